This design comes from an exercise in tuning for small area, a short achievable clock period and few clock cycles per item on the open sky130 flow, not from production work. RTL that was checked went through simulation tests only; none was proved equivalent to the original. Order is by start time. A run may have started before the one above it ended, and the first run may already hold edits. Some runs may be left out. An edit can pass the tests and still lose a function that they never use. For runs 3 to 6, 12, 14, 17, 20 and 22, only the layout was checked, not whether the RTL still works.

<file path="design/flow/config.mk">
export PLATFORM = sky130hd
export DESIGN_NAME = cobs_enc
export DESIGN_NICKNAME = cobs_enc
export VERILOG_FILES = /design/flow/design.v
export SDC_FILE = /design/flow/constraint.sdc
export NUM_CORES = 4
export LEC_CHECK = 0
export CAP_MARGIN = 20
export CORE_MARGIN = 2
export CORE_UTILIZATION = 40
export SLEW_MARGIN = 20
</file>
<file path="design/flow/constraint.sdc">
create_clock -name core_clock -period 8.0 [get_ports {clk}]
set_input_delay 1.6000 -clock core_clock [delete_from_list [all_inputs] [get_ports {clk}]]
set_output_delay 1.6000 -clock core_clock [all_outputs]
set_load 0.01 [all_outputs]
</file>
<file path="design/flow/design.v">
module csum8_table (
    input  wire [7:0] idx,
    output reg  [7:0] val
);
    always @(*) begin
        case (idx)
            8'h00: val = 8'h00;
            8'h01: val = 8'h5E;
            8'h02: val = 8'hBC;
            8'h03: val = 8'hE2;
            8'h04: val = 8'h61;
            8'h05: val = 8'h3F;
            8'h06: val = 8'hDD;
            8'h07: val = 8'h83;
            8'h08: val = 8'hC2;
            8'h09: val = 8'h9C;
            8'h0A: val = 8'h7E;
            8'h0B: val = 8'h20;
            8'h0C: val = 8'hA3;
            8'h0D: val = 8'hFD;
            8'h0E: val = 8'h1F;
            8'h0F: val = 8'h41;
            8'h10: val = 8'h9D;
            8'h11: val = 8'hC3;
            8'h12: val = 8'h21;
            8'h13: val = 8'h7F;
            8'h14: val = 8'hFC;
            8'h15: val = 8'hA2;
            8'h16: val = 8'h40;
            8'h17: val = 8'h1E;
            8'h18: val = 8'h5F;
            8'h19: val = 8'h01;
            8'h1A: val = 8'hE3;
            8'h1B: val = 8'hBD;
            8'h1C: val = 8'h3E;
            8'h1D: val = 8'h60;
            8'h1E: val = 8'h82;
            8'h1F: val = 8'hDC;
            8'h20: val = 8'h23;
            8'h21: val = 8'h7D;
            8'h22: val = 8'h9F;
            8'h23: val = 8'hC1;
            8'h24: val = 8'h42;
            8'h25: val = 8'h1C;
            8'h26: val = 8'hFE;
            8'h27: val = 8'hA0;
            8'h28: val = 8'hE1;
            8'h29: val = 8'hBF;
            8'h2A: val = 8'h5D;
            8'h2B: val = 8'h03;
            8'h2C: val = 8'h80;
            8'h2D: val = 8'hDE;
            8'h2E: val = 8'h3C;
            8'h2F: val = 8'h62;
            8'h30: val = 8'hBE;
            8'h31: val = 8'hE0;
            8'h32: val = 8'h02;
            8'h33: val = 8'h5C;
            8'h34: val = 8'hDF;
            8'h35: val = 8'h81;
            8'h36: val = 8'h63;
            8'h37: val = 8'h3D;
            8'h38: val = 8'h7C;
            8'h39: val = 8'h22;
            8'h3A: val = 8'hC0;
            8'h3B: val = 8'h9E;
            8'h3C: val = 8'h1D;
            8'h3D: val = 8'h43;
            8'h3E: val = 8'hA1;
            8'h3F: val = 8'hFF;
            8'h40: val = 8'h46;
            8'h41: val = 8'h18;
            8'h42: val = 8'hFA;
            8'h43: val = 8'hA4;
            8'h44: val = 8'h27;
            8'h45: val = 8'h79;
            8'h46: val = 8'h9B;
            8'h47: val = 8'hC5;
            8'h48: val = 8'h84;
            8'h49: val = 8'hDA;
            8'h4A: val = 8'h38;
            8'h4B: val = 8'h66;
            8'h4C: val = 8'hE5;
            8'h4D: val = 8'hBB;
            8'h4E: val = 8'h59;
            8'h4F: val = 8'h07;
            8'h50: val = 8'hDB;
            8'h51: val = 8'h85;
            8'h52: val = 8'h67;
            8'h53: val = 8'h39;
            8'h54: val = 8'hBA;
            8'h55: val = 8'hE4;
            8'h56: val = 8'h06;
            8'h57: val = 8'h58;
            8'h58: val = 8'h19;
            8'h59: val = 8'h47;
            8'h5A: val = 8'hA5;
            8'h5B: val = 8'hFB;
            8'h5C: val = 8'h78;
            8'h5D: val = 8'h26;
            8'h5E: val = 8'hC4;
            8'h5F: val = 8'h9A;
            8'h60: val = 8'h65;
            8'h61: val = 8'h3B;
            8'h62: val = 8'hD9;
            8'h63: val = 8'h87;
            8'h64: val = 8'h04;
            8'h65: val = 8'h5A;
            8'h66: val = 8'hB8;
            8'h67: val = 8'hE6;
            8'h68: val = 8'hA7;
            8'h69: val = 8'hF9;
            8'h6A: val = 8'h1B;
            8'h6B: val = 8'h45;
            8'h6C: val = 8'hC6;
            8'h6D: val = 8'h98;
            8'h6E: val = 8'h7A;
            8'h6F: val = 8'h24;
            8'h70: val = 8'hF8;
            8'h71: val = 8'hA6;
            8'h72: val = 8'h44;
            8'h73: val = 8'h1A;
            8'h74: val = 8'h99;
            8'h75: val = 8'hC7;
            8'h76: val = 8'h25;
            8'h77: val = 8'h7B;
            8'h78: val = 8'h3A;
            8'h79: val = 8'h64;
            8'h7A: val = 8'h86;
            8'h7B: val = 8'hD8;
            8'h7C: val = 8'h5B;
            8'h7D: val = 8'h05;
            8'h7E: val = 8'hE7;
            8'h7F: val = 8'hB9;
            8'h80: val = 8'h8C;
            8'h81: val = 8'hD2;
            8'h82: val = 8'h30;
            8'h83: val = 8'h6E;
            8'h84: val = 8'hED;
            8'h85: val = 8'hB3;
            8'h86: val = 8'h51;
            8'h87: val = 8'h0F;
            8'h88: val = 8'h4E;
            8'h89: val = 8'h10;
            8'h8A: val = 8'hF2;
            8'h8B: val = 8'hAC;
            8'h8C: val = 8'h2F;
            8'h8D: val = 8'h71;
            8'h8E: val = 8'h93;
            8'h8F: val = 8'hCD;
            8'h90: val = 8'h11;
            8'h91: val = 8'h4F;
            8'h92: val = 8'hAD;
            8'h93: val = 8'hF3;
            8'h94: val = 8'h70;
            8'h95: val = 8'h2E;
            8'h96: val = 8'hCC;
            8'h97: val = 8'h92;
            8'h98: val = 8'hD3;
            8'h99: val = 8'h8D;
            8'h9A: val = 8'h6F;
            8'h9B: val = 8'h31;
            8'h9C: val = 8'hB2;
            8'h9D: val = 8'hEC;
            8'h9E: val = 8'h0E;
            8'h9F: val = 8'h50;
            8'hA0: val = 8'hAF;
            8'hA1: val = 8'hF1;
            8'hA2: val = 8'h13;
            8'hA3: val = 8'h4D;
            8'hA4: val = 8'hCE;
            8'hA5: val = 8'h90;
            8'hA6: val = 8'h72;
            8'hA7: val = 8'h2C;
            8'hA8: val = 8'h6D;
            8'hA9: val = 8'h33;
            8'hAA: val = 8'hD1;
            8'hAB: val = 8'h8F;
            8'hAC: val = 8'h0C;
            8'hAD: val = 8'h52;
            8'hAE: val = 8'hB0;
            8'hAF: val = 8'hEE;
            8'hB0: val = 8'h32;
            8'hB1: val = 8'h6C;
            8'hB2: val = 8'h8E;
            8'hB3: val = 8'hD0;
            8'hB4: val = 8'h53;
            8'hB5: val = 8'h0D;
            8'hB6: val = 8'hEF;
            8'hB7: val = 8'hB1;
            8'hB8: val = 8'hF0;
            8'hB9: val = 8'hAE;
            8'hBA: val = 8'h4C;
            8'hBB: val = 8'h12;
            8'hBC: val = 8'h91;
            8'hBD: val = 8'hCF;
            8'hBE: val = 8'h2D;
            8'hBF: val = 8'h73;
            8'hC0: val = 8'hCA;
            8'hC1: val = 8'h94;
            8'hC2: val = 8'h76;
            8'hC3: val = 8'h28;
            8'hC4: val = 8'hAB;
            8'hC5: val = 8'hF5;
            8'hC6: val = 8'h17;
            8'hC7: val = 8'h49;
            8'hC8: val = 8'h08;
            8'hC9: val = 8'h56;
            8'hCA: val = 8'hB4;
            8'hCB: val = 8'hEA;
            8'hCC: val = 8'h69;
            8'hCD: val = 8'h37;
            8'hCE: val = 8'hD5;
            8'hCF: val = 8'h8B;
            8'hD0: val = 8'h57;
            8'hD1: val = 8'h09;
            8'hD2: val = 8'hEB;
            8'hD3: val = 8'hB5;
            8'hD4: val = 8'h36;
            8'hD5: val = 8'h68;
            8'hD6: val = 8'h8A;
            8'hD7: val = 8'hD4;
            8'hD8: val = 8'h95;
            8'hD9: val = 8'hCB;
            8'hDA: val = 8'h29;
            8'hDB: val = 8'h77;
            8'hDC: val = 8'hF4;
            8'hDD: val = 8'hAA;
            8'hDE: val = 8'h48;
            8'hDF: val = 8'h16;
            8'hE0: val = 8'hE9;
            8'hE1: val = 8'hB7;
            8'hE2: val = 8'h55;
            8'hE3: val = 8'h0B;
            8'hE4: val = 8'h88;
            8'hE5: val = 8'hD6;
            8'hE6: val = 8'h34;
            8'hE7: val = 8'h6A;
            8'hE8: val = 8'h2B;
            8'hE9: val = 8'h75;
            8'hEA: val = 8'h97;
            8'hEB: val = 8'hC9;
            8'hEC: val = 8'h4A;
            8'hED: val = 8'h14;
            8'hEE: val = 8'hF6;
            8'hEF: val = 8'hA8;
            8'hF0: val = 8'h74;
            8'hF1: val = 8'h2A;
            8'hF2: val = 8'hC8;
            8'hF3: val = 8'h96;
            8'hF4: val = 8'h15;
            8'hF5: val = 8'h4B;
            8'hF6: val = 8'hA9;
            8'hF7: val = 8'hF7;
            8'hF8: val = 8'hB6;
            8'hF9: val = 8'hE8;
            8'hFA: val = 8'h0A;
            8'hFB: val = 8'h54;
            8'hFC: val = 8'hD7;
            8'hFD: val = 8'h89;
            8'hFE: val = 8'h6B;
            8'hFF: val = 8'h35;
            default: val = 8'h00;
        endcase
    end
endmodule
module cobs_enc (
    input  wire       clk,
    input  wire       rst,           
    input  wire       in_valid,
    output wire       in_ready,
    input  wire [7:0] in_data,
    input  wire       in_last,       
    input  wire       in_empty,      
    input  wire       in_pre,        
    input  wire       in_cs,         
    output wire       out_valid,
    input  wire       out_ready,
    output reg  [7:0] out_data,
    output wire       out_last       
);
    localparam [7:0] SEED = 8'h55;
    localparam [2:0] S_IDLE   = 3'd0,    
                     S_PRE    = 3'd1,    
                     S_GATHER = 3'd2,    
                     S_CSUM   = 3'd3,    
                     S_CODE   = 3'd4,    
                     S_LIT    = 3'd5,    
                     S_TERM   = 3'd6;    
    reg  [2:0] state;
    reg        cs_r;
    reg  [7:0] crc;
    reg  [7:0] lit_buf [0:62];
    reg  [5:0] n;              
    reg  [1:0] k;              
    reg  [5:0] idx;            
    reg        payload_done;   
    reg        eob;            
    wire [7:0] crc_next;
    csum8_table u_table (.idx(crc ^ in_data), .val(crc_next));
    wire [7:0] b      = (state == S_CSUM) ? crc : in_data;
    wire       b_zero = (b == 8'h00);
    wire       group_full = !b_zero && (k != 2'd0 || n == 6'd63);
    assign in_ready  = (state == S_GATHER) && (in_empty || !group_full);
    assign out_valid = (state == S_PRE) || (state == S_CODE) ||
                       (state == S_LIT) || (state == S_TERM);
    assign out_last  = (state == S_TERM);
    always @(*) begin
        case (state)
            S_CODE:  out_data = {k, n};
            S_LIT:   out_data = lit_buf[idx];
            default: out_data = 8'h00;
        endcase
    end
    wire [2:0] after_group = eob ? S_TERM : (payload_done ? S_CSUM : S_GATHER);
    always @(posedge clk) begin
        if (rst) begin
            state <= S_IDLE;
        end else begin
            case (state)
                S_IDLE: begin
                    if (in_valid) begin
                        cs_r         <= in_cs;
                        crc          <= SEED;
                        n            <= 6'd0;
                        k            <= 2'd0;
                        payload_done <= 1'b0;
                        eob          <= 1'b0;
                        state        <= in_pre ? S_PRE : S_GATHER;
                    end
                end
                S_PRE: begin
                    if (out_ready)
                        state <= S_GATHER;
                end
                S_GATHER: begin
                    if (in_valid) begin
                        if (in_empty) begin
                            payload_done <= 1'b1;
                            eob          <= !cs_r;
                            state        <= cs_r ? S_CSUM : S_TERM;
                        end else if (group_full) begin
                            idx   <= 6'd0;
                            state <= S_CODE;
                        end else begin
                            crc <= crc_next;
                            if (b_zero) begin
                                k <= k + 2'd1;
                            end else begin
                                lit_buf[n] <= b;
                                n <= n + 6'd1;
                            end
                            if (in_last) begin
                                payload_done <= 1'b1;
                                eob          <= !cs_r;
                            end
                            idx <= 6'd0;
                            if (b_zero && k == 2'd2)
                                state <= S_CODE;
                            else if (in_last)
                                state <= cs_r ? S_CSUM : S_CODE;
                        end
                    end
                end
                S_CSUM: begin
                    idx <= 6'd0;
                    if (!group_full) begin
                        if (b_zero) begin
                            k <= k + 2'd1;
                        end else begin
                            lit_buf[n] <= b;
                            n <= n + 6'd1;
                        end
                        eob <= 1'b1;
                    end
                    state <= S_CODE;
                end
                S_CODE: begin
                    if (out_ready) begin
                        if (n != 6'd0) begin
                            state <= S_LIT;
                        end else begin
                            k     <= 2'd0;
                            state <= after_group;
                        end
                    end
                end
                S_LIT: begin
                    if (out_ready) begin
                        if (idx == n - 6'd1) begin
                            n     <= 6'd0;
                            k     <= 2'd0;
                            state <= after_group;
                        end else begin
                            idx <= idx + 6'd1;
                        end
                    end
                end
                S_TERM: begin
                    if (out_ready)
                        state <= S_IDLE;
                end
                default: state <= S_IDLE;
            endcase
        end
    end
endmodule
</file>
<file path="design/flow/run.sh">
#!/bin/bash
# synth_recipe.tcl (not shown) runs the flow's synth.tcl, then flattens the netlist and writes it again
# the make line also repeats each setting of config.mk as NAME=value (left out here)
make -C /OpenROAD-flow-scripts/flow DESIGN_CONFIG=/design/flow/config.mk WORK_HOME=/design/flow/orfs CLKGATE_MAP_FILE= SYNTH_SCRIPT=/design/flow/synth_recipe.tcl finish
</file>
==> metrics.csv, run 1 <==
stage;metric;value;unit
floorplan;ioPinCount;27;
clocking;clk_latency;0.62;ns
synth;synthesis.area;22000;um2
clocking;cts_resized;0;
sta;max_freq;170;MHz
synth;ys_seq_elements;538;
synth;ys_async_sr_fraction;0;%
global_route;gr-total-overflow;0;
routing;drt_iter0_markers;1153;
cells_and_area;num-nets-final;1232;
sta;relSlewSlack;27.9;%
worst_setup_path;cp_max_fo;65;
sta;worst-slew-pin-transition;1.08;ns
cells_and_area;drive_gt1_share;20.2;%
cells_and_area;fin_util;45.4;%
clocking;cts.path.max_buffers;3;
routing;drt-vias-per-instance;5.66;
worst_setup_path;critPathBufInv;2;
synth;syn_inst;1171;
worst_setup_path;critPathTopFamily;multiplexers;
synth;synth_top_area_share;72.1;%
placement;gp_congestion;0.848;
synth;synth_area_leader_cell;edfxtp_1;
clocking;postCtsHoldBufs;0;
worst_setup_path;required;6.40;ns
clocking;path_clk_slew;0.06;ns
sta;fin_crit_sh;73.7;%
sta;skew;0.0152;ns
floorplan;coreArea;54800;um2
sta;fin_ws;2.10;ns
clocking;cts-root-buf;clkbuf_16;
synth;synthMuxAreaShare;15.1;%
synth;syn_nets;1192;
clocking;cts_buffers;54;
global_route;grt_max_degree;66;
placement;place_inst;1859;
cells_and_area;final_cells;1959;
routing;drcViolationCount;0;
synth;post_synth_and_or_nand_nor_area_fraction;5.12;%
routing;wl;49800;um
sta;setup_tns;0;ns
floorplan;num_rows;86;
global_route;grt_pass1_wl;74300;um
synth;avgSynthCellArea;18.8;um2
synth;synth_most_common_cell;edfxtp_1;
synth;synth_area_leaders;edfxtp_1 (72%), mux4_2 (13%), nor2_1 (1.7%), mux2i_1 (1.1%), xnor2_1 (0.91%);
global_route;grt_pass1_vias;11304;
worst_setup_path;cp_cell_sequence;buf_4 > mux4_2 > mux4_2 > mux2_2 > a221o_1 > clkdlybuf4s50_1;
placement;io_buffers;26;
clocking;htreeDepth;2;
floorplan;die_w;239;um
placement;dpl_worst_slack;2.63;ns
sta;period_needed;5.90;ns
sta;rsz0062_at_grt;false;
worst_setup_path;path_class;reg -> out;
global_route;antenna_found_initial;1;
synth;synth_compound_area_share;3.54;%
synth;synth_comb_area_leader;multiplexers;
worst_setup_path;slowest_delay;0.97;ns
floorplan;die_h;239;um
worst_setup_path;critPathMostFrequentCell;mux4_2;
worst_setup_path;crit_slowest_cell;dfxtp_4;
clocking;post-cts-setup-buffers;0;
routing;ant_nets;0;
sta;final_max_slew_viol_count;0;
cells_and_area;num_antenna_cells;0;
synth;synth_cell_types;62;
synth;synthAdderAreaFrac;0.284;%
placement;place_hpwl;30500;um
floorplan;start_util;40.2;%
synth;synthTopCellsByCount;edfxtp_1 (529), mux4_2 (130), nor2_1 (102), nand2_1 (53), clkbuf_1 (28);
clocking;cts.sinks;538;
synth;ys_seq_area_share;72.9;%
floorplan;die_area;57000;um2
sta;finalHoldViolations;0;
flow_run;maxCapViolations;0;
clocking;cts_tree;done;
worst_setup_path;worstSetupEndpointType;output pin;
sta;finalSetupViolations;0;
synth;synthXorXnorAreaFrac;1.35;%
worst_setup_path;startpoint_type;flip-flop;
global_route;grt_usage;17.8;%
hold_path;min_path_type;reg -> reg;
status;status;timing/DRC/antenna clean;
routing;drt-wirelength-per-cell;25.4;um
cells_and_area;synthToLayoutAreaGrowth;12.7;%
synth;synth_enable_flop_cells;529;
worst_setup_path;crit_arrival;4.30;ns
synth;synth_ff_type;edfxtp_1;
routing;via_count;11083;
synth;yosys_warnings;2;
routing;drt-pass1-iter-count;5;
## area by class of cell
type	instances	area (um2)
inverters	11	41.3
fillers	4567	29900
repair buffers	46	410
clock inverters	37	450
clock buffers	63	1390
flip-flops and latches	538	16100
well taps	704	881
multi-input cells	560	5600
## through the flow
step	hold WS [ns]	cell area (um2)
2_1_floorplan	0.513	22000
4_1_cts	0.605	24800
3_5_place_dp	0.560	23000
6_report	0.601	24800
3_3_place_gp	0.564	23000
5_1_grt	0.629	24800
## kinds of logic after synthesis
| group | after synthesis |
|---|---|
| fa+ha+maj | 5 |
| compound gates | 116 |
| buf+inv | 73 |
| xor+xnor | 34 |
| simple gates | 238 |
| mux | 167 |
| flops | 538 |
## worst register-to-register path, cell delays in order (launching register included)
cell	delay, ns
dfxtp_1	0.74
nand3b_1	0.52
and3_1	0.38
or3_1	0.57
nor3_4	0.36
nand2_1	0.31
nor2_1	0.80
## metal layers
metal / vias up / track usage (%) / part of all wire [%] / wire length [um]
met5: - / 0 / 0 / 0
met3: 85 / 2.69 / 6.4 / 3180
li1: 4834 / - / - / -
met1: 5779 / 25.5 / 44 / 21800
met2: 385 / 28.0 / 47 / 23500
met4: 0 / 5.85 / 2.5 / 1250
## path summary, 6_finish.rpt
| check | startpoint | end | slack (ns) | cells past startpoint |
|---|---|---|---|---|
| worst max-delay path | flip-flop | out_data[5] | 2.10 | 6 |
| worst min-delay path | idx[5]$_DFFE_PP_ | flip-flop | 0.60 | 1 |
| worst max register to register | state[1]$_SDFFE_PP0P_ | lit_buf[14][1]$_DFFE_PP_ | 3.94 | 6 |
| worst min register to register | idx[5]$_DFFE_PP_ | flip-flop | 0.60 | 1 |
## cell usage in the layout (no fill, tap or decap), types with 6 or more instances in the layout
cell and count:
a221oi_1 10, bufinv_16 8, o21ai_0 26, nand2_1 53
edfxtp_1 529, a211oi_1 8, inv_1 11, clkbuf_16 54
xor2_1 11, or3_1 12, buf_4 20, nand2b_1 7
mux2_2 12, a21oi_1 26, clkinvlp_4 6, nor2_1 102
clkdlybuf4s50_1 26, clkinv_1 10, xnor2_1 23, a31oi_1 6
clkbuf_1 9, nand3_1 15, nor2b_1 19, mux2i_1 24
mux4_2 130
## sequential cells by signal, indices dropped and copies added, names as in the netlist, named ones only
signal and cells:
k 2, cs_r 1, eob 1, payload_done 1, lit_buf 504, state 3, idx 6, n 6
crc 8
Testbench counts, summed over its fixed seeds: cycles 46,196, bytes 21,605.
Power of run 1 is not shown: the default activity estimate is doubtful for this run.
==> run 2, diff against run 1 <==
==> design/flow/design.v (replaced) <==
module csum8_table (
    input  wire [7:0] idx,
    output wire [7:0] val
);
    assign val[0] = idx[2] ^ idx[4] ^ idx[5];
    assign val[1] = idx[0] ^ idx[3] ^ idx[5] ^ idx[6];
    assign val[2] = idx[0] ^ idx[1] ^ idx[4] ^ idx[6] ^ idx[7];
    assign val[3] = idx[0] ^ idx[1] ^ idx[4] ^ idx[7];
    assign val[4] = idx[0] ^ idx[1] ^ idx[4];
    assign val[5] = idx[1] ^ idx[2] ^ idx[5];
    assign val[6] = idx[0] ^ idx[2] ^ idx[3] ^ idx[6];
    assign val[7] = idx[1] ^ idx[3] ^ idx[4] ^ idx[7];
endmodule
module cobs_enc (
    input  wire       clk,
    input  wire       rst,           
    input  wire       in_valid,
    output wire       in_ready,
    input  wire [7:0] in_data,
    input  wire       in_last,       
    input  wire       in_empty,      
    input  wire       in_pre,        
    input  wire       in_cs,         
    output reg        out_valid,
    input  wire       out_ready,
    output reg  [7:0] out_data,
    output reg        out_last       
);
    localparam [7:0] SEED = 8'h55;
    reg  [7:0] mem [0:63];
    reg  [6:0] wp, rp;
    wire [6:0] used = wp - rp;
    wire       room1 = !used[6];                         
    wire       room2 = !used[6] && used[5:0] != 6'd63;   
    reg        h_v, h_last, h_empty, h_pre, h_cs;
    reg  [7:0] h_data;
    reg        in_frame;    
    reg        cs_cyc;      
    reg        fin;         
    reg        open;        
    reg  [6:0] osa;         
    reg  [5:0] n;
    reg  [1:0] k;
    reg  [7:0] crc;
    reg        p_v;         
    reg  [5:0] p_a;
    reg  [7:0] p_d;
    reg  [3:0] pf;             
    reg  [2:0] pf_w, pf_r;
    reg  [6:0] ef [0:3];       
    reg  [2:0] ef_w, ef_r;
    wire       pf_full  = (pf_w[2] != pf_r[2]) && (pf_w[1:0] == pf_r[1:0]);
    wire       pf_ne    = (pf_w != pf_r);
    wire       ef_full  = (ef_w[2] != ef_r[2]) && (ef_w[1:0] == ef_r[1:0]);
    wire       ef_ne    = (ef_w != ef_r);
    wire       tv     = cs_cyc || h_v;
    wire [7:0] tb     = cs_cyc ? crc : h_data;
    wire       first  = !cs_cyc && !in_frame;
    wire       t_data = cs_cyc || !h_empty;
    wire       t_nz   = (tb != 8'h00);
    wire       ob     = open && !first;
    wire       t_lit  = t_data && t_nz;
    wire       t_split = t_lit && ob && (k != 2'd0 || n == 6'd63);
    wire       t_new   = t_data && (!ob || t_split);      
    wire       t_zclose = t_data && !t_nz && ob && k == 2'd2;
    wire       t_end  = cs_cyc || (h_last && !h_cs);
    wire       need2  = t_lit && t_new;
    wire       need1  = t_lit || t_new;
    wire       t_room = need2 ? room2 : (need1 ? room1 : 1'b1);
    wire       fin_go = fin && !ef_full;
    wire       fin_r  = fin_go && open;
    wire       split_r = tv && t_split && !fin;
    wire       consume = tv && t_room && (!fin || fin_go) &&
                         !(first && pf_full) &&
                         !(p_v && t_lit && (t_split || fin_r));
    assign in_ready = !h_v || (consume && !cs_cyc);
    wire       lit_w  = consume && t_lit;
    wire       zc_r   = consume && t_zclose;
    wire       res    = split_r || zc_r || fin_r;
    wire [7:0] res_d  = zc_r ? {2'd3, n} : {k, n};
    wire [6:0] lit_a  = t_new ? wp + 7'd1 : wp;
    wire       p_read;
    always @(posedge clk) begin
        if (rst) begin
            h_v      <= 1'b0;
            in_frame <= 1'b0;
            cs_cyc   <= 1'b0;
            fin      <= 1'b0;
            open     <= 1'b0;
            p_v      <= 1'b0;
            wp       <= 7'd0;
            pf_w     <= 3'd0;
            ef_w     <= 3'd0;
        end else begin
            if (in_valid && in_ready) begin
                h_v     <= 1'b1;
                h_data  <= in_data;
                h_last  <= in_last;
                h_empty <= in_empty;
                h_pre   <= in_pre;
                h_cs    <= in_cs;
            end else if (consume && !cs_cyc) begin
                h_v <= 1'b0;
            end
            if (lit_w)
                mem[lit_a[5:0]] <= tb;
            else if (p_v && !p_read)
                mem[p_a] <= p_d;
            else if (res)
                mem[osa[5:0]] <= res_d;
            if (res && (lit_w || (p_v && !p_read))) begin
                p_v <= 1'b1;
                p_a <= osa[5:0];
                p_d <= res_d;
            end else if (!lit_w || p_read) begin
                p_v <= 1'b0;
            end
            if (fin_go) begin
                fin <= 1'b0;
                open <= 1'b0;
                ef[ef_w[1:0]] <= wp;
                ef_w <= ef_w + 3'd1;
            end
            if (split_r)
                open <= 1'b0;
            if (consume) begin
                if (cs_cyc)
                    cs_cyc <= 1'b0;
                else begin
                    in_frame <= !h_last;
                    crc      <= h_empty ? SEED : crc_next;
                    if (h_last && h_cs)
                        cs_cyc <= 1'b1;
                end
                if (first) begin
                    pf[pf_w[1:0]] <= h_pre;
                    pf_w <= pf_w + 3'd1;
                end
                if (t_end)
                    fin <= 1'b1;
                if (t_data) begin
                    if (t_new) begin
                        open <= 1'b1;
                        osa  <= wp;
                        n    <= t_nz ? 6'd1 : 6'd0;
                        k    <= t_nz ? 2'd0 : 2'd1;
                        wp   <= wp + (t_nz ? 7'd2 : 7'd1);
                    end else if (t_nz) begin
                        n  <= n + 6'd1;
                        wp <= wp + 7'd1;
                    end else if (t_zclose) begin
                        open <= 1'b0;
                    end else begin
                        k <= k + 2'd1;
                    end
                end
            end
        end
    end
    wire [7:0] crc_next;
    csum8_table u_table (.idx((first ? SEED : crc) ^ h_data), .val(crc_next));
    reg        o_body;      
    reg  [5:0] lits;        
    wire [6:0] cp      = open ? osa : wp;      
    wire       advance = !out_valid || out_ready;
    wire       pre_h   = pf[pf_r[1:0]];
    wire [6:0] end_h   = ef[ef_r[1:0]];
    wire       byp     = p_v && p_a == rp[5:0];
    wire [7:0] rd      = byp ? p_d : mem[rp[5:0]];
    wire       st_pre  = !o_body && pf_ne && pre_h;
    wire       body    = o_body || (pf_ne && !pre_h);
    wire       e_lit   = body && lits != 6'd0;
    wire       e_term  = body && lits == 6'd0 && ef_ne && rp == end_h;
    wire       e_code  = body && lits == 6'd0 && !(ef_ne && rp == end_h) && rp != cp;
    wire       e_v     = st_pre || e_lit || e_term || e_code;
    wire       go      = advance;
    assign p_read = go && e_code && byp;
    always @(posedge clk) begin
        if (rst) begin
            out_valid <= 1'b0;
            o_body    <= 1'b0;
            lits      <= 6'd0;
            rp        <= 7'd0;
            pf_r      <= 3'd0;
            ef_r      <= 3'd0;
        end else if (go) begin
            out_valid <= e_v;
            out_data  <= (e_lit || e_code) ? rd : 8'h00;
            out_last  <= e_term;
            if (!o_body && pf_ne) begin
                o_body <= 1'b1;
                pf_r   <= pf_r + 3'd1;
            end
            if (e_lit) begin
                lits <= lits - 6'd1;
                rp   <= rp + 7'd1;
            end
            if (e_code) begin
                lits <= rd[5:0];
                rp   <= rp + 7'd1;
            end
            if (e_term) begin
                o_body <= 1'b0;
                ef_r   <= ef_r + 3'd1;
            end
        end
    end
endmodule
==> run 2 against run 1 <==
  * Still clean on timing, DRC and antenna
  * Global-route usage is 1.0 points higher
  * Via count is 26% higher
  * Cell count is 26% higher
  * Synthesized cell count is 29% higher
  * Routed wire length is 30% higher
  * Sequential share of layout area is 2.6 points lower
==> metrics.csv, run 2 <==
stage;metric;value;unit;change
worst_setup_path;crit_arrival;4.61;ns;was 4.30 ns
cells_and_area;seq_area;19000;um2;was 16,100 um2
synth;ys_async_sr_fraction;0;%;unchanged
sta;max_freq;161;MHz;was 170 MHz
clocking;post-cts-setup-buffers;0;;unchanged
sta;final_max_slew_viol_count;0;;unchanged
sta;skew;0.0223;ns;was 0.0152 ns
floorplan;ioPinCount;27;;unchanged
cells_and_area;final_cell_mix;edfxtp_1 (602), mux4_2 (171), nor2_1 (153);;was edfxtp_1 (529), mux4_2 (130), nor2_1 (102)
sta;fin_crit_sh;77.6;%;was 73.7%
floorplan;die_area;70100;um2;was 57,000 um2
sta;setup_tns;0;ns;unchanged
synth;synthTopCellsByCount;edfxtp_1 (602), mux4_2 (171), nor2_1 (153), xnor2_1 (57);;was edfxtp_1 (529), mux4_2 (130), nor2_1 (102), nand2_1 (53), clkbuf_1 (28)
flow_run;maxCapViolations;0;;unchanged
synth;synth_most_common_cell;edfxtp_1;;unchanged
placement;gp_congestion;0.867;;was 0.848
clocking;cts_tree;done;;unchanged
cells_and_area;fin_util;45.6;%;was 45.4%
synth;ys_seq_area_share;70.0;%;was 72.9%
cells_and_area;largest_reg_flops;512;;was 504
synth;synth_area_leader_cell;edfxtp_1;;unchanged
routing;drt-vias-per-instance;5.66;;about the same
clocking;path_clk_slew;0.06;ns;about the same
synth;synth_enable_flop_cells;602;;was 529
cells_and_area;final_common_cell;edfxtp_1;;unchanged
placement;place_hpwl;40900;um;was 30,500 um
synth;synth_area_leaders;edfxtp_1 (66%), mux4_2 (14%), dfxtp_1 (3.5%), nor2_1 (2.1%), xnor2_1 (1.8%);;was edfxtp_1 (72%), mux4_2 (13%), nor2_1 (1.7%), mux2i_1 (1.1%), xnor2_1 (0.91%)
global_route;antenna_found_initial;0;;was 1
floorplan;coreArea;67300;um2;was 54,800 um2
synth;synth_cell_types;72;;was 62
synth;yosys_warnings;1;;was 2
global_route;grt_max_degree;102;;was 66
routing;ant_nets;0;;unchanged
routing;drt-wirelength-per-cell;26.2;um;was 25.4 um
worst_setup_path;worstSetupEndpointType;output pin;;unchanged
clocking;cts-root-buf;clkbuf_16;;unchanged
sta;worst-slew-pin-transition;1.01;ns;was 1.08 ns
cells_and_area;regMostFlops;mem;;was lit_buf
placement;io_buffers;26;;unchanged
sta;relSlewSlack;32.2;%;was 27.9%
routing;wl;64900;um;was 49,800 um
cells_and_area;num_antenna_cells;0;;unchanged
worst_setup_path;cp_max_fo;9;;was 65
clocking;cts.sinks;650;;was 538
sta;period_needed;6.21;ns;was 5.90 ns
clocking;clk_latency;0.61;ns;was 0.62 ns
sta;finalSetupViolations;0;;unchanged
synth;avgSynthCellArea;18.1;um2;was 18.8 um2
clocking;cts.path.max_buffers;3;;unchanged
cells_and_area;multi_input_area;7860;um2;was 5600 um2
synth;syn_nets;1548;;was 1,192
cells_and_area;drive_gt1_share;20.2;%;about the same
synth;synth_ff_type;edfxtp_1;;unchanged
clocking;cts_resized;0;;unchanged
clocking;cts_buffers;66;;was 54
synth;synthesis.area;27200;um2;was 22,000 um2
floorplan;die_w;265;um;was 239 um
worst_setup_path;cp_cell_sequence;ha_1 > inv_1 > fa_1 > xnor2_1 > nor4b_1 > nand3_1 > o31ai_1 > a21oi_1 > o21ai_1 > o21ai_0 > clkdlybuf4s50_1;;was buf_4 > mux4_2 > mux4_2 > mux2_2 > a221o_1 > clkdlybuf4s50_1
sta;finalHoldViolations;0;;unchanged
global_route;grt_usage;18.8;%;was 17.8%
synth;synth_top_area_share;66.5;%;was 72.1%
clocking;htreeDepth;3;;was 2
routing;drt_iter0_markers;1289;;was 1,153
cells_and_area;synthToLayoutAreaGrowth;12.8;%;was 12.7%
floorplan;die_h;265;um;was 239 um
routing;drt-pass1-iter-count;6;;was 5
global_route;grt_pass1_vias;14195;;was 11,304
clocking;postCtsHoldBufs;0;;unchanged
status;status;timing/DRC/antenna clean;;unchanged
global_route;gr-total-overflow;0;;unchanged
worst_setup_path;startpoint_type;flip-flop;;unchanged
worst_setup_path;path_class;reg -> out;;unchanged
cells_and_area;fill_cells;5731;;was 4,567
cells_and_area;num-nets-final;1592;;was 1,232
worst_setup_path;slowest_delay;0.65;ns;was 0.97 ns
global_route;grt_pass1_wl;97200;um;was 74,300 um
routing;drcViolationCount;0;;unchanged
sta;rsz0062_at_grt;false;;unchanged
hold_path;min_path_type;reg -> reg;;unchanged
floorplan;start_util;40.4;%;was 40.2%
synth;syn_inst;1506;;was 1,171
routing;via_count;13993;;was 11,083
worst_setup_path;required;6.40;ns;about the same
worst_setup_path;crit_slowest_cell;o31ai_1;;was dfxtp_4
synth;ys_seq_elements;650;;was 538
floorplan;num_rows;95;;was 86
-- run 2: cell types whose count changed in the layout (fill, tap and decap cells not counted), sizes merged, moves of 11 or more --
cell	delta
edfxtp	+73
xnor2	+34
nor2b	-11
ha	+19
nand3	+14
mux4	+40
dfxtp	+39
inv	+13
nor2	+50
xor2	+20
clkbuf	+22
-- run 2: area by class of cell --
type | instances | area share [%]
clock inverter | 32 | 1.07
clock buffer | 85 | 5.89
sequential | 650 | 62.1
tap | 873 | 3.56
timing repair buffer | 44 | 1.38
inverter | 27 | 0.331
multi-input combinational | 761 | 25.6
-- run 2: per-layer routing --
metal  vias to the layer above  track usage (%)  share of wire (%)  wire length, um
li1                       6079                -                  -                -
met1                      7363             26.7                 44            28800
met2                       469             30.6                 49            31600
met3                        82             3.03                5.1             3310
met4                         0             4.20                1.8             1190
met5                         -                0                  0                0
-- run 2: cell families after synthesis --
kind of cell | after synthesis | synth area share, %
AND/OR/NAND/NOR | 308 | 5.50
XOR/XNOR | 88 | 2.83
multiplexers | 209 | 15.6
flip-flops | 650 | 70.0
adder cells (fa/ha/maj) | 26 | 1.25
buffers and inverters | 95 | 1.42
AO/OA/AOI/OAI | 130 | 3.38
-- run 2: per-stage QoR --
step / hold WS, ns / worst slack (ns) / area [um2] / instances
finish: 0.486 / 1.79 / 30700 / 2472
floorplan: 0.450 / 2.95 / 27200 / 1506
global route: 0.518 / 1.39 / 30700 / 2472
detailed placement: 0.477 / 2.26 / 28500 / 2355
global placement: 0.470 / 2.16 / 28500 / 2354
CTS: 0.483 / 1.80 / 30700 / 2472
-- run 2: worst paths after layout --
kind	start	to	slack, ns	cells past startpoint
max	rp[0]$_SDFFE_PP0P_	in_ready	1.79	11
max reg2reg	rp[0]$_SDFFE_PP0P_	mem[5][4]$_DFFE_PP_	2.36	12
min reg2reg	lits[3]$_SDFFE_PP0P_	lits[3]$_SDFFE_PP0P_	0.49	2
min	lits[3]$_SDFFE_PP0P_	lits[3]$_SDFFE_PP0P_	0.49	2
-- run 2: worst max-delay path: cells and delay by family (launching register included) --
kind                     cells  cell delay (ns)
adder cells (fa/ha/maj)      2             0.66
AND/OR/NAND/NOR              2             0.38
AO/OA/AOI/OAI                4             1.63
buffers and inverters        2             0.63
XOR/XNOR                     1             0.14
flip-flops                   1             0.57
Testbench counts for the RTL of run 2, summed over its fixed seeds: cycles 22,869, bytes 21,605.
Power of run 2 is not shown: the default activity estimate is doubtful for this run.
==> run 3, diff against run 2 <==
--- a/design/flow/design.v
+++ b/design/flow/design.v
@@ -29,11 +29,15 @@
     localparam [7:0] SEED = 8'h55;
     reg  [7:0] mem [0:63];
     reg  [6:0] wp, rp;
-    wire [6:0] used = wp - rp;
+    reg  [6:0] used;                                     
     wire       room1 = !used[6];                         
     wire       room2 = !used[6] && used[5:0] != 6'd63;   
-    reg        h_v, h_last, h_empty, h_pre, h_cs;
+    reg        h_v, h_nz, h_last, h_empty, h_pre, h_cs;
     reg  [7:0] h_data;
+    reg        s_v, s_nz, s_last, s_empty, s_pre, s_cs;
+    reg  [7:0] s_data;
+    assign in_ready = !s_v;
+    wire accept = in_valid && !s_v;
     reg        in_frame;    
     reg        cs_cyc;      
     reg        fin;         
@@ -42,6 +46,7 @@
     reg  [5:0] n;
     reg  [1:0] k;
     reg  [7:0] crc;
+    reg        crc_nz;
     reg        p_v;         
     reg  [5:0] p_a;
     reg  [7:0] p_d;
@@ -55,9 +60,9 @@
     wire       ef_ne    = (ef_w != ef_r);
     wire       tv     = cs_cyc || h_v;
     wire [7:0] tb     = cs_cyc ? crc : h_data;
+    wire       t_nz   = cs_cyc ? crc_nz : h_nz;
     wire       first  = !cs_cyc && !in_frame;
     wire       t_data = cs_cyc || !h_empty;
-    wire       t_nz   = (tb != 8'h00);
     wire       ob     = open && !first;
     wire       t_lit  = t_data && t_nz;
     wire       t_split = t_lit && ob && (k != 2'd0 || n == 6'd63);
@@ -73,48 +78,68 @@
     wire       consume = tv && t_room && (!fin || fin_go) &&
                          !(first && pf_full) &&
                          !(p_v && t_lit && (t_split || fin_r));
-    assign in_ready = !h_v || (consume && !cs_cyc);
+    wire       h_take  = consume && !cs_cyc;
     wire       lit_w  = consume && t_lit;
     wire       zc_r   = consume && t_zclose;
     wire       res    = split_r || zc_r || fin_r;
     wire [7:0] res_d  = zc_r ? {2'd3, n} : {k, n};
     wire [6:0] lit_a  = t_new ? wp + 7'd1 : wp;
+    wire [5:0] wa     = lit_w ? lit_a[5:0] : (p_v ? p_a : osa[5:0]);
+    wire [7:0] wd     = lit_w ? tb : (p_v ? p_d : res_d);
+    wire       we     = lit_w || p_v || res;
+    wire [6:0] w_inc  = !consume || !t_data ? 7'd0 :
+                        (t_new ? (t_nz ? 7'd2 : 7'd1) : (t_nz ? 7'd1 : 7'd0));
     wire       p_read;
+    wire       r_inc;
+    wire [7:0] in_crc = (first ? SEED : crc) ^ h_data;
+    wire [7:0] crc_next;
+    csum8_table u_table (.idx(in_crc), .val(crc_next));
+    always @(posedge clk) begin
+        if (we)
+            mem[wa] <= wd;
+    end
     always @(posedge clk) begin
         if (rst) begin
             h_v      <= 1'b0;
+            s_v      <= 1'b0;
             in_frame <= 1'b0;
             cs_cyc   <= 1'b0;
             fin      <= 1'b0;
             open     <= 1'b0;
             p_v      <= 1'b0;
             wp       <= 7'd0;
+            used     <= 7'd0;
             pf_w     <= 3'd0;
             ef_w     <= 3'd0;
         end else begin
-            if (in_valid && in_ready) begin
-                h_v     <= 1'b1;
-                h_data  <= in_data;
-                h_last  <= in_last;
-                h_empty <= in_empty;
-                h_pre   <= in_pre;
-                h_cs    <= in_cs;
-            end else if (consume && !cs_cyc) begin
-                h_v <= 1'b0;
-            end
-            if (lit_w)
-                mem[lit_a[5:0]] <= tb;
-            else if (p_v && !p_read)
-                mem[p_a] <= p_d;
-            else if (res)
-                mem[osa[5:0]] <= res_d;
-            if (res && (lit_w || (p_v && !p_read))) begin
+            if (!h_v || h_take) begin
+                if (s_v) begin
+                    h_v <= 1'b1;
+                    {h_nz, h_last, h_empty, h_pre, h_cs, h_data} <=
+                        {s_nz, s_last, s_empty, s_pre, s_cs, s_data};
+                end else begin
+                    h_v <= accept;
+                    {h_nz, h_last, h_empty, h_pre, h_cs, h_data} <=
+                        {in_data != 8'h00, in_last, in_empty, in_pre, in_cs, in_data};
+                end
+                s_v <= s_v && accept;
+                if (accept)
+                    {s_nz, s_last, s_empty, s_pre, s_cs, s_data} <=
+                        {in_data != 8'h00, in_last, in_empty, in_pre, in_cs, in_data};
+            end else if (accept) begin
+                s_v <= 1'b1;
+                {s_nz, s_last, s_empty, s_pre, s_cs, s_data} <=
+                    {in_data != 8'h00, in_last, in_empty, in_pre, in_cs, in_data};
+            end
+            if (res && (lit_w || p_v))
                 p_v <= 1'b1;
+            else if (!lit_w || p_read)
+                p_v <= 1'b0;
+            if (res) begin
                 p_a <= osa[5:0];
                 p_d <= res_d;
-            end else if (!lit_w || p_read) begin
-                p_v <= 1'b0;
-            end
+            end
+            used <= used + w_inc - {6'd0, r_inc};
             if (fin_go) begin
                 fin <= 1'b0;
                 open <= 1'b0;
@@ -129,6 +154,7 @@
                 else begin
                     in_frame <= !h_last;
                     crc      <= h_empty ? SEED : crc_next;
+                    crc_nz   <= h_empty ? 1'b1 : (crc_next != 8'h00);
                     if (h_last && h_cs)
                         cs_cyc <= 1'b1;
                 end
@@ -138,16 +164,15 @@
                 end
                 if (t_end)
                     fin <= 1'b1;
+                wp <= wp + w_inc;
                 if (t_data) begin
                     if (t_new) begin
                         open <= 1'b1;
                         osa  <= wp;
                         n    <= t_nz ? 6'd1 : 6'd0;
                         k    <= t_nz ? 2'd0 : 2'd1;
-                        wp   <= wp + (t_nz ? 7'd2 : 7'd1);
                     end else if (t_nz) begin
                         n  <= n + 6'd1;
-                        wp <= wp + 7'd1;
                     end else if (t_zclose) begin
                         open <= 1'b0;
                     end else begin
@@ -157,8 +182,6 @@
             end
         end
     end
-    wire [7:0] crc_next;
-    csum8_table u_table (.idx((first ? SEED : crc) ^ h_data), .val(crc_next));
     reg        o_body;      
     reg  [5:0] lits;        
     wire [6:0] cp      = open ? osa : wp;      
@@ -169,12 +192,13 @@
     wire [7:0] rd      = byp ? p_d : mem[rp[5:0]];
     wire       st_pre  = !o_body && pf_ne && pre_h;
     wire       body    = o_body || (pf_ne && !pre_h);
+    wire       at_end  = ef_ne && rp == end_h;
     wire       e_lit   = body && lits != 6'd0;
-    wire       e_term  = body && lits == 6'd0 && ef_ne && rp == end_h;
-    wire       e_code  = body && lits == 6'd0 && !(ef_ne && rp == end_h) && rp != cp;
+    wire       e_term  = body && lits == 6'd0 && at_end;
+    wire       e_code  = body && lits == 6'd0 && !at_end && rp != cp;
     wire       e_v     = st_pre || e_lit || e_term || e_code;
-    wire       go      = advance;
-    assign p_read = go && e_code && byp;
+    assign p_read = advance && e_code && byp;
+    assign r_inc  = advance && (e_lit || e_code);
     always @(posedge clk) begin
         if (rst) begin
             out_valid <= 1'b0;
@@ -183,7 +207,7 @@
             rp        <= 7'd0;
             pf_r      <= 3'd0;
             ef_r      <= 3'd0;
-        end else if (go) begin
+        end else if (advance) begin
             out_valid <= e_v;
             out_data  <= (e_lit || e_code) ? rd : 8'h00;
             out_last  <= e_term;
@@ -191,14 +215,12 @@
                 o_body <= 1'b1;
                 pf_r   <= pf_r + 3'd1;
             end
-            if (e_lit) begin
+            if (e_lit)
                 lits <= lits - 6'd1;
-                rp   <= rp + 7'd1;
-            end
-            if (e_code) begin
+            if (e_code)
                 lits <= rd[5:0];
-                rp   <= rp + 7'd1;
-            end
+            if (r_inc)
+                rp <= rp + 7'd1;
             if (e_term) begin
                 o_body <= 1'b0;
                 ef_r   <= ef_r + 3'd1;
--- a/design/flow/config.mk
+++ b/design/flow/config.mk
@@ -8,4 +8,5 @@
 export CAP_MARGIN = 20
 export CORE_MARGIN = 2
 export CORE_UTILIZATION = 40
+export SETUP_SLACK_MARGIN = 5
 export SLEW_MARGIN = 20
==> run 3 against run 2 <==
  * Worst hold slack better by 0.025 ns
  * Critical path type is now reg -> reg
  * Synthesized area grew 5.3%
  * Still clean
  * Sequential share of layout area shrank 9.0 points
==> metrics.csv, run 3 <==
stage;metric;value;unit;change
status;status;timing/DRC/antenna clean;;unchanged
hold_path;min_path_type;reg -> reg;;unchanged
sta;fin_ws;4.47;ns;was 1.79 ns
clocking;htreeDepth;3;;unchanged
synth;avgSynthCellArea;16.9;um2;was 18.1 um2
synth;synth_enable_flop_cells;617;;was 602
routing;drt_iter0_markers;1763;;was 1,289
clocking;clk_latency;0.64;ns;was 0.61 ns
synth;ys_seq_elements;673;;was 650
cells_and_area;drive_gt1_share;37.6;%;was 20.2%
sta;worst-slew-pin-transition;1.18;ns;was 1.01 ns
floorplan;die_w;271;um;was 265 um
sta;fin_crit_sh;44.1;%;was 77.6%
placement;io_buffers;26;;unchanged
worst_setup_path;crit_arrival;4.02;ns;was 4.61 ns
sta;relSlewSlack;19.0;%;was 32.2%
cells_and_area;final_common_cell;edfxtp_1;;unchanged
cells_and_area;fill_cells;5616;;was 5,731
synth;yosys_warnings;1;;unchanged
worst_setup_path;required;8.49;ns;was 6.40 ns
synth;synth_most_common_cell;edfxtp_1;;unchanged
placement;gp_congestion;0.861;;was 0.867
synth;synth_top_area_share;64.7;%;was 66.5%
cells_and_area;final_cells;2996;;was 2,472
global_route;gr-total-overflow;0;;unchanged
sta;finalHoldViolations;0;;unchanged
clocking;cts_tree;done;;unchanged
cells_and_area;largest_reg_flops;512;;unchanged
floorplan;start_util;40.2;%;was 40.4%
global_route;grt_pass1_wl;114000;um;was 97,200 um
cells_and_area;num_antenna_cells;0;;unchanged
cells_and_area;fin_util;52.1;%;was 45.6%
synth;ys_seq_area_share;68.7;%;was 70.0%
routing;ant_nets;0;;unchanged
routing;wl;77800;um;was 64,900 um
global_route;grt_max_degree;65;;was 102
cells_and_area;regMostFlops;mem;;unchanged
flow_run;maxCapViolations;0;;unchanged
sta;setup_tns;0;ns;unchanged
sta;max_freq;283;MHz;was 161 MHz
sta;period_needed;3.53;ns;was 6.21 ns
placement;place_inst;2604;;was 2,355
sta;final_max_slew_viol_count;0;;unchanged
clocking;cts.sinks;673;;was 650
clocking;cts_buffers;72;;was 66
cells_and_area;seq_area;19700;um2;was 19,000 um2
routing;drt-pass1-iter-count;5;;was 6
sta;finalSetupViolations;0;;unchanged
clocking;cts-root-buf;clkbuf_16;;unchanged
synth;synth_cell_types;78;;was 72
placement;dpl_worst_slack;2.77;ns;was 2.26 ns
routing;drt-wirelength-per-cell;26.0;um;was 26.2 um
floorplan;num_rows;98;;was 95
cells_and_area;num-nets-final;2036;;was 1,592
worst_setup_path;startpoint_type;flip-flop;;unchanged
synth;syn_nets;1741;;was 1,548
synth;synth_area_leaders;edfxtp_1 (65%), mux4_2 (11%), dfxtp_1 (3.9%), mux2i_1 (1.8%), xnor2_1 (1.5%);;was edfxtp_1 (66%), mux4_2 (14%), dfxtp_1 (3.5%), nor2_1 (2.1%), xnor2_1 (1.8%)
cells_and_area;multi_input_area;9990;um2;was 7860 um2
cells_and_area;synthToLayoutAreaGrowth;29.5;%;was 12.8%
routing;drcViolationCount;0;;unchanged
synth;syn_inst;1692;;was 1,506
synth;ys_async_sr_fraction;0;%;unchanged
synth;synthesis.area;28600;um2;was 27,200 um2
cells_and_area;final_cell_mix;edfxtp_1 (617), mux4_2 (142), buf_4 (141);;was edfxtp_1 (602), mux4_2 (171), nor2_1 (153)
synth;synth_ff_type;edfxtp_1;;unchanged
worst_setup_path;path_class;reg -> reg;;was reg -> out
floorplan;die_area;73700;um2;was 70,100 um2
sta;skew;0.0221;ns;was 0.0223 ns
clocking;cts.path.max_buffers;3;;unchanged
routing;drt-vias-per-instance;5.71;;was 5.66
floorplan;die_h;271;um;was 265 um
global_route;grt_pass1_vias;17061;;was 14,195
synth;synthTopCellsByCount;edfxtp_1 (617), mux4_2 (142), nor2_1 (85), dfxtp_1 (56), nand2_1 (55);;was edfxtp_1 (602), mux4_2 (171), nor2_1 (153), xnor2_1 (57)
global_route;antenna_found_initial;0;;unchanged
global_route;grt_usage;20.9;%;was 18.8%
worst_setup_path;worstSetupEndpointType;flip-flop;;was output pin
placement;place_hpwl;42800;um;was 40,900 um
clocking;path_clk_slew;0.06;ns;about the same
synth;synth_area_leader_cell;edfxtp_1;;unchanged
hold_path;hp-start;h_v$_SDFFE_PP0N_;;was lits[3]$_SDFFE_PP0P_
sta;rsz0062_at_grt;true;;was false
floorplan;ioPinCount;27;;unchanged
worst_setup_path;cp_max_fo;5;;was 9
floorplan;coreArea;71100;um2;was 67,300 um2
routing;via_count;17105;;was 13,993
## run 3: what timing repair did
item / 4_1_cts / 5_1_grt
gates resized for setup: 216 / 84
setup endpoints to repair: 1115 / 993
hold buffers: 0 / 0
pin swaps: 96 / 43
gates cloned: 12 / 7
setup buffers: 181 / 59
## run 3: cells by family (layout without fill, tap and decap cells)
family	after synthesis	count (layout)	share of synthesized area [%]
flip-flops	673	673	68.7
AND/OR/NAND/NOR	358	359	6.57
multiplexers	209	209	13.6
AO/OA/AOI/OAI	201	205	5.03
buffers and inverters	140	489	2.27
XOR/XNOR	78	78	2.39
adder cells (fa/ha/maj)	33	33	1.50
## run 3: per-stage QoR
stage                     hold slack (ns)  instance area (um2)
after CTS                           0.502                36100
after global routing                0.526                37100
after detailed placement            0.494                30800
after global placement              0.480                30800
after floorplan                     0.441                29600
final                               0.511                37100
## run 3: metal layers
metal	vias to the layer above	global-route usage [%]	part of all wire (%)
met5	-	0	0
met4	0	7.43	3.5
met3	166	3.76	7.0
met2	643	33.2	48
met1	8928	28.9	42
li1	7368	-	-
## run 3: cell type report
type	instances	share of cell area, %
Inverter	45	0.483
Sequential cell	673	53.1
Clock inverter	48	1.18
Multi-Input combinational cell	884	27.0
Timing Repair Buffer	311	10.0
Clock buffer	85	4.99
Tap cell	950	3.21
## run 3: worst max-delay path: stages, from the launching register on
cell	delay (ns)
dfxtp_4	0.40
mux4_2	0.54
xor2_2	0.18
nor4_4	0.33
nand4_4	0.15
a21oi_4	0.23
inv_4	0.07
ha_4	0.21
inv_2	0.06
ha_4	0.12
inv_2	0.04
fa_2	0.36
nor2b_2	0.13
o21ai_1	0.07
nand2b_1	0.10
a21o_1	0.15
a21oi_2	0.06
xnor2_1	0.17
nor2_1	0.05
## run 3: worst paths after layout
check                  endpoint  slack, ns  depth (start not counted)
max          used[6]$_SDFF_PP0_       4.47                         18
min            s_v$_SDFFE_PP0P_       0.51                          2
max reg2reg  used[6]$_SDFF_PP0_       4.47                         18
min reg2reg    s_v$_SDFFE_PP0P_       0.51                          2
Power of run 3 is not shown: the default activity estimate is doubtful for this run.
==> run 4, diff against run 3 <==
--- a/design/flow/config.mk
+++ b/design/flow/config.mk
@@ -8,5 +8,4 @@
 export CAP_MARGIN = 20
 export CORE_MARGIN = 2
 export CORE_UTILIZATION = 40
-export SETUP_SLACK_MARGIN = 5
 export SLEW_MARGIN = 20
==> run 4 against run 3 <==
  * Synthesized cell count stayed put
  * Via count decreased by 8.2%
  * Utilization decreased by 6.1 points
  * Cell count fell by 7.6%
  * Worst setup slack worse by 1.4 ns
  * First-iteration DRC count decreased by 17%
  * Clock skew grew 0.0045 ns
  * Synthesized area unchanged
  * Worst hold slack lost 0.023 ns
  * Highest routed layer unchanged
  * Clock-buffer cell count rose by 9
==> metrics.csv, run 4 <==
stage;metric;value;unit;change
sta;relSlewSlack;27.9;%;was 19.0%
floorplan;start_util;40.2;%;unchanged
sta;max_freq;203;MHz;was 283 MHz
placement;gp_congestion;0.826;;was 0.861
clocking;htreeDepth;3;;unchanged
sta;fin_crit_sh;61.6;%;was 44.1%
cells_and_area;final_common_cell;edfxtp_1;;unchanged
routing;drt-vias-per-instance;5.67;;was 5.71
cells_and_area;regMostFlops;mem;;unchanged
worst_setup_path;critPathBufInv;4;;was 3
clocking;path_clk_slew;0.06;ns;about the same
routing;via_count;15694;;was 17,105
routing;wl;67300;um;was 77,800 um
worst_setup_path;worstSetupEndpointType;flip-flop;;unchanged
synth;synthesis.area;28600;um2;unchanged
synth;ys_async_sr_fraction;0;%;unchanged
routing;drt_iter0_markers;1459;;was 1,763
sta;finalHoldViolations;0;;unchanged
clocking;cts.path.max_buffers;3;;unchanged
status;status;timing/DRC/antenna clean;;unchanged
clocking;cts_buffers;73;;was 72
synth;synth_top_area_share;64.7;%;unchanged
clocking;cts_tree;done;;unchanged
worst_setup_path;cp_max_fo;17;;was 5
worst_setup_path;path_class;in -> reg;;was reg -> reg
sta;fin_ws;3.08;ns;was 4.47 ns
synth;ys_seq_area_share;68.7;%;unchanged
placement;dpl_worst_slack;2.46;ns;was 2.77 ns
floorplan;die_area;73700;um2;unchanged
cells_and_area;num-nets-final;1812;;was 2,036
routing;drt-pass1-iter-count;5;;unchanged
flow_run;maxCapViolations;0;;unchanged
synth;ys_seq_elements;673;;unchanged
cells_and_area;synthToLayoutAreaGrowth;14.4;%;was 29.5%
worst_setup_path;crit_arrival;5.41;ns;was 4.02 ns
sta;finalSetupViolations;0;;unchanged
sta;worst-slew-pin-transition;1.07;ns;was 1.18 ns
synth;avgSynthCellArea;16.9;um2;unchanged
worst_setup_path;crit_slowest_cell;a21oi_2;;was mux4_2
synth;synth_most_common_cell;edfxtp_1;;unchanged
worst_setup_path;critPathTopFamily;compound AO/OA/AOI/OAI gates;;was simple AND/OR/NAND/NOR gates
clocking;post-cts-setup-buffers;0;;was 181
worst_setup_path;required;8.48;ns;was 8.49 ns
clocking;postCtsHoldBufs;0;;unchanged
worst_setup_path;startpoint_type;input pin;;was flip-flop
global_route;grt_pass1_vias;15674;;was 17,061
clocking;clk_latency;0.63;ns;was 0.64 ns
floorplan;num_rows;98;;unchanged
clocking;cts-root-buf;clkbuf_16;;unchanged
worst_setup_path;rr_worst_depth;18;;unchanged
worst_setup_path;path_depth;17;;was 18
sta;rsz0062_at_grt;false;;was true
global_route;gr-total-overflow;0;;unchanged
hold_path;hold_depth;2;;unchanged
sta;period_needed;4.92;ns;was 3.53 ns
floorplan;die_w;271;um;unchanged
global_route;grt_max_degree;65;;unchanged
cells_and_area;num_antenna_cells;0;;unchanged
synth;syn_inst;1692;;unchanged
synth;synthTopCellsByCount;edfxtp_1 (617), mux4_2 (142), nor2_1 (85), dfxtp_1 (56), nand2_1 (55);;unchanged
floorplan;ioPinCount;27;;unchanged
floorplan;die_h;271;um;unchanged
cells_and_area;largest_reg_flops;512;;unchanged
synth;synth_area_leaders;edfxtp_1 (65%), mux4_2 (11%), dfxtp_1 (3.9%), mux2i_1 (1.8%), xnor2_1 (1.5%);;unchanged
global_route;grt_pass1_wl;101000;um;was 114,000 um
hold_path;min_path_type;reg -> reg;;unchanged
clocking;cts.sinks;673;;unchanged
routing;ant_nets;0;;unchanged
sta;final_max_slew_viol_count;0;;unchanged
cells_and_area;drive_gt1_share;21.7;%;was 37.6%
worst_setup_path;cp_cell_sequence;clkdlybuf4s50_1 > nor2b_1 > a211oi_1 > a21oi_2 > inv_2 > ha_1 > inv_1 > ha_1 > inv_1 > fa_1 > nor2b_1 > o21ai_0 > nand2b_1 > a21o_1 > a21oi_1 > xnor2_1 > nor2_1;;was mux4_2 > xor2_2 > nor4_4 > nand4_4 > a21oi_4 > inv_4 > ha_4 > inv_2 > ha_4 > inv_2 > fa_2 > nor2b_2 > o21ai_1 > nand2b_1 > a21o_1 > a21oi_2 > xnor2_1 > nor2_1
synth;synth_ff_type;edfxtp_1;;unchanged
synth;syn_nets;1741;;unchanged
clocking;cts_resized;0;;was 216
synth;synth_area_leader_cell;edfxtp_1;;unchanged
synth;yosys_warnings;1;;unchanged
synth;synth_cell_types;78;;unchanged
global_route;antenna_found_initial;0;;unchanged
placement;place_hpwl;42800;um;about the same
routing;drt-wirelength-per-cell;24.3;um;was 26.0 um
sta;setup_tns;0;ns;unchanged
placement;io_buffers;26;;unchanged
routing;drcViolationCount;0;;unchanged
worst_setup_path;slowest_delay;0.60;ns;was 0.54 ns
cells_and_area;final_cell_mix;edfxtp_1 (617), mux4_2 (142), nor2_1 (85);;was edfxtp_1 (617), mux4_2 (142), buf_4 (141)
floorplan;coreArea;71100;um2;unchanged
synth;synth_enable_flop_cells;617;;unchanged
global_route;grt_usage;18.4;%;was 20.9%
sta;skew;0.0265;ns;was 0.0221 ns
==> run 4: logic make-up (layout without fill, tap and decap cells) <==
logic type,Yosys count,after routing,share of synthesized area [%]
AND/OR/NAND/NOR,358,358,6.57
multiplexers,209,209,13.6
XOR/XNOR,78,78,2.39
flip-flops,673,673,68.7
buffers and inverters,140,265,2.27
AO/OA/AOI/OAI,201,201,5.03
adder cells (fa/ha/maj),33,33,1.50
==> run 4: worst paths after layout <==
kind                        start                   end  slack (ns)
max                     out_ready    used[6]$_SDFF_PP0_        3.08
min          lits[3]$_SDFFE_PP0P_  lits[3]$_SDFFE_PP0P_        0.49
max reg2reg             flip-flop    used[6]$_SDFF_PP0_        3.18
min reg2reg  lits[3]$_SDFFE_PP0P_  lits[3]$_SDFFE_PP0P_        0.49
==> run 4: cell type report <==
class	count	area (um2)
fill	6077	38400
sequential	673	19700
multi-input combinational	879	8630
clock buffer	94	1960
tap	950	1190
timing repair buffer	91	743
clock inverter	35	383
inverter	45	169
==> run 4: metal layers <==
metal	up-vias	track usage, %	routed length (um)
li1	6903	-	-
met5	-	0	0
met1	8190	25.6	29200
met2	491	28.6	31600
met4	0	6.42	1920
met3	110	4.11	4640
==> run 4: worst register-to-register path: cells and delay by family (launching register included) <==
kind	cells	cell delay, ns
multiplexers	1	0.58
AND/OR/NAND/NOR	5	0.87
flip-flops	1	0.63
buffers and inverters	3	0.41
adder cells (fa/ha/maj)	3	0.95
AO/OA/AOI/OAI	4	0.93
XOR/XNOR	2	0.33
==> run 4: per-stage QoR <==
stage          hold slack, ns  instance area (um2)  utilization (%)  cells
2_1_floorplan           0.441                28600                -   1692
3_3_place_gp            0.473                30200             42.5   2638
3_5_place_dp            0.475                30400             42.7   2638
4_1_cts                 0.481                32700             46.0   2767
5_1_grt                 0.509                32700             46.0   2767
6_report                0.488                32700             46.0   2767
Power of run 4 is not shown: the default activity estimate is doubtful for this run.
==> run 5, diff against run 4 <==
--- a/design/flow/design.v
+++ b/design/flow/design.v
@@ -30,8 +30,8 @@
     reg  [7:0] mem [0:63];
     reg  [6:0] wp, rp;
     reg  [6:0] used;                                     
-    wire       room1 = !used[6];                         
-    wire       room2 = !used[6] && used[5:0] != 6'd63;   
+    reg        room1;                                    
+    reg        room2;                                    
     reg        h_v, h_nz, h_last, h_empty, h_pre, h_cs;
     reg  [7:0] h_data;
     reg        s_v, s_nz, s_last, s_empty, s_pre, s_cs;
@@ -79,16 +79,18 @@
                          !(first && pf_full) &&
                          !(p_v && t_lit && (t_split || fin_r));
     wire       h_take  = consume && !cs_cyc;
-    wire       lit_w  = consume && t_lit;
     wire       zc_r   = consume && t_zclose;
     wire       res    = split_r || zc_r || fin_r;
     wire [7:0] res_d  = zc_r ? {2'd3, n} : {k, n};
-    wire [6:0] lit_a  = t_new ? wp + 7'd1 : wp;
-    wire [5:0] wa     = lit_w ? lit_a[5:0] : (p_v ? p_a : osa[5:0]);
-    wire [7:0] wd     = lit_w ? tb : (p_v ? p_d : res_d);
-    wire       we     = lit_w || p_v || res;
-    wire [6:0] w_inc  = !consume || !t_data ? 7'd0 :
-                        (t_new ? (t_nz ? 7'd2 : 7'd1) : (t_nz ? 7'd1 : 7'd0));
+    wire [5:0] wp1    = wp[5:0] + 6'd1;
+    wire [5:0] lit_a  = t_new ? wp1 : wp[5:0];
+    wire       lit_p  = tv && t_lit && !(p_v && (t_split || fin_r));
+    wire       lit_ok = need2 ? room2 : room1;
+    wire [5:0] wa     = lit_p ? lit_a : (p_v ? p_a : osa[5:0]);
+    wire [7:0] wd     = lit_p ? tb : (p_v ? p_d : res_d);
+    wire       we     = lit_p ? lit_ok : (p_v || res);
+    wire       w1     = consume && t_data && (t_new != t_nz);
+    wire       w2     = consume && t_data && t_new && t_nz;
     wire       p_read;
     wire       r_inc;
     wire [7:0] in_crc = (first ? SEED : crc) ^ h_data;
@@ -109,6 +111,8 @@
             p_v      <= 1'b0;
             wp       <= 7'd0;
             used     <= 7'd0;
+            room1    <= 1'b1;
+            room2    <= 1'b1;
             pf_w     <= 3'd0;
             ef_w     <= 3'd0;
         end else begin
@@ -131,15 +135,26 @@
                 {s_nz, s_last, s_empty, s_pre, s_cs, s_data} <=
                     {in_data != 8'h00, in_last, in_empty, in_pre, in_cs, in_data};
             end
-            if (res && (lit_w || p_v))
-                p_v <= 1'b1;
-            else if (!lit_w || p_read)
-                p_v <= 1'b0;
+            if (p_read)
+                p_v <= res && (lit_p || p_v);
+            else
+                p_v <= res ? (lit_p || p_v) : (p_v && lit_p);
             if (res) begin
                 p_a <= osa[5:0];
                 p_d <= res_d;
             end
-            used <= used + w_inc - {6'd0, r_inc};
+            case ({w2, w1, r_inc})
+                3'b001:  begin used <= used - 7'd1; room1 <= 1'b1;
+                               room2 <= used <= 7'd63; end
+                3'b010:  begin used <= used + 7'd1; room1 <= used <= 7'd62;
+                               room2 <= used <= 7'd61; end
+                3'b100:  begin used <= used + 7'd2; room1 <= used <= 7'd61;
+                               room2 <= used <= 7'd60; end
+                3'b101:  begin used <= used + 7'd1; room1 <= used <= 7'd62;
+                               room2 <= used <= 7'd61; end
+                default: begin room1 <= used <= 7'd63;
+                               room2 <= used <= 7'd62; end
+            endcase
             if (fin_go) begin
                 fin <= 1'b0;
                 open <= 1'b0;
@@ -164,7 +179,10 @@
                 end
                 if (t_end)
                     fin <= 1'b1;
-                wp <= wp + w_inc;
+                if (w2)
+                    wp <= wp + 7'd2;
+                else if (w1)
+                    wp <= wp + 7'd1;
                 if (t_data) begin
                     if (t_new) begin
                         open <= 1'b1;
--- a/design/flow/config.mk
+++ b/design/flow/config.mk
@@ -5,7 +5,9 @@
 export SDC_FILE = /design/flow/constraint.sdc
 export NUM_CORES = 4
 export LEC_CHECK = 0
+export ABC_CLOCK_PERIOD_IN_PS = 3000
 export CAP_MARGIN = 20
 export CORE_MARGIN = 2
 export CORE_UTILIZATION = 40
+export SETUP_SLACK_MARGIN = 5
 export SLEW_MARGIN = 20
==> run 5 against run 4 <==
  * Cell count grew 3.8%
  * Still clean on timing, DRC and antenna
  * Global-route usage is 0.99 points higher
  * Clock-buffer cell count stayed put
  * Critical path depth rose by 1
  * Via count grew 2.5%
  * Clock skew increased by 0.021 ns
==> metrics.csv, run 5 <==
stage;metric;value;unit;change
clocking;cts-root-buf;clkbuf_16;;unchanged
synth;syn_inst;1630;;was 1,692
synth;ys_async_sr_fraction;0;%;unchanged
clocking;cts_buffers;74;;was 73
cells_and_area;largest_reg_flops;512;;unchanged
cells_and_area;final_common_cell;edfxtp_1;;unchanged
sta;period_needed;4.26;ns;was 4.92 ns
synth;synth_top_area_share;65.2;%;was 64.7%
synth;synth_ff_type;edfxtp_1;;unchanged
cells_and_area;num-nets-final;1920;;was 1,812
cells_and_area;num_antenna_cells;0;;unchanged
synth;ys_seq_area_share;69.3;%;was 68.7%
worst_setup_path;rr_worst_depth;18;;unchanged
global_route;grt_max_degree;65;;unchanged
floorplan;start_util;40.5;%;was 40.2%
cells_and_area;final_cell_mix;edfxtp_1 (617), mux4_2 (169), nor2_1 (94);;was edfxtp_1 (617), mux4_2 (142), nor2_1 (85)
cells_and_area;drive_gt1_share;37.6;%;was 21.7%
placement;gp_congestion;0.848;;was 0.826
routing;drt-pass1-iter-count;5;;unchanged
worst_setup_path;worstSetupEndpointType;flip-flop;;unchanged
floorplan;die_w;270;um;was 271 um
sta;final_max_slew_viol_count;0;;unchanged
placement;io_buffers;26;;unchanged
global_route;gr-total-overflow;0;;unchanged
synth;synthTopCellsByCount;edfxtp_1 (617), nor2_1 (169), mux4_2 (168), dfxtp_1 (58), clkbuf_1 (57);;was edfxtp_1 (617), mux4_2 (142), nor2_1 (85), dfxtp_1 (56), nand2_1 (55)
synth;avgSynthCellArea;17.4;um2;was 16.9 um2
worst_setup_path;required;8.50;ns;was 8.48 ns
synth;synth_enable_flop_cells;617;;unchanged
clocking;cts_tree;done;;unchanged
floorplan;num_rows;97;;was 98
sta;finalSetupViolations;0;;unchanged
clocking;htreeDepth;3;;unchanged
floorplan;die_h;270;um;was 271 um
hold_path;min_path_type;reg -> reg;;unchanged
routing;drcViolationCount;0;;unchanged
clocking;path_clk_slew;0.06;ns;about the same
sta;finalHoldViolations;0;;unchanged
sta;worst-slew-pin-transition;1.09;ns;was 1.07 ns
synth;synth_cell_types;64;;was 78
worst_setup_path;path_class;reg -> reg;;was in -> reg
hold_path;hp-start;lits[3]$_SDFFE_PP0P_;;unchanged
worst_setup_path;cp_max_fo;8;;was 17
flow_run;maxCapViolations;0;;unchanged
cells_and_area;seq_area;19700;um2;about the same
status;status;timing/DRC/antenna clean;;unchanged
worst_setup_path;rr_endpoint;used[6]$_SDFFE_PP0N_;;was used[6]$_SDFF_PP0_
routing;ant_nets;0;;unchanged
clocking;clk_latency;0.64;ns;was 0.63 ns
sta;max_freq;235;MHz;was 203 MHz
clocking;postCtsHoldBufs;0;;unchanged
synth;yosys_warnings;1;;unchanged
hold_path;hold_depth;2;;unchanged
cells_and_area;synthToLayoutAreaGrowth;28.7;%;was 14.4%
placement;place_hpwl;39700;um;was 42,800 um
worst_setup_path;startpoint_type;flip-flop;;was input pin
sta;relSlewSlack;27.1;%;was 27.9%
synth;synth_area_leader_cell;edfxtp_1;;unchanged
cells_and_area;fill_cells;5486;;was 6,077
routing;drt_iter0_markers;1565;;was 1,459
global_route;antenna_found_initial;1;;was 0
hold_path;min_to;lits[3]$_SDFFE_PP0P_;;unchanged
synth;synth_area_leaders;edfxtp_1 (65%), mux4_2 (13%), dfxtp_1 (4.1%), nor2_1 (2.2%), mux2i_1 (1.5%);;was edfxtp_1 (65%), mux4_2 (11%), dfxtp_1 (3.9%), mux2i_1 (1.8%), xnor2_1 (1.5%)
clocking;cts.path.max_buffers;3;;unchanged
worst_setup_path;r2r_setup_slack;3.74;ns;was 3.18 ns
worst_setup_path;crit_slowest_cell;mux4_1;;was a21oi_2
worst_setup_path;slowest_delay;0.60;ns;about the same
sta;rsz0062_at_grt;true;;was false
synth;ys_seq_elements;675;;was 673
global_route;grt_usage;19.4;%;was 18.4%
sta;skew;0.0473;ns;was 0.0265 ns
cells_and_area;regMostFlops;mem;;unchanged
floorplan;coreArea;70100;um2;was 71,100 um2
routing;via_count;16081;;was 15,694
worst_setup_path;crit_arrival;4.77;ns;was 5.41 ns
cells_and_area;multi_input_area;9540;um2;was 8630 um2
routing;drt-vias-per-instance;5.60;;was 5.67
synth;synth_most_common_cell;edfxtp_1;;unchanged
floorplan;ioPinCount;27;;unchanged
sta;fin_crit_sh;53.3;%;was 61.6%
synth;synthesis.area;28400;um2;was 28,600 um2
floorplan;die_area;73200;um2;was 73,700 um2
global_route;grt_pass1_wl;105000;um;was 101,000 um
global_route;grt_pass1_vias;16028;;was 15,674
sta;setup_tns;0;ns;unchanged
worst_setup_path;cp_cell_sequence;mux4_1 > xnor2_1 > nand4_1 > or2_2 > o21a_4 > nand2_4 > mux2_4 > nor2_4 > fa_2 > inv_2 > a21o_1 > a21oi_2 > o21bai_1 > a21o_1 > xnor2_2 > or3_1 > a21oi_2 > a2111oi_2;;was clkdlybuf4s50_1 > nor2b_1 > a211oi_1 > a21oi_2 > inv_2 > ha_1 > inv_1 > ha_1 > inv_1 > fa_1 > nor2b_1 > o21ai_0 > nand2b_1 > a21o_1 > a21oi_1 > xnor2_1 > nor2_1
clocking;cts.sinks;675;;was 673
routing;drt-wirelength-per-cell;25.8;um;was 24.3 um
synth;syn_nets;1673;;was 1,741
routing;wl;74200;um;was 67,300 um
## run 5: worst max-delay path: cells and delay by family (launching register included)
kind                       cells  cell delay (ns)
AOI/OAI and AO/OA              7             1.04
xor gates and xnor gates       2             0.31
adders and majority gates      1             0.25
buffers and inverters          1             0.03
DFF                            1             0.42
muxes                          2             0.92
and+or+nand+nor                5             1.15
## run 5: final cells by class
| cell class | count | share of cell area, % |
|---|---|---|
| sequential | 675 | 53.9 |
| multi-input combinational | 840 | 26.1 |
| timing repair buffer | 255 | 9.95 |
| clock buffer | 94 | 5.39 |
| tap | 940 | 3.22 |
| clock inverter | 38 | 1.10 |
| inverter | 31 | 0.339 |
## run 5: cell families (layout without fill, tap and decap cells)
logic type | Yosys count | after routing | synth area share (%)
AO/OA/AOI/OAI | 140 | 140 | 3.33
XOR/XNOR | 91 | 91 | 2.81
adder cells (fa/ha/maj) | 27 | 27 | 1.22
buffers and inverters | 115 | 418 | 1.70
flip-flops | 675 | 675 | 69.3
multiplexers | 234 | 234 | 16.0
AND/OR/NAND/NOR | 348 | 348 | 5.67
## run 5: worst max path at each step
stage | to | cells past startpoint
detailed placement | used[6]$_SDFFE_PP0N_ | 20
finish | used[6]$_SDFFE_PP0N_ | 18
floorplan | used[6]$_SDFFE_PP0N_ | 19
global placement | used[6]$_SDFFE_PP0N_ | 20
global route | used[6]$_SDFFE_PP0N_ | 18
CTS | used[6]$_SDFFE_PP0N_ | 18
## run 5: stage by stage
step           worst slack (ns)  instance area, um2  std cells  hold WS, ns  utilization [%]
2_1_floorplan              3.92               29200       1630        0.441                -
3_3_place_gp               2.89               30400       2533        0.466             43.4
3_5_place_dp               2.75               30400       2533        0.463             43.4
4_1_cts                    3.77               35300       2808        0.474             50.3
5_1_grt                    3.58               36600       2873        0.523             52.1
6_report                   3.74               36600       2873        0.482             52.1
## run 5: timing repair
action,CTS,global route
cloned,11,17
setup buffers,132,48
setup endpoints to repair,1151,1050
pin swaps,95,73
gates resized for setup,141,104
## run 5: layer usage
| metal | GRT usage [%] | vias to the layer above | share of wire [%] |
|---|---|---|---|
| met5 | 0 | - | 0.10 |
| met2 | 31.7 | 548 | 49 |
| met1 | 26.9 | 8459 | 42 |
| li1 | - | 6963 | - |
| met4 | 5.52 | 2 | 2.2 |
| met3 | 3.25 | 109 | 6.8 |
Power of run 5 is not shown: the default activity estimate is doubtful for this run.
==> run 6, diff against run 5 <==
--- a/design/flow/config.mk
+++ b/design/flow/config.mk
@@ -5,7 +5,6 @@
 export SDC_FILE = /design/flow/constraint.sdc
 export NUM_CORES = 4
 export LEC_CHECK = 0
-export ABC_CLOCK_PERIOD_IN_PS = 3000
 export CAP_MARGIN = 20
 export CORE_MARGIN = 2
 export CORE_UTILIZATION = 40
==> run 6 against run 5 <==
  * Worst setup slack stayed put
  * Register-to-register slack hardly changed
  * Worst hold slack stayed put
  * Via count stayed put
  * Die area stayed put
  * Cell count stayed put
  * Synthesized area stayed put
  * Routed wire length stayed put
  * Critical path depth stayed put
  * Fmax stayed put
  * Synthesized cell count stayed put
  * Cell area stayed put
  * Critical endpoint unchanged
==> metrics.csv, run 6 <==
stage;metric;value;unit;change
status;status;timing/DRC/antenna clean;;unchanged
routing;via_count;16081;;unchanged
routing;met2WireLength;36100;um;unchanged
sta;finalSetupViolations;0;;unchanged
sta;final_max_slew_viol_count;0;;unchanged
cells_and_area;num-nets-final;1920;;unchanged
cells_and_area;fin_util;52.1;%;unchanged
cells_and_area;fill_cells;5486;;unchanged
synth;synth_cell_types;64;;unchanged
routing;top_layer;met5;;unchanged
sta;period_needed;4.26;ns;unchanged
sta;fin_crit_sh;53.3;%;unchanged
cells_and_area;largest_reg_flops;512;;unchanged
cells_and_area;drive_gt1_share;37.6;%;unchanged
worst_setup_path;crit_slowest_cell;mux4_1;;unchanged
global_route;grt_pass1_wl;105000;um;unchanged
synth;yosys_warnings;1;;unchanged
worst_setup_path;path_class;reg -> reg;;unchanged
worst_setup_path;startpoint_type;flip-flop;;unchanged
synth;synth_ff_type;edfxtp_1;;unchanged
worst_setup_path;rr_endpoint;used[6]$_SDFFE_PP0N_;;unchanged
hold_path;min_to;lits[3]$_SDFFE_PP0P_;;unchanged
worst_setup_path;crit_arrival;4.77;ns;about the same
sta;setup_tns;0;ns;unchanged
worst_setup_path;slowest_delay;0.60;ns;about the same
synth;synth_area_leader_cell;edfxtp_1;;unchanged
global_route;antenna_found_initial;1;;unchanged
worst_setup_path;cp_max_fo;8;;unchanged
synth;synth_top_area_share;65.2;%;unchanged
floorplan;die_w;270;um;unchanged
routing;drt-wirelength-per-cell;25.8;um;unchanged
routing;ant_nets;0;;unchanged
worst_setup_path;critPathTopFamily;simple AND/OR/NAND/NOR gates;;unchanged
routing;drt-pass1-iter-count;5;;unchanged
routing;drt_iter0_markers;1565;;unchanged
floorplan;coreArea;70100;um2;unchanged
floorplan;ioPinCount;27;;unchanged
synth;synth_enable_flop_cells;617;;unchanged
synth;synthTopCellsByCount;edfxtp_1 (617), nor2_1 (169), mux4_2 (168), dfxtp_1 (58), clkbuf_1 (57);;unchanged
cells_and_area;final_common_cell;edfxtp_1;;unchanged
routing;dr_wl_met3;5020;um;unchanged
worst_setup_path;r2r_setup_slack;3.74;ns;about the same
floorplan;die_h;270;um;unchanged
synth;ys_seq_area_share;69.3;%;unchanged
routing;wl;74200;um;unchanged
clocking;clk_latency;0.64;ns;about the same
sta;relSlewSlack;27.1;%;unchanged
worst_setup_path;cp_cell_sequence;mux4_1 > xnor2_1 > nand4_1 > or2_2 > o21a_4 > nand2_4 > mux2_4 > nor2_4 > fa_2 > inv_2 > a21o_1 > a21oi_2 > o21bai_1 > a21o_1 > xnor2_2 > or3_1 > a21oi_2 > a2111oi_2;;unchanged
cells_and_area;multi_input_area;9540;um2;unchanged
cells_and_area;synthToLayoutAreaGrowth;28.7;%;unchanged
clocking;htreeDepth;3;;unchanged
synth;synth_area_leaders;edfxtp_1 (65%), mux4_2 (13%), dfxtp_1 (4.1%), nor2_1 (2.2%), mux2i_1 (1.5%);;unchanged
sta;max_freq;235;MHz;unchanged
placement;dpl_worst_slack;2.75;ns;unchanged
synth;syn_nets;1673;;unchanged
clocking;cts.sinks;675;;unchanged
routing;met1_length;31400;um;unchanged
cells_and_area;final_cells;2873;;unchanged
clocking;cts_buffers;74;;unchanged
worst_setup_path;rr_worst_depth;18;;unchanged
worst_setup_path;required;8.50;ns;about the same
clocking;cts_tree;done;;unchanged
sta;finalHoldViolations;0;;unchanged
cells_and_area;regMostFlops;mem;;unchanged
cells_and_area;final_cell_mix;edfxtp_1 (617), mux4_2 (169), nor2_1 (94);;unchanged
worst_setup_path;critPathBufInv;1;;unchanged
hold_path;hp-start;lits[3]$_SDFFE_PP0P_;;unchanged
sta;worst-slew-pin-transition;1.09;ns;unchanged
synth;avgSynthCellArea;17.4;um2;unchanged
placement;place_hpwl;39700;um;unchanged
synth;ys_seq_elements;675;;unchanged
cells_and_area;seq_area;19700;um2;unchanged
routing;drt-vias-per-instance;5.60;;unchanged
synth;synthesis.area;28400;um2;unchanged
sta;rsz0062_at_grt;true;;unchanged
placement;gp_congestion;0.848;;unchanged
cells_and_area;num_antenna_cells;0;;unchanged
clocking;path_clk_slew;0.06;ns;about the same
clocking;cts-root-buf;clkbuf_16;;unchanged
synth;ys_async_sr_fraction;0;%;unchanged
hold_path;min_path_type;reg -> reg;;unchanged
flow_run;maxCapViolations;0;;unchanged
synth;synth_most_common_cell;edfxtp_1;;unchanged
global_route;grt_pass1_vias;16028;;unchanged
global_route;grt_usage;19.4;%;unchanged
global_route;gr-total-overflow;0;;unchanged
sta;skew;0.0473;ns;unchanged
placement;io_buffers;26;;unchanged
routing;drcViolationCount;0;;unchanged
floorplan;die_area;73200;um2;unchanged
sta;fin_ws;3.74;ns;unchanged
hold_path;hold_depth;2;;unchanged
clocking;cts.path.max_buffers;3;;unchanged
synth;syn_inst;1630;;unchanged
floorplan;num_rows;97;;unchanged
global_route;grt_max_degree;65;;unchanged
floorplan;start_util;40.5;%;unchanged
placement;place_inst;2533;;unchanged
worst_setup_path;worstSetupEndpointType;flip-flop;;unchanged
==> run 6: cell counts after synthesis <==
No cell type changed its count.
==> run 6: routing by layer <==
layer  global-route usage [%]  up-vias
li1                         -     6963
met1                     26.9     8459
met2                     31.7      548
met3                     3.25      109
met4                     5.52        2
met5                        0        -
==> run 6: worst max path at each step <==
stage	start	endpoint	slack [ns]	cells after the start
finish	flip-flop	used[6]$_SDFFE_PP0N_	3.74	18
CTS	flip-flop	used[6]$_SDFFE_PP0N_	3.77	18
global route	flip-flop	used[6]$_SDFFE_PP0N_	3.58	18
global placement	cs_cyc$_SDFFE_PP0P_	used[6]$_SDFFE_PP0N_	2.89	20
detailed placement	cs_cyc$_SDFFE_PP0P_	used[6]$_SDFFE_PP0N_	2.75	20
floorplan	flip-flop	used[6]$_SDFFE_PP0N_	3.92	19
==> run 6: cell type report <==
| type | instances | area share [%] |
|---|---|---|
| flip-flops and latches | 675 | 53.9 |
| multi-input cells | 840 | 26.1 |
| repair buffers | 255 | 9.95 |
| clock buffers | 94 | 5.39 |
| well taps | 940 | 3.22 |
| clock inverters | 38 | 1.10 |
| inverters | 31 | 0.339 |
==> run 6: logic make-up after synthesis <==
family | share of synthesized area [%]
AOI/OAI and AO/OA | 3.33
xor gates and xnor gates | 2.81
adders and majority gates | 1.22
buffers and inverters | 1.70
DFF | 69.3
muxes | 16.0
and+or+nand+nor | 5.67
==> run 6: through the flow <==
stage | instance area [um2] | hold WS [ns]
2_1_floorplan | 29200 | 0.441
3_3_place_gp | 30400 | 0.466
3_5_place_dp | 30400 | 0.463
4_1_cts | 35300 | 0.474
5_1_grt | 36600 | 0.523
6_report | 36600 | 0.482
==> run 6: worst reg2reg max path: cells and delay by family (launching register included) <==
kind,cells,cell delay [ns]
compound gates,7,1.04
xor+xnor,2,0.31
fa+ha+maj,1,0.25
buf+inv,1,0.03
flops,1,0.42
mux,2,0.92
simple gates,5,1.15
==> run 6: timing repair <==
item                                   in CTS  in global routing
pin swaps                                  95                 73
endpoints found under the hold margin       0                  0
hold buffers                                0                  0
setup buffers                             132                 48
resized for setup                         141                104
setup endpoints to repair                1151               1050
gates cloned                               11                 17
Power of run 6 is not shown: the default activity estimate is doubtful for this run.
==> run 7, diff against run 6 <==
==> design/flow/design.v (replaced) <==
module csum8_table (
    input  wire [7:0] idx,
    output wire [7:0] val
);
    assign val[0] = idx[2] ^ idx[4] ^ idx[5];
    assign val[1] = idx[0] ^ idx[3] ^ idx[5] ^ idx[6];
    assign val[2] = idx[0] ^ idx[1] ^ idx[4] ^ idx[6] ^ idx[7];
    assign val[3] = idx[0] ^ idx[1] ^ idx[4] ^ idx[7];
    assign val[4] = idx[0] ^ idx[1] ^ idx[4];
    assign val[5] = idx[1] ^ idx[2] ^ idx[5];
    assign val[6] = idx[0] ^ idx[2] ^ idx[3] ^ idx[6];
    assign val[7] = idx[1] ^ idx[3] ^ idx[4] ^ idx[7];
endmodule
module cobs_enc (
    input  wire       clk,
    input  wire       rst,           
    input  wire       in_valid,
    output wire       in_ready,
    input  wire [7:0] in_data,
    input  wire       in_last,       
    input  wire       in_empty,      
    input  wire       in_pre,        
    input  wire       in_cs,         
    output reg        out_valid,
    input  wire       out_ready,
    output reg  [7:0] out_data,
    output reg        out_last       
);
    localparam [7:0] SEED = 8'h55;
    localparam integer PD = 4;       
    localparam integer ED = 4;       
    reg  [7:0] mem [0:63];
    reg  [6:0] wp, wp1, rp;          
    wire       room1 = !(wp[6] != rp[6] && wp[5:0] == rp[5:0]);
    wire       room2 = room1 && !(wp1[6] != rp[6] && wp1[5:0] == rp[5:0]);
    reg        h_v, h_nz, h_last, h_empty, h_pre, h_cs;
    reg  [7:0] h_data;
    reg        s_v, s_nz, s_last, s_empty, s_pre, s_cs;
    reg  [7:0] s_data;
    assign in_ready = !s_v;
    wire accept = in_valid && !s_v;
    wire [12:0] in_beat = {in_data != 8'h00, in_last, in_empty, in_pre, in_cs, in_data};
    reg        in_frame;    
    reg        cs_cyc;      
    reg        fin;         
    reg        open;        
    reg  [6:0] osa;         
    reg  [5:0] n;
    reg  [1:0] k;
    reg        kn;          
    reg        k2;          
    reg  [7:0] crc;
    reg        crc_nz;
    reg        p_v;         
    reg  [5:0] p_a;
    reg  [7:0] p_d;
    reg  [PD-1:0] pf, pfv;           
    reg  [6:0]    ef [0:ED-1];       
    reg  [ED-1:0] efv;
    wire       tv     = cs_cyc || h_v;
    wire [7:0] tb     = cs_cyc ? crc : h_data;
    wire       t_nz   = cs_cyc ? crc_nz : h_nz;
    wire       first  = !cs_cyc && !in_frame;
    wire       t_data = cs_cyc || !h_empty;
    wire       ob     = open && !first;
    wire       t_lit  = t_data && t_nz;
    wire       t_split = t_lit && ob && kn;
    wire       t_new   = t_data && (!ob || t_split);      
    wire       t_zclose = t_data && !t_nz && ob && k2;
    wire       t_end  = cs_cyc || (h_last && !h_cs);
    wire       need2  = t_lit && t_new;
    wire       need1  = t_lit || t_new;
    wire       t_room = need2 ? room2 : (need1 ? room1 : 1'b1);
    wire       fin_go = fin && !efv[ED-1];
    wire       fin_r  = fin_go && open;
    wire       split_r = tv && t_split && !fin;
    wire       consume = tv && t_room && (!fin || fin_go) &&
                         !(first && pfv[PD-1]) &&
                         !(p_v && t_lit && (t_split || fin_r));
    wire       h_take  = consume && !cs_cyc;
    wire       zc_r   = consume && t_zclose;
    wire       res    = split_r || zc_r || fin_r;
    wire [7:0] res_d  = zc_r ? {2'd3, n} : {k, n};
    wire [5:0] lit_a  = t_new ? wp1[5:0] : wp[5:0];
    wire       lit_p  = tv && t_lit && !(p_v && (t_split || fin_r));
    wire       lit_ok = need2 ? room2 : room1;
    wire [5:0] wa     = lit_p ? lit_a : (p_v ? p_a : osa[5:0]);
    wire [7:0] wd     = lit_p ? tb : (p_v ? p_d : res_d);
    wire       we     = lit_p ? lit_ok : (p_v || res);
    wire       w1     = consume && t_data && (t_new != t_nz);
    wire       w2     = consume && t_data && t_new && t_nz;
    wire [7:0] in_crc = (first ? SEED : crc) ^ h_data;
    wire [7:0] crc_next;
    csum8_table u_table (.idx(in_crc), .val(crc_next));
    wire       p_read;      
    wire       pf_pop, ef_pop;
    always @(posedge clk) begin
        if (we)
            mem[wa] <= wd;
    end
    integer i;
    always @(posedge clk) begin
        for (i = 0; i < PD; i = i + 1)
            if (pf_pop ? (i == PD - 1 || !pfv[i + 1]) : !pfv[i])
                pf[i] <= h_pre;
            else if (pf_pop)
                pf[i] <= pf[(i + 1) % PD];
        for (i = 0; i < ED; i = i + 1)
            if (ef_pop ? (i == ED - 1 || !efv[i + 1]) : !efv[i])
                ef[i] <= wp;
            else if (ef_pop)
                ef[i] <= ef[(i + 1) % ED];
    end
    wire pf_push = consume && first;
    always @(posedge clk) begin
        if (rst) begin
            pfv <= {PD{1'b0}};
            efv <= {ED{1'b0}};
        end else begin
            if (pf_push && !pf_pop)
                pfv <= {pfv[PD-2:0], 1'b1};
            else if (pf_pop && !pf_push)
                pfv <= {1'b0, pfv[PD-1:1]};
            if (fin_go && !ef_pop)
                efv <= {efv[ED-2:0], 1'b1};
            else if (ef_pop && !fin_go)
                efv <= {1'b0, efv[ED-1:1]};
        end
    end
    always @(posedge clk) begin
        if (rst) begin
            h_v      <= 1'b0;
            s_v      <= 1'b0;
            in_frame <= 1'b0;
            cs_cyc   <= 1'b0;
            fin      <= 1'b0;
            open     <= 1'b0;
            p_v      <= 1'b0;
            wp       <= 7'd0;
            wp1      <= 7'd1;
        end else begin
            if (!h_v || h_take) begin
                if (s_v) begin
                    h_v <= 1'b1;
                    {h_nz, h_last, h_empty, h_pre, h_cs, h_data} <=
                        {s_nz, s_last, s_empty, s_pre, s_cs, s_data};
                end else begin
                    h_v <= accept;
                    {h_nz, h_last, h_empty, h_pre, h_cs, h_data} <= in_beat;
                end
                s_v <= s_v && accept;
                if (accept)
                    {s_nz, s_last, s_empty, s_pre, s_cs, s_data} <= in_beat;
            end else if (accept) begin
                s_v <= 1'b1;
                {s_nz, s_last, s_empty, s_pre, s_cs, s_data} <= in_beat;
            end
            if (p_read)
                p_v <= res && (lit_p || p_v);
            else
                p_v <= res ? (lit_p || p_v) : (p_v && lit_p);
            if (res) begin
                p_a <= osa[5:0];
                p_d <= res_d;
            end
            if (w2) begin
                wp  <= wp + 7'd2;
                wp1 <= wp1 + 7'd2;
            end else if (w1) begin
                wp  <= wp1;
                wp1 <= wp1 + 7'd1;
            end
            if (fin_go) begin
                fin  <= 1'b0;
                open <= 1'b0;
            end
            if (split_r)
                open <= 1'b0;
            if (consume) begin
                if (cs_cyc)
                    cs_cyc <= 1'b0;
                else begin
                    in_frame <= !h_last;
                    crc      <= h_empty ? SEED : crc_next;
                    crc_nz   <= h_empty ? 1'b1 : (crc_next != 8'h00);
                    if (h_last && h_cs)
                        cs_cyc <= 1'b1;
                end
                if (t_end)
                    fin <= 1'b1;
                if (t_data) begin
                    if (t_new) begin
                        open <= 1'b1;
                        osa  <= wp;
                        n    <= t_nz ? 6'd1 : 6'd0;
                        k    <= t_nz ? 2'd0 : 2'd1;
                        kn   <= !t_nz;
                        k2   <= 1'b0;
                    end else if (t_nz) begin
                        n  <= n + 6'd1;
                        kn <= n == 6'd62;
                    end else if (t_zclose) begin
                        open <= 1'b0;
                    end else begin
                        k  <= k + 2'd1;
                        kn <= 1'b1;
                        k2 <= k == 2'd1;
                    end
                end
            end
        end
    end
    reg        o_body;      
    reg  [5:0] lits;        
    reg        lits_nz;     
    wire [6:0] cp      = open ? osa : wp;      
    wire       advance = !out_valid || out_ready;
    wire       byp     = p_v && p_a == rp[5:0];
    wire [7:0] rd      = byp ? p_d : mem[rp[5:0]];
    wire       st_pre  = !o_body && pfv[0] && pf[0];
    wire       body    = o_body || (pfv[0] && !pf[0]);
    wire       at_end  = efv[0] && rp == ef[0];
    wire       e_lit   = body && lits_nz;
    wire       e_term  = body && !lits_nz && at_end;
    wire       e_code  = body && !lits_nz && !at_end && rp != cp;
    wire       e_v     = st_pre || e_lit || e_term || e_code;
    assign p_read = advance && e_code && byp;
    assign pf_pop = advance && !o_body && pfv[0];
    assign ef_pop = advance && e_term;
    always @(posedge clk) begin
        if (rst) begin
            out_valid <= 1'b0;
            o_body    <= 1'b0;
            lits_nz   <= 1'b0;
            rp        <= 7'd0;
        end else if (advance) begin
            out_valid <= e_v;
            out_data  <= (e_lit || e_code) ? rd : 8'h00;
            out_last  <= e_term;
            if (!o_body && pfv[0])
                o_body <= 1'b1;
            if (e_lit) begin
                lits    <= lits - 6'd1;
                lits_nz <= lits != 6'd1;
            end
            if (e_code) begin
                lits    <= rd[5:0];
                lits_nz <= rd[5:0] != 6'd0;
            end
            if (e_lit || e_code)
                rp <= rp + 7'd1;
            if (e_term)
                o_body <= 1'b0;
        end
    end
endmodule
--- a/design/flow/config.mk
+++ b/design/flow/config.mk
@@ -8,5 +8,5 @@
 export CAP_MARGIN = 20
 export CORE_MARGIN = 2
 export CORE_UTILIZATION = 40
-export SETUP_SLACK_MARGIN = 5
+export SETUP_SLACK_MARGIN = 4
 export SLEW_MARGIN = 20
==> run 7 against run 6 <==
  * Critical path depth decreased by 9
  * Cell count decreased by 5.4%
  * First-iteration DRC count increased by 17%
  * Largest cell class unchanged
  * Register-to-register slack improved by 0.38 ns
  * Synthesized area decreased by 1.1%
  * Still clean on timing, DRC and antenna
==> metrics.csv, run 7 <==
stage;metric;value;unit;change
status;status;timing/DRC/antenna clean;;unchanged
synth;ys_async_sr_fraction;0;%;unchanged
clocking;cts.path.max_buffers;3;;unchanged
routing;via_count;15242;;was 16,081
global_route;antenna_found_initial;1;;unchanged
worst_setup_path;cp_cell_sequence;nor3b_2 > o21ai_1 > o21ai_1 > a31oi_4 > buf_6 > mux2i_4 > nor2b_1 > nand3_4 > nor2_2;;was mux4_1 > xnor2_1 > nand4_1 > or2_2 > o21a_4 > nand2_4 > mux2_4 > nor2_4 > fa_2 > inv_2 > a21o_1 > a21oi_2 > o21bai_1 > a21o_1 > xnor2_2 > or3_1 > a21oi_2 > a2111oi_2
sta;rsz0062_at_grt;true;;unchanged
routing;wl;69200;um;was 74,200 um
floorplan;ioPinCount;27;;unchanged
floorplan;die_w;269;um;was 270 um
synth;synth_ff_type;edfxtp_1;;unchanged
routing;drcViolationCount;0;;unchanged
worst_setup_path;r2r-start;cs_cyc$_SDFFE_PP0N_;;
cells_and_area;num-nets-final;1752;;was 1,920
floorplan;die_area;72400;um2;was 73,200 um2
flow_run;maxCapViolations;0;;unchanged
sta;relSlewSlack;35.2;%;was 27.1%
cells_and_area;num_antenna_cells;0;;unchanged
worst_setup_path;required;8.27;ns;was 8.50 ns
sta;final_max_slew_viol_count;0;;unchanged
synth;synth_cell_types;71;;was 64
hold_path;hp-start;osa[3]$_DFFE_PP_;;was lits[3]$_SDFFE_PP0P_
cells_and_area;drive_gt1_share;23.4;%;was 37.6%
synth;synthTopCellsByCount;edfxtp_1 (625), nor2_1 (158), mux4_2 (115), mux2i_1 (78), nand2_1 (71);;was edfxtp_1 (617), nor2_1 (169), mux4_2 (168), dfxtp_1 (58), clkbuf_1 (57)
routing;drt-vias-per-instance;5.61;;was 5.60
clocking;cts-root-buf;clkbuf_16;;unchanged
worst_setup_path;startpoint_type;flip-flop;;unchanged
global_route;grt_pass1_wl;103000;um;was 105,000 um
cells_and_area;largest_reg_flops;512;;unchanged
cells_and_area;final_common_cell;edfxtp_1;;unchanged
synth;synth_enable_flop_cells;625;;was 617
sta;finalSetupViolations;0;;unchanged
worst_setup_path;worstSetupEndpointType;flip-flop;;unchanged
clocking;cts_buffers;69;;was 74
cells_and_area;fill_cells;5853;;was 5,486
sta;fin_crit_sh;48.6;%;was 53.3%
floorplan;num_rows;97;;unchanged
cells_and_area;seq_area;19700;um2;about the same
clocking;postCtsHoldBufs;0;;unchanged
worst_setup_path;crit_start;cs_cyc$_SDFFE_PP0N_;;
worst_setup_path;rr_worst_depth;9;;was 18
sta;max_freq;257;MHz;was 235 MHz
cells_and_area;synthToLayoutAreaGrowth;15.1;%;was 28.7%
worst_setup_path;rr_endpoint;mem[46][2]$_DFFE_PP_;;was used[6]$_SDFFE_PP0N_
worst_setup_path;crit_arrival;4.16;ns;was 4.77 ns
sta;whs;0.515;ns;was 0.482 ns
synth;synth_area_leader_cell;edfxtp_1;;unchanged
worst_setup_path;critPathMostFrequentCell;o21ai_1;;
cells_and_area;multi_input_area;8550;um2;was 9540 um2
global_route;gr-total-overflow;0;;unchanged
clocking;cts.sinks;670;;was 675
routing;drt_iter0_markers;1835;;was 1,565
placement;gp_congestion;0.848;;about the same
sta;setup_tns;0;ns;unchanged
worst_setup_path;endpoint;mem[46][2]$_DFFE_PP_;;was used[6]$_SDFFE_PP0N_
global_route;grt_pass1_vias;15204;;was 16,028
floorplan;die_h;269;um;was 270 um
sta;period_needed;3.88;ns;was 4.26 ns
synth;synth_top_area_share;66.8;%;was 65.2%
sta;worst-slew-pin-transition;0.972;ns;was 1.09 ns
cells_and_area;final_cell_mix;edfxtp_1 (625), mux4_2 (115), nor2_1 (94);;was edfxtp_1 (617), mux4_2 (169), nor2_1 (94)
synth;synth_most_common_cell;edfxtp_1;;unchanged
routing;drt-pass1-iter-count;5;;unchanged
placement;io_buffers;26;;unchanged
worst_setup_path;cp_max_fo;25;;was 8
synth;ys_seq_elements;670;;was 675
placement;place_hpwl;42200;um;was 39,700 um
floorplan;coreArea;69800;um2;was 70,100 um2
worst_setup_path;crit_slowest_cell;dfxtp_2;;was mux4_1
synth;synthesis.area;28100;um2;was 28,400 um2
global_route;grt_max_degree;88;;was 65
cells_and_area;fin_util;46.3;%;was 52.1%
worst_setup_path;path_class;reg -> reg;;unchanged
sta;finalHoldViolations;0;;unchanged
floorplan;start_util;40.3;%;was 40.5%
clocking;clk_latency;0.63;ns;was 0.64 ns
clocking;cts_tree;done;;unchanged
routing;drt-wirelength-per-cell;25.5;um;was 25.8 um
routing;ant_nets;0;;unchanged
synth;yosys_warnings;4;;was 1
synth;syn_inst;1683;;was 1,630
sta;fin_ws;4.12;ns;was 3.74 ns
placement;dpl_worst_slack;3.19;ns;was 2.75 ns
clocking;htreeDepth;3;;unchanged
sta;skew;0.0376;ns;was 0.0473 ns
synth;syn_nets;1712;;was 1,673
synth;synth_area_leaders;edfxtp_1 (67%), mux4_2 (9.2%), dfxtp_1 (3.2%), mux2i_1 (2.8%), mux2_2 (2.2%);;was edfxtp_1 (65%), mux4_2 (13%), dfxtp_1 (4.1%), nor2_1 (2.2%), mux2i_1 (1.5%)
worst_setup_path;slowest_delay;0.60;ns;about the same
cells_and_area;regMostFlops;mem;;unchanged
clocking;path_clk_slew;0.06;ns;about the same
global_route;grt_usage;19.5;%;was 19.4%
worst_setup_path;r2r_setup_slack;4.12;ns;was 3.74 ns
synth;avgSynthCellArea;16.7;um2;was 17.4 um2
hold_path;min_path_type;reg -> reg;;unchanged
synth;ys_seq_area_share;70.0;%;was 69.3%
run 7: layer usage:
| layer | GRT usage (%) | vias to the layer above | wire (um) |
|---|---|---|---|
| met4 | 5.36 | 0 | 1440 |
| met5 | 0 | - | 0 |
| met1 | 27.1 | 7874 | 30000 |
| li1 | - | 6677 | - |
| met2 | 31.5 | 600 | 33300 |
| met3 | 3.65 | 91 | 4530 |
run 7: worst min path at each step:
stage | to | slack (ns) | cells past startpoint
floorplan | osa[4]$_DFFE_PP_ | 0.40 | 0
CTS | p_a[5]$_DFFE_PP_ | 0.52 | 0
global route | p_a[5]$_DFFE_PP_ | 0.53 | 0
finish | p_a[3]$_DFFE_PP_ | 0.51 | 0
detailed placement | p_a[3]$_DFFE_PP_ | 0.49 | 0
global placement | p_a[3]$_DFFE_PP_ | 0.49 | 0
run 7: per-stage QoR:
stage / instances / instance area [um2]
after floorplan: 1683 / 28100
after global placement: 2584 / 29400
after detailed placement: 2584 / 29400
after CTS: 2710 / 32000
after global routing: 2717 / 32300
final: 2717 / 32300
run 7: final cells by class:
cell class | count | area share, %
Timing Repair Buffer | 60 | 1.81
Tap cell | 940 | 3.64
Sequential cell | 670 | 60.9
Clock buffer | 88 | 5.72
Clock inverter | 37 | 1.30
Inverter | 20 | 0.232
Multi-Input combinational cell | 902 | 26.5
run 7: logic make-up (layout without fill, tap and decap cells):
family / Yosys count / after routing / synth area share (%)
multiplexers: 249 / 249 / 14.2
AND/OR/NAND/NOR: 376 / 376 / 6.29
adder cells (fa/ha/maj): 13 / 13 / 0.579
flip-flops: 670 / 670 / 70.0
buffers and inverters: 111 / 205 / 1.87
AO/OA/AOI/OAI: 185 / 185 / 4.49
XOR/XNOR: 79 / 79 / 2.51
run 7: timing repair:
item,in CTS,in global routing
endpoints found under the setup margin,641,643
pin swaps,0,4
gates resized for setup,90,47
gates cloned,1,0
setup buffers,0,7
run 7: worst max-delay path, delay by kind of cell (launching register included):
kind / cells / cell delay, ns
AOI/OAI and AO/OA: 3 / 0.72
buffers and inverters: 1 / 0.34
DFF: 1 / 0.60
muxes: 1 / 0.43
and+or+nand+nor: 4 / 1.40
Testbench counts for the RTL of run 7, summed over its fixed seeds: cycles 22,869, bytes 21,605.
Power of run 7 is not shown: the default activity estimate is doubtful for this run.
==> run 8, diff against run 7 <==
--- a/design/flow/config.mk
+++ b/design/flow/config.mk
@@ -8,5 +8,5 @@
 export CAP_MARGIN = 20
 export CORE_MARGIN = 2
 export CORE_UTILIZATION = 40
-export SETUP_SLACK_MARGIN = 4
+export SETUP_SLACK_MARGIN = 5
 export SLEW_MARGIN = 20
==> run 8 against run 7 <==
  * Cell area grew 4.9%
  * Utilization grew 2.3 points
  * Largest cell class unchanged
  * Global-route usage grew 0.61 points
  * Clock skew shrank 0.013 ns
  * Synthesized cell count is the same
  * First-iteration DRC count shrank 12%
  * Worst hold slack lost 0.026 ns
  * Via count grew 3.8%
  * Sequential share of layout area shrank 2.8 points
  * Cell count grew 2.4%
==> metrics.csv, run 8 <==
stage;metric;value;unit;change
placement;place_inst;2581;;was 2,584
sta;skew;0.0250;ns;was 0.0376 ns
routing;wl;72800;um;was 69,200 um
cells_and_area;regMostFlops;mem;;unchanged
sta;relSlewSlack;31.5;%;was 35.2%
sta;worst-slew-pin-transition;1.02;ns;was 0.972 ns
worst_setup_path;path_class;reg -> reg;;unchanged
cells_and_area;num-nets-final;1818;;was 1,752
sta;max_freq;333;MHz;was 257 MHz
clocking;cts_buffers;71;;was 69
sta;fin_crit_sh;37.5;%;was 48.6%
worst_setup_path;required;8.47;ns;was 8.27 ns
synth;avgSynthCellArea;16.7;um2;unchanged
worst_setup_path;crit_arrival;3.48;ns;was 4.16 ns
sta;setup_tns;0;ns;unchanged
floorplan;die_area;72400;um2;unchanged
sta;finalHoldViolations;0;;unchanged
clocking;postCtsHoldBufs;0;;unchanged
synth;synth_enable_flop_cells;625;;unchanged
cells_and_area;num_antenna_cells;0;;unchanged
floorplan;num_rows;97;;unchanged
global_route;grt_max_degree;65;;was 88
flow_run;maxCapViolations;0;;unchanged
placement;placed_cell_area;29400;um2;about the same
sta;final_max_slew_viol_count;0;;unchanged
clocking;htreeDepth;3;;unchanged
worst_setup_path;cp_max_fo;18;;was 25
clocking;cts.path.max_buffers;3;;unchanged
routing;drt-pass1-iter-count;6;;was 5
floorplan;coreArea;69800;um2;unchanged
synth;ys_seq_elements;670;;unchanged
global_route;antenna_found_initial;0;;was 1
routing;drt-wirelength-per-cell;26.2;um;was 25.5 um
cells_and_area;fill_cells;5703;;was 5,853
status;status;timing/DRC/antenna clean;;unchanged
clocking;cts.sinks;670;;unchanged
cells_and_area;drive_gt1_share;29.8;%;was 23.4%
synth;ys_seq_area_share;70.0;%;unchanged
floorplan;die_h;269;um;unchanged
synth;ys_async_sr_fraction;0;%;unchanged
cells_and_area;largest_reg_flops;512;;unchanged
global_route;grt_pass1_vias;15626;;was 15,204
cells_and_area;final_cell_mix;edfxtp_1 (625), mux4_2 (115), nor2_1 (90);;was edfxtp_1 (625), mux4_2 (115), nor2_1 (94)
synth;synth_most_common_cell;edfxtp_1;;unchanged
cells_and_area;fin_util;48.6;%;was 46.3%
clocking;path_clk_slew;0.06;ns;about the same
clocking;cts-root-buf;clkbuf_16;;unchanged
synth;syn_nets;1712;;unchanged
clocking;clk_latency;0.62;ns;was 0.63 ns
synth;synth_cell_types;71;;unchanged
cells_and_area;multi_input_area;9120;um2;was 8550 um2
synth;synth_top_area_share;66.8;%;unchanged
global_route;grt_pass1_wl;105000;um;was 103,000 um
routing;ant_nets;0;;unchanged
hold_path;min_path_type;reg -> reg;;unchanged
routing;drt_iter0_markers;1617;;was 1,835
cells_and_area;synthToLayoutAreaGrowth;20.7;%;was 15.1%
placement;io_buffers;26;;unchanged
synth;synth_area_leader_cell;edfxtp_1;;unchanged
cells_and_area;final_cells;2782;;was 2,717
synth;synthesis.area;28100;um2;unchanged
floorplan;die_w;269;um;unchanged
clocking;cts_tree;done;;unchanged
synth;yosys_warnings;4;;unchanged
sta;rsz0062_at_grt;true;;unchanged
floorplan;start_util;40.3;%;unchanged
placement;gp_congestion;0.830;;was 0.848
routing;via_count;15828;;was 15,242
worst_setup_path;worstSetupEndpointType;flip-flop;;unchanged
synth;syn_inst;1683;;unchanged
synth;synth_ff_type;edfxtp_1;;unchanged
cells_and_area;seq_area;19700;um2;about the same
sta;finalSetupViolations;0;;unchanged
synth;synth_area_leaders;edfxtp_1 (67%), mux4_2 (9.2%), dfxtp_1 (3.2%), mux2i_1 (2.8%), mux2_2 (2.2%);;unchanged
worst_setup_path;startpoint_type;flip-flop;;unchanged
routing;drcViolationCount;0;;unchanged
global_route;gr-total-overflow;0;;unchanged
floorplan;ioPinCount;27;;unchanged
cells_and_area;final_area;33900;um2;was 32,300 um2
synth;synthTopCellsByCount;edfxtp_1 (625), nor2_1 (158), mux4_2 (115), mux2i_1 (78), nand2_1 (71);;unchanged
placement;place_hpwl;42900;um;was 42,200 um
routing;drt-vias-per-instance;5.69;;was 5.61
global_route;grt_usage;20.1;%;was 19.5%
sta;period_needed;3.00;ns;was 3.88 ns
cells_and_area;final_common_cell;edfxtp_1;;unchanged
[run 8: cell counts after synthesis]
Identical to the previous run, type by type.
[run 8: area by class of cell]
class / count / area share [%]
multi-input combinational: 902 / 26.9
timing repair buffer: 124 / 4.43
clock inverter: 45 / 1.29
clock buffer: 81 / 5.63
inverter: 20 / 0.221
tap: 940 / 3.47
sequential: 670 / 58.1
[run 8: cells by family (layout without fill, tap and decap cells)]
group / count (synthesis) / count (layout) / synth area share [%]
multiplexers: 249 / 249 / 14.2
flip-flops: 670 / 670 / 70.0
XOR/XNOR: 79 / 79 / 2.51
adder cells (fa/ha/maj): 13 / 13 / 0.579
AND/OR/NAND/NOR: 376 / 376 / 6.29
AO/OA/AOI/OAI: 185 / 185 / 4.49
buffers and inverters: 111 / 270 / 1.87
[run 8: worst max-delay path, stage by stage (launching register included)]
cell and delay (ns):
dfxtp_4 0.47, buf_4 0.20, buf_6 0.24, mux4_2 0.62
o22ai_1 0.18, nor3_1 0.13, nor3_2 0.43, o2bb2ai_2 0.25
and4_1 0.25, a31oi_1 0.08
[run 8: worst paths after layout]
kind         slack (ns)        startpoint  cells after the start                    to
max                5.00         flip-flop                      9  lits_nz$_SDFFE_PP0P_
min                0.49  osa[2]$_DFFE_PP_                      0      p_a[2]$_DFFE_PP_
min reg2reg        0.49  osa[2]$_DFFE_PP_                      0      p_a[2]$_DFFE_PP_
max reg2reg        5.00         flip-flop                      9  lits_nz$_SDFFE_PP0P_
[run 8: through the flow]
stage | setup slack, ns | hold WS [ns]
after CTS | 5.00 | 0.502
after floorplan | 4.77 | 0.403
after global routing | 4.94 | 0.527
after detailed placement | 3.24 | 0.499
after global placement | 3.42 | 0.490
final | 5.00 | 0.489
[run 8: repair_timing]
action | in CTS | in global routing
setup buffers | 38 | 30
setup endpoints to repair | 1203 | 702
cloned | 5 | 2
gates resized for setup | 250 | 51
pin swaps | 18 | 36
[run 8: routing by layer]
layer | up-vias | GRT usage (%) | part of all wire, % | wire length, um
met1 | 8170 | 27.5 | 41 | 30000
met5 | - | 0 | 0 | 0
met4 | 0 | 7.15 | 3.3 | 2430
met3 | 136 | 4.69 | 7.7 | 5620
li1 | 6835 | - | - | -
met2 | 687 | 31.5 | 48 | 34700
Power of run 8 is not shown: the default activity estimate is doubtful for this run.
==> run 9, diff against run 8 <==
--- a/design/flow/config.mk
+++ b/design/flow/config.mk
@@ -8,5 +8,7 @@
 export CAP_MARGIN = 20
 export CORE_MARGIN = 2
 export CORE_UTILIZATION = 40
+export CTS_BUF_LIST = sky130_fd_sc_hd__clkbuf_4
+export CTS_CLUSTER_SIZE = 32
 export SETUP_SLACK_MARGIN = 5
 export SLEW_MARGIN = 20
==> run 9 against run 8 <==
  * Cell area decreased by 0.79%
  * Worst hold slack improved by 0.019 ns
  * Worst setup slack got worse by 0.084 ns
  * Clock skew increased by 0.053 ns
  * Die area unchanged
  * Via count increased by 3.8%
  * Critical endpoint is now out_data[5]
  * Highest routed layer unchanged
==> metrics.csv, run 9 <==
stage;metric;value;unit;change
status;status;timing/DRC/antenna clean;;unchanged
cells_and_area;multi_input_area;9090;um2;was 9120 um2
global_route;antenna_found_initial;1;;was 0
worst_setup_path;cp_max_fo;1;;was 18
clocking;cts_buffers;168;;was 71
synth;synthesis.area;28100;um2;unchanged
floorplan;ioPinCount;27;;unchanged
routing;drt-wirelength-per-cell;25.0;um;was 26.2 um
floorplan;die_area;72400;um2;unchanged
synth;avgSynthCellArea;16.7;um2;unchanged
synth;synth_cell_types;71;;unchanged
routing;drt-vias-per-instance;5.56;;was 5.69
flow_run;maxCapViolations;0;;unchanged
synth;ys_async_sr_fraction;0;%;unchanged
synth;syn_nets;1712;;unchanged
cells_and_area;fill_cells;5800;;was 5,703
worst_setup_path;cp_cell_sequence;buf_2;;was buf_4 > buf_6 > mux4_2 > o22ai_1 > nor3_1 > nor3_2 > o2bb2ai_2 > and4_1 > a31oi_1
synth;synth_enable_flop_cells;625;;unchanged
routing;drt_iter0_markers;1567;;was 1,617
routing;wl;73800;um;was 72,800 um
synth;synth_area_leaders;edfxtp_1 (67%), mux4_2 (9.2%), dfxtp_1 (3.2%), mux2i_1 (2.8%), mux2_2 (2.2%);;unchanged
hold_path;min_path_type;reg -> reg;;unchanged
worst_setup_path;crit_arrival;1.49;ns;was 3.48 ns
global_route;gr-total-overflow;0;;unchanged
global_route;grt_pass1_vias;16564;;was 15,626
cells_and_area;regMostFlops;mem;;unchanged
placement;io_buffers;26;;unchanged
synth;synth_most_common_cell;edfxtp_1;;unchanged
floorplan;start_util;40.3;%;unchanged
sta;final_max_slew_viol_count;0;;unchanged
sta;max_freq;324;MHz;was 333 MHz
worst_setup_path;slowest_delay;0.36;ns;was 0.62 ns
synth;synthTopCellsByCount;edfxtp_1 (625), nor2_1 (158), mux4_2 (115), mux2i_1 (78), nand2_1 (71);;unchanged
clocking;cts_tree;done;;unchanged
cells_and_area;final_cell_mix;edfxtp_1 (625), clkbuf_4 (252), mux4_2 (115);;was edfxtp_1 (625), mux4_2 (115), nor2_1 (90)
sta;period_needed;3.09;ns;was 3.00 ns
synth;ys_seq_area_share;70.0;%;unchanged
sta;worst-slew-pin-transition;1.03;ns;was 1.02 ns
sta;setup_tns;0;ns;unchanged
floorplan;num_rows;97;;unchanged
clocking;clk_latency;1.03;ns;was 0.62 ns
worst_setup_path;required;6.40;ns;was 8.47 ns
cells_and_area;num-nets-final;1918;;was 1,818
placement;place_hpwl;42900;um;unchanged
placement;gp_congestion;0.830;;unchanged
worst_setup_path;path_class;reg -> out;;was reg -> reg
synth;synth_area_leader_cell;edfxtp_1;;unchanged
worst_setup_path;critPathTopFamily;flip-flops;;was simple AND/OR/NAND/NOR gates
routing;ant_nets;0;;unchanged
cells_and_area;seq_area;19700;um2;about the same
cells_and_area;synthToLayoutAreaGrowth;19.8;%;was 20.7%
worst_setup_path;startpoint_type;flip-flop;;unchanged
synth;synth_ff_type;edfxtp_1;;unchanged
sta;finalHoldViolations;0;;unchanged
clocking;cts-root-buf;clkbuf_4;;was clkbuf_16
worst_setup_path;crit_slowest_cell;edfxtp_1;;was mux4_2
sta;rsz0062_at_grt;true;;unchanged
clocking;cts.path.max_buffers;3;;unchanged
sta;skew;0.0783;ns;was 0.0250 ns
floorplan;coreArea;69800;um2;unchanged
synth;synth_top_area_share;66.8;%;unchanged
synth;ys_seq_elements;670;;unchanged
sta;finalSetupViolations;0;;unchanged
global_route;grt_pass1_wl;109000;um;was 105,000 um
sta;fin_crit_sh;38.6;%;was 37.5%
worst_setup_path;worstSetupEndpointType;output pin;;was flip-flop
cells_and_area;largest_reg_flops;512;;unchanged
floorplan;die_w;269;um;unchanged
worst_setup_path;critPathBufInv;1;;was 2
cells_and_area;final_common_cell;edfxtp_1;;unchanged
floorplan;die_h;269;um;unchanged
global_route;grt_usage;20.7;%;was 20.1%
routing;drt-pass1-iter-count;5;;was 6
routing;via_count;16437;;was 15,828
cells_and_area;drive_gt1_share;36.0;%;was 29.8%
clocking;cts.sinks;670;;unchanged
global_route;grt_max_degree;65;;unchanged
sta;relSlewSlack;31.1;%;was 31.5%
synth;yosys_warnings;4;;unchanged
routing;drcViolationCount;0;;unchanged
clocking;path_clk_slew;0.06;ns;about the same
clocking;htreeDepth;4;;was 3
synth;syn_inst;1683;;unchanged
run 9: cell types whose count changed in the layout (fill, tap and decap cells not counted), moves of 4 or more:
cell,previous run,this run
bufinv_16,8,3
clkbuf_4,0,252
buf_2,1,10
clkbuf_16,77,1
buf_12,19,15
clkinv_1,15,26
buf_6,13,5
clkinv_2,15,7
buf_4,54,69
dlygate4sd2_1,11,0
inv_2,0,4
clkbuf_1,5,0
run 9: final cells by class:
type / count / share of cell area [%]
flip-flops and latches: 670 / 58.6
clock inverters: 44 / 0.814
inverters: 20 / 0.223
multi-input cells: 902 / 27.0
well taps: 940 / 3.50
clock buffers: 252 / 5.62
repair buffers: 127 / 4.25
diodes: 1 / 0.00744
run 9: path summary, 6_finish.rpt:
path,from,endpoint,slack (ns),depth (start not counted)
worst min register to register,osa[2]$_DFFE_PP_,p_a[2]$_DFFE_PP_,0.51,0
worst min-delay path,osa[2]$_DFFE_PP_,p_a[2]$_DFFE_PP_,0.51,0
worst max register to register,flip-flop,lits_nz$_SDFFE_PP0P_,5.02,9
worst max-delay path,out_data[5]$_SDFFCE_PP0P_,out_data[5],4.91,1
run 9: kinds of logic after synthesis:
group	count (synthesis)	share of synthesized area [%]
buffers and inverters	111	1.87
adders and majority gates	13	0.579
muxes	249	14.2
and+or+nand+nor	376	6.29
DFF	670	70.0
xor gates and xnor gates	79	2.51
AOI/OAI and AO/OA	185	4.49
run 9: what timing repair did:
item,in CTS,in global routing
setup buffers,46,25
endpoints found under the setup margin,1209,687
hold buffers,0,0
pin swaps,20,21
cloned,6,1
resized for setup,291,34
run 9: worst register-to-register path, stage by stage, from the launching register on:
cell	delay [ns]
dfxtp_1	0.32
buf_4	0.45
nor2_1	0.29
a22o_1	0.26
a221o_1	0.30
o21ai_1	0.48
o221ai_4	0.25
and3_1	0.22
and4_1	0.15
a31oi_1	0.16
run 9: stage by stage:
step                      area (um2)  hold WS [ns]  util (%)  worst slack, ns  instances
after floorplan                28200         0.403         -             4.77       1683
after detailed placement       29400         0.499      42.2             3.24       2581
after global routing           33600         0.531      48.2             4.82       2956
final                          33600         0.508      48.2             4.91       2956
after CTS                      33200         0.504      47.6             4.79       2929
after global placement         29400         0.490      42.2             3.42       2581
run 9: per-layer routing:
metal / wire length [um] / global-route usage (%) / part of all wire, %
met1: 30500 / 27.9 / 41
met2: 35500 / 32.5 / 48
met3: 5680 / 5.01 / 7.7
met4: 2040 / 7.99 / 2.8
met5: 0 / 0 / 0
Power of run 9 is not shown: the default activity estimate is doubtful for this run.
==> run 10, diff against run 9 <==
--- a/design/flow/config.mk
+++ b/design/flow/config.mk
@@ -7,8 +7,8 @@
 export LEC_CHECK = 0
 export CAP_MARGIN = 20
 export CORE_MARGIN = 2
-export CORE_UTILIZATION = 40
-export CTS_BUF_LIST = sky130_fd_sc_hd__clkbuf_4
-export CTS_CLUSTER_SIZE = 32
+export CORE_UTILIZATION = 60
+export CTS_BUF_LIST = sky130_fd_sc_hd__clkbuf_8
+export CTS_CLUSTER_SIZE = 24
 export SETUP_SLACK_MARGIN = 5
 export SLEW_MARGIN = 20
==> run 10 against run 9 <==
  * Still clean
  * Synthesized cell count stayed put
  * Register-to-register slack worse by 0.04 ns
  * Sequential share of layout area is 0.56 points higher
  * Critical path type is now reg -> reg
  * Largest cell class unchanged
  * Highest routed layer unchanged
==> metrics.csv, run 10 <==
stage;metric;value;unit;change
status;status;timing/DRC/antenna clean;;unchanged
routing;drt-wirelength-per-cell;29.5;um;was 25.0 um
synth;synthesis.area;28100;um2;unchanged
sta;period_needed;3.02;ns;was 3.09 ns
synth;syn_nets;1712;;unchanged
floorplan;ioPinCount;27;;unchanged
synth;ys_seq_area_share;70.0;%;unchanged
floorplan;num_rows;79;;was 97
clocking;cts-root-buf;clkbuf_8;;was clkbuf_4
synth;yosys_warnings;4;;unchanged
clocking;clk_latency;0.69;ns;was 1.03 ns
sta;final_max_slew_viol_count;0;;unchanged
floorplan;die_w;220;um;was 269 um
placement;place_inst;2247;;was 2,581
worst_setup_path;required;8.40;ns;was 6.40 ns
cells_and_area;final_area;33300;um2;was 33,600 um2
placement;io_buffers;26;;unchanged
worst_setup_path;slowest_delay;0.53;ns;was 0.36 ns
synth;synth_top_area_share;66.8;%;unchanged
worst_setup_path;path_class;reg -> reg;;was reg -> out
clocking;cts.sinks;670;;unchanged
cells_and_area;final_common_cell;edfxtp_1;;unchanged
sta;relSlewSlack;34.4;%;was 31.1%
floorplan;die_h;220;um;was 269 um
sta;finalSetupViolations;0;;unchanged
cells_and_area;largest_reg_flops;512;;unchanged
cells_and_area;regMostFlops;mem;;unchanged
sta;setup_tns;0;ns;unchanged
routing;wl;74100;um;was 73,800 um
hold_path;min_path_type;reg -> reg;;unchanged
synth;avgSynthCellArea;16.7;um2;unchanged
sta;worst-slew-pin-transition;0.979;ns;was 1.03 ns
cells_and_area;num-nets-final;1854;;was 1,918
routing;via_count;16335;;was 16,437
floorplan;coreArea;46400;um2;was 69,800 um2
floorplan;start_util;60.6;%;was 40.3%
clocking;htreeDepth;3;;was 4
synth;synth_cell_types;71;;unchanged
worst_setup_path;r2r_setup_slack;4.98;ns;was 5.02 ns
sta;rsz0062_at_grt;true;;unchanged
floorplan;die_area;48600;um2;was 72,400 um2
cells_and_area;final_cell_mix;edfxtp_1 (625), mux4_2 (115), clkbuf_8 (109);;was edfxtp_1 (625), clkbuf_4 (252), mux4_2 (115)
synth;synth_area_leader_cell;edfxtp_1;;unchanged
clocking;path_clk_slew;0.07;ns;was 0.06 ns
synth;ys_seq_elements;670;;unchanged
worst_setup_path;crit_slowest_cell;mux4_2;;was edfxtp_1
global_route;grt_max_degree;65;;unchanged
synth;synth_ff_type;edfxtp_1;;unchanged
cells_and_area;drive_gt1_share;30.6;%;was 36.0%
sta;fin_crit_sh;37.7;%;was 38.6%
sta;whs;0.482;ns;was 0.508 ns
global_route;grt_usage;31.2;%;was 20.7%
synth;synth_most_common_cell;edfxtp_1;;unchanged
synth;synth_area_leaders;edfxtp_1 (67%), mux4_2 (9.2%), dfxtp_1 (3.2%), mux2i_1 (2.8%), mux2_2 (2.2%);;unchanged
clocking;cts_buffers;104;;was 168
routing;drt-pass1-iter-count;5;;unchanged
placement;placed_cell_area;29000;um2;was 29,400 um2
sta;skew;0.0405;ns;was 0.0783 ns
global_route;gr-total-overflow;0;;unchanged
global_route;antenna_found_initial;1;;unchanged
placement;gp_congestion;0.858;;was 0.830
clocking;cts.path.max_buffers;3;;unchanged
routing;ant_nets;0;;unchanged
worst_setup_path;critPathMostFrequentCell;mux4_2;;
cells_and_area;final_cells;2513;;was 2,956
worst_setup_path;startpoint_type;flip-flop;;unchanged
synth;synth_enable_flop_cells;625;;unchanged
synth;ys_async_sr_fraction;0;%;unchanged
synth;syn_inst;1683;;unchanged
cells_and_area;synthToLayoutAreaGrowth;18.6;%;was 19.8%
clocking;cts_tree;done;;unchanged
global_route;grt_pass1_wl;108000;um;was 109,000 um
worst_setup_path;cp_max_fo;10;;was 1
routing;drt-vias-per-instance;6.50;;was 5.56
synth;synthTopCellsByCount;edfxtp_1 (625), nor2_1 (158), mux4_2 (115), mux2i_1 (78), nand2_1 (71);;unchanged
worst_setup_path;worstSetupEndpointType;flip-flop;;was output pin
routing;drcViolationCount;0;;unchanged
sta;max_freq;331;MHz;was 324 MHz
worst_setup_path;crit_arrival;3.42;ns;was 1.49 ns
flow_run;maxCapViolations;0;;unchanged
worst_setup_path;cp_cell_sequence;buf_4 > clkbuf_16 > clkbuf_16 > mux4_2 > mux4_2 > mux4_2 > nand2_1 > a21oi_1;;was buf_2
global_route;grt_pass1_vias;15554;;was 16,564
routing;drt_iter0_markers;2000;;was 1,567
sta;finalHoldViolations;0;;unchanged
placement;place_hpwl;41900;um;was 42,900 um
[run 10: worst max-delay path: cells and delay by family (launching register included)]
family / cells / cell delay [ns]
buffers and inverters: 3 / 0.54
flip-flops: 1 / 0.37
AND/OR/NAND/NOR: 1 / 0.11
AO/OA/AOI/OAI: 1 / 0.12
multiplexers: 3 / 1.58
[run 10: final timing paths]
kind                    start                         to  depth (start not counted)
max                 flip-flop  out_data[6]$_SDFFCE_PP0P_                          8
min          osa[5]$_DFFE_PP_           p_a[5]$_DFFE_PP_                          0
max reg2reg         flip-flop  out_data[6]$_SDFFCE_PP0P_                          8
min reg2reg  osa[5]$_DFFE_PP_           p_a[5]$_DFFE_PP_                          0
[run 10: kinds of logic after synthesis]
kind of cell | after synthesis | share of synthesized area [%]
and+or+nand+nor | 376 | 6.29
xor gates and xnor gates | 79 | 2.51
muxes | 249 | 14.2
AOI/OAI and AO/OA | 185 | 4.49
DFF | 670 | 70.0
buffers and inverters | 111 | 1.87
adders and majority gates | 13 | 0.579
[run 10: what timing repair did]
action | in CTS | in global routing
pin swaps | 18 | 13
hold endpoints to repair | 0 | 0
resized for setup | 232 | 52
cloned | 8 | 4
setup buffers | 54 | 13
endpoints found under the setup margin | 1113 | 765
hold buffers | 0 | 0
[run 10: final cells by class]
class	count	area (um2)
Multi-Input combinational cell	903	9100
Timing Repair Buffer	126	1560
Inverter	20	75.1
Clock inverter	77	618
Sequential cell	670	19700
Fill cell	2871	13000
Antenna cell	1	2.50
Clock buffer	109	1500
Tap cell	607	759
[run 10: through the flow]
stage,setup WS (ns),util (%)
after CTS,5.00,70.9
final,4.98,71.9
after global routing,4.95,71.9
after global placement,3.44,62.6
after floorplan,4.77,-
after detailed placement,3.28,62.6
[run 10: per-layer routing]
metal / global-route usage, % / wire length [um]
met3: 6.50 / 8230
met5: 0 / 0
met4: 9.69 / 2060
met2: 44.3 / 32600
met1: 48.9 / 31100
Power of run 10 is not shown: the default activity estimate is doubtful for this run.
==> run 11, diff against run 10 <==
--- a/design/flow/config.mk
+++ b/design/flow/config.mk
@@ -7,7 +7,7 @@
 export LEC_CHECK = 0
 export CAP_MARGIN = 20
 export CORE_MARGIN = 2
-export CORE_UTILIZATION = 60
+export CORE_UTILIZATION = 40
 export CTS_BUF_LIST = sky130_fd_sc_hd__clkbuf_8
 export CTS_CLUSTER_SIZE = 24
 export SETUP_SLACK_MARGIN = 5
==> run 11 against run 10 <==
  * Global-route usage decreased by 11 points
  * Fmax increased by 1.5%
  * Worst setup slack improved by 0.045 ns
  * Clock skew increased by 0.014 ns
  * Critical path depth decreased by 3
  * Via count decreased by 2.3%
  * Largest cell class unchanged
==> metrics.csv, run 11 <==
stage;metric;value;unit;change
status;status;timing/DRC/antenna clean;;unchanged
routing;drt-wirelength-per-cell;25.6;um;was 29.5 um
worst_setup_path;cp_cell_sequence;clkdlybuf4s50_1 > nand2b_2 > nand2_4 > mux2i_4 > mux2_2;;was buf_4 > clkbuf_16 > clkbuf_16 > mux4_2 > mux4_2 > mux4_2 > nand2_1 > a21oi_1
cells_and_area;num-nets-final;1852;;was 1,854
worst_setup_path;crit_arrival;3.40;ns;was 3.42 ns
worst_setup_path;rr_endpoint;lits_nz$_SDFFE_PP0P_;;was out_data[6]$_SDFFCE_PP0P_
routing;ant_nets;0;;unchanged
global_route;grt_usage;20.1;%;was 31.2%
synth;synthTopCellsByCount;edfxtp_1 (625), nor2_1 (158), mux4_2 (115), mux2i_1 (78), nand2_1 (71);;unchanged
sta;skew;0.0541;ns;was 0.0405 ns
sta;final_max_slew_viol_count;0;;unchanged
worst_setup_path;required;8.43;ns;was 8.40 ns
synth;avgSynthCellArea;16.7;um2;unchanged
worst_setup_path;startpoint_type;input pin;;was flip-flop
synth;ys_seq_area_share;70.0;%;unchanged
clocking;cts.path.max_buffers;3;;unchanged
sta;finalSetupViolations;0;;unchanged
synth;synth_ff_type;edfxtp_1;;unchanged
floorplan;coreArea;69800;um2;was 46,400 um2
synth;synth_enable_flop_cells;625;;unchanged
cells_and_area;drive_gt1_share;30.5;%;was 30.6%
routing;via_count;15965;;was 16,335
hold_path;hp-start;osa[2]$_DFFE_PP_;;was osa[5]$_DFFE_PP_
global_route;antenna_found_initial;1;;unchanged
sta;finalHoldViolations;0;;unchanged
synth;yosys_warnings;4;;unchanged
floorplan;start_util;40.3;%;was 60.6%
placement;dpl_worst_slack;3.24;ns;was 3.28 ns
hold_path;min_path_type;reg -> reg;;unchanged
worst_setup_path;rr_worst_depth;9;;was 8
cells_and_area;synthToLayoutAreaGrowth;19.5;%;was 18.6%
sta;whs;0.462;ns;was 0.482 ns
floorplan;die_h;269;um;was 220 um
synth;synthesis.area;28100;um2;unchanged
clocking;clk_latency;0.73;ns;was 0.69 ns
synth;synth_top_area_share;66.8;%;unchanged
synth;synth_cell_types;71;;unchanged
synth;ys_seq_elements;670;;unchanged
routing;wl;72900;um;was 74,100 um
clocking;postCtsHoldBufs;0;;unchanged
flow_run;maxCapViolations;0;;unchanged
sta;setup_tns;0;ns;unchanged
worst_setup_path;crit_start;out_ready;;
clocking;cts_tree;done;;unchanged
global_route;grt_pass1_vias;15849;;was 15,554
worst_setup_path;r2r_setup_slack;5.03;ns;was 4.98 ns
worst_setup_path;worstSetupEndpointType;flip-flop;;unchanged
clocking;path_clk_slew;0.06;ns;was 0.07 ns
placement;gp_congestion;0.830;;was 0.858
worst_setup_path;critPathBufInv;1;;was 3
clocking;cts_buffers;106;;was 104
synth;synth_most_common_cell;edfxtp_1;;unchanged
floorplan;ioPinCount;27;;unchanged
hold_path;min_to;p_a[2]$_DFFE_PP_;;was p_a[5]$_DFFE_PP_
placement;place_hpwl;42900;um;was 41,900 um
sta;max_freq;336;MHz;was 331 MHz
sta;rsz0062_at_grt;true;;unchanged
global_route;grt_max_degree;65;;unchanged
cells_and_area;largest_reg_flops;512;;unchanged
cells_and_area;final_common_cell;edfxtp_1;;unchanged
sta;worst-slew-pin-transition;1.04;ns;was 0.979 ns
floorplan;die_w;269;um;was 220 um
worst_setup_path;path_class;in -> reg;;was reg -> reg
clocking;cts-root-buf;clkbuf_8;;unchanged
synth;ys_async_sr_fraction;0;%;unchanged
routing;drt-vias-per-instance;5.61;;was 6.50
cells_and_area;regMostFlops;mem;;unchanged
global_route;grt_pass1_wl;107000;um;was 108,000 um
worst_setup_path;slowest_delay;0.45;ns;was 0.53 ns
floorplan;die_area;72400;um2;was 48,600 um2
routing;drt_iter0_markers;1712;;was 2,000
global_route;gr-total-overflow;0;;unchanged
synth;syn_nets;1712;;unchanged
routing;drcViolationCount;0;;unchanged
sta;relSlewSlack;30.4;%;was 34.4%
synth;syn_inst;1683;;unchanged
worst_setup_path;crit_slowest_cell;clkdlybuf4s50_1;;was mux4_2
worst_setup_path;critPathTopFamily;multiplexers;;unchanged
routing;drt-pass1-iter-count;7;;was 5
sta;period_needed;2.97;ns;was 3.02 ns
sta;fin_crit_sh;37.2;%;was 37.7%
cells_and_area;final_cell_mix;edfxtp_1 (625), mux4_2 (115), clkbuf_8 (112);;was edfxtp_1 (625), mux4_2 (115), clkbuf_8 (109)
hold_path;hold_depth;0;;unchanged
placement;io_buffers;26;;unchanged
floorplan;num_rows;97;;was 79
synth;synth_area_leader_cell;edfxtp_1;;unchanged
sta;fin_ws;5.03;ns;was 4.98 ns
worst_setup_path;cp_max_fo;8;;was 10
clocking;htreeDepth;3;;unchanged
clocking;cts.sinks;670;;unchanged
synth;synth_area_leaders;edfxtp_1 (67%), mux4_2 (9.2%), dfxtp_1 (3.2%), mux2i_1 (2.8%), mux2_2 (2.2%);;unchanged
==> run 11: through the flow <==
stage | cells | cell area [um2] | utilization, %
after floorplan | 1683 | 28200 | -
after global placement | 2581 | 29400 | 42.2
after detailed placement | 2581 | 29400 | 42.2
after CTS | 2820 | 33200 | 47.5
after global routing | 2847 | 33600 | 48.1
final | 2847 | 33600 | 48.1
==> run 11: cell type report <==
type	count	area, um2
antenna	1	2.50
clock buffer	112	1540
clock inverter	79	559
fill	5780	36200
inverter	20	75.1
multi-input combinational	902	9040
sequential	670	19700
tap	940	1180
timing repair buffer	123	1470
==> run 11: logic make-up (layout without fill, tap and decap cells) <==
kind of cell	count (synthesis)	count (layout)	synth area share [%]
xor+xnor	79	79	2.51
mux	249	249	14.2
compound gates	185	185	4.49
buf+inv	111	334	1.87
simple gates	376	376	6.29
other cells	0	1	0
fa+ha+maj	13	13	0.579
flops	670	670	70.0
==> run 11: worst register-to-register path, cell delays in order (launching register included) <==
cell,delay (ns)
dfxtp_4,0.45
buf_4,0.15
buf_6,0.22
mux4_2,0.62
o22ai_1,0.18
nor3_1,0.14
nor3_2,0.39
o2bb2ai_1,0.34
and4_1,0.29
a31oi_1,0.09
==> run 11: repair_timing <==
item / 4_1_cts / 5_1_grt
resized for setup: 261 / 38
endpoints found under the setup margin: 1203 / 802
gates cloned: 4 / 3
pin swaps: 18 / 38
setup buffers: 44 / 23
==> run 11: layer usage <==
| layer | track usage (%) | part of all wire (%) | routed length (um) |
|---|---|---|---|
| met5 | 0 | 0 | 0 |
| met4 | 6.05 | 2.6 | 1870 |
| met3 | 4.04 | 7.1 | 5180 |
| met2 | 32.0 | 48 | 35100 |
| met1 | 28.0 | 42 | 30700 |
==> run 11: worst max-delay path by stage <==
stage,slack (ns),end,cells after the start
floorplan,4.77,mem[0][0]$_DFFE_PP_,8
global placement,3.42,mem[33][6]$_DFFE_PP_,8
detailed placement,3.24,mem[1][4]$_DFFE_PP_,9
CTS,4.99,mem[49][3]$_DFFE_PP_,10
global route,4.91,mem[34][5]$_DFFE_PP_,9
finish,5.03,ef[1][5]$_DFFE_PP_,5
Power of run 11 is not shown: the default activity estimate is doubtful for this run.
==> run 12, diff against run 11 <==
--- a/design/flow/design.v
+++ b/design/flow/design.v
@@ -94,9 +94,18 @@
     csum8_table u_table (.idx(in_crc), .val(crc_next));
     wire       p_read;      
     wire       pf_pop, ef_pop;
-    always @(posedge clk) begin
-        if (we)
-            mem[wa] <= wd;
+    reg        w_v;
+    reg  [5:0] w_a;
+    reg  [7:0] w_d;
+    always @(posedge clk) begin
+        if (rst)
+            w_v <= 1'b0;
+        else
+            w_v <= we;
+        w_a <= wa;
+        w_d <= wd;
+        if (w_v)
+            mem[w_a] <= w_d;
     end
     integer i;
     always @(posedge clk) begin
@@ -212,11 +221,12 @@
     end
     reg        o_body;      
     reg  [5:0] lits;        
-    reg        lits_nz;     
+    wire       lits_nz = lits != 6'd0;
     wire [6:0] cp      = open ? osa : wp;      
     wire       advance = !out_valid || out_ready;
     wire       byp     = p_v && p_a == rp[5:0];
-    wire [7:0] rd      = byp ? p_d : mem[rp[5:0]];
+    wire       w_hit   = w_v && w_a == rp[5:0];
+    wire [7:0] rd      = w_hit ? w_d : (byp ? p_d : mem[rp[5:0]]);
     wire       st_pre  = !o_body && pfv[0] && pf[0];
     wire       body    = o_body || (pfv[0] && !pf[0]);
     wire       at_end  = efv[0] && rp == ef[0];
@@ -231,7 +241,7 @@
         if (rst) begin
             out_valid <= 1'b0;
             o_body    <= 1'b0;
-            lits_nz   <= 1'b0;
+            lits      <= 6'd0;
             rp        <= 7'd0;
         end else if (advance) begin
             out_valid <= e_v;
@@ -239,14 +249,10 @@
             out_last  <= e_term;
             if (!o_body && pfv[0])
                 o_body <= 1'b1;
-            if (e_lit) begin
-                lits    <= lits - 6'd1;
-                lits_nz <= lits != 6'd1;
-            end
-            if (e_code) begin
-                lits    <= rd[5:0];
-                lits_nz <= rd[5:0] != 6'd0;
-            end
+            if (e_lit)
+                lits <= lits - 6'd1;
+            if (e_code)
+                lits <= rd[5:0];
             if (e_lit || e_code)
                 rp <= rp + 7'd1;
             if (e_term)
==> run 12 against run 11 <==
  * Sequential cell count up 14
  * Sequential share of layout area up 2.5 points
  * Clock-buffer cell count unchanged
  * First-iteration DRC count down 7.1%
  * Clock skew up 0.015 ns
  * Via count up 2.2%
==> metrics.csv, run 12 <==
stage;metric;value;unit;change
clocking;cts_buffers;109;;was 106
worst_setup_path;rr_endpoint;lits[0]$_SDFFE_PP0P_;;was lits_nz$_SDFFE_PP0P_
global_route;grt_pass1_vias;16352;;was 15,849
synth;synth_ff_type;edfxtp_1;;unchanged
synth;syn_inst;1764;;was 1,683
clocking;path_clk_slew;0.06;ns;about the same
worst_setup_path;path_depth;1;;was 5
synth;synthMuxAreaShare;13.9;%;was 14.2%
global_route;gr-total-overflow;0;;unchanged
clocking;cts.path.max_buffers;3;;unchanged
worst_setup_path;crit_slowest_cell;edfxtp_1;;was clkdlybuf4s50_1
worst_setup_path;cp_max_fo;1;;was 8
synth;synth_compound_area_share;4.62;%;was 4.49%
routing;drt-pass1-iter-count;5;;was 7
sta;setup_tns;0;ns;unchanged
synth;avgSynthCellArea;16.3;um2;was 16.7 um2
routing;drt_iter0_markers;1591;;was 1,712
cells_and_area;final_common_cell;edfxtp_1;;unchanged
floorplan;die_area;74000;um2;was 72,400 um2
floorplan;coreArea;71400;um2;was 69,800 um2
hold_path;hp-start;osa[4]$_DFFE_PP_;;was osa[2]$_DFFE_PP_
sta;relSlewSlack;22.4;%;was 30.4%
synth;synthXorXnorAreaFrac;2.55;%;was 2.51%
global_route;grt_usage;19.7;%;was 20.1%
worst_setup_path;path_class;reg -> out;;was in -> reg
clocking;cts.sinks;684;;was 670
sta;final_max_slew_viol_count;0;;unchanged
placement;io_buffers;26;;unchanged
synth;synth_enable_flop_cells;619;;was 625
worst_setup_path;crit_start;out_data[7]$_SDFFCE_PP0P_;;was out_ready
cells_and_area;num_antenna_cells;0;;was 1
synth;synth_most_common_cell;edfxtp_1;;unchanged
cells_and_area;fill_cells;6220;;was 5,780
synth;synth_top_area_share;64.7;%;was 66.8%
floorplan;die_w;272;um;was 269 um
sta;skew;0.0689;ns;was 0.0541 ns
worst_setup_path;required;6.40;ns;was 8.43 ns
clocking;cts-root-buf;clkbuf_8;;unchanged
routing;drt-wirelength-per-cell;25.4;um;was 25.6 um
worst_setup_path;startpoint_type;flip-flop;;was input pin
worst_setup_path;worstSetupEndpointType;output pin;;was flip-flop
synth;synth_area_leader_cell;edfxtp_1;;unchanged
sta;fin_crit_sh;38.0;%;was 37.2%
cells_and_area;num-nets-final;1883;;was 1,852
cells_and_area;final_cell_mix;edfxtp_1 (619), nor2_1 (148), mux4_2 (124);;was edfxtp_1 (625), mux4_2 (115), clkbuf_8 (112)
worst_setup_path;rr_worst_depth;8;;was 9
floorplan;num_rows;98;;was 97
cells_and_area;regMostFlops;mem;;unchanged
sta;period_needed;3.04;ns;was 2.97 ns
clocking;postCtsHoldBufs;0;;unchanged
synth;yosys_warnings;4;;unchanged
routing;via_count;16312;;was 15,965
status;status;timing/DRC/antenna clean;;unchanged
clocking;htreeDepth;3;;unchanged
worst_setup_path;crit_arrival;1.44;ns;was 3.40 ns
sta;finalHoldViolations;0;;unchanged
routing;wl;73400;um;was 72,900 um
hold_path;min_path_type;reg -> reg;;unchanged
worst_setup_path;endpoint;out_data[7];;was ef[1][5]$_DFFE_PP_
floorplan;ioPinCount;27;;unchanged
floorplan;die_h;272;um;was 269 um
placement;place_hpwl;44200;um;was 42,900 um
synth;post_synth_and_or_nand_nor_area_fraction;7.39;%;was 6.29%
global_route;antenna_found_initial;0;;was 1
placement;gp_congestion;0.828;;was 0.830
synth;synth_area_leaders;edfxtp_1 (65%), mux4_2 (9.7%), dfxtp_1 (4.5%), mux2_2 (2.6%), nor2_1 (2.0%);;was edfxtp_1 (67%), mux4_2 (9.2%), dfxtp_1 (3.2%), mux2i_1 (2.8%), mux2_2 (2.2%)
synth;ys_async_sr_fraction;0;%;unchanged
synth;syn_nets;1792;;was 1,712
global_route;grt_max_degree;66;;was 65
synth;synthTopCellsByCount;edfxtp_1 (619), nor2_1 (154), mux4_2 (124), nand2_1 (85), mux2_2 (67);;was edfxtp_1 (625), nor2_1 (158), mux4_2 (115), mux2i_1 (78), nand2_1 (71)
worst_setup_path;cp_cell_sequence;buf_2;;was clkdlybuf4s50_1 > nand2b_2 > nand2_4 > mux2i_4 > mux2_2
worst_setup_path;r2r_setup_slack;5.01;ns;was 5.03 ns
flow_run;maxCapViolations;0;;unchanged
floorplan;start_util;40.3;%;about the same
sta;finalSetupViolations;0;;unchanged
synth;synth_cell_types;70;;was 71
synth;ys_seq_area_share;69.2;%;was 70.0%
synth;synthesis.area;28700;um2;was 28,100 um2
worst_setup_path;slowest_delay;0.51;ns;was 0.45 ns
sta;max_freq;329;MHz;was 336 MHz
routing;drt-vias-per-instance;5.65;;was 5.61
synth;ys_seq_elements;684;;was 670
routing;drcViolationCount;0;;unchanged
cells_and_area;synthToLayoutAreaGrowth;13.2;%;was 19.5%
worst_setup_path;critPathBufInv;1;;unchanged
global_route;grt_pass1_wl;108000;um;was 107,000 um
synth;synth_comb_area_leader;multiplexers;;unchanged
sta;rsz0062_at_grt;true;;unchanged
cells_and_area;drive_gt1_share;23.4;%;was 30.5%
clocking;clk_latency;0.73;ns;about the same
worst_setup_path;critPathTopFamily;flip-flops;;was multiplexers
sta;worst-slew-pin-transition;1.16;ns;was 1.04 ns
routing;ant_nets;0;;unchanged
cells_and_area;largest_reg_flops;512;;unchanged
clocking;cts_tree;done;;unchanged
synth;synthAdderAreaFrac;0.522;%;was 0.579%
## run 12: cell types whose count changed after synthesis, sizes merged, moves of 12 or more
cell / previous run / this run
dfxtp: 45 / 65
mux2: 56 / 68
mux2i: 78 / 42
nand2: 72 / 86
nor2b: 24 / 38
## run 12: worst min-delay path by stage
stage | cells after the start | end
after floorplan | 0 | osa[5]$_DFFE_PP_
after global placement | 0 | p_a[5]$_DFFE_PP_
after detailed placement | 0 | p_a[4]$_DFFE_PP_
after CTS | 0 | p_a[5]$_DFFE_PP_
after global routing | 0 | p_a[5]$_DFFE_PP_
final | 0 | p_a[4]$_DFFE_PP_
## run 12: cell families (layout without fill, tap and decap cells)
| family | Yosys count | count (layout) |
|---|---|---|
| flip-flops | 684 | 684 |
| XOR/XNOR | 82 | 82 |
| buffers and inverters | 121 | 294 |
| AO/OA/AOI/OAI | 200 | 200 |
| adder cells (fa/ha/maj) | 12 | 12 |
| multiplexers | 234 | 234 |
| AND/OR/NAND/NOR | 431 | 431 |
## run 12: stage by stage
step | utilization [%] | instance area (um2) | worst slack (ns) | hold slack, ns | instances
after floorplan | - | 28800 | 4.88 | 0.406 | 1764
after global placement | 42.1 | 30000 | 3.82 | 0.479 | 2662
after detailed placement | 42.1 | 30000 | 3.66 | 0.479 | 2663
after CTS | 45.3 | 32300 | 4.89 | 0.486 | 2873
after global routing | 45.6 | 32500 | 4.91 | 0.521 | 2887
final | 45.6 | 32500 | 4.96 | 0.485 | 2887
## run 12: repair_timing
| item | CTS | global route |
|---|---|---|
| pin swaps | 3 | 4 |
| resized for setup | 84 | 18 |
| endpoints found under the setup margin | 135 | 94 |
| cloned | 2 | 2 |
| setup buffers | 15 | 11 |
## run 12: final cells by class
type,count,area [um2],area share (%)
Tap cell,950,1190,3.65
Sequential cell,684,19900,61.2
Multi-Input combinational cell,959,8540,26.2
Clock buffer,112,1540,4.74
Inverter,19,75.1,0.231
Clock inverter,81,397,1.22
Timing Repair Buffer,82,876,2.69
## run 12: per-layer routing
layer | share of wire (%) | up-vias | track usage (%)
li1 | - | 7109 | -
met5 | 0 | - | 0
met2 | 48 | 579 | 32.1
met1 | 43 | 8503 | 27.3
met3 | 6.1 | 121 | 3.62
met4 | 2.3 | 0 | 5.36
Power of run 12 is not shown: the default activity estimate is doubtful for this run.
==> run 13, diff against run 12 <==
--- a/design/flow/design.v
+++ b/design/flow/design.v
@@ -221,7 +221,7 @@
     end
     reg        o_body;      
     reg  [5:0] lits;        
-    wire       lits_nz = lits != 6'd0;
+    reg        lits_nz;     
     wire [6:0] cp      = open ? osa : wp;      
     wire       advance = !out_valid || out_ready;
     wire       byp     = p_v && p_a == rp[5:0];
@@ -241,7 +241,7 @@
         if (rst) begin
             out_valid <= 1'b0;
             o_body    <= 1'b0;
-            lits      <= 6'd0;
+            lits_nz   <= 1'b0;
             rp        <= 7'd0;
         end else if (advance) begin
             out_valid <= e_v;
@@ -249,10 +249,14 @@
             out_last  <= e_term;
             if (!o_body && pfv[0])
                 o_body <= 1'b1;
-            if (e_lit)
-                lits <= lits - 6'd1;
-            if (e_code)
-                lits <= rd[5:0];
+            if (e_lit) begin
+                lits    <= lits - 6'd1;
+                lits_nz <= lits != 6'd1;
+            end
+            if (e_code) begin
+                lits    <= rd[5:0];
+                lits_nz <= rd[5:0] != 6'd0;
+            end
             if (e_lit || e_code)
                 rp <= rp + 7'd1;
             if (e_term)
==> run 13 against run 12 <==
  * Still clean on timing, DRC and antenna
  * Clock skew decreased by 0.037 ns
  * Cell area shrank 0.25%
  * Routed wire length decreased by 4.0%
  * Synthesized cell count down 0.51%
  * Critical path depth unchanged
  * Synthesized area barely moved
  * Worst hold slack improved by 0.024 ns
==> metrics.csv, run 13 <==
stage;metric;value;unit;change
synth;synth_most_common_cell;edfxtp_1;;unchanged
worst_setup_path;crit_arrival;1.39;ns;was 1.44 ns
clocking;cts.sinks;685;;was 684
clocking;clk_latency;0.74;ns;was 0.73 ns
worst_setup_path;critPathBufInv;1;;unchanged
synth;synth_cell_types;74;;was 70
synth;synthTopCellsByCount;edfxtp_1 (625), nor2_1 (153), mux4_2 (122), nand2_1 (87), clkbuf_1 (70);;was edfxtp_1 (619), nor2_1 (154), mux4_2 (124), nand2_1 (85), mux2_2 (67)
sta;finalSetupViolations;0;;unchanged
routing;wl;70500;um;was 73,400 um
global_route;grt_max_degree;66;;unchanged
global_route;antenna_found_initial;2;;was 0
cells_and_area;regMostFlops;mem;;unchanged
clocking;htreeDepth;3;;unchanged
sta;setup_tns;0;ns;unchanged
clocking;cts-root-buf;clkbuf_8;;unchanged
cells_and_area;seq_area;20000;um2;was 19,900 um2
placement;gp_congestion;0.866;;was 0.828
sta;worst-slew-pin-transition;1.10;ns;was 1.16 ns
worst_setup_path;required;6.40;ns;about the same
global_route;grt_pass1_vias;16322;;was 16,352
cells_and_area;synthToLayoutAreaGrowth;13.0;%;was 13.2%
sta;finalHoldViolations;0;;unchanged
global_route;gr-total-overflow;0;;unchanged
synth;ys_async_sr_fraction;0;%;unchanged
synth;synth_ff_type;edfxtp_1;;unchanged
floorplan;ioPinCount;27;;unchanged
cells_and_area;fill_cells;6201;;was 6,220
clocking;path_clk_slew;0.07;ns;was 0.06 ns
floorplan;die_w;272;um;about the same
worst_setup_path;path_class;reg -> out;;unchanged
global_route;grt_pass1_wl;105000;um;was 108,000 um
routing;via_count;16081;;was 16,312
sta;skew;0.0318;ns;was 0.0689 ns
routing;drt_iter0_markers;1569;;was 1,591
cells_and_area;num-nets-final;1867;;was 1,883
placement;place_hpwl;42800;um;was 44,200 um
worst_setup_path;cp_max_fo;1;;unchanged
worst_setup_path;worstSetupEndpointType;output pin;;unchanged
floorplan;num_rows;98;;unchanged
synth;syn_nets;1784;;was 1,792
routing;drt-vias-per-instance;5.58;;was 5.65
cells_and_area;final_common_cell;edfxtp_1;;unchanged
sta;relSlewSlack;26.4;%;was 22.4%
routing;ant_nets;0;;unchanged
routing;drcViolationCount;0;;unchanged
floorplan;start_util;40.3;%;about the same
global_route;grt_usage;19.1;%;was 19.7%
synth;synth_area_leader_cell;edfxtp_1;;unchanged
clocking;cts_tree;done;;unchanged
synth;syn_inst;1755;;was 1,764
sta;max_freq;334;MHz;was 329 MHz
clocking;cts_buffers;108;;was 109
sta;final_max_slew_viol_count;0;;unchanged
synth;ys_seq_area_share;69.5;%;was 69.2%
floorplan;die_area;74000;um2;about the same
routing;drt-pass1-iter-count;5;;unchanged
synth;synth_top_area_share;65.3;%;was 64.7%
sta;fin_crit_sh;37.4;%;was 38.0%
status;status;timing/DRC/antenna clean;;unchanged
floorplan;coreArea;71400;um2;unchanged
synth;ys_seq_elements;685;;was 684
routing;drt-wirelength-per-cell;24.4;um;was 25.4 um
clocking;cts.path.max_buffers;3;;unchanged
hold_path;min_path_type;reg -> reg;;unchanged
worst_setup_path;slowest_delay;0.47;ns;was 0.51 ns
synth;synth_enable_flop_cells;625;;was 619
flow_run;maxCapViolations;0;;unchanged
cells_and_area;drive_gt1_share;22.3;%;was 23.4%
synth;synth_area_leaders;edfxtp_1 (65%), mux4_2 (9.6%), dfxtp_1 (4.2%), nor2_1 (2.0%), mux2_2 (1.8%);;was edfxtp_1 (65%), mux4_2 (9.7%), dfxtp_1 (4.5%), mux2_2 (2.6%), nor2_1 (2.0%)
sta;rsz0062_at_grt;true;;unchanged
cells_and_area;final_cell_mix;edfxtp_1 (625), nor2_1 (148), mux4_2 (122);;was edfxtp_1 (619), nor2_1 (148), mux4_2 (124)
synth;yosys_warnings;4;;unchanged
cells_and_area;largest_reg_flops;512;;unchanged
placement;io_buffers;26;;unchanged
worst_setup_path;crit_slowest_cell;edfxtp_1;;unchanged
synth;avgSynthCellArea;16.4;um2;was 16.3 um2
cells_and_area;multi_input_area;8310;um2;was 8540 um2
floorplan;die_h;272;um;about the same
worst_setup_path;startpoint_type;flip-flop;;unchanged
sta;period_needed;2.99;ns;was 3.04 ns
worst_setup_path;critPathTopFamily;flip-flops;;unchanged
worst_setup_path;cp_cell_sequence;buf_2;;unchanged
synth;synthesis.area;28700;um2;about the same
-- run 13: cell count changes after synthesis, moves of 10 or more --
| cell | change |
|---|---|
| clkbuf_1 | +20 |
| xor2_1 | +13 |
| buf_2 | -13 |
| xnor2_1 | -12 |
| a21oi_1 | +16 |
| o22ai_1 | -11 |
| mux2_2 | -20 |
| buf_1 | -12 |
| a221oi_1 | +10 |
-- run 13: layout make-up --
type | count | area share (%)
diodes | 3 | 0.0231
repair buffers | 80 | 2.52
inverters | 21 | 0.281
clock inverters | 85 | 1.29
multi-input cells | 942 | 25.6
clock buffers | 118 | 5.00
well taps | 950 | 3.66
flip-flops and latches | 685 | 61.6
-- run 13: logic make-up after synthesis --
family | Yosys count | synth area share (%)
adders and majority gates | 13 | 0.566
and+or+nand+nor | 417 | 6.96
buffers and inverters | 128 | 2.16
xor gates and xnor gates | 83 | 2.58
DFF | 685 | 69.5
AOI/OAI and AO/OA | 205 | 4.63
muxes | 224 | 13.6
-- run 13: final timing paths --
kind,cells after the start,slack [ns],endpoint,start
setup / recovery,1,5.01,out_data[0],out_data[0]$_SDFFCE_PP0P_
hold / removal,0,0.51,p_a[0]$_DFFE_PP_,osa[0]$_DFFE_PP_
hold reg to reg,0,0.51,p_a[0]$_DFFE_PP_,osa[0]$_DFFE_PP_
setup reg to reg,8,5.05,lits[1]$_DFFE_PP_,flip-flop
-- run 13: timing repair --
action | CTS | global route
setup buffers | 15 | 11
gates cloned | 1 | 1
setup endpoints to repair | 137 | 68
pin swaps | 0 | 3
resized for setup | 84 | 15
hold buffers | 0 | 0
-- run 13: metal layers --
layer,GRT usage (%),wire length (um),vias up
met5,0,0,-
met4,6.25,2110,0
met3,3.97,4930,144
met2,30.9,33600,613
met1,25.8,29900,8254
li1,-,-,7070
-- run 13: stage by stage --
stage	std cells	cell area [um2]	util (%)	hold slack, ns	setup slack, ns
finish	2884	32500	45.5	0.509	5.01
global route	2884	32500	45.5	0.511	4.95
CTS	2868	32300	45.3	0.505	4.94
detailed placement	2649	29900	41.9	0.491	3.97
global placement	2649	29900	41.9	0.486	3.93
floorplan	1755	28800	-	0.403	5.00
Testbench counts for the RTL of run 13, summed over its fixed seeds: cycles 22,869, bytes 21,605.
Power of run 13 is not shown: the default activity estimate is doubtful for this run.
==> run 14, diff against run 13 <==
--- a/design/flow/design.v
+++ b/design/flow/design.v
@@ -28,9 +28,10 @@
 );
     localparam [7:0] SEED = 8'h55;
     localparam integer PD = 4;       
-    localparam integer ED = 4;       
+    localparam integer ED = 3;       
     reg  [7:0] mem [0:63];
-    reg  [6:0] wp, wp1, rp;          
+    reg  [6:0] wp, rp;
+    wire [6:0] wp1 = wp + 7'd1;
     wire       room1 = !(wp[6] != rp[6] && wp[5:0] == rp[5:0]);
     wire       room2 = room1 && !(wp1[6] != rp[6] && wp1[5:0] == rp[5:0]);
     reg        h_v, h_nz, h_last, h_empty, h_pre, h_cs;
@@ -146,7 +147,6 @@
             open     <= 1'b0;
             p_v      <= 1'b0;
             wp       <= 7'd0;
-            wp1      <= 7'd1;
         end else begin
             if (!h_v || h_take) begin
                 if (s_v) begin
@@ -172,13 +172,10 @@
                 p_a <= osa[5:0];
                 p_d <= res_d;
             end
-            if (w2) begin
-                wp  <= wp + 7'd2;
-                wp1 <= wp1 + 7'd2;
-            end else if (w1) begin
-                wp  <= wp1;
-                wp1 <= wp1 + 7'd1;
-            end
+            if (w2)
+                wp <= wp + 7'd2;
+            else if (w1)
+                wp <= wp1;
             if (fin_go) begin
                 fin  <= 1'b0;
                 open <= 1'b0;
==> run 14 against run 13 <==
  * Die area down 2.3%
  * Global-route usage up 0.098 points
  * Still clean on timing, DRC and antenna
  * Clock skew up 0.011 ns
  * Sequential share of layout area down 0.61 points
  * Fmax down 0.94%
  * Clock-buffer cell count down 1
  * Sequential cell count down 15
  * Synthesized area down 2.3%
==> metrics.csv, run 14 <==
stage;metric;value;unit;change
flow_run;maxCapViolations;0;;unchanged
cells_and_area;largest_reg_flops;512;;unchanged
cells_and_area;fin_util;46.2;%;was 45.5%
cells_and_area;synthToLayoutAreaGrowth;14.7;%;was 13.0%
worst_setup_path;rr_worst_depth;9;;was 8
sta;max_freq;331;MHz;was 334 MHz
floorplan;ioPinCount;27;;unchanged
global_route;antenna_found_initial;0;;was 2
clocking;path_clk_slew;0.07;ns;about the same
global_route;grt_pass1_wl;101000;um;was 105,000 um
synth;yosys_warnings;4;;unchanged
cells_and_area;num_antenna_cells;0;;was 3
worst_setup_path;path_depth;1;;unchanged
synth;synthXorXnorAreaFrac;2.58;%;about the same
synth;synth_cell_types;66;;was 74
worst_setup_path;rr_endpoint;out_data[7]$_SDFFCE_PP0P_;;was lits[1]$_DFFE_PP_
hold_path;min_path_type;reg -> reg;;unchanged
cells_and_area;drive_gt1_share;26.7;%;was 22.3%
worst_setup_path;cp_cell_sequence;buf_2;;unchanged
sta;final_max_slew_viol_count;0;;unchanged
synth;synth_most_common_cell;edfxtp_1;;unchanged
routing;drt_iter0_markers;1647;;was 1,569
synth;ys_async_sr_fraction;0;%;unchanged
synth;synthesis.area;28100;um2;was 28,700 um2
worst_setup_path;endpoint;out_data[7];;was out_data[0]
synth;post_synth_and_or_nand_nor_area_fraction;6.26;%;was 6.96%
global_route;grt_usage;19.2;%;was 19.1%
sta;finalSetupViolations;0;;unchanged
cells_and_area;fill_cells;5951;;was 6,201
worst_setup_path;worstSetupEndpointType;output pin;;unchanged
global_route;gr-total-overflow;0;;unchanged
sta;fin_crit_sh;37.7;%;was 37.4%
clocking;cts-root-buf;clkbuf_8;;unchanged
worst_setup_path;crit_arrival;1.42;ns;was 1.39 ns
routing;drt-pass1-iter-count;6;;was 5
floorplan;start_util;40.2;%;was 40.3%
clocking;cts.path.max_buffers;3;;unchanged
sta;relSlewSlack;24.2;%;was 26.4%
floorplan;coreArea;69800;um2;was 71,400 um2
cells_and_area;num-nets-final;1782;;was 1,867
worst_setup_path;path_class;reg -> out;;unchanged
worst_setup_path;crit_start;out_data[7]$_SDFFCE_PP0P_;;was out_data[0]$_SDFFCE_PP0P_
cells_and_area;final_common_cell;edfxtp_1;;unchanged
worst_setup_path;critPathBufInv;1;;unchanged
clocking;clk_latency;0.71;ns;was 0.74 ns
sta;setup_tns;0;ns;unchanged
synth;synth_area_leaders;edfxtp_1 (66%), mux4_2 (11%), dfxtp_1 (3.7%), nor2_1 (2.0%), mux2i_1 (1.9%);;was edfxtp_1 (65%), mux4_2 (9.6%), dfxtp_1 (4.2%), nor2_1 (2.0%), mux2_2 (1.8%)
worst_setup_path;slowest_delay;0.51;ns;was 0.47 ns
global_route;grt_max_degree;66;;unchanged
synth;synth_enable_flop_cells;618;;was 625
floorplan;die_w;269;um;was 272 um
routing;drt-vias-per-instance;5.55;;was 5.58
worst_setup_path;cp_max_fo;1;;unchanged
placement;placed_cell_area;29300;um2;was 29,900 um2
routing;wl;68900;um;was 70,500 um
synth;syn_inst;1635;;was 1,755
synth;synth_area_leader_cell;edfxtp_1;;unchanged
clocking;cts.sinks;670;;was 685
sta;skew;0.0426;ns;was 0.0318 ns
sta;rsz0062_at_grt;true;;unchanged
routing;drt-wirelength-per-cell;24.8;um;was 24.4 um
placement;io_buffers;26;;unchanged
sta;period_needed;3.02;ns;was 2.99 ns
synth;synthTopCellsByCount;edfxtp_1 (618), nor2_1 (146), mux4_2 (143), nand2_1 (62), mux2i_1 (54);;was edfxtp_1 (625), nor2_1 (153), mux4_2 (122), nand2_1 (87), clkbuf_1 (70)
sta;whs;0.494;ns;was 0.509 ns
synth;synthMuxAreaShare;15.3;%;was 13.6%
synth;synth_ff_type;edfxtp_1;;unchanged
worst_setup_path;critPathTopFamily;flip-flops;;unchanged
cells_and_area;final_area;32200;um2;was 32,500 um2
synth;avgSynthCellArea;17.2;um2;was 16.4 um2
routing;via_count;15435;;was 16,081
cells_and_area;final_cell_mix;edfxtp_1 (618), mux4_2 (143), nor2_1 (132);;was edfxtp_1 (625), nor2_1 (148), mux4_2 (122)
synth;syn_nets;1663;;was 1,784
synth;synth_top_area_share;66.1;%;was 65.3%
worst_setup_path;required;6.40;ns;about the same
clocking;cts_tree;done;;unchanged
synth;ys_seq_area_share;69.8;%;was 69.5%
worst_setup_path;r2r_setup_slack;4.99;ns;was 5.05 ns
global_route;grt_pass1_vias;15404;;was 16,322
sta;worst-slew-pin-transition;1.13;ns;was 1.10 ns
status;status;timing/DRC/antenna clean;;unchanged
synth;synthAdderAreaFrac;0.535;%;was 0.566%
cells_and_area;regMostFlops;mem;;unchanged
synth;synth_compound_area_share;3.73;%;was 4.63%
routing;ant_nets;0;;unchanged
floorplan;num_rows;97;;was 98
worst_setup_path;startpoint_type;flip-flop;;unchanged
placement;gp_congestion;0.863;;was 0.866
routing;drcViolationCount;0;;unchanged
sta;finalHoldViolations;0;;unchanged
worst_setup_path;crit_slowest_cell;edfxtp_1;;unchanged
placement;place_hpwl;41400;um;was 42,800 um
floorplan;die_area;72300;um2;was 74,000 um2
clocking;htreeDepth;3;;unchanged
clocking;cts_buffers;109;;was 108
synth;ys_seq_elements;670;;was 685
floorplan;die_h;269;um;was 272 um
synth;synth_comb_area_leader;multiplexers;;unchanged
[run 14: cell types whose count changed in the layout (fill, tap and decap cells not counted), sizes merged, moves of 9 or more]
cell | previous run | this run
xor2 | 41 | 30
clkinv | 25 | 37
o21ai | 40 | 26
nand2 | 88 | 62
mux4 | 127 | 144
inv | 76 | 51
nor2b | 35 | 22
xnor2 | 41 | 50
a21oi | 65 | 45
buf | 61 | 79
[run 14: cell families (layout without fill, tap and decap cells)]
logic type	count (synthesis)	count (layout)
mux	242	242
fa+ha+maj	12	12
simple gates	366	366
compound gates	157	157
flops	670	670
buf+inv	107	313
xor+xnor	81	81
[run 14: layout make-up]
cell class,count,area [um2],area share [%]
sequential,670,19700,61.0
multi-input combinational,858,8190,25.4
clock buffer,117,1610,5.00
tap,940,1180,3.65
timing repair buffer,102,1130,3.52
clock inverter,81,390,1.21
inverter,13,56.3,0.175
[run 14: how the worst min path moves through the flow]
| stage | start | end | slack [ns] | depth (start not counted) |
|---|---|---|---|---|
| CTS | osa[2]$_DFFE_PP_ | p_a[2]$_DFFE_PP_ | 0.49 | 0 |
| detailed placement | osa[2]$_DFFE_PP_ | p_a[2]$_DFFE_PP_ | 0.48 | 0 |
| floorplan | wp[5]$_SDFFE_PP0P_ | osa[5]$_DFFE_PP_ | 0.40 | 0 |
| global route | osa[2]$_DFFE_PP_ | p_a[2]$_DFFE_PP_ | 0.51 | 0 |
| global placement | osa[5]$_DFFE_PP_ | p_a[5]$_DFFE_PP_ | 0.48 | 0 |
| finish | osa[2]$_DFFE_PP_ | p_a[2]$_DFFE_PP_ | 0.49 | 0 |
[run 14: what timing repair did]
action | 4_1_cts | 5_1_grt
hold endpoints to repair | 0 | 0
pin swaps | 0 | 10
gates cloned | 3 | 2
gates resized for setup | 95 | 41
hold buffers | 0 | 0
setup buffers | 13 | 32
endpoints found under the setup margin | 127 | 97
[run 14: per-layer routing]
layer | GRT usage (%) | share of wire, % | up-vias
met1 | 26.3 | 43 | 7983
li1 | - | - | 6730
met4 | 5.30 | 2.5 | 0
met5 | 0 | 0 | -
met3 | 4.37 | 6.8 | 124
met2 | 30.7 | 48 | 598
[run 14: per-stage QoR]
stage	setup slack, ns	cells
6_report	4.98	2781
2_1_floorplan	5.04	1635
3_3_place_gp	3.99	2530
5_1_grt	4.91	2781
4_1_cts	4.86	2745
3_5_place_dp	3.99	2531
Power of run 14 is not shown: the default activity estimate is doubtful for this run.
==> run 15, diff against run 14 <==
--- a/design/flow/design.v
+++ b/design/flow/design.v
@@ -28,10 +28,9 @@
 );
     localparam [7:0] SEED = 8'h55;
     localparam integer PD = 4;       
-    localparam integer ED = 3;       
+    localparam integer ED = 4;       
     reg  [7:0] mem [0:63];
-    reg  [6:0] wp, rp;
-    wire [6:0] wp1 = wp + 7'd1;
+    reg  [6:0] wp, wp1, rp;          
     wire       room1 = !(wp[6] != rp[6] && wp[5:0] == rp[5:0]);
     wire       room2 = room1 && !(wp1[6] != rp[6] && wp1[5:0] == rp[5:0]);
     reg        h_v, h_nz, h_last, h_empty, h_pre, h_cs;
@@ -147,6 +146,7 @@
             open     <= 1'b0;
             p_v      <= 1'b0;
             wp       <= 7'd0;
+            wp1      <= 7'd1;
         end else begin
             if (!h_v || h_take) begin
                 if (s_v) begin
@@ -172,10 +172,13 @@
                 p_a <= osa[5:0];
                 p_d <= res_d;
             end
-            if (w2)
-                wp <= wp + 7'd2;
-            else if (w1)
-                wp <= wp1;
+            if (w2) begin
+                wp  <= wp + 7'd2;
+                wp1 <= wp1 + 7'd2;
+            end else if (w1) begin
+                wp  <= wp1;
+                wp1 <= wp1 + 7'd1;
+            end
             if (fin_go) begin
                 fin  <= 1'b0;
                 open <= 1'b0;
==> design/flow/flow/run.sh (new file) <==
#!/bin/bash
# Layout flow: the standard flow (standard.sh, unchanged synthesis) with
# a tighter setup target for the repair steps, resizing not held to the
# original cell footprint, and port buffers from a faster buffer cell.
set -euo pipefail
bash standard.sh \
    SETUP_SLACK_MARGIN=5.2 \
    MATCH_CELL_FOOTPRINT=0 \
    "BUFFER_PORTS_ARGS=-buffer_cell sky130_fd_sc_hd__buf_4" \
    finish > standard_flow.log 2>&1
==> design/flow/standard.sh (new file) <==
#!/bin/bash
# synth_recipe.tcl (not shown) runs the flow's synth.tcl, then flattens the netlist and writes it again
# the make line also repeats each setting of config.mk as NAME=value (left out here)
make -C /OpenROAD-flow-scripts/flow DESIGN_CONFIG=/design/flow/config.mk WORK_HOME=/design/flow/orfs CLKGATE_MAP_FILE= SYNTH_SCRIPT=/design/flow/synth_recipe.tcl "${@:-finish}"
--- a/design/flow/config.mk
+++ b/design/flow/config.mk
@@ -10,5 +10,4 @@
 export CORE_UTILIZATION = 40
 export CTS_BUF_LIST = sky130_fd_sc_hd__clkbuf_8
 export CTS_CLUSTER_SIZE = 24
-export SETUP_SLACK_MARGIN = 5
 export SLEW_MARGIN = 20
removed: design/flow/run.sh
==> run 15 against run 14 <==
  * Non-clock buffer count up 15
  * First-iteration DRC count up 1.2%
  * Sequential share of layout area down 0.55 points
  * Clock-buffer cell count down 6
  * Sequential cell count up 15
  * Die area up 2.3%
  * Critical path depth unchanged
  * Global-route usage up 0.13 points
  * Highest routed layer unchanged
  * Still clean
  * Synthesized area up 2.4%
==> metrics.csv, run 15 <==
stage;metric;value;unit;change
status;status;timing/DRC/antenna clean;;unchanged
cells_and_area;fill_cells;6170;;was 5,951
routing;drt_iter0_markers;1666;;was 1,647
floorplan;start_util;40.3;%;was 40.2%
floorplan;die_w;272;um;was 269 um
synth;synthesis.area;28700;um2;was 28,100 um2
placement;place_hpwl;43000;um;was 41,400 um
cells_and_area;regMostFlops;mem;;unchanged
worst_setup_path;startpoint_type;flip-flop;;unchanged
routing;ant_nets;0;;unchanged
synth;ys_seq_elements;685;;was 670
sta;max_freq;336;MHz;was 331 MHz
sta;worst-slew-pin-transition;1.11;ns;was 1.13 ns
clocking;cts_tree;done;;unchanged
clocking;clk_latency;0.73;ns;was 0.71 ns
worst_setup_path;cp_cell_sequence;buf_6;;was buf_2
hold_path;min_to;p_a[1]$_DFFE_PP_;;was p_a[2]$_DFFE_PP_
global_route;gr-total-overflow;0;;unchanged
routing;via_count;16356;;was 15,435
worst_setup_path;path_class;reg -> out;;unchanged
worst_setup_path;worstSetupEndpointType;output pin;;unchanged
synth;synth_area_leader_cell;edfxtp_1;;unchanged
routing;drt-pass1-iter-count;5;;was 6
worst_setup_path;cp_max_fo;1;;unchanged
placement;gp_congestion;0.876;;was 0.863
cells_and_area;final_common_cell;edfxtp_1;;unchanged
routing;drt-wirelength-per-cell;24.7;um;was 24.8 um
sta;relSlewSlack;25.7;%;was 24.2%
worst_setup_path;r2r_setup_slack;5.13;ns;was 4.99 ns
sta;fin_ws;5.02;ns;was 4.98 ns
sta;finalHoldViolations;0;;unchanged
global_route;antenna_found_initial;1;;was 0
worst_setup_path;critPathTopFamily;flip-flops;;unchanged
hold_path;min_path_type;reg -> reg;;unchanged
routing;drcViolationCount;0;;unchanged
worst_setup_path;critPathBufInv;1;;unchanged
sta;fin_crit_sh;37.2;%;was 37.7%
cells_and_area;synthToLayoutAreaGrowth;15.3;%;was 14.7%
sta;final_max_slew_viol_count;0;;unchanged
synth;yosys_warnings;4;;unchanged
cells_and_area;num-nets-final;1902;;was 1,782
synth;synth_most_common_cell;edfxtp_1;;unchanged
sta;setup_tns;0;ns;unchanged
worst_setup_path;rr_endpoint;out_data[6]$_SDFFCE_PP0P_;;was out_data[7]$_SDFFCE_PP0P_
sta;finalSetupViolations;0;;unchanged
sta;skew;0.0492;ns;was 0.0426 ns
synth;avgSynthCellArea;16.4;um2;was 17.2 um2
synth;ys_async_sr_fraction;0;%;unchanged
cells_and_area;drive_gt1_share;26.9;%;was 26.7%
synth;synth_cell_types;74;;was 66
placement;io_buffers;26;;unchanged
worst_setup_path;required;6.40;ns;about the same
synth;synth_area_leaders;edfxtp_1 (65%), mux4_2 (9.6%), dfxtp_1 (4.2%), nor2_1 (2.0%), mux2_2 (1.8%);;was edfxtp_1 (66%), mux4_2 (11%), dfxtp_1 (3.7%), nor2_1 (2.0%), mux2i_1 (1.9%)
flow_run;maxCapViolations;0;;unchanged
synth;synthTopCellsByCount;edfxtp_1 (625), nor2_1 (153), mux4_2 (122), nand2_1 (87), clkbuf_1 (70);;was edfxtp_1 (618), nor2_1 (146), mux4_2 (143), nand2_1 (62), mux2i_1 (54)
global_route;grt_pass1_wl;106000;um;was 101,000 um
clocking;cts-root-buf;clkbuf_8;;unchanged
floorplan;coreArea;71400;um2;was 69,800 um2
floorplan;num_rows;98;;was 97
cells_and_area;final_cell_mix;edfxtp_1 (625), nor2_1 (146), mux4_2 (124);;was edfxtp_1 (618), mux4_2 (143), nor2_1 (132)
sta;rsz0062_at_grt;true;;unchanged
global_route;grt_pass1_vias;16456;;was 15,404
clocking;htreeDepth;3;;unchanged
clocking;cts.sinks;685;;was 670
synth;synth_top_area_share;65.3;%;was 66.1%
synth;syn_nets;1784;;was 1,663
floorplan;die_h;272;um;was 269 um
placement;dpl_worst_slack;4.24;ns;was 3.99 ns
floorplan;die_area;74000;um2;was 72,300 um2
hold_path;hp-start;osa[1]$_DFFE_PP_;;was osa[2]$_DFFE_PP_
worst_setup_path;slowest_delay;0.50;ns;was 0.51 ns
clocking;cts_buffers;106;;was 109
floorplan;ioPinCount;27;;unchanged
synth;synth_ff_type;edfxtp_1;;unchanged
clocking;path_clk_slew;0.07;ns;about the same
worst_setup_path;crit_arrival;1.38;ns;was 1.42 ns
worst_setup_path;crit_slowest_cell;edfxtp_1;;unchanged
sta;period_needed;2.98;ns;was 3.02 ns
global_route;grt_usage;19.3;%;was 19.2%
global_route;grt_max_degree;66;;unchanged
routing;drt-vias-per-instance;5.62;;was 5.55
synth;synth_enable_flop_cells;625;;was 618
hold_path;hold_depth;0;;unchanged
clocking;cts.path.max_buffers;3;;unchanged
worst_setup_path;rr_worst_depth;8;;was 9
synth;syn_inst;1755;;was 1,635
cells_and_area;fin_util;46.4;%;was 46.2%
cells_and_area;largest_reg_flops;512;;unchanged
synth;ys_seq_area_share;69.5;%;was 69.8%
routing;wl;72000;um;was 68,900 um
==> run 15: cell count changes after synthesis, sizes merged, moves of 9 or more <==
cell | before | now
nor2b | 22 | 35
nand2 | 62 | 88
clkbuf | 47 | 71
inv | 12 | 21
o21ai | 26 | 40
buf | 47 | 36
xor2 | 30 | 41
a21oi | 45 | 65
mux4 | 144 | 127
xnor2 | 50 | 41
==> run 15: cell type report <==
cell class	count	area, um2	area share, %
well taps	950	1190	3.59
flip-flops and latches	685	20000	60.5
clock inverters	83	438	1.32
inverters	21	97.6	0.295
repair buffers	117	1290	3.89
clock buffers	111	1530	4.61
diodes	1	2.50	0.00755
multi-input cells	942	8560	25.8
==> run 15: worst max-delay path by stage <==
stage,start,endpoint,slack [ns],depth (start not counted)
6_report,out_data[0]$_SDFFCE_PP0P_,out_data[0],5.02,1
5_1_grt,out_data[0]$_SDFFCE_PP0P_,out_data[0],5.00,1
4_1_cts,out_data[0]$_SDFFCE_PP0P_,out_data[0],4.98,1
3_5_place_dp,cs_cyc$_SDFFE_PP0N_,pfv[2]$_SDFFE_PP0P_,4.24,12
3_3_place_gp,cs_cyc$_SDFFE_PP0N_,pfv[1]$_SDFFE_PP0P_,4.35,12
2_1_floorplan,rst,crc[0]$_SDFFCE_PP1P_,5.03,4
==> run 15: per-stage QoR <==
| step | instance area [um2] | std cells | hold slack (ns) |
|---|---|---|---|
| detailed placement | 29900 | 2649 | 0.487 |
| finish | 33100 | 2910 | 0.503 |
| floorplan | 28900 | 1755 | 0.403 |
| CTS | 32700 | 2880 | 0.503 |
| global placement | 29900 | 2649 | 0.487 |
| global route | 33100 | 2910 | 0.519 |
==> run 15: what timing repair did <==
item,4_1_cts,5_1_grt
hold endpoints to repair,0,0
pin swaps,12,18
setup buffers,28,25
gates cloned,9,4
endpoints found under the setup margin,148,104
resized for setup,87,51
hold buffers,0,0
==> run 15: cells by family after synthesis <==
family | Yosys count | synth area share, %
flip-flops | 685 | 69.5
buffers and inverters | 128 | 2.16
AO/OA/AOI/OAI | 205 | 4.63
adder cells (fa/ha/maj) | 13 | 0.566
AND/OR/NAND/NOR | 417 | 6.96
multiplexers | 224 | 13.6
XOR/XNOR | 83 | 2.58
==> run 15: metal layers <==
| layer | routed length (um) | track usage [%] | vias up |
|---|---|---|---|
| met5 | 0 | 0 | - |
| met2 | 34400 | 30.8 | 655 |
| met3 | 4900 | 3.57 | 117 |
| met1 | 30900 | 26.6 | 8460 |
| met4 | 1800 | 6.80 | 0 |
| li1 | - | - | 7124 |
==> run 15: worst register-to-register path: cells and delay by family (launching register included) <==
family	cells	cell delay, ns
mux	4	1.73
flops	1	0.42
buf+inv	3	0.39
compound gates	1	0.08
Testbench counts for the RTL of run 15, summed over its fixed seeds: cycles 22,869, bytes 21,605.
Power of run 15 is not shown: the default activity estimate is doubtful for this run.
==> run 16, diff against run 15 <==
==> design/flow/run.sh (new file) <==
#!/bin/bash
# synth_recipe.tcl (not shown) runs the flow's synth.tcl, then flattens the netlist and writes it again
# the make line also repeats each setting of config.mk as NAME=value (left out here)
make -C /OpenROAD-flow-scripts/flow DESIGN_CONFIG=/design/flow/config.mk WORK_HOME=/design/flow/orfs CLKGATE_MAP_FILE= SYNTH_SCRIPT=/design/flow/synth_recipe.tcl finish
--- a/design/flow/config.mk
+++ b/design/flow/config.mk
@@ -10,4 +10,6 @@
 export CORE_UTILIZATION = 40
 export CTS_BUF_LIST = sky130_fd_sc_hd__clkbuf_8
 export CTS_CLUSTER_SIZE = 24
+export SETUP_SLACK_MARGIN = 5
 export SLEW_MARGIN = 20
+export TNS_END_PERCENT = 10
removed: design/flow/flow/run.sh
removed: design/flow/standard.sh
==> run 16 against run 15 <==
  * Synthesized area stayed put
  * Worst setup slack worse by 0.057 ns
  * Clock skew is 0.016 ns higher
  * Critical path type is now reg -> reg
  * Synthesized cell count stayed put
  * Sequential share of layout area is 1.1 points higher
  * Critical path depth is 9 higher
==> metrics.csv, run 16 <==
stage;metric;value;unit;change
synth;synth_area_leader_cell;edfxtp_1;;unchanged
cells_and_area;fin_util;45.5;%;was 46.4%
routing;wl;70800;um;was 72,000 um
cells_and_area;drive_gt1_share;21.8;%;was 26.9%
global_route;grt_max_degree;66;;unchanged
hold_path;min_path_type;reg -> reg;;unchanged
floorplan;start_util;40.3;%;unchanged
synth;synth_comb_area_leader;multiplexers;;unchanged
routing;drcViolationCount;0;;unchanged
global_route;grt_usage;19.0;%;was 19.3%
worst_setup_path;worstSetupEndpointType;flip-flop;;was output pin
worst_setup_path;cp_cell_sequence;buf_4 > clkinvlp_4 > buf_4 > or3_1 > o211ai_1 > nor4_1 > a221o_1 > nor3_1 > and4_1 > a311oi_1;;was buf_6
synth;synthesis.area;28700;um2;unchanged
cells_and_area;seq_area;20000;um2;about the same
global_route;grt_util_met3;4.10;%;was 3.57%
clocking;path_clk_slew;0.06;ns;was 0.07 ns
worst_setup_path;path_class;reg -> reg;;was reg -> out
routing;drt-pass1-iter-count;5;;unchanged
global_route;gr-total-overflow;0;;unchanged
worst_setup_path;crit_slowest_cell;or3_1;;was edfxtp_1
cells_and_area;fill_cells;6200;;was 6,170
cells_and_area;largest_reg_flops;512;;unchanged
floorplan;die_w;272;um;unchanged
clocking;cts_buffers;112;;was 106
hold_path;hold_depth;0;;unchanged
synth;synth_ff_type;edfxtp_1;;unchanged
routing;drt_iter0_markers;1521;;was 1,666
flow_run;maxCapViolations;0;;unchanged
placement;gp_congestion;0.865;;was 0.876
global_route;use_met2;30.0;%;was 30.8%
routing;via_count;16143;;was 16,356
worst_setup_path;startpoint_type;flip-flop;;unchanged
hold_path;min_to;p_a[1]$_DFFE_PP_;;unchanged
cells_and_area;final_cell_mix;edfxtp_1 (625), nor2_1 (151), mux4_2 (122), clkbuf_8 (122), nand2_1 (85);;was edfxtp_1 (625), nor2_1 (146), mux4_2 (124)
sta;final_max_slew_viol_count;0;;unchanged
synth;yosys_warnings;4;;unchanged
cells_and_area;synthToLayoutAreaGrowth;13.1;%;was 15.3%
synth;synthMuxAreaShare;13.6;%;unchanged
worst_setup_path;rr_endpoint;lits_nz$_SDFFE_PP0P_;;was out_data[6]$_SDFFCE_PP0P_
floorplan;die_area;74000;um2;unchanged
synth;synthTopCellsByCount;edfxtp_1 (625), nor2_1 (153), mux4_2 (122), nand2_1 (87), clkbuf_1 (70);;unchanged
synth;avgSynthCellArea;16.4;um2;unchanged
floorplan;ioPinCount;27;;unchanged
worst_setup_path;r2r_setup_slack;4.97;ns;was 5.13 ns
synth;synth_top_area_share;65.3;%;unchanged
global_route;grt_use_met1;26.5;%;was 26.6%
sta;fin_crit_sh;37.9;%;was 37.2%
sta;setup_tns;0;ns;unchanged
synth;syn_nets;1784;;unchanged
synth;ys_seq_elements;685;;unchanged
status;status;timing/DRC/antenna clean;;unchanged
cells_and_area;final_common_cell;edfxtp_1;;unchanged
routing;ant_nets;0;;unchanged
clocking;cts.sinks;685;;unchanged
clocking;cts_tree;done;;unchanged
clocking;htreeDepth;3;;unchanged
synth;syn_inst;1755;;unchanged
floorplan;die_h;272;um;unchanged
global_route;grt_pass1_vias;16104;;was 16,456
synth;synth_cell_types;74;;unchanged
routing;drt-vias-per-instance;5.60;;was 5.62
global_route;antenna_found_initial;1;;unchanged
synth;synthAdderAreaFrac;0.566;%;unchanged
synth;synth_most_common_cell;edfxtp_1;;unchanged
synth;synthXorXnorAreaFrac;2.58;%;unchanged
sta;worst-slew-pin-transition;1.07;ns;was 1.11 ns
clocking;cts.path.max_buffers;3;;unchanged
worst_setup_path;crit_arrival;3.61;ns;was 1.38 ns
synth;synth_area_leaders;edfxtp_1 (65%), mux4_2 (9.6%), dfxtp_1 (4.2%), nor2_1 (2.0%), mux2_2 (1.8%);;unchanged
synth;post_synth_and_or_nand_nor_area_fraction;6.96;%;unchanged
sta;finalSetupViolations;0;;unchanged
sta;whs;0.495;ns;was 0.503 ns
sta;max_freq;330;MHz;was 336 MHz
placement;io_buffers;26;;unchanged
synth;ys_seq_area_share;69.5;%;unchanged
sta;finalHoldViolations;0;;unchanged
synth;ys_async_sr_fraction;0;%;unchanged
clocking;clk_latency;0.73;ns;about the same
hold_path;hp-start;osa[1]$_DFFE_PP_;;unchanged
placement;place_hpwl;42900;um;was 43,000 um
worst_setup_path;rr_worst_depth;10;;was 8
floorplan;num_rows;98;;unchanged
floorplan;coreArea;71400;um2;unchanged
clocking;postCtsHoldBufs;0;;unchanged
routing;drt-wirelength-per-cell;24.6;um;was 24.7 um
worst_setup_path;slowest_delay;0.45;ns;was 0.50 ns
worst_setup_path;cp_max_fo;27;;was 1
sta;rsz0062_at_grt;true;;unchanged
worst_setup_path;required;8.58;ns;was 6.40 ns
clocking;cts-root-buf;clkbuf_8;;unchanged
synth;synth_compound_area_share;4.63;%;unchanged
cells_and_area;multi_input_area;8310;um2;was 8560 um2
global_route;grt_pass1_wl;105000;um;was 106,000 um
sta;skew;0.0651;ns;was 0.0492 ns
cells_and_area;num-nets-final;1869;;was 1,902
worst_setup_path;critPathMostFrequentCell;buf_4;;
synth;synth_enable_flop_cells;625;;unchanged
sta;period_needed;3.03;ns;was 2.98 ns
global_route;busiest_layer;met2;;unchanged
sta;relSlewSlack;28.1;%;was 25.7%
cells_and_area;regMostFlops;mem;;unchanged
run 16: cell counts after synthesis:
No cell type changed its count.
run 16: layout make-up:
cell class / instances / area share (%)
tap: 950 / 3.66
clock buffer: 122 / 5.17
antenna: 1 / 0.00770
clock inverter: 82 / 1.30
multi-input combinational: 942 / 25.6
sequential: 685 / 61.6
inverter: 21 / 0.281
timing repair buffer: 78 / 2.46
run 16: cell families (layout without fill, tap and decap cells):
logic type / count (synthesis) / count (layout)
compound gates: 205 / 205
xor+xnor: 83 / 83
fa+ha+maj: 13 / 13
buf+inv: 128 / 303
flops: 685 / 685
mux: 224 / 224
other cells: 0 / 1
simple gates: 417 / 417
run 16: how the worst max path moves through the flow:
stage	startpoint	endpoint	slack (ns)
CTS	out_data[7]$_SDFFCE_PP0P_	out_data[7]	4.87
floorplan	rst	h_cs$_DFFE_PP_	4.74
global placement	cs_cyc$_SDFFE_PP0N_	h_data[5]$_DFFE_PP_	4.09
detailed placement	cs_cyc$_SDFFE_PP0N_	h_data[5]$_DFFE_PP_	3.88
global route	h_nz$_DFFE_PP_	h_data[6]$_DFFE_PP_	4.90
finish	flip-flop	lits_nz$_SDFFE_PP0P_	4.97
run 16: repair_timing:
| action | CTS | global route |
|---|---|---|
| gates resized for setup | 38 | 26 |
| setup buffers | 11 | 14 |
| cloned | 1 | 1 |
| endpoints found under the setup margin | 134 | 126 |
| pin swaps | 0 | 2 |
run 16: routing by layer:
layer | vias to the layer above | part of all wire, %
met5 | - | 0
met4 | 0 | 3.0
met3 | 146 | 6.5
met2 | 579 | 47
met1 | 8351 | 44
li1 | 7067 | -
run 16: worst max-delay path, delay by kind of cell, from the launching register on:
family | cells | cell delay, ns
and+or+nand+nor | 4 | 0.98
buffers and inverters | 3 | 0.88
AOI/OAI and AO/OA | 3 | 0.73
DFF | 1 | 0.31
run 16: per-stage QoR:
step / setup slack (ns) / cell area, um2 / std cells
2_1_floorplan: 4.74 / 28700 / 1755
5_1_grt: 4.90 / 32500 / 2881
3_3_place_gp: 4.09 / 29900 / 2647
4_1_cts: 4.87 / 32200 / 2864
3_5_place_dp: 3.88 / 29900 / 2648
6_report: 4.97 / 32500 / 2881
Power of run 16 is not shown: the default activity estimate is doubtful for this run.
==> run 17, diff against run 16 <==
--- a/design/flow/design.v
+++ b/design/flow/design.v
@@ -28,9 +28,10 @@
 );
     localparam [7:0] SEED = 8'h55;
     localparam integer PD = 4;       
-    localparam integer ED = 4;       
+    localparam integer ED = 3;       
     reg  [7:0] mem [0:63];
-    reg  [6:0] wp, wp1, rp;          
+    reg  [6:0] wp, rp;
+    wire [6:0] wp1 = wp + 7'd1;
     wire       room1 = !(wp[6] != rp[6] && wp[5:0] == rp[5:0]);
     wire       room2 = room1 && !(wp1[6] != rp[6] && wp1[5:0] == rp[5:0]);
     reg        h_v, h_nz, h_last, h_empty, h_pre, h_cs;
@@ -146,7 +147,6 @@
             open     <= 1'b0;
             p_v      <= 1'b0;
             wp       <= 7'd0;
-            wp1      <= 7'd1;
         end else begin
             if (!h_v || h_take) begin
                 if (s_v) begin
@@ -172,13 +172,10 @@
                 p_a <= osa[5:0];
                 p_d <= res_d;
             end
-            if (w2) begin
-                wp  <= wp + 7'd2;
-                wp1 <= wp1 + 7'd2;
-            end else if (w1) begin
-                wp  <= wp1;
-                wp1 <= wp1 + 7'd1;
-            end
+            if (w2)
+                wp <= wp + 7'd2;
+            else if (w1)
+                wp <= wp1;
             if (fin_go) begin
                 fin  <= 1'b0;
                 open <= 1'b0;
==> design/flow/flow/run.sh (new file) <==
#!/bin/bash
# Layout flow: the standard flow (standard.sh, unchanged synthesis) with
# a tighter setup target for the repair steps, resizing not held to the
# original cell footprint, and port buffers from a faster buffer cell.
set -euo pipefail
bash standard.sh \
    SETUP_SLACK_MARGIN=5.2 \
    MATCH_CELL_FOOTPRINT=0 \
    "BUFFER_PORTS_ARGS=-buffer_cell sky130_fd_sc_hd__buf_4" \
    finish > standard_flow.log 2>&1
==> design/flow/standard.sh (new file) <==
#!/bin/bash
# synth_recipe.tcl (not shown) runs the flow's synth.tcl, then flattens the netlist and writes it again
# the make line also repeats each setting of config.mk as NAME=value (left out here)
make -C /OpenROAD-flow-scripts/flow DESIGN_CONFIG=/design/flow/config.mk WORK_HOME=/design/flow/orfs CLKGATE_MAP_FILE= SYNTH_SCRIPT=/design/flow/synth_recipe.tcl "${@:-finish}"
--- a/design/flow/config.mk
+++ b/design/flow/config.mk
@@ -10,6 +10,4 @@
 export CORE_UTILIZATION = 40
 export CTS_BUF_LIST = sky130_fd_sc_hd__clkbuf_8
 export CTS_CLUSTER_SIZE = 24
-export SETUP_SLACK_MARGIN = 5
 export SLEW_MARGIN = 20
-export TNS_END_PERCENT = 10
removed: design/flow/run.sh
==> run 17 against run 16 <==
  * First-iteration DRC count is 7.2% lower
  * Register-to-register slack hardly changed
  * Fmax hardly changed
  * Still clean on timing, DRC and antenna
  * Clock-buffer cell count is 10 lower
  * Worst setup slack worse by 0.0014 ns
  * Highest routed layer is now met5
  * Critical path type unchanged
  * Clock skew is 0.037 ns lower
  * Sequential share of layout area is 1.0 points lower
==> metrics.csv, run 17 <==
stage;metric;value;unit;change
cells_and_area;regMostFlops;mem;;unchanged
floorplan;ioPinCount;27;;unchanged
hold_path;min_to;p_a[4]$_DFFE_PP_;;was p_a[1]$_DFFE_PP_
sta;fin_crit_sh;37.9;%;about the same
routing;ant_nets;0;;unchanged
global_route;antenna_found_initial;2;;was 1
synth;synthTopCellsByCount;edfxtp_1 (618), nor2_1 (146), mux4_2 (143), nand2_1 (62), mux2i_1 (54);;was edfxtp_1 (625), nor2_1 (153), mux4_2 (122), nand2_1 (87), clkbuf_1 (70)
routing;drcViolationCount;0;;unchanged
worst_setup_path;r2r_setup_slack;4.97;ns;about the same
global_route;grt_max_degree;66;;unchanged
clocking;cts_buffers;106;;was 112
synth;syn_inst;1635;;was 1,755
worst_setup_path;cp_max_fo;7;;was 27
sta;setup_tns;0;ns;unchanged
worst_setup_path;worstSetupEndpointType;flip-flop;;unchanged
sta;finalHoldViolations;0;;unchanged
sta;max_freq;330;MHz;about the same
sta;period_needed;3.03;ns;about the same
synth;ys_seq_elements;670;;was 685
worst_setup_path;slowest_delay;0.55;ns;was 0.45 ns
placement;place_inst;2526;;was 2,648
cells_and_area;synthToLayoutAreaGrowth;15.7;%;was 13.1%
floorplan;num_rows;97;;was 98
sta;whs;0.483;ns;was 0.495 ns
cells_and_area;final_cells;2787;;was 2,881
sta;rsz0062_at_grt;true;;unchanged
routing;drt-vias-per-instance;5.61;;was 5.60
clocking;clk_latency;0.71;ns;was 0.73 ns
clocking;cts.sinks;670;;was 685
worst_setup_path;critPathMostFrequentCell;mux4_2;;was buf_4
flow_run;maxCapViolations;0;;unchanged
cells_and_area;fin_util;46.5;%;was 45.5%
clocking;postCtsHoldBufs;0;;unchanged
synth;yosys_warnings;4;;unchanged
floorplan;die_w;269;um;was 272 um
floorplan;start_util;40.2;%;was 40.3%
synth;synth_ff_type;edfxtp_1;;unchanged
sta;final_max_slew_viol_count;0;;unchanged
synth;ys_async_sr_fraction;0;%;unchanged
cells_and_area;num-nets-final;1790;;was 1,869
worst_setup_path;crit_slowest_cell;mux4_2;;was or3_1
worst_setup_path;required;8.41;ns;was 8.58 ns
placement;gp_congestion;0.905;;was 0.865
routing;drt-wirelength-per-cell;25.4;um;was 24.6 um
global_route;grt_usage;19.6;%;was 19.0%
synth;synth_area_leader_cell;edfxtp_1;;unchanged
routing;wl;70800;um;about the same
synth;avgSynthCellArea;17.2;um2;was 16.4 um2
sta;worst-slew-pin-transition;1.15;ns;was 1.07 ns
synth;synth_enable_flop_cells;618;;was 625
floorplan;coreArea;69800;um2;was 71,400 um2
clocking;cts.path.max_buffers;3;;unchanged
routing;drt_iter0_markers;1412;;was 1,521
synth;syn_nets;1663;;was 1,784
hold_path;min_path_type;reg -> reg;;unchanged
hold_path;hold_depth;0;;unchanged
cells_and_area;final_common_cell;edfxtp_1;;unchanged
clocking;cts_tree;done;;unchanged
worst_setup_path;path_class;reg -> reg;;unchanged
floorplan;die_area;72300;um2;was 74,000 um2
cells_and_area;drive_gt1_share;29.4;%;was 21.8%
synth;synth_top_area_share;66.1;%;was 65.3%
cells_and_area;final_cell_mix;edfxtp_1 (618), mux4_2 (143), nor2_1 (134);;was edfxtp_1 (625), nor2_1 (151), mux4_2 (122), clkbuf_8 (122), nand2_1 (85)
floorplan;die_h;269;um;was 272 um
synth;synth_most_common_cell;edfxtp_1;;unchanged
placement;io_buffers;26;;unchanged
placement;place_hpwl;40700;um;was 42,900 um
hold_path;hp-start;osa[4]$_DFFE_PP_;;was osa[1]$_DFFE_PP_
clocking;path_clk_slew;0.06;ns;about the same
global_route;gr-total-overflow;0;;unchanged
status;status;timing/DRC/antenna clean;;unchanged
sta;relSlewSlack;22.9;%;was 28.1%
routing;drt-pass1-iter-count;5;;unchanged
cells_and_area;largest_reg_flops;512;;unchanged
worst_setup_path;crit_arrival;3.45;ns;was 3.61 ns
synth;synth_cell_types;66;;was 74
synth;ys_seq_area_share;69.8;%;was 69.5%
clocking;htreeDepth;3;;unchanged
sta;skew;0.0277;ns;was 0.0651 ns
worst_setup_path;cp_cell_sequence;buf_12 > clkbuf_16 > mux4_2 > mux4_2 > mux4_2 > mux2i_1 > a211oi_1;;was buf_4 > clkinvlp_4 > buf_4 > or3_1 > o211ai_1 > nor4_1 > a221o_1 > nor3_1 > and4_1 > a311oi_1
global_route;grt_pass1_wl;103000;um;was 105,000 um
worst_setup_path;critPathTopFamily;multiplexers;;was simple AND/OR/NAND/NOR gates
synth;synth_area_leaders;edfxtp_1 (66%), mux4_2 (11%), dfxtp_1 (3.7%), nor2_1 (2.0%), mux2i_1 (1.9%);;was edfxtp_1 (65%), mux4_2 (9.6%), dfxtp_1 (4.2%), nor2_1 (2.0%), mux2_2 (1.8%)
clocking;cts-root-buf;clkbuf_8;;unchanged
global_route;grt_pass1_vias;15383;;was 16,104
worst_setup_path;rr_endpoint;out_data[6]$_SDFFCE_PP0P_;;was lits_nz$_SDFFE_PP0P_
sta;finalSetupViolations;0;;unchanged
worst_setup_path;startpoint_type;flip-flop;;unchanged
routing;via_count;15624;;was 16,143
synth;synthesis.area;28100;um2;was 28,700 um2
worst_setup_path;critPathBufInv;2;;was 3
worst_setup_path;rr_worst_depth;7;;was 10
-- run 17: cell count changes after synthesis, moves of 8 or more --
cell	before	now
o21ai_0	33	24
nor2b_1	35	22
a21oi_1	65	45
mux4_2	122	143
nand2_1	87	62
nand4_1	16	8
dfxtp_1	60	52
xor2_1	41	30
inv_1	20	12
nand3_1	30	22
xnor2_1	41	50
clkbuf_1	70	47
-- run 17: worst reg2reg max path: cells and delay by family (launching register included) --
family,cells,cell delay (ns)
compound gates,1,0.09
buf+inv,2,0.40
flops,1,0.50
mux,4,1.77
-- run 17: per-layer routing --
layer,track usage [%],wire [um],share of wire [%],vias to the layer above
li1,-,-,-,6750
met5,0,8,0.011,-
met2,30.4,33300,47,635
met3,4.47,5380,7.6,122
met1,27.9,30500,43,8115
met4,5.29,1690,2.4,2
-- run 17: layout make-up --
type,instances,area [um2]
clock buffers,112,1540
inverters,13,56.3
multi-input cells,858,8380
repair buffers,113,1290
fillers,5963,37300
flip-flops and latches,670,19700
well taps,940,1180
clock inverters,80,368
diodes,1,2.50
-- run 17: timing repair --
action                                 in CTS  in global routing
setup endpoints to repair                 148                 99
pin swaps                                  13                 18
gates cloned                               10                  3
endpoints found under the hold margin       0                  0
gates resized for setup                    98                 45
setup buffers                              36                 18
-- run 17: cells by family (layout without fill, tap and decap cells) --
group	Yosys count	after routing	share of synthesized area [%]
other	0	1	0
DFF	670	670	69.8
and+or+nand+nor	366	366	6.26
adders and majority gates	12	12	0.535
xor gates and xnor gates	81	81	2.58
muxes	242	242	15.3
buffers and inverters	107	318	1.84
AOI/OAI and AO/OA	157	157	3.73
-- run 17: worst max-delay path by stage --
stage	end	depth (start not counted)
after floorplan	out_data[6]$_SDFFCE_PP0P_	9
after global placement	lits_nz$_SDFFE_PP0P_	8
after detailed placement	lits_nz$_SDFFE_PP0P_	8
after CTS	out_data[0]	1
after global routing	lits[1]$_DFFE_PP_	7
final	out_data[6]$_SDFFCE_PP0P_	7
-- run 17: stage by stage --
step                      setup slack [ns]  instance area, um2
after floorplan                       5.21               28100
after global placement                3.99               29200
after detailed placement              3.95               29200
after CTS                             4.96               32000
after global routing                  4.93               32500
final                                 4.97               32500
Power of run 17 is not shown: the default activity estimate is doubtful for this run.
==> run 18, diff against run 17 <==
--- a/design/flow/design.v
+++ b/design/flow/design.v
@@ -28,10 +28,9 @@
 );
     localparam [7:0] SEED = 8'h55;
     localparam integer PD = 4;       
-    localparam integer ED = 3;       
+    localparam integer ED = 4;       
     reg  [7:0] mem [0:63];
-    reg  [6:0] wp, rp;
-    wire [6:0] wp1 = wp + 7'd1;
+    reg  [6:0] wp, wp1, rp;          
     wire       room1 = !(wp[6] != rp[6] && wp[5:0] == rp[5:0]);
     wire       room2 = room1 && !(wp1[6] != rp[6] && wp1[5:0] == rp[5:0]);
     reg        h_v, h_nz, h_last, h_empty, h_pre, h_cs;
@@ -147,6 +146,7 @@
             open     <= 1'b0;
             p_v      <= 1'b0;
             wp       <= 7'd0;
+            wp1      <= 7'd1;
         end else begin
             if (!h_v || h_take) begin
                 if (s_v) begin
@@ -172,10 +172,13 @@
                 p_a <= osa[5:0];
                 p_d <= res_d;
             end
-            if (w2)
-                wp <= wp + 7'd2;
-            else if (w1)
-                wp <= wp1;
+            if (w2) begin
+                wp  <= wp + 7'd2;
+                wp1 <= wp1 + 7'd2;
+            end else if (w1) begin
+                wp  <= wp1;
+                wp1 <= wp1 + 7'd1;
+            end
             if (fin_go) begin
                 fin  <= 1'b0;
                 open <= 1'b0;
--- a/design/flow/config.mk
+++ b/design/flow/config.mk
@@ -8,6 +8,7 @@
 export CAP_MARGIN = 20
 export CORE_MARGIN = 2
 export CORE_UTILIZATION = 40
-export CTS_BUF_LIST = sky130_fd_sc_hd__clkbuf_8
-export CTS_CLUSTER_SIZE = 24
+export CTS_BUF_LIST = sky130_fd_sc_hd__clkbuf_16
+export CTS_CLUSTER_DIAMETER = 60
+export CTS_CLUSTER_SIZE = 30
 export SLEW_MARGIN = 20
==> run 18 against run 17 <==
  * Critical path type is now reg -> out
  * First-iteration DRC count up 9.1%
  * Fmax up 5.2%
  * Utilization down 0.55 points
  * Still clean
  * Global-route usage down 0.70 points
==> metrics.csv, run 18 <==
stage;metric;value;unit;change
status;status;timing/DRC/antenna clean;;unchanged
cells_and_area;final_common_cell;edfxtp_1;;unchanged
clocking;cts_buffers;42;;was 106
worst_setup_path;required;6.40;ns;was 8.41 ns
worst_setup_path;path_class;reg -> out;;was reg -> reg
routing;drt-pass1-iter-count;5;;unchanged
synth;synth_most_common_cell;edfxtp_1;;unchanged
flow_run;maxCapViolations;0;;unchanged
cells_and_area;multi_input_area;8610;um2;was 8380 um2
worst_setup_path;critPathBufInv;1;;was 2
sta;relSlewSlack;25.5;%;was 22.9%
sta;rsz0062_at_grt;true;;unchanged
synth;syn_inst;1755;;was 1,635
sta;worst-slew-pin-transition;1.11;ns;was 1.15 ns
worst_setup_path;path_depth;1;;was 7
global_route;gr-total-overflow;0;;unchanged
worst_setup_path;crit_arrival;1.28;ns;was 3.45 ns
cells_and_area;final_cells;2790;;was 2,787
routing;drcViolationCount;0;;unchanged
synth;synth_ff_type;edfxtp_1;;unchanged
clocking;cts-root-buf;clkbuf_16;;was clkbuf_8
cells_and_area;fin_util;46.0;%;was 46.5%
clocking;postCtsHoldBufs;0;;unchanged
worst_setup_path;endpoint;out_data[0];;was out_data[6]$_SDFFCE_PP0P_
global_route;grt_pass1_wl;104000;um;was 103,000 um
cells_and_area;drive_gt1_share;25.5;%;was 29.4%
sta;fin_crit_sh;36.1;%;was 37.9%
clocking;cts.path.max_buffers;3;;unchanged
worst_setup_path;rr_worst_depth;8;;was 7
placement;place_inst;2649;;was 2,526
floorplan;die_w;272;um;was 269 um
routing;drt_iter0_markers;1540;;was 1,412
routing;drt-vias-per-instance;5.69;;was 5.61
global_route;grt_usage;18.9;%;was 19.6%
placement;place_hpwl;43000;um;was 40,700 um
placement;gp_congestion;0.876;;was 0.905
worst_setup_path;worstSetupEndpointType;output pin;;was flip-flop
synth;ys_seq_area_share;69.5;%;was 69.8%
worst_setup_path;r2r_setup_slack;5.17;ns;was 4.97 ns
routing;drt-wirelength-per-cell;25.3;um;was 25.4 um
floorplan;die_area;74000;um2;was 72,300 um2
worst_setup_path;crit_slowest_cell;edfxtp_1;;was mux4_2
synth;avgSynthCellArea;16.4;um2;was 17.2 um2
global_route;grt_max_degree;66;;unchanged
worst_setup_path;startpoint_type;flip-flop;;unchanged
synth;yosys_warnings;4;;unchanged
sta;fin_ws;5.12;ns;was 4.97 ns
sta;period_needed;2.88;ns;was 3.03 ns
worst_setup_path;critPathTopFamily;flip-flops;;was multiplexers
cells_and_area;seq_area;20000;um2;was 19,700 um2
synth;synthesis.area;28700;um2;was 28,100 um2
worst_setup_path;cp_cell_sequence;buf_6;;was buf_12 > clkbuf_16 > mux4_2 > mux4_2 > mux4_2 > mux2i_1 > a211oi_1
sta;finalHoldViolations;0;;unchanged
synth;synth_cell_types;74;;was 66
cells_and_area;largest_reg_flops;512;;unchanged
sta;final_max_slew_viol_count;0;;unchanged
worst_setup_path;cp_max_fo;1;;was 7
synth;ys_async_sr_fraction;0;%;unchanged
routing;via_count;15872;;was 15,624
clocking;htreeDepth;2;;was 3
hold_path;min_path_type;reg -> reg;;unchanged
clocking;cts.sinks;685;;was 670
cells_and_area;final_cell_mix;edfxtp_1 (625), nor2_1 (146), mux4_2 (124);;was edfxtp_1 (618), mux4_2 (143), nor2_1 (134)
worst_setup_path;rr_endpoint;out_data[7]$_SDFFCE_PP0P_;;was out_data[6]$_SDFFCE_PP0P_
worst_setup_path;crit_start;out_data[0]$_SDFFCE_PP0P_;;
worst_setup_path;slowest_delay;0.50;ns;was 0.55 ns
placement;io_buffers;26;;unchanged
clocking;clk_latency;0.62;ns;was 0.71 ns
routing;wl;70700;um;was 70,800 um
placement;dpl_worst_slack;4.24;ns;was 3.95 ns
cells_and_area;num-nets-final;1836;;was 1,790
floorplan;num_rows;98;;was 97
synth;syn_nets;1784;;was 1,663
hold_path;hold_depth;0;;unchanged
floorplan;coreArea;71400;um2;was 69,800 um2
floorplan;start_util;40.3;%;was 40.2%
clocking;path_clk_slew;0.10;ns;was 0.06 ns
synth;ys_seq_elements;685;;was 670
global_route;grt_pass1_vias;15651;;was 15,383
sta;finalSetupViolations;0;;unchanged
sta;max_freq;347;MHz;was 330 MHz
floorplan;die_h;272;um;was 269 um
synth;synth_area_leader_cell;edfxtp_1;;unchanged
synth;synth_enable_flop_cells;625;;was 618
global_route;antenna_found_initial;2;;unchanged
cells_and_area;regMostFlops;mem;;unchanged
sta;setup_tns;0;ns;unchanged
routing;ant_nets;0;;unchanged
synth;synth_area_leaders;edfxtp_1 (65%), mux4_2 (9.6%), dfxtp_1 (4.2%), nor2_1 (2.0%), mux2_2 (1.8%);;was edfxtp_1 (66%), mux4_2 (11%), dfxtp_1 (3.7%), nor2_1 (2.0%), mux2i_1 (1.9%)
synth;synthTopCellsByCount;edfxtp_1 (625), nor2_1 (153), mux4_2 (122), nand2_1 (87), clkbuf_1 (70);;was edfxtp_1 (618), nor2_1 (146), mux4_2 (143), nand2_1 (62), mux2i_1 (54)
cells_and_area;fill_cells;6100;;was 5,963
cells_and_area;synthToLayoutAreaGrowth;14.2;%;was 15.7%
clocking;cts_tree;done;;unchanged
floorplan;ioPinCount;27;;unchanged
synth;synth_top_area_share;65.3;%;was 66.1%
sta;skew;0.0443;ns;was 0.0277 ns
cells_and_area;num_antenna_cells;0;;was 1
run 18: cell types whose count changed after synthesis, sizes merged, moves of 11 or more:
cell,before,now
clkbuf,47,71
xor2,30,41
nor2b,22,35
buf,47,36
a21oi,45,65
mux4,144,127
o21ai,26,40
nand2,62,88
run 18: repair_timing:
item / CTS / global route
setup buffers: 25 / 28
pin swaps: 7 / 21
resized for setup: 90 / 55
setup endpoints to repair: 150 / 109
cloned: 11 / 0
run 18: area by class of cell:
| type | instances | share of cell area, % |
|---|---|---|
| Clock buffer | 43 | 3.28 |
| Sequential cell | 685 | 61.0 |
| Tap cell | 950 | 3.62 |
| Timing Repair Buffer | 115 | 4.03 |
| Multi-Input combinational cell | 942 | 26.2 |
| Inverter | 21 | 0.301 |
| Clock inverter | 34 | 1.54 |
run 18: worst min-delay path by stage:
stage | from | endpoint | slack (ns)
4_1_cts | osa[1]$_DFFE_PP_ | p_a[1]$_DFFE_PP_ | 0.51
5_1_grt | osa[2]$_DFFE_PP_ | p_a[2]$_DFFE_PP_ | 0.53
2_1_floorplan | wp[4]$_SDFFE_PP0P_ | osa[4]$_DFFE_PP_ | 0.40
3_5_place_dp | osa[1]$_DFFE_PP_ | p_a[1]$_DFFE_PP_ | 0.49
3_3_place_gp | osa[5]$_DFFE_PP_ | p_a[5]$_DFFE_PP_ | 0.49
6_report | osa[1]$_DFFE_PP_ | p_a[1]$_DFFE_PP_ | 0.51
run 18: cell families (layout without fill, tap and decap cells):
| family | after synthesis | after routing | share of synthesized area [%] |
|---|---|---|---|
| DFF | 685 | 685 | 69.5 |
| muxes | 224 | 224 | 13.6 |
| xor gates and xnor gates | 83 | 83 | 2.58 |
| and+or+nand+nor | 417 | 417 | 6.96 |
| buffers and inverters | 128 | 213 | 2.16 |
| adders and majority gates | 13 | 13 | 0.566 |
| AOI/OAI and AO/OA | 205 | 205 | 4.63 |
run 18: metrics by stage:
| step | hold slack, ns | area (um2) |
|---|---|---|
| floorplan | 0.403 | 28900 |
| global placement | 0.487 | 29900 |
| detailed placement | 0.487 | 29900 |
| CTS | 0.510 | 32300 |
| global route | 0.526 | 32800 |
| finish | 0.514 | 32800 |
run 18: per-layer routing:
layer / vias up / wire length [um] / part of all wire, % / GRT usage (%)
met5: - / 11 / 0.016 / 0
met4: 2 / 1480 / 2.1 / 4.44
met3: 87 / 4940 / 7.0 / 2.94
met2: 551 / 34000 / 48 / 30.8
met1: 8281 / 30300 / 43 / 26.8
li1: 6951 / - / - / -
Testbench counts for the RTL of run 18, summed over its fixed seeds: cycles 22,869, bytes 21,605.
Power of run 18 is not shown: the default activity estimate is doubtful for this run.
==> run 19, diff against run 18 <==
--- a/design/flow/config.mk
+++ b/design/flow/config.mk
@@ -9,6 +9,6 @@
 export CORE_MARGIN = 2
 export CORE_UTILIZATION = 40
 export CTS_BUF_LIST = sky130_fd_sc_hd__clkbuf_16
-export CTS_CLUSTER_DIAMETER = 60
-export CTS_CLUSTER_SIZE = 30
+export CTS_CLUSTER_DIAMETER = 80
+export CTS_CLUSTER_SIZE = 20
 export SLEW_MARGIN = 20
==> run 19 against run 18 <==
  * Worst setup slack better by 0.027 ns
  * Via count is 0.20% higher
  * Cell count is 0.54% lower
  * Fmax is 0.93% higher
  * Critical endpoint unchanged
  * Clock skew is 0.021 ns lower
  * Die area stayed put
  * Utilization is 0.75 points lower
  * Routed wire length hardly changed
  * Synthesized cell count stayed put
==> metrics.csv, run 19 <==
stage;metric;value;unit;change
sta;fin_crit_sh;35.7;%;was 36.1%
global_route;busiest_layer;met2;;unchanged
placement;place_hpwl;43000;um;unchanged
global_route;use_met2;30.7;%;was 30.8%
global_route;gr-total-overflow;0;;unchanged
sta;max_freq;350;MHz;was 347 MHz
global_route;grt_use_met1;26.9;%;was 26.8%
placement;place_inst;2649;;unchanged
floorplan;start_util;40.3;%;unchanged
worst_setup_path;cp_max_fo;1;;unchanged
routing;drt_iter0_markers;1591;;was 1,540
routing;drcViolationCount;0;;unchanged
hold_path;min_path_type;reg -> reg;;unchanged
cells_and_area;num_antenna_cells;0;;unchanged
cells_and_area;regMostFlops;mem;;unchanged
clocking;htreeDepth;2;;unchanged
worst_setup_path;critPathBufInv;1;;unchanged
synth;synth_enable_flop_cells;625;;unchanged
cells_and_area;final_cell_mix;edfxtp_1 (625), nor2_1 (146), mux4_2 (125);;was edfxtp_1 (625), nor2_1 (146), mux4_2 (124)
cells_and_area;final_common_cell;edfxtp_1;;unchanged
synth;avgSynthCellArea;16.4;um2;unchanged
floorplan;ioPinCount;27;;unchanged
synth;synth_cell_types;74;;unchanged
cells_and_area;fill_cells;6159;;was 6,100
hold_path;min_to;p_a[1]$_DFFE_PP_;;unchanged
worst_setup_path;path_class;reg -> out;;unchanged
routing;drt-wirelength-per-cell;25.5;um;was 25.3 um
flow_run;maxCapViolations;0;;unchanged
clocking;cts.path.max_buffers;3;;unchanged
synth;synth_area_leader_cell;edfxtp_1;;unchanged
hold_path;hold_depth;0;;unchanged
global_route;grt_util_met3;3.06;%;was 2.94%
clocking;clk_latency;0.60;ns;was 0.62 ns
synth;synth_most_common_cell;edfxtp_1;;unchanged
worst_setup_path;crit_slowest_cell;edfxtp_1;;unchanged
status;status;timing/DRC/antenna clean;;unchanged
synth;syn_nets;1784;;unchanged
worst_setup_path;r2r_setup_slack;5.17;ns;about the same
worst_setup_path;slowest_delay;0.50;ns;about the same
synth;synthTopCellsByCount;edfxtp_1 (625), nor2_1 (153), mux4_2 (122), nand2_1 (87), clkbuf_1 (70);;unchanged
sta;finalHoldViolations;0;;unchanged
worst_setup_path;crit_arrival;1.26;ns;was 1.28 ns
routing;wl;70800;um;was 70,700 um
sta;period_needed;2.86;ns;was 2.88 ns
synth;synth_area_leaders;edfxtp_1 (65%), mux4_2 (9.6%), dfxtp_1 (4.2%), nor2_1 (2.0%), mux2_2 (1.8%);;unchanged
sta;rsz0062_at_grt;true;;unchanged
worst_setup_path;critPathTopFamily;flip-flops;;unchanged
worst_setup_path;startpoint_type;flip-flop;;unchanged
cells_and_area;drive_gt1_share;23.5;%;was 25.5%
synth;synth_top_area_share;65.3;%;unchanged
sta;setup_tns;0;ns;unchanged
synth;synthesis.area;28700;um2;unchanged
clocking;path_clk_slew;0.08;ns;was 0.10 ns
worst_setup_path;worstSetupEndpointType;output pin;;unchanged
global_route;antenna_found_initial;2;;unchanged
cells_and_area;final_cells;2775;;was 2,790
cells_and_area;largest_reg_flops;512;;unchanged
hold_path;hp-start;osa[1]$_DFFE_PP_;;unchanged
synth;yosys_warnings;4;;unchanged
worst_setup_path;cp_cell_sequence;buf_6;;unchanged
floorplan;num_rows;98;;unchanged
floorplan;die_h;272;um;unchanged
sta;finalSetupViolations;0;;unchanged
routing;drt-pass1-iter-count;5;;unchanged
floorplan;die_area;74000;um2;unchanged
sta;worst-slew-pin-transition;1.15;ns;was 1.11 ns
synth;synth_ff_type;edfxtp_1;;unchanged
worst_setup_path;rr_endpoint;lits_nz$_SDFFE_PP0P_;;was out_data[7]$_SDFFCE_PP0P_
global_route;grt_usage;19.0;%;was 18.9%
cells_and_area;synthToLayoutAreaGrowth;12.3;%;was 14.2%
global_route;grt_pass1_wl;105000;um;was 104,000 um
clocking;cts-root-buf;clkbuf_16;;unchanged
clocking;cts.sinks;685;;unchanged
synth;ys_async_sr_fraction;0;%;unchanged
sta;skew;0.0237;ns;was 0.0443 ns
placement;io_buffers;26;;unchanged
cells_and_area;num-nets-final;1831;;was 1,836
synth;syn_inst;1755;;unchanged
synth;ys_seq_elements;685;;unchanged
clocking;cts_tree;done;;unchanged
global_route;grt_pass1_vias;15760;;was 15,651
routing;drt-vias-per-instance;5.73;;was 5.69
placement;gp_congestion;0.876;;unchanged
clocking;cts_buffers;40;;was 42
worst_setup_path;rr_worst_depth;10;;was 8
routing;via_count;15904;;was 15,872
floorplan;coreArea;71400;um2;unchanged
global_route;grt_max_degree;66;;unchanged
sta;relSlewSlack;23.0;%;was 25.5%
sta;final_max_slew_viol_count;0;;unchanged
routing;ant_nets;0;;unchanged
floorplan;die_w;272;um;unchanged
worst_setup_path;required;6.40;ns;about the same
clocking;postCtsHoldBufs;0;;unchanged
synth;ys_seq_area_share;69.5;%;unchanged
run 19: how the worst max path moves through the flow:
stage	startpoint	slack, ns	cells after the start	to
after floorplan	rst	5.03	4	crc[0]$_SDFFCE_PP1P_
after global placement	cs_cyc$_SDFFE_PP0N_	4.35	12	pfv[1]$_SDFFE_PP0P_
after detailed placement	cs_cyc$_SDFFE_PP0N_	4.24	12	pfv[2]$_SDFFE_PP0P_
after CTS	out_data[7]$_SDFFCE_PP0P_	5.11	1	out_data[7]
after global routing	out_data[7]$_SDFFCE_PP0P_	5.11	1	out_data[7]
final	out_data[0]$_SDFFCE_PP0P_	5.14	1	out_data[0]
run 19: timing repair:
action | in CTS | in global routing
gates resized for setup | 84 | 35
pin swaps | 7 | 12
cloned | 13 | 0
setup buffers | 27 | 21
setup endpoints to repair | 146 | 93
run 19: layout make-up:
type	instances	area (um2)	share of cell area [%]
Timing Repair Buffer	112	1290	4.01
Tap cell	950	1190	3.68
Multi-Input combinational cell	942	8530	26.4
Clock buffer	42	1050	3.26
Sequential cell	685	20000	62.0
Inverter	21	95.1	0.295
Clock inverter	23	103	0.318
run 19: layer usage:
| metal | up-vias | wire [um] |
|---|---|---|
| li1 | 6915 | - |
| met1 | 8348 | 30600 |
| met2 | 536 | 33900 |
| met3 | 101 | 4510 |
| met4 | 4 | 1760 |
| met5 | - | 22 |
run 19: per-stage QoR:
step	instance area [um2]	utilization (%)	hold slack [ns]	setup slack (ns)
floorplan	28900	-	0.403	5.03
detailed placement	29900	42.0	0.487	4.24
global route	32300	45.2	0.524	5.11
finish	32300	45.2	0.507	5.14
global placement	29900	42.0	0.487	4.35
CTS	31900	44.7	0.506	5.11
run 19: cells by family (layout without fill, tap and decap cells):
logic type      after synthesis  count (layout)  synth area share, %
compound gates              205             205                 4.63
xor+xnor                     83              83                 2.58
fa+ha+maj                    13              13                0.566
buf+inv                     128             198                 2.16
flops                       685             685                 69.5
mux                         224             224                 13.6
simple gates                417             417                 6.96
Power of run 19 is not shown: the default activity estimate is doubtful for this run.
==> run 20, diff against run 19 <==
--- a/design/flow/design.v
+++ b/design/flow/design.v
@@ -221,7 +221,7 @@
     end
     reg        o_body;      
     reg  [5:0] lits;        
-    reg        lits_nz;     
+    wire       lits_nz = lits != 6'd0;
     wire [6:0] cp      = open ? osa : wp;      
     wire       advance = !out_valid || out_ready;
     wire       byp     = p_v && p_a == rp[5:0];
@@ -241,7 +241,7 @@
         if (rst) begin
             out_valid <= 1'b0;
             o_body    <= 1'b0;
-            lits_nz   <= 1'b0;
+            lits      <= 6'd0;
             rp        <= 7'd0;
         end else if (advance) begin
             out_valid <= e_v;
@@ -249,14 +249,10 @@
             out_last  <= e_term;
             if (!o_body && pfv[0])
                 o_body <= 1'b1;
-            if (e_lit) begin
-                lits    <= lits - 6'd1;
-                lits_nz <= lits != 6'd1;
-            end
-            if (e_code) begin
-                lits    <= rd[5:0];
-                lits_nz <= rd[5:0] != 6'd0;
-            end
+            if (e_lit)
+                lits <= lits - 6'd1;
+            if (e_code)
+                lits <= rd[5:0];
             if (e_lit || e_code)
                 rp <= rp + 7'd1;
             if (e_term)
==> run 20 against run 19 <==
  * Clock skew increased by 0.0085 ns
  * Fmax decreased by 2.9%
  * First-iteration DRC count increased by 17%
  * Clock-buffer cell count unchanged
  * Die area about the same
  * Utilization increased by 0.34 points
  * Cell area increased by 0.76%
  * Cell count increased by 0.47%
  * Synthesized area about the same
  * Sequential cell count decreased by 1
  * Routed wire length increased by 2.1%
==> metrics.csv, run 20 <==
stage;metric;value;unit;change
status;status;timing/DRC/antenna clean;;unchanged
cells_and_area;largest_reg_flops;512;;unchanged
clocking;path_clk_slew;0.09;ns;was 0.08 ns
sta;fin_ws;5.06;ns;was 5.14 ns
worst_setup_path;cp_max_fo;1;;unchanged
routing;via_count;16030;;was 15,904
clocking;cts_buffers;41;;was 40
worst_setup_path;slowest_delay;0.54;ns;was 0.50 ns
routing;drt-vias-per-instance;5.75;;was 5.73
placement;place_hpwl;42500;um;was 43,000 um
synth;synth_most_common_cell;edfxtp_1;;unchanged
synth;yosys_warnings;4;;unchanged
synth;ys_seq_area_share;69.2;%;was 69.5%
sta;rsz0062_at_grt;true;;unchanged
synth;ys_async_sr_fraction;0;%;unchanged
worst_setup_path;r2r_setup_slack;5.19;ns;was 5.17 ns
global_route;grt_use_met1;27.2;%;was 26.9%
placement;io_buffers;26;;unchanged
clocking;cts.path.max_buffers;3;;unchanged
sta;max_freq;340;MHz;was 350 MHz
worst_setup_path;rr_endpoint;out_data[3]$_SDFFCE_PP0P_;;was lits_nz$_SDFFE_PP0P_
floorplan;ioPinCount;27;;unchanged
worst_setup_path;rr_worst_depth;10;;unchanged
global_route;grt_util_met3;2.51;%;was 3.06%
routing;drt-wirelength-per-cell;25.9;um;was 25.5 um
synth;avgSynthCellArea;16.3;um2;was 16.4 um2
worst_setup_path;path_class;reg -> out;;unchanged
global_route;use_met2;32.0;%;was 30.7%
global_route;gr-total-overflow;0;;unchanged
cells_and_area;final_common_cell;edfxtp_1;;unchanged
hold_path;min_path_type;reg -> reg;;unchanged
synth;synth_cell_types;70;;was 74
sta;whs;0.484;ns;was 0.507 ns
worst_setup_path;startpoint_type;flip-flop;;unchanged
clocking;postCtsHoldBufs;0;;unchanged
worst_setup_path;crit_arrival;1.34;ns;was 1.26 ns
worst_setup_path;required;6.40;ns;about the same
synth;synth_ff_type;edfxtp_1;;unchanged
synth;synth_enable_flop_cells;619;;was 625
routing;ant_nets;0;;unchanged
routing;drt-pass1-iter-count;6;;was 5
clocking;cts.sinks;684;;was 685
global_route;busiest_layer;met2;;unchanged
floorplan;die_h;272;um;about the same
sta;final_max_slew_viol_count;0;;unchanged
clocking;clk_latency;0.61;ns;was 0.60 ns
cells_and_area;num_antenna_cells;0;;unchanged
global_route;grt_usage;19.4;%;was 19.0%
sta;period_needed;2.94;ns;was 2.86 ns
cells_and_area;num-nets-final;1843;;was 1,831
floorplan;die_w;272;um;about the same
clocking;cts-root-buf;clkbuf_16;;unchanged
synth;syn_nets;1792;;was 1,784
sta;relSlewSlack;20.8;%;was 23.0%
sta;finalHoldViolations;0;;unchanged
worst_setup_path;critPathTopFamily;flip-flops;;unchanged
global_route;antenna_found_initial;0;;was 2
hold_path;hold_depth;0;;unchanged
flow_run;maxCapViolations;0;;unchanged
placement;gp_congestion;0.821;;was 0.876
worst_setup_path;worstSetupEndpointType;output pin;;unchanged
synth;synthesis.area;28700;um2;about the same
synth;synth_area_leaders;edfxtp_1 (65%), mux4_2 (9.7%), dfxtp_1 (4.5%), mux2_2 (2.6%), nor2_1 (2.0%);;was edfxtp_1 (65%), mux4_2 (9.6%), dfxtp_1 (4.2%), nor2_1 (2.0%), mux2_2 (1.8%)
sta;skew;0.0322;ns;was 0.0237 ns
worst_setup_path;crit_slowest_cell;edfxtp_1;;unchanged
floorplan;num_rows;98;;unchanged
routing;wl;72300;um;was 70,800 um
sta;setup_tns;0;ns;unchanged
sta;finalSetupViolations;0;;unchanged
synth;synthTopCellsByCount;edfxtp_1 (619), nor2_1 (154), mux4_2 (124), nand2_1 (85), mux2_2 (67);;was edfxtp_1 (625), nor2_1 (153), mux4_2 (122), nand2_1 (87), clkbuf_1 (70)
worst_setup_path;cp_cell_sequence;buf_6;;unchanged
sta;fin_crit_sh;36.8;%;was 35.7%
floorplan;coreArea;71400;um2;unchanged
global_route;grt_pass1_vias;15764;;was 15,760
hold_path;hp-start;osa[4]$_DFFE_PP_;;was osa[1]$_DFFE_PP_
routing;drt_iter0_markers;1867;;was 1,591
clocking;cts_tree;done;;unchanged
cells_and_area;drive_gt1_share;25.4;%;was 23.5%
cells_and_area;regMostFlops;mem;;unchanged
cells_and_area;synthToLayoutAreaGrowth;13.2;%;was 12.3%
placement;dpl_worst_slack;3.85;ns;was 4.24 ns
worst_setup_path;critPathBufInv;1;;unchanged
synth;syn_inst;1764;;was 1,755
global_route;grt_pass1_wl;107000;um;was 105,000 um
global_route;grt_max_degree;66;;unchanged
synth;synth_area_leader_cell;edfxtp_1;;unchanged
routing;drcViolationCount;0;;unchanged
floorplan;start_util;40.3;%;about the same
sta;worst-slew-pin-transition;1.18;ns;was 1.15 ns
clocking;htreeDepth;2;;unchanged
cells_and_area;final_cell_mix;edfxtp_1 (619), nor2_1 (142), mux4_2 (124);;was edfxtp_1 (625), nor2_1 (146), mux4_2 (125)
synth;synth_top_area_share;64.7;%;was 65.3%
floorplan;die_area;74000;um2;about the same
synth;ys_seq_elements;684;;was 685
hold_path;min_to;p_a[4]$_DFFE_PP_;;was p_a[1]$_DFFE_PP_
-- run 20: worst max-delay path by stage --
| stage | to | from | slack (ns) | cells past startpoint |
|---|---|---|---|---|
| 5_1_grt | out_data[4] | out_data[4]$_SDFFCE_PP0P_ | 5.06 | 1 |
| 6_report | out_data[2] | out_data[2]$_SDFFCE_PP0P_ | 5.06 | 1 |
| 4_1_cts | out_data[4] | out_data[4]$_SDFFCE_PP0P_ | 5.06 | 1 |
| 2_1_floorplan | lits[4]$_SDFFE_PP0P_ | out_ready | 4.88 | 7 |
| 3_3_place_gp | osa[6]$_DFFE_PP_ | cs_cyc$_SDFFE_PP0N_ | 3.94 | 7 |
| 3_5_place_dp | osa[6]$_DFFE_PP_ | cs_cyc$_SDFFE_PP0N_ | 3.85 | 7 |
-- run 20: kinds of logic after synthesis --
family                     Yosys count  share of synthesized area, %
AOI/OAI and AO/OA                  200                          4.62
buffers and inverters              121                          1.77
muxes                              234                          13.9
xor gates and xnor gates            82                          2.55
DFF                                684                          69.2
adders and majority gates           12                         0.522
and+or+nand+nor                    431                          7.39
-- run 20: metrics by stage --
stage / instances / utilization [%] / cell area [um2]
after floorplan: 1764 / - / 28900
after CTS: 2761 / 45.0 / 32100
after global placement: 2652 / 42.0 / 29900
after detailed placement: 2656 / 42.0 / 30000
after global routing: 2788 / 45.6 / 32500
final: 2788 / 45.6 / 32500
-- run 20: cell type report --
class / count / area, um2
Clock inverter: 24 / 144
Multi-Input combinational cell: 959 / 8850
Inverter: 19 / 75.1
Clock buffer: 42 / 1050
Fill cell: 6251 / 38800
Timing Repair Buffer: 110 / 1270
Tap cell: 950 / 1190
Sequential cell: 684 / 19900
-- run 20: metal layers --
| layer | up-vias | share of wire, % |
|---|---|---|
| met5 | - | 0 |
| met4 | 0 | 2.5 |
| met3 | 112 | 5.9 |
| met2 | 578 | 48 |
| met1 | 8342 | 43 |
| li1 | 6998 | - |
-- run 20: repair_timing --
action	4_1_cts	5_1_grt
resized for setup	96	40
gates cloned	6	3
endpoints found under the setup margin	189	133
setup buffers	33	23
pin swaps	12	14
Power of run 20 is not shown: the default activity estimate is doubtful for this run.
==> run 21, diff against run 20 <==
--- a/design/flow/design.v
+++ b/design/flow/design.v
@@ -221,7 +221,7 @@
     end
     reg        o_body;      
     reg  [5:0] lits;        
-    wire       lits_nz = lits != 6'd0;
+    reg        lits_nz;     
     wire [6:0] cp      = open ? osa : wp;      
     wire       advance = !out_valid || out_ready;
     wire       byp     = p_v && p_a == rp[5:0];
@@ -241,7 +241,7 @@
         if (rst) begin
             out_valid <= 1'b0;
             o_body    <= 1'b0;
-            lits      <= 6'd0;
+            lits_nz   <= 1'b0;
             rp        <= 7'd0;
         end else if (advance) begin
             out_valid <= e_v;
@@ -249,10 +249,14 @@
             out_last  <= e_term;
             if (!o_body && pfv[0])
                 o_body <= 1'b1;
-            if (e_lit)
-                lits <= lits - 6'd1;
-            if (e_code)
-                lits <= rd[5:0];
+            if (e_lit) begin
+                lits    <= lits - 6'd1;
+                lits_nz <= lits != 6'd1;
+            end
+            if (e_code) begin
+                lits    <= rd[5:0];
+                lits_nz <= rd[5:0] != 6'd0;
+            end
             if (e_lit || e_code)
                 rp <= rp + 7'd1;
             if (e_term)
--- a/design/flow/flow/run.sh
+++ b/design/flow/flow/run.sh
@@ -4,7 +4,7 @@
 # original cell footprint, and port buffers from a faster buffer cell.
 set -euo pipefail
 bash standard.sh \
-    SETUP_SLACK_MARGIN=5.2 \
+    SETUP_SLACK_MARGIN=5.4 \
     MATCH_CELL_FOOTPRINT=0 \
     "BUFFER_PORTS_ARGS=-buffer_cell sky130_fd_sc_hd__buf_4" \
     finish > standard_flow.log 2>&1
==> run 21 against run 20 <==
  * Critical path type is now reg -> reg
  * Cell area increased by 0.88%
  * Utilization is 0.40 points higher
  * Worst setup slack better by 0.043 ns
  * Cell count increased by 0.90%
  * Die area is essentially flat
  * Synthesized area is essentially flat
  * Sequential cell count grew 1
  * First-iteration DRC count down 13%
  * Global-route usage is 0.39 points lower
  * Still clean on timing, DRC and antenna
  * Highest routed layer is now met5
  * Worst hold slack improved by 0.016 ns
  * Non-clock buffer count is 39 higher
==> metrics.csv, run 21 <==
stage;metric;value;unit;change
status;status;timing/DRC/antenna clean;;unchanged
floorplan;num_rows;98;;unchanged
routing;via_count;15996;;was 16,030
synth;avgSynthCellArea;16.4;um2;was 16.3 um2
global_route;use_met2;29.8;%;was 32.0%
worst_setup_path;path_class;reg -> reg;;was reg -> out
synth;synth_most_common_cell;edfxtp_1;;unchanged
sta;relSlewSlack;27.8;%;was 20.8%
cells_and_area;num-nets-final;1868;;was 1,843
placement;io_buffers;26;;unchanged
global_route;grt_pass1_wl;105000;um;was 107,000 um
sta;finalHoldViolations;0;;unchanged
routing;drt-wirelength-per-cell;25.1;um;was 25.9 um
global_route;grt_util_met3;3.13;%;was 2.51%
cells_and_area;final_common_cell;edfxtp_1;;unchanged
worst_setup_path;required;8.32;ns;was 6.40 ns
clocking;cts.sinks;685;;was 684
floorplan;coreArea;71400;um2;unchanged
clocking;htreeDepth;2;;unchanged
global_route;gr-total-overflow;0;;unchanged
synth;synthTopCellsByCount;edfxtp_1 (625), nor2_1 (153), mux4_2 (122), nand2_1 (87), clkbuf_1 (70);;was edfxtp_1 (619), nor2_1 (154), mux4_2 (124), nand2_1 (85), mux2_2 (67)
synth;synth_top_area_share;65.3;%;was 64.7%
cells_and_area;synthToLayoutAreaGrowth;14.2;%;was 13.2%
sta;final_max_slew_viol_count;0;;unchanged
cells_and_area;drive_gt1_share;26.2;%;was 25.4%
synth;synthesis.area;28700;um2;about the same
synth;ys_async_sr_fraction;0;%;unchanged
worst_setup_path;rr_worst_depth;6;;was 10
routing;drt-vias-per-instance;5.69;;was 5.75
sta;period_needed;2.90;ns;was 2.94 ns
synth;synth_area_leaders;edfxtp_1 (65%), mux4_2 (9.6%), dfxtp_1 (4.2%), nor2_1 (2.0%), mux2_2 (1.8%);;was edfxtp_1 (65%), mux4_2 (9.7%), dfxtp_1 (4.5%), mux2_2 (2.6%), nor2_1 (2.0%)
hold_path;min_path_type;reg -> reg;;unchanged
routing;drt_iter0_markers;1628;;was 1,867
floorplan;die_w;272;um;about the same
worst_setup_path;crit_arrival;3.22;ns;was 1.34 ns
worst_setup_path;rr_endpoint;out_data[6]$_SDFFCE_PP0P_;;was out_data[3]$_SDFFCE_PP0P_
synth;syn_nets;1784;;was 1,792
placement;place_hpwl;43100;um;was 42,500 um
worst_setup_path;endpoint;out_data[6]$_SDFFCE_PP0P_;;was out_data[2]
sta;worst-slew-pin-transition;1.08;ns;was 1.18 ns
routing;drt-pass1-iter-count;5;;was 6
worst_setup_path;startpoint_type;flip-flop;;unchanged
worst_setup_path;cp_max_fo;17;;was 1
cells_and_area;largest_reg_flops;512;;unchanged
synth;syn_inst;1755;;was 1,764
clocking;path_clk_slew;0.09;ns;about the same
sta;finalSetupViolations;0;;unchanged
global_route;grt_pass1_vias;15737;;was 15,764
routing;ant_nets;0;;unchanged
cells_and_area;fin_util;46.0;%;was 45.6%
sta;setup_tns;0;ns;unchanged
sta;fin_crit_sh;36.2;%;was 36.8%
floorplan;die_area;74000;um2;about the same
cells_and_area;final_cell_mix;edfxtp_1 (625), nor2_1 (137), mux4_2 (123);;was edfxtp_1 (619), nor2_1 (142), mux4_2 (124)
clocking;cts.path.max_buffers;3;;unchanged
worst_setup_path;r2r_setup_slack;5.10;ns;was 5.19 ns
global_route;antenna_found_initial;2;;was 0
clocking;postCtsHoldBufs;0;;unchanged
worst_setup_path;worstSetupEndpointType;flip-flop;;was output pin
clocking;cts-root-buf;clkbuf_16;;unchanged
placement;gp_congestion;0.863;;was 0.821
sta;max_freq;345;MHz;was 340 MHz
floorplan;start_util;40.3;%;about the same
global_route;grt_max_degree;66;;unchanged
synth;synth_cell_types;74;;was 70
synth;yosys_warnings;4;;unchanged
cells_and_area;regMostFlops;mem;;unchanged
clocking;cts_buffers;40;;was 41
global_route;busiest_layer;met2;;unchanged
sta;skew;0.0169;ns;was 0.0322 ns
synth;synth_ff_type;edfxtp_1;;unchanged
floorplan;ioPinCount;27;;unchanged
clocking;cts_tree;done;;unchanged
synth;synth_area_leader_cell;edfxtp_1;;unchanged
routing;wl;70600;um;was 72,300 um
cells_and_area;fill_cells;6117;;was 6,251
flow_run;maxCapViolations;0;;unchanged
synth;ys_seq_elements;685;;was 684
floorplan;die_h;272;um;about the same
global_route;grt_use_met1;27.4;%;was 27.2%
synth;synth_enable_flop_cells;625;;was 619
synth;ys_seq_area_share;69.5;%;was 69.2%
sta;rsz0062_at_grt;true;;unchanged
routing;drcViolationCount;0;;unchanged
cells_and_area;num_antenna_cells;0;;unchanged
global_route;grt_usage;19.0;%;was 19.4%
clocking;clk_latency;0.59;ns;was 0.61 ns
run 21: cell types whose count changed in the layout (fill, tap and decap cells not counted), moves of 13 or more:
cell	before	now
o22ai_1	15	2
mux2i_1	29	42
xnor2_1	53	40
xor2_1	28	41
buf_4	70	99
a21oi_1	44	62
mux2_2	53	37
run 21: metal layers:
metal  share of wire [%]  vias to the layer above
met5               0.017                        -
met4                 2.8                        2
met3                 6.7                      108
met2                  46                      536
met1                  44                     8349
li1                    -                     7001
run 21: cell families after synthesis:
family	synth area share [%]
fa+ha+maj	0.566
simple gates	6.96
compound gates	4.63
mux	13.6
buf+inv	2.16
flops	69.5
xor+xnor	2.58
run 21: layout make-up:
class	count	area [um2]	area share, %
Clock buffer	41	1030	3.13
Tap cell	950	1190	3.62
Timing Repair Buffer	149	1650	5.04
Sequential cell	685	20000	61.0
Inverter	21	98.8	0.301
Multi-Input combinational cell	942	8680	26.5
Clock inverter	25	138	0.419
run 21: worst min-delay path by stage:
stage / start / endpoint / slack, ns / depth (start not counted)
2_1_floorplan: wp[4]$_SDFFE_PP0P_ / osa[4]$_DFFE_PP_ / 0.40 / 0
3_3_place_gp: osa[3]$_DFFE_PP_ / p_a[3]$_DFFE_PP_ / 0.48 / 0
3_5_place_dp: osa[5]$_DFFE_PP_ / p_a[5]$_DFFE_PP_ / 0.49 / 0
4_1_cts: osa[5]$_DFFE_PP_ / p_a[5]$_DFFE_PP_ / 0.50 / 0
5_1_grt: osa[5]$_DFFE_PP_ / p_a[5]$_DFFE_PP_ / 0.52 / 0
6_report: osa[5]$_DFFE_PP_ / p_a[5]$_DFFE_PP_ / 0.50 / 0
run 21: through the flow:
step	setup WS (ns)	hold WS, ns	cell area [um2]	std cells
finish	5.10	0.500	32800	2813
global route	5.06	0.516	32800	2813
CTS	5.15	0.500	32400	2780
detailed placement	3.89	0.489	29900	2644
global placement	4.06	0.479	29900	2644
floorplan	5.17	0.403	29000	1755
run 21: repair_timing:
| item | 4_1_cts | 5_1_grt |
|---|---|---|
| setup buffers | 63 | 32 |
| hold endpoints to repair | 0 | 0 |
| gates resized for setup | 116 | 35 |
| setup endpoints to repair | 186 | 109 |
| pin swaps | 20 | 19 |
| cloned | 7 | 1 |
run 21: critical path, cell delays in order, from the launching register on:
cell	delay, ns
dfxtp_4	0.47
buf_16	0.21
mux4_2	0.53
mux4_2	0.57
mux4_2	0.56
mux2i_2	0.18
a211oi_2	0.09
Testbench counts for the RTL of run 21, summed over its fixed seeds: cycles 22,869, bytes 21,605.
Power of run 21 is not shown: the default activity estimate is doubtful for this run.
==> run 22, diff against run 21 <==
--- a/design/flow/design.v
+++ b/design/flow/design.v
@@ -28,9 +28,10 @@
 );
     localparam [7:0] SEED = 8'h55;
     localparam integer PD = 4;       
-    localparam integer ED = 4;       
+    localparam integer ED = 3;       
     reg  [7:0] mem [0:63];
-    reg  [6:0] wp, wp1, rp;          
+    reg  [6:0] wp, rp;
+    wire [6:0] wp1 = wp + 7'd1;
     wire       room1 = !(wp[6] != rp[6] && wp[5:0] == rp[5:0]);
     wire       room2 = room1 && !(wp1[6] != rp[6] && wp1[5:0] == rp[5:0]);
     reg        h_v, h_nz, h_last, h_empty, h_pre, h_cs;
@@ -146,7 +147,6 @@
             open     <= 1'b0;
             p_v      <= 1'b0;
             wp       <= 7'd0;
-            wp1      <= 7'd1;
         end else begin
             if (!h_v || h_take) begin
                 if (s_v) begin
@@ -172,13 +172,10 @@
                 p_a <= osa[5:0];
                 p_d <= res_d;
             end
-            if (w2) begin
-                wp  <= wp + 7'd2;
-                wp1 <= wp1 + 7'd2;
-            end else if (w1) begin
-                wp  <= wp1;
-                wp1 <= wp1 + 7'd1;
-            end
+            if (w2)
+                wp <= wp + 7'd2;
+            else if (w1)
+                wp <= wp1;
             if (fin_go) begin
                 fin  <= 1'b0;
                 open <= 1'b0;
--- a/design/flow/flow/run.sh
+++ b/design/flow/flow/run.sh
@@ -4,7 +4,7 @@
 # original cell footprint, and port buffers from a faster buffer cell.
 set -euo pipefail
 bash standard.sh \
-    SETUP_SLACK_MARGIN=5.4 \
+    SETUP_SLACK_MARGIN=5.2 \
     MATCH_CELL_FOOTPRINT=0 \
     "BUFFER_PORTS_ARGS=-buffer_cell sky130_fd_sc_hd__buf_4" \
     finish > standard_flow.log 2>&1
==> run 22 against run 21 <==
  * Sequential cell count decreased by 15
  * Cell area down 3.5%
  * Cell count fell by 5.7%
  * Synthesized cell count shrank 6.8%
  * Sequential share of layout area increased by 1.1 points
  * Fmax is 2.7% lower
  * Utilization down 0.60 points
  * Die area decreased by 2.3%
  * Via count is 5.4% lower
  * Critical endpoint unchanged
  * Largest cell class unchanged
  * Highest routed layer unchanged
==> metrics.csv, run 22 <==
stage;metric;value;unit;change
floorplan;die_area;72300;um2;was 74,000 um2
synth;synthesis.area;28100;um2;was 28,700 um2
synth;post_synth_and_or_nand_nor_area_fraction;6.26;%;was 6.96%
cells_and_area;final_common_cell;edfxtp_1;;unchanged
cells_and_area;final_cell_mix;edfxtp_1 (618), mux4_2 (143), nor2_1 (137);;was edfxtp_1 (625), nor2_1 (137), mux4_2 (123)
synth;synth_cell_types;66;;was 74
status;status;timing/DRC/antenna clean;;unchanged
synth;synth_area_leader_cell;edfxtp_1;;unchanged
sta;skew;0.0308;ns;was 0.0169 ns
global_route;grt_max_degree;66;;unchanged
hold_path;hp-start;osa[4]$_DFFE_PP_;;was osa[5]$_DFFE_PP_
clocking;cts_buffers;41;;was 40
worst_setup_path;crit_arrival;3.30;ns;was 3.22 ns
worst_setup_path;r2r_setup_slack;5.02;ns;was 5.10 ns
worst_setup_path;worstSetupEndpointType;flip-flop;;unchanged
global_route;antenna_found_initial;2;;unchanged
synth;syn_inst;1635;;was 1,755
synth;yosys_warnings;4;;unchanged
worst_setup_path;slowest_delay;0.55;ns;was 0.57 ns
synth;synthMuxAreaShare;15.3;%;was 13.6%
hold_path;hold_depth;0;;unchanged
sta;setup_tns;0;ns;unchanged
worst_setup_path;rr_worst_depth;7;;was 6
sta;finalSetupViolations;0;;unchanged
synth;synth_comb_area_leader;multiplexers;;unchanged
hold_path;min_path_type;reg -> reg;;unchanged
synth;synth_enable_flop_cells;618;;was 625
synth;synth_ff_type;edfxtp_1;;unchanged
global_route;grt_util_met3;3.36;%;was 3.13%
clocking;cts.path.max_buffers;3;;unchanged
floorplan;coreArea;69800;um2;was 71,400 um2
clocking;cts_tree;done;;unchanged
synth;ys_seq_elements;670;;was 685
synth;avgSynthCellArea;17.2;um2;was 16.4 um2
global_route;grt_use_met1;27.7;%;was 27.4%
placement;gp_congestion;0.905;;was 0.863
floorplan;die_w;269;um;was 272 um
sta;fin_crit_sh;37.2;%;was 36.2%
hold_path;min_to;p_a[4]$_DFFE_PP_;;was p_a[5]$_DFFE_PP_
synth;synth_compound_area_share;3.73;%;was 4.63%
synth;ys_seq_area_share;69.8;%;was 69.5%
routing;wl;69200;um;was 70,600 um
floorplan;die_h;269;um;was 272 um
worst_setup_path;required;8.32;ns;about the same
cells_and_area;seq_area;19700;um2;was 20,000 um2
flow_run;maxCapViolations;0;;unchanged
worst_setup_path;path_class;reg -> reg;;unchanged
worst_setup_path;critPathMostFrequentCell;mux4_2;;unchanged
sta;whs;0.494;ns;was 0.500 ns
worst_setup_path;cp_cell_sequence;buf_12 > clkbuf_16 > mux4_2 > mux4_2 > mux4_2 > mux2i_1 > a211oi_1;;was buf_16 > mux4_2 > mux4_2 > mux4_2 > mux2i_2 > a211oi_2
cells_and_area;synthToLayoutAreaGrowth;12.8;%;was 14.2%
global_route;busiest_layer;met2;;unchanged
sta;worst-slew-pin-transition;1.12;ns;was 1.08 ns
sta;fin_ws;5.02;ns;was 5.10 ns
worst_setup_path;rr_endpoint;out_data[6]$_SDFFCE_PP0P_;;unchanged
sta;period_needed;2.98;ns;was 2.90 ns
global_route;grt_pass1_wl;101000;um;was 105,000 um
clocking;htreeDepth;2;;unchanged
global_route;grt_pass1_vias;14923;;was 15,737
cells_and_area;multi_input_area;8380;um2;was 8680 um2
placement;place_hpwl;40700;um;was 43,100 um
synth;syn_nets;1663;;was 1,784
global_route;use_met2;30.5;%;was 29.8%
sta;finalHoldViolations;0;;unchanged
cells_and_area;num-nets-final;1722;;was 1,868
synth;synth_top_area_share;66.1;%;was 65.3%
routing;via_count;15126;;was 15,996
cells_and_area;drive_gt1_share;26.7;%;was 26.2%
floorplan;ioPinCount;27;;unchanged
placement;io_buffers;26;;unchanged
routing;drt-pass1-iter-count;5;;unchanged
worst_setup_path;crit_slowest_cell;mux4_2;;unchanged
sta;final_max_slew_viol_count;0;;unchanged
sta;rsz0062_at_grt;true;;unchanged
cells_and_area;num_antenna_cells;0;;unchanged
floorplan;num_rows;97;;was 98
synth;synth_area_leaders;edfxtp_1 (66%), mux4_2 (11%), dfxtp_1 (3.7%), nor2_1 (2.0%), mux2i_1 (1.9%);;was edfxtp_1 (65%), mux4_2 (9.6%), dfxtp_1 (4.2%), nor2_1 (2.0%), mux2_2 (1.8%)
synth;synthXorXnorAreaFrac;2.58;%;about the same
cells_and_area;largest_reg_flops;512;;unchanged
cells_and_area;fill_cells;5951;;was 6,117
synth;synth_most_common_cell;edfxtp_1;;unchanged
routing;drcViolationCount;0;;unchanged
worst_setup_path;startpoint_type;flip-flop;;unchanged
synth;synthAdderAreaFrac;0.535;%;was 0.566%
cells_and_area;regMostFlops;mem;;unchanged
placement;dpl_worst_slack;3.95;ns;was 3.89 ns
sta;relSlewSlack;25.0;%;was 27.8%
clocking;clk_latency;0.61;ns;was 0.59 ns
routing;drt-vias-per-instance;5.70;;was 5.69
worst_setup_path;cp_max_fo;7;;was 17
clocking;cts-root-buf;clkbuf_16;;unchanged
synth;synthTopCellsByCount;edfxtp_1 (618), nor2_1 (146), mux4_2 (143), nand2_1 (62), mux2i_1 (54);;was edfxtp_1 (625), nor2_1 (153), mux4_2 (122), nand2_1 (87), clkbuf_1 (70)
floorplan;start_util;40.2;%;was 40.3%
routing;drt-wirelength-per-cell;26.1;um;was 25.1 um
synth;ys_async_sr_fraction;0;%;unchanged
routing;drt_iter0_markers;1257;;was 1,628
clocking;path_clk_slew;0.08;ns;was 0.09 ns
global_route;gr-total-overflow;0;;unchanged
global_route;grt_usage;19.3;%;was 19.0%
sta;max_freq;336;MHz;was 345 MHz
routing;ant_nets;0;;unchanged
clocking;cts.sinks;670;;was 685
-- run 22: worst max-delay path, delay by kind of cell, from the launching register on --
kind            cells  cell delay, ns
mux                 4            1.75
flops               1            0.45
buf+inv             2            0.38
compound gates      1            0.09
-- run 22: worst max path at each step --
stage	end	slack, ns	cells after the start
6_report	out_data[6]$_SDFFCE_PP0P_	5.02	7
5_1_grt	out_data[7]$_SDFFCE_PP0P_	5.00	7
4_1_cts	out_data[6]$_SDFFCE_PP0P_	5.03	7
3_5_place_dp	lits_nz$_SDFFE_PP0P_	3.95	8
3_3_place_gp	lits_nz$_SDFFE_PP0P_	3.99	8
2_1_floorplan	out_data[6]$_SDFFCE_PP0P_	5.21	9
-- run 22: logic make-up after synthesis --
group / count (synthesis)
buffers and inverters: 107
multiplexers: 242
AND/OR/NAND/NOR: 366
XOR/XNOR: 81
adder cells (fa/ha/maj): 12
flip-flops: 670
AO/OA/AOI/OAI: 157
-- run 22: per-stage QoR --
stage	cells	util, %	cell area [um2]
after floorplan	1635	-	28100
after global placement	2525	41.9	29200
after detailed placement	2526	41.9	29200
after CTS	2634	44.9	31400
after global routing	2653	45.4	31700
final	2653	45.4	31700
-- run 22: what timing repair did --
| action | 4_1_cts | 5_1_grt |
|---|---|---|
| cloned | 9 | 0 |
| pin swaps | 12 | 12 |
| setup buffers | 37 | 17 |
| hold buffers | 0 | 0 |
| setup endpoints to repair | 147 | 112 |
| gates resized for setup | 96 | 37 |
-- run 22: layout make-up --
type	instances	area share (%)
tap	940	3.71
clock inverter	19	0.506
clock buffer	43	3.40
timing repair buffer	110	3.63
inverter	13	0.178
multi-input combinational	858	26.5
sequential	670	62.1
-- run 22: routing by layer --
metal	part of all wire, %	wire [um]
met5	0.010	7
met4	2.3	1610
met3	6.6	4570
met2	47	32500
met1	44	30500
Power of run 22 is not shown: the default activity estimate is doubtful for this run.
==> run 23, diff against run 22 <==
--- a/design/flow/design.v
+++ b/design/flow/design.v
@@ -28,10 +28,9 @@
 );
     localparam [7:0] SEED = 8'h55;
     localparam integer PD = 4;       
-    localparam integer ED = 3;       
+    localparam integer ED = 4;       
     reg  [7:0] mem [0:63];
-    reg  [6:0] wp, rp;
-    wire [6:0] wp1 = wp + 7'd1;
+    reg  [6:0] wp, wp1, rp;          
     wire       room1 = !(wp[6] != rp[6] && wp[5:0] == rp[5:0]);
     wire       room2 = room1 && !(wp1[6] != rp[6] && wp1[5:0] == rp[5:0]);
     reg        h_v, h_nz, h_last, h_empty, h_pre, h_cs;
@@ -147,6 +146,7 @@
             open     <= 1'b0;
             p_v      <= 1'b0;
             wp       <= 7'd0;
+            wp1      <= 7'd1;
         end else begin
             if (!h_v || h_take) begin
                 if (s_v) begin
@@ -172,10 +172,13 @@
                 p_a <= osa[5:0];
                 p_d <= res_d;
             end
-            if (w2)
-                wp <= wp + 7'd2;
-            else if (w1)
-                wp <= wp1;
+            if (w2) begin
+                wp  <= wp + 7'd2;
+                wp1 <= wp1 + 7'd2;
+            end else if (w1) begin
+                wp  <= wp1;
+                wp1 <= wp1 + 7'd1;
+            end
             if (fin_go) begin
                 fin  <= 1'b0;
                 open <= 1'b0;
==> design/flow/run.sh (new file) <==
#!/bin/bash
# synth_recipe.tcl (not shown) runs the flow's synth.tcl, then flattens the netlist and writes it again
# the make line also repeats each setting of config.mk as NAME=value (left out here)
make -C /OpenROAD-flow-scripts/flow DESIGN_CONFIG=/design/flow/config.mk WORK_HOME=/design/flow/orfs CLKGATE_MAP_FILE= SYNTH_SCRIPT=/design/flow/synth_recipe.tcl finish
--- a/design/flow/config.mk
+++ b/design/flow/config.mk
@@ -11,4 +11,5 @@
 export CTS_BUF_LIST = sky130_fd_sc_hd__clkbuf_16
 export CTS_CLUSTER_DIAMETER = 80
 export CTS_CLUSTER_SIZE = 20
+export SETUP_SLACK_MARGIN = 5
 export SLEW_MARGIN = 20
removed: design/flow/flow/run.sh
removed: design/flow/standard.sh
==> run 23 against run 22 <==
  * Still clean
  * First-iteration DRC count up 24%
  * Worst setup slack better by 0.018 ns
  * Fmax up 0.62%
  * Utilization down 1.1 points
  * Sequential cell count up 15
  * Critical endpoint is now out_data[0]
==> metrics.csv, run 23 <==
stage;metric;value;unit;change
status;status;timing/DRC/antenna clean;;unchanged
sta;finalHoldViolations;0;;unchanged
routing;drt-vias-per-instance;5.67;;was 5.70
global_route;gr-total-overflow;0;;unchanged
clocking;path_clk_slew;0.09;ns;was 0.08 ns
routing;drt-wirelength-per-cell;24.9;um;was 26.1 um
synth;synth_enable_flop_cells;625;;was 618
placement;place_hpwl;42800;um;was 40,700 um
routing;drcViolationCount;0;;unchanged
floorplan;num_rows;98;;was 97
sta;setup_tns;0;ns;unchanged
global_route;grt_pass1_wl;103000;um;was 101,000 um
synth;ys_seq_area_share;69.5;%;was 69.8%
worst_setup_path;crit_slowest_cell;edfxtp_1;;was mux4_2
synth;synth_cell_types;74;;was 66
sta;max_freq;338;MHz;was 336 MHz
clocking;cts_buffers;40;;was 41
sta;skew;0.0202;ns;was 0.0308 ns
floorplan;die_w;272;um;was 269 um
clocking;postCtsHoldBufs;0;;unchanged
worst_setup_path;path_class;reg -> out;;was reg -> reg
worst_setup_path;cp_cell_sequence;clkdlybuf4s15_1;;was buf_12 > clkbuf_16 > mux4_2 > mux4_2 > mux4_2 > mux2i_1 > a211oi_1
global_route;grt_max_degree;66;;unchanged
cells_and_area;final_cell_mix;edfxtp_1 (625), nor2_1 (148), mux4_2 (122);;was edfxtp_1 (618), mux4_2 (143), nor2_1 (137)
cells_and_area;fill_cells;6236;;was 5,951
floorplan;die_h;272;um;was 269 um
cells_and_area;largest_reg_flops;512;;unchanged
synth;synth_area_leaders;edfxtp_1 (65%), mux4_2 (9.6%), dfxtp_1 (4.2%), nor2_1 (2.0%), mux2_2 (1.8%);;was edfxtp_1 (66%), mux4_2 (11%), dfxtp_1 (3.7%), nor2_1 (2.0%), mux2i_1 (1.9%)
floorplan;ioPinCount;27;;unchanged
synth;synthesis.area;28700;um2;was 28,100 um2
synth;synth_top_area_share;65.3;%;was 66.1%
worst_setup_path;critPathTopFamily;flip-flops;;was multiplexers
routing;drt_iter0_markers;1559;;was 1,257
synth;avgSynthCellArea;16.4;um2;was 17.2 um2
cells_and_area;drive_gt1_share;18.5;%;was 26.7%
synth;syn_inst;1755;;was 1,635
worst_setup_path;required;6.40;ns;was 8.32 ns
clocking;cts.path.max_buffers;3;;unchanged
synth;synth_most_common_cell;edfxtp_1;;unchanged
clocking;htreeDepth;2;;unchanged
global_route;grt_pass1_vias;15599;;was 14,923
flow_run;maxCapViolations;0;;unchanged
synth;yosys_warnings;4;;unchanged
synth;ys_async_sr_fraction;0;%;unchanged
sta;rsz0062_at_grt;true;;unchanged
synth;synth_area_leader_cell;edfxtp_1;;unchanged
global_route;antenna_found_initial;1;;was 2
synth;syn_nets;1784;;was 1,663
routing;ant_nets;0;;unchanged
placement;gp_congestion;0.866;;was 0.905
synth;synthTopCellsByCount;edfxtp_1 (625), nor2_1 (153), mux4_2 (122), nand2_1 (87), clkbuf_1 (70);;was edfxtp_1 (618), nor2_1 (146), mux4_2 (143), nand2_1 (62), mux2i_1 (54)
cells_and_area;num-nets-final;1801;;was 1,722
floorplan;die_area;74000;um2;was 72,300 um2
cells_and_area;final_common_cell;edfxtp_1;;unchanged
clocking;cts-root-buf;clkbuf_16;;unchanged
cells_and_area;synthToLayoutAreaGrowth;9.97;%;was 12.8%
hold_path;min_path_type;reg -> reg;;unchanged
worst_setup_path;worstSetupEndpointType;output pin;;was flip-flop
routing;wl;68500;um;was 69,200 um
cells_and_area;regMostFlops;mem;;unchanged
sta;worst-slew-pin-transition;1.08;ns;was 1.12 ns
synth;ys_seq_elements;685;;was 670
worst_setup_path;cp_max_fo;1;;was 7
floorplan;coreArea;71400;um2;was 69,800 um2
routing;drt-pass1-iter-count;8;;was 5
worst_setup_path;crit_arrival;1.36;ns;was 3.30 ns
placement;io_buffers;26;;unchanged
sta;period_needed;2.96;ns;was 2.98 ns
global_route;grt_usage;18.5;%;was 19.3%
clocking;clk_latency;0.60;ns;was 0.61 ns
cells_and_area;num_antenna_cells;0;;unchanged
sta;final_max_slew_viol_count;0;;unchanged
clocking;cts_tree;done;;unchanged
routing;via_count;15588;;was 15,126
worst_setup_path;slowest_delay;0.48;ns;was 0.55 ns
worst_setup_path;critPathBufInv;1;;was 2
clocking;cts.sinks;685;;was 670
floorplan;start_util;40.3;%;was 40.2%
synth;synth_ff_type;edfxtp_1;;unchanged
sta;finalSetupViolations;0;;unchanged
sta;fin_crit_sh;37.0;%;was 37.2%
sta;relSlewSlack;27.5;%;was 25.0%
worst_setup_path;startpoint_type;flip-flop;;unchanged
run 23: cell types whose count changed in the layout (fill, tap and decap cells not counted), moves of 11 or more:
| cell | delta |
|---|---|
| nor2_1 | +11 |
| a21oi_1 | +23 |
| nor2b_1 | +12 |
| nand2_1 | +28 |
| o21ai_0 | +13 |
| mux4_2 | -21 |
| xor2_1 | +11 |
| clkdlybuf4s50_1 | +14 |
| dfxtp_1 | +20 |
| buf_4 | -30 |
| inv_1 | +21 |
| buf_6 | -14 |
run 23: kinds of logic after synthesis:
group / share of synthesized area [%]
DFF: 69.5
and+or+nand+nor: 6.96
muxes: 13.6
AOI/OAI and AO/OA: 4.63
buffers and inverters: 2.16
xor gates and xnor gates: 2.58
adders and majority gates: 0.566
run 23: path summary, 6_finish.rpt:
path / startpoint / end / slack, ns / cells past startpoint
max: out_data[0]$_SDFFCE_PP0P_ / out_data[0] / 5.04 / 1
min: osa[0]$_DFFE_PP_ / p_a[0]$_DFFE_PP_ / 0.51 / 0
max reg2reg: flip-flop / lits[1]$_DFFE_PP_ / 5.04 / 8
min reg2reg: osa[0]$_DFFE_PP_ / p_a[0]$_DFFE_PP_ / 0.51 / 0
run 23: layout make-up:
type | instances | area, um2 | area share [%]
clock buffer | 41 | 1030 | 3.25
clock inverter | 26 | 118 | 0.372
inverter | 21 | 88.8 | 0.281
multi-input combinational | 942 | 8320 | 26.3
sequential | 685 | 20000 | 63.3
tap | 950 | 1190 | 3.76
timing repair buffer | 82 | 856 | 2.71
run 23: stage by stage:
stage | instance area [um2] | hold slack [ns] | utilization [%] | cells | worst slack (ns)
3_5_place_dp | 29900 | 0.491 | 41.9 | 2649 | 3.97
3_3_place_gp | 29900 | 0.486 | 41.9 | 2649 | 3.93
5_1_grt | 31600 | 0.511 | 44.3 | 2747 | 4.97
4_1_cts | 31500 | 0.509 | 44.1 | 2737 | 4.99
2_1_floorplan | 28800 | 0.403 | - | 1755 | 5.00
6_report | 31600 | 0.506 | 44.3 | 2747 | 5.04
run 23: repair_timing:
item	4_1_cts	5_1_grt
setup buffers	20	8
resized for setup	63	15
setup endpoints to repair	146	64
gates cloned	1	1
pin swaps	2	3
run 23: metal layers:
layer	vias up	track usage, %	wire, um
met5	-	0	0
met4	0	5.67	2130
met3	110	2.49	3770
met2	512	30.3	33100
met1	8096	25.8	29500
li1	6870	-	-
Testbench counts for the RTL of run 23, summed over its fixed seeds: cycles 22,869, bytes 21,605.
Power of run 23 is not shown: the default activity estimate is doubtful for this run.
==> run 24, diff against run 23 <==
==> design/flow/flow/run.sh (new file) <==
#!/bin/bash
# Layout flow: the standard flow (standard.sh, unchanged synthesis) with
# a tighter setup target for the repair steps, resizing not held to the
# original cell footprint, and port buffers from a faster buffer cell.
set -euo pipefail
bash standard.sh \
    SETUP_SLACK_MARGIN=5.2 \
    MATCH_CELL_FOOTPRINT=0 \
    "BUFFER_PORTS_ARGS=-buffer_cell sky130_fd_sc_hd__buf_4" \
    finish > standard_flow.log 2>&1
==> design/flow/standard.sh (new file) <==
#!/bin/bash
# synth_recipe.tcl (not shown) runs the flow's synth.tcl, then flattens the netlist and writes it again
# the make line also repeats each setting of config.mk as NAME=value (left out here)
make -C /OpenROAD-flow-scripts/flow DESIGN_CONFIG=/design/flow/config.mk WORK_HOME=/design/flow/orfs CLKGATE_MAP_FILE= SYNTH_SCRIPT=/design/flow/synth_recipe.tcl "${@:-finish}"
--- a/design/flow/config.mk
+++ b/design/flow/config.mk
@@ -7,9 +7,8 @@
 export LEC_CHECK = 0
 export CAP_MARGIN = 20
 export CORE_MARGIN = 2
-export CORE_UTILIZATION = 40
+export CORE_UTILIZATION = 50
 export CTS_BUF_LIST = sky130_fd_sc_hd__clkbuf_16
 export CTS_CLUSTER_DIAMETER = 80
 export CTS_CLUSTER_SIZE = 20
-export SETUP_SLACK_MARGIN = 5
 export SLEW_MARGIN = 20
removed: design/flow/run.sh
==> run 24 against run 23 <==
  * Clock skew is 0.0021 ns higher
  * Synthesized cell count stayed put
  * Clock-buffer cell count is 1 higher
  * Die area is 20% lower
  * Fmax is 2.4% higher
  * Sequential share of layout area is 0.50 points lower
  * Register-to-register slack better by 0.07 ns
  * Global-route usage is 5.6 points higher
==> metrics.csv, run 24 <==
stage;metric;value;unit;change
status;status;timing/DRC/antenna clean;;unchanged
clocking;cts_buffers;40;;unchanged
routing;drt-wirelength-per-cell;27.7;um;was 24.9 um
placement;gp_congestion;0.817;;was 0.866
clocking;htreeDepth;2;;unchanged
floorplan;ioPinCount;27;;unchanged
synth;syn_inst;1755;;unchanged
synth;synthMuxAreaShare;13.6;%;unchanged
routing;dr_wl_met3;4670;um;was 3770 um
sta;skew;0.0222;ns;was 0.0202 ns
routing;drcViolationCount;0;;unchanged
global_route;gr-total-overflow;0;;unchanged
synth;synth_compound_area_share;4.63;%;unchanged
synth;synthXorXnorAreaFrac;2.58;%;unchanged
floorplan;die_w;244;um;was 272 um
synth;synthesis.area;28700;um2;unchanged
cells_and_area;multi_input_area;8520;um2;was 8320 um2
floorplan;die_h;244;um;was 272 um
routing;ant_nets;0;;unchanged
placement;place_hpwl;42800;um;about the same
routing;met2WireLength;34000;um;was 33,100 um
worst_setup_path;worstSetupEndpointType;flip-flop;;was output pin
cells_and_area;fill_cells;4429;;was 6,236
synth;post_synth_and_or_nand_nor_area_fraction;6.96;%;unchanged
worst_setup_path;r2r_setup_slack;5.11;ns;was 5.04 ns
sta;max_freq;346;MHz;was 338 MHz
sta;finalHoldViolations;0;;unchanged
cells_and_area;final_cell_mix;edfxtp_1 (625), nor2_1 (141), mux4_2 (122);;was edfxtp_1 (625), nor2_1 (148), mux4_2 (122)
synth;synth_ff_type;edfxtp_1;;unchanged
worst_setup_path;startpoint_type;flip-flop;;unchanged
synth;synth_area_leader_cell;edfxtp_1;;unchanged
global_route;grt_max_degree;66;;unchanged
routing;met1_length;31000;um;was 29,500 um
global_route;antenna_found_initial;3;;was 1
worst_setup_path;crit_arrival;3.22;ns;was 1.36 ns
routing;wl;71200;um;was 68,500 um
synth;synthAdderAreaFrac;0.566;%;unchanged
clocking;cts_tree;done;;unchanged
synth;ys_seq_area_share;69.5;%;unchanged
sta;finalSetupViolations;0;;unchanged
cells_and_area;largest_reg_flops;512;;unchanged
cells_and_area;regMostFlops;mem;;unchanged
routing;drt_iter0_markers;1739;;was 1,559
cells_and_area;seq_area;20000;um2;about the same
synth;avgSynthCellArea;16.4;um2;unchanged
worst_setup_path;path_class;reg -> reg;;was reg -> out
clocking;cts.path.max_buffers;3;;unchanged
routing;drt-pass1-iter-count;5;;was 8
sta;relSlewSlack;23.6;%;was 27.5%
floorplan;num_rows;87;;was 98
cells_and_area;num_antenna_cells;0;;unchanged
synth;ys_seq_elements;685;;unchanged
placement;io_buffers;26;;unchanged
sta;final_max_slew_viol_count;0;;unchanged
synth;syn_nets;1784;;unchanged
clocking;clk_latency;0.60;ns;about the same
routing;top_layer;met4;;unchanged
sta;fin_crit_sh;36.2;%;was 37.0%
synth;ys_async_sr_fraction;0;%;unchanged
flow_run;maxCapViolations;0;;unchanged
routing;via_count;15799;;was 15,588
clocking;cts-root-buf;clkbuf_16;;unchanged
clocking;cts.sinks;685;;unchanged
cells_and_area;synthToLayoutAreaGrowth;10.9;%;was 9.97%
hold_path;min_path_type;reg -> reg;;unchanged
synth;synth_top_area_share;65.3;%;unchanged
cells_and_area;drive_gt1_share;22.5;%;was 18.5%
clocking;path_clk_slew;0.09;ns;about the same
worst_setup_path;cp_max_fo;8;;was 1
worst_setup_path;required;8.33;ns;was 6.40 ns
synth;synth_comb_area_leader;multiplexers;;unchanged
sta;worst-slew-pin-transition;1.14;ns;was 1.08 ns
cells_and_area;num-nets-final;1823;;was 1,801
global_route;grt_pass1_wl;105000;um;was 103,000 um
sta;setup_tns;0;ns;unchanged
global_route;grt_pass1_vias;15621;;was 15,599
synth;synthTopCellsByCount;edfxtp_1 (625), nor2_1 (153), mux4_2 (122), nand2_1 (87), clkbuf_1 (70);;unchanged
routing;drt-vias-per-instance;6.15;;was 5.67
synth;synth_enable_flop_cells;625;;unchanged
floorplan;coreArea;56600;um2;was 71,400 um2
floorplan;start_util;50.8;%;was 40.3%
synth;synth_area_leaders;edfxtp_1 (65%), mux4_2 (9.6%), dfxtp_1 (4.2%), nor2_1 (2.0%), mux2_2 (1.8%);;unchanged
sta;period_needed;2.89;ns;was 2.96 ns
synth;synth_cell_types;74;;unchanged
synth;synth_most_common_cell;edfxtp_1;;unchanged
global_route;grt_usage;24.1;%;was 18.5%
synth;yosys_warnings;4;;unchanged
sta;rsz0062_at_grt;true;;unchanged
floorplan;die_area;59400;um2;was 74,000 um2
cells_and_area;final_common_cell;edfxtp_1;;unchanged
-- run 24: stage by stage --
| step | instance area [um2] | util, % | worst slack [ns] | hold slack [ns] | cells |
|---|---|---|---|---|---|
| after CTS | 31500 | 55.7 | 5.12 | 0.512 | 2547 |
| after floorplan | 28900 | - | 5.03 | 0.403 | 1755 |
| final | 31900 | 56.3 | 5.11 | 0.514 | 2567 |
| after global placement | 29700 | 52.4 | 4.17 | 0.485 | 2452 |
| after detailed placement | 29700 | 52.4 | 4.11 | 0.491 | 2452 |
| after global routing | 31900 | 56.3 | 5.03 | 0.530 | 2567 |
-- run 24: cells by family (layout without fill, tap and decap cells) --
logic type	after synthesis	after routing
muxes	224	224
xor gates and xnor gates	83	83
adders and majority gates	13	13
and+or+nand+nor	417	417
DFF	685	685
buffers and inverters	128	184
AOI/OAI and AO/OA	205	205
-- run 24: worst paths after layout --
kind                                       start                        end  cells after the start
worst max register to register         flip-flop  out_data[6]$_SDFFCE_PP0P_                      7
worst max-delay path                   flip-flop  out_data[6]$_SDFFCE_PP0P_                      7
worst min register to register  osa[0]$_DFFE_PP_           p_a[0]$_DFFE_PP_                      0
worst min-delay path            osa[0]$_DFFE_PP_           p_a[0]$_DFFE_PP_                      0
-- run 24: timing repair --
action,in CTS,in global routing
setup endpoints to repair,153,88
setup buffers,25,19
gates resized for setup,63,39
pin swaps,7,16
gates cloned,11,1
hold buffers,0,0
-- run 24: routing by layer --
| layer | global-route usage, % | up-vias |
|---|---|---|
| li1 | - | 6922 |
| met1 | 35.0 | 8272 |
| met2 | 38.6 | 513 |
| met3 | 3.69 | 92 |
| met4 | 5.90 | 0 |
| met5 | 0 | - |
-- run 24: final cells by class --
type | instances | area share [%]
clock buffers | 42 | 3.30
well taps | 756 | 2.97
flip-flops and latches | 685 | 62.8
repair buffers | 104 | 3.65
clock inverters | 17 | 0.255
multi-input cells | 942 | 26.7
inverters | 21 | 0.298
-- run 24: worst max-delay path, stage by stage (launching register included) --
cell      delay, ns
dfxtp_4        0.43
buf_12         0.19
buf_16         0.17
mux4_2         0.53
mux4_2         0.53
mux4_2         0.51
mux2i_1        0.16
a211oi_1       0.09
Power of run 24 is not shown: the default activity estimate is doubtful for this run.

-- afterwards: timing with drivers on the ports --
Ports are ideal in the flow. The routed layouts listed here were re-timed in OpenROAD. Step 1 sets driving cells, clkbuf_16 on the clock port and buf_2 on the other inputs (assumed; they add their load-dependent delay and slew). Step 2, shift: input delay + t, output delay - t, t = (earliest + latest rising clock arrival at the registers) / 2. This alone moves slack from input paths to output paths. a / b / c = ideal ports / drivers / drivers and shift; a / b = the first two.
run | shift t [ns] | setup slack, ns | worst slew at a driven data input, ns | cell pins on the clock port's net
run 1 | 0.675 | 2.101 / 2.040 / 2.714 | 0.03 | 1
run 2 | 0.652 | 1.793 / 1.736 / 2.259 | 0.04 | 1
run 3 | 0.683 | 4.472 / 4.472 / 3.903 | 0.03 | 1
run 4 | 0.678 | 3.076 / 3.112 / 2.433 | 0.04 | 1
run 5 | 0.679 | 3.737 / 3.737 / 3.276 | 0.04 | 1
run 6 | 0.679 | 3.737 / 3.737 / 3.276 | 0.04 | 1
run 7 | 0.671 | 4.115 / 4.115 / 4.022 | 0.04 | 1
run 8 | 0.665 | 4.998 / 4.998 / 4.461 | 0.04 | 1
run 9 | 1.046 | 4.915 / 4.856 / 4.233 | 0.04 | 1
run 10 | 0.727 | 4.982 / 4.982 / 4.342 | 0.04 | 1
run 11 | 0.766 | 5.027 / 5.012 / 4.297 | 0.04 | 1
run 12 | 0.756 | 4.963 / 4.907 / 4.334 | 0.03 | 1
run 13 | 0.784 | 5.010 / 4.946 / 4.269 | 0.04 | 1
run 14 | 0.747 | 4.982 / 4.928 / 4.386 | 0.03 | 1
run 15 | 0.760 | 5.023 / 4.969 / 4.817 | 0.05 | 1
run 16 | 0.766 | 4.967 / 4.915 / 4.309 | 0.04 | 1
run 17 | 0.752 | 4.965 / 4.925 / 4.843 | 0.03 | 1
run 18 | 0.659 | 5.116 / 5.051 / 4.838 | 0.05 | 1
run 19 | 0.651 | 5.142 / 5.078 / 4.821 | 0.05 | 1
run 20 | 0.655 | 5.058 / 4.999 / 4.606 | 0.04 | 1
run 21 | 0.644 | 5.101 / 5.101 / 4.891 | 0.06 | 1
run 22 | 0.656 | 5.020 / 5.004 / 4.834 | 0.03 | 1
run 23 | 0.655 | 5.039 / 4.972 / 4.440 | 0.04 | 1
run 24 | 0.647 | 5.107 / 5.107 / 4.810 | 0.03 | 1
After both steps setup and hold are still met in every run listed. The setup slack of run 13, which loses most, moves by -0.064 ns with the drivers and by -0.741 ns with both steps.
